Background: an optimization exercise with open tools, aiming at small area, a short achievable clock period and few clock cycles per item. Do not read the settings as production practice.
Function was checked by simulation only, so behaviour that the tests miss may differ from the original.
Order is by start time. A run may have started before the one above it ended, and the first run may already hold edits.
The series may have gaps, and a smaller design here may also do less where the tests do not look.
Power is estimated from default activity; no workload was simulated.

File: run.sh
#!/bin/bash
# synth_recipe.tcl (not shown) runs the flow's synth.tcl, then flattens the netlist and writes it again
# the make line also repeats each setting of config.mk as NAME=value (left out here)
make -C /OpenROAD-flow-scripts/flow DESIGN_CONFIG=/design/flow/config.mk WORK_HOME=/design/flow/orfs CLKGATE_MAP_FILE= SYNTH_SCRIPT=/design/flow/synth_recipe.tcl finish
File: config.mk
export PLATFORM = sky130hd
export DESIGN_NAME = base122_core
export DESIGN_NICKNAME = base122_core
export VERILOG_FILES = /design/flow/design.v
export SDC_FILE = /design/flow/constraint.sdc
export NUM_CORES = 4
export LEC_CHECK = 0
export CAP_MARGIN = 20
export CORE_MARGIN = 2
export CORE_UTILIZATION = 40
export SLEW_MARGIN = 20
File: constraint.sdc
create_clock -name core_clock -period 4.0 [get_ports {clk}]
set_input_delay 0.8000 -clock core_clock [delete_from_list [all_inputs] [get_ports {clk}]]
set_output_delay 0.8000 -clock core_clock [all_outputs]
set_load 0.01 [all_outputs]
File: design.v
module base122_cls (
    input  wire [6:0] chunk,
    output reg        danger,
    output reg  [2:0] idx
);
    always @(*) begin
        danger = 1'b1;
        idx    = 3'd0;
        case (chunk)
            7'h00: idx = 3'd0;
            7'h0A: idx = 3'd1;
            7'h0D: idx = 3'd2;
            7'h22: idx = 3'd3;
            7'h26: idx = 3'd4;
            7'h5C: idx = 3'd5;
            default: danger = 1'b0;
        endcase
    end
endmodule
module base122_enc (
    input  wire       clk,
    input  wire       rst,
    input  wire       in_valid,
    input  wire [7:0] in_data,
    input  wire       in_last,
    output wire       in_ready,
    output reg        out_valid,
    output reg  [7:0] out_data,
    output reg        out_last,
    input  wire       out_ready
);
    localparam S_CHUNK = 2'd0;   
    localparam S_NEXT  = 2'd1;   
    localparam S_B2    = 2'd2;   
    reg  [1:0]  state;
    reg  [14:0] bits;        
    reg  [3:0]  nbits;       
    reg         eom;         
    reg  [6:0]  held;        
    reg  [2:0]  held_idx;
    reg  [7:0]  b2;          
    reg         b2_last;
    wire        out_free  = !out_valid || out_ready;
    wire        have      = (nbits >= 4'd7) || (eom && nbits != 4'd0);
    wire        exhausted = eom && nbits == 4'd0;
    wire [6:0]  chunk     = bits[14:8];
    wire        chunk_last = eom && nbits <= 4'd7;
    wire        danger;
    wire [2:0]  idx;
    base122_cls u_cls (.chunk(chunk), .danger(danger), .idx(idx));
    reg         take;
    always @(*) begin
        take = 1'b0;
        case (state)
            S_CHUNK: take = have && out_free;
            S_NEXT:  take = have && out_free;
            default: take = 1'b0;
        endcase
    end
    assign in_ready = !eom && (nbits <= 4'd7);
    wire   accept   = in_valid && in_ready;
    wire [14:0] bits_taken  = take ? (bits << 7) : bits;
    wire [3:0]  nbits_taken = take ? ((nbits >= 4'd7) ? nbits - 4'd7 : 4'd0) : nbits;
    wire [14:0] byte_placed = {in_data, 7'd0} >> nbits_taken;
    always @(posedge clk) begin
        if (rst) begin
            state     <= S_CHUNK;
            bits      <= 15'd0;
            nbits     <= 4'd0;
            eom       <= 1'b0;
            out_valid <= 1'b0;
        end else begin
            if (out_valid && out_ready)
                out_valid <= 1'b0;
            if (accept) begin
                bits  <= bits_taken | byte_placed;
                nbits <= nbits_taken + 4'd8;
                eom   <= in_last;
            end else begin
                bits  <= bits_taken;
                nbits <= nbits_taken;
            end
            case (state)
                S_CHUNK: begin
                    if (take) begin
                        if (!danger) begin
                            out_valid <= 1'b1;
                            out_data  <= {1'b0, chunk};
                            out_last  <= chunk_last;
                            if (chunk_last)
                                eom <= 1'b0;
                        end else begin
                            held     <= chunk;
                            held_idx <= idx;
                            state    <= S_NEXT;
                        end
                    end
                end
                S_NEXT: begin
                    if (take) begin
                        out_valid <= 1'b1;
                        out_data  <= {3'b110, held_idx, 1'b1, chunk[6]};
                        out_last  <= 1'b0;
                        b2        <= {2'b10, chunk[5:0]};
                        b2_last   <= chunk_last;
                        state     <= S_B2;
                    end else if (exhausted && out_free) begin
                        out_valid <= 1'b1;
                        out_data  <= {3'b110, 3'd7, 1'b1, held[6]};
                        out_last  <= 1'b0;
                        b2        <= {2'b10, held[5:0]};
                        b2_last   <= 1'b1;
                        state     <= S_B2;
                    end
                end
                default: begin
                    if (out_free) begin
                        out_valid <= 1'b1;
                        out_data  <= b2;
                        out_last  <= b2_last;
                        if (b2_last)
                            eom <= 1'b0;
                        state <= S_CHUNK;
                    end
                end
            endcase
        end
    end
endmodule
module base122_dec (
    input  wire        clk,
    input  wire        rst,
    input  wire        in_valid,
    input  wire [7:0]  in_data,
    input  wire        in_last,
    output wire        in_ready,
    output reg         out_valid,
    output reg  [7:0]  out_data,
    output reg         out_end,
    output reg  [2:0]  out_cause,
    output reg  [15:0] out_epc,
    input  wire        out_ready
);
    localparam S_B1    = 3'd0;   
    localparam S_B2    = 3'd1;   
    localparam S_PUSH2 = 3'd2;   
    localparam S_DRAIN = 3'd3;   
    localparam S_END   = 3'd4;   
    localparam C_NONE     = 3'd0;
    localparam C_LEAD     = 3'd1;
    localparam C_TRUNC    = 3'd2;
    localparam C_CONT     = 3'd3;
    localparam C_OVERLONG = 3'd4;
    localparam C_FIXED    = 3'd5;
    localparam C_INDEX6   = 3'd6;
    localparam C_SHORTPAY = 3'd7;
    reg  [2:0]  state;
    reg  [7:0]  acc;         
    reg  [2:0]  acc_n;       
    reg  [15:0] pc;          
    reg  [7:0]  b1;          
    reg  [6:0]  pay;         
    reg         pend_last;   
    reg  [2:0]  cause;
    reg  [15:0] epc;
    wire out_free = !out_valid || out_ready;
    assign in_ready = out_free && (state == S_B1 || state == S_B2 || state == S_DRAIN);
    wire   accept   = in_valid && in_ready;
    wire [10:0] scalar = {b1[4:0], in_data[5:0]};
    wire [2:0]  k      = scalar[10:8];
    wire        fbit   = scalar[7];
    wire [6:0]  p      = scalar[6:0];
    wire        p_danger;
    wire [2:0]  p_idx;       
    base122_cls u_cls (.chunk(p), .danger(p_danger), .idx(p_idx));
    reg  [6:0]  dval;
    always @(*) begin
        case (k)
            3'd0:    dval = 7'h00;
            3'd1:    dval = 7'h0A;
            3'd2:    dval = 7'h0D;
            3'd3:    dval = 7'h22;
            3'd4:    dval = 7'h26;
            default: dval = 7'h5C;
        endcase
    end
    reg        push;
    reg  [6:0] push_v;
    reg  [2:0] b2_cause;
    always @(*) begin
        b2_cause = C_NONE;
        if (in_data[7:6] != 2'b10)       b2_cause = C_CONT;
        else if (scalar < 11'd128)       b2_cause = C_OVERLONG;
        else if (!fbit)                  b2_cause = C_FIXED;
        else if (k == 3'd6)              b2_cause = C_INDEX6;
        else if (k == 3'd7 && !p_danger) b2_cause = C_SHORTPAY;
    end
    always @(*) begin
        push   = 1'b0;
        push_v = 7'd0;
        case (state)
            S_B1: begin
                push   = accept && !in_data[7];
                push_v = in_data[6:0];
            end
            S_B2: begin
                push   = accept && b2_cause == C_NONE;
                push_v = (k == 3'd7) ? p : dval;
            end
            S_PUSH2: begin
                push   = out_free;
                push_v = pay;
            end
            default: ;
        endcase
    end
    wire [14:0] window    = {acc, 7'd0} | ({8'd0, push_v} << (4'd8 - {1'b0, acc_n}));
    wire        push_emit = push && acc_n != 3'd0;
    always @(posedge clk) begin
        if (rst) begin
            state     <= S_B1;
            acc       <= 8'd0;
            acc_n     <= 3'd0;
            pc        <= 16'd0;
            cause     <= C_NONE;
            epc       <= 16'd0;
            out_valid <= 1'b0;
        end else begin
            if (out_valid && out_ready)
                out_valid <= 1'b0;
            if (accept)
                pc <= pc + 16'd1;
            if (push) begin
                if (acc_n == 3'd0) begin
                    acc   <= window[14:7];
                    acc_n <= 3'd7;
                end else begin
                    acc   <= {window[6:0], 1'b0};
                    acc_n <= acc_n - 3'd1;
                end
            end
            if (push_emit) begin
                out_valid <= 1'b1;
                out_data  <= window[14:7];
                out_end   <= 1'b0;
            end
            case (state)
                S_B1: begin
                    if (accept) begin
                        if (!in_data[7]) begin
                            if (in_last)
                                state <= S_END;
                        end else if (in_data[7:5] != 3'b110) begin
                            cause <= C_LEAD;
                            epc   <= pc;
                            state <= in_last ? S_END : S_DRAIN;
                        end else if (in_last) begin
                            cause <= C_TRUNC;
                            epc   <= pc;
                            state <= S_END;
                        end else begin
                            b1    <= in_data;
                            state <= S_B2;
                        end
                    end
                end
                S_B2: begin
                    if (accept) begin
                        if (b2_cause != C_NONE) begin
                            cause <= b2_cause;
                            epc   <= pc - 16'd1;
                            state <= in_last ? S_END : S_DRAIN;
                        end else if (k == 3'd7) begin
                            state <= in_last ? S_END : S_B1;
                        end else begin
                            pay       <= p;
                            pend_last <= in_last;
                            state     <= S_PUSH2;
                        end
                    end
                end
                S_PUSH2: begin
                    if (out_free)
                        state <= pend_last ? S_END : S_B1;
                end
                S_DRAIN: begin
                    if (accept && in_last)
                        state <= S_END;
                end
                default: begin
                    if (out_free) begin
                        out_valid <= 1'b1;
                        out_end   <= 1'b1;
                        out_cause <= cause;
                        out_epc   <= epc;
                        out_data  <= 8'd0;
                        acc       <= 8'd0;
                        acc_n     <= 3'd0;
                        pc        <= 16'd0;
                        cause     <= C_NONE;
                        epc       <= 16'd0;
                        state     <= S_B1;
                    end
                end
            endcase
        end
    end
endmodule
module base122_core (
    input  wire        clk,
    input  wire        rst,
    input  wire        enc_in_valid,
    input  wire [7:0]  enc_in_data,
    input  wire        enc_in_last,
    output wire        enc_in_ready,
    output wire        enc_out_valid,
    output wire [7:0]  enc_out_data,
    output wire        enc_out_last,
    input  wire        enc_out_ready,
    input  wire        dec_in_valid,
    input  wire [7:0]  dec_in_data,
    input  wire        dec_in_last,
    output wire        dec_in_ready,
    output wire        dec_out_valid,
    output wire [7:0]  dec_out_data,
    output wire        dec_out_end,
    output wire [2:0]  dec_out_cause,
    output wire [15:0] dec_out_epc,
    input  wire        dec_out_ready
);
    base122_enc u_enc (
        .clk(clk), .rst(rst),
        .in_valid(enc_in_valid), .in_data(enc_in_data), .in_last(enc_in_last),
        .in_ready(enc_in_ready),
        .out_valid(enc_out_valid), .out_data(enc_out_data), .out_last(enc_out_last),
        .out_ready(enc_out_ready)
    );
    base122_dec u_dec (
        .clk(clk), .rst(rst),
        .in_valid(dec_in_valid), .in_data(dec_in_data), .in_last(dec_in_last),
        .in_ready(dec_in_ready),
        .out_valid(dec_out_valid), .out_data(dec_out_data), .out_end(dec_out_end),
        .out_cause(dec_out_cause), .out_epc(dec_out_epc),
        .out_ready(dec_out_ready)
    );
endmodule
==> results.json, run 1 <==
{
  "run_status": "timing/DRC/antenna clean",
  "fin_skew_ns": 0.0103,
  "synth_compound_area_share_pct": 19.5,
  "synth_fa_ha_area_share_pct": 0.978,
  "max_freq_ghz": 0.310,
  "period_minus_slack_ns": 3.22,
  "antenna_cells": 0,
  "ant_nets": 0,
  "maxCapViolations": 0,
  "track_usage_pct": 20.2,
  "yosysWarnings": 3,
  "crit_fanout": 6,
  "cts_tree": "built",
  "synth_fp_nets": 884,
  "synthSimpleGateAreaFrac_pct": 23.1,
  "pwr-share-seq_pct": 32.6,
  "worstReg2RegEnd": "u_enc.out_data[4]",
  "critical_path_class": "input pin to output port",
  "slew_viol_final": 0,
  "synth_xor_xnor_area_share_pct": 3.41,
  "antenna_found_initial": 0,
  "synth_edf_count": 67,
  "routed_wl_um": 19900,
  "cp.required_ns": 3.20,
  "multi_input_area_mm2": 0.00385,
  "avgSynthCellArea_um2": 8.99,
  "post-route-period-util_pct": 80.6,
  "synthToLayoutAreaGrowth_pct": 18.4,
  "hp-class": "register to register",
  "min_to": "u_dec.out_epc[6]",
  "wire_per_inst_um": 17.3,
  "finalHoldViolCount": 0,
  "yosysUniqueCellTypes": 88,
  "initial_core_util_pct": 40.9,
  "via_count": 6547,
  "p_switching_mw": 2.43,
  "holdPathStages": 0,
  "internal_power_mw": 3.62,
  "numPortBuffers": 64,
  "mostFrequentLayoutCells": "nand2_1 (109), nor2_1 (79), dfxtp_1 (73)",
  "yosysSeqAreaShare_pct": 45.2,
  "cts.sinks": 140,
  "htreeDepth": 4,
  "dp_hpwl_um": 13900,
  "grt_pass1_wl_um": 32700,
  "clkTransAtPathRegs_ns": 0.06,
  "fillCellCount": 1779,
  "fin_nets": 932,
  "synthMuxAreaShare_pct": 3.18,
  "dr.pass1.iters": 9,
  "die_h_um": 143,
  "crit_path_end_kind": "output port",
  "tightest_slew_ns": 0.965,
  "netlist_area_mm2": 0.00768,
  "irDropWorstVdd_mv": 0.382,
  "grt_max_degree": 46,
  "startpoint_type": "input pin",
  "grt_pass1_vias": 6381,
  "regToRegStartpoint": "u_enc.nbits[0]",
  "finalSetupViolations": 0,
  "rows": 50,
  "drc": 0,
  "regArea_mm2": 0.00347,
  "clkLatencyLatePin_ns": 0.43,
  "comb_power_share_pct": 41.2,
  "cts_buffer_depth": 2,
  "dieWidth_um": 143,
  "synth_comb_area_leader": "simple AND/OR/NAND/NOR gates",
  "ios": 65,
  "slew_headroom_pct": 35.2,
  "post_cts_buffers": 0,
  "reg2reg_depth": 7,
  "rsz0062_at_grt": "no",
  "final_util_pct": 48.4,
  "cts-root-buf": "clkbuf_16",
  "powerDensity_mw_per_mm2": 666,
  "first_iter_violations": 509,
  "setup-tns-final_ns": 0,
  "synth_seq_cells": 140,
  "viasPerCell": 5.70,
  "swShare_pct": 40.2,
  "arrival_ns": 2.42,
  "ctsResizeCount": 0,
  "cts_hold_buf": 0,
  "grt_overflow": 0,
  "place_congestion": 0.911,
  "p_leak_nw": 3.20,
  "final_common_cell": "nand2_1",
  "drive_gt1_share_pct": 10.9,
  "p_clk_share_pct": 26.2,
  "cts_made_buffers": 17,
  "core_area_mm2": 0.0188,
  "dieArea_mm2": 0.0203,
  "rrSetupSlack_ns": 1.05,
  "synth_cells": 854,
  "synthArstFlopShare_pct": 0,
  "min_from": "u_dec.epc[6]",
  "ys.flop_type": "dfxtp_1"
}
routing by layer:
| layer | GRT usage [%] | wire length (um) | vias up | share of wire, % |
|---|---|---|---|---|
| met4 | 6.88 | 423 | 0 | 2.1 |
| met3 | 4.41 | 828 | 42 | 4.2 |
| met1 | 25.7 | 9070 | 3097 | 46 |
| met2 | 34.2 | 9590 | 182 | 48 |
| li1 | - | - | 3226 | - |
| met5 | 0 | 0 | - | 0 |
layout make-up:
class,instances,area share [%]
inverter,26,1.07
clock buffer,17,4.68
sequential,140,38.2
timing repair buffer,83,8.57
clock inverter,15,1.79
multi-input combinational,634,42.4
tap,234,3.22
per-stage QoR:
stage               setup WS (ns)  area [um^2]  instances  power, mW  hold WS (ns)
floorplan                    1.10         7680        854       3.68         0.406
global placement            0.645         8490       1117       4.50         0.413
detailed placement          0.610         8490       1117       4.45         0.413
CTS                         0.782         9080       1149       6.06         0.430
global route                0.729         9080       1149       6.44         0.445
finish                      0.777         9080       1149       6.05         0.429
power by group through the flow:
stage,Sequential (mW),Combinational (mW),Clock [mW]
2_1_floorplan,1.94,1.74,0
3_3_place_gp,2.00,2.49,0
3_5_place_dp,2.00,2.46,0
4_1_cts,1.97,2.48,1.62
5_1_grt,2.01,2.75,1.68
6_report,1.97,2.50,1.59
synth_stat cells, drive strengths merged (4+ instances only):
cell / number / area, um^2
edfxtp: 67 / 2010
a211oi: 6 / 45.0
nand4: 7 / 43.8
o21ai: 54 / 270
nor3b: 4 / 46.3
a22oi: 7 / 52.6
a21o: 4 / 31.3
a221o: 4 / 40.0
ha: 6 / 75.1
xnor2: 14 / 130
a21oi: 57 / 308
nor2b: 9 / 56.3
o211ai: 8 / 60.1
or2: 6 / 37.5
or3: 12 / 85.1
o31ai: 7 / 52.6
a31oi: 20 / 125
nand3b: 7 / 52.6
a32oi: 8 / 70.1
xor2: 15 / 131
nand2b: 20 / 128
nor4: 9 / 62.6
mux2i: 12 / 120
buf: 25 / 149
nor2: 82 / 313
dfxtp: 73 / 1460
and2: 7 / 43.8
nand2: 111 / 422
nor3: 26 / 156
nand3: 37 / 185
inv: 23 / 86.3
clkbuf: 29 / 109
mux2: 9 / 101
o32ai: 4 / 42.6
o221ai: 8 / 70.1
and3: 8 / 50.1
o22ai: 6 / 37.5
cells by family after synthesis:
logic type / count (synthesis)
AO/OA/AOI/OAI: 222
XOR/XNOR: 29
adder cells (fa/ha/maj): 6
buffers and inverters: 80
flip-flops: 140
multiplexers: 22
AND/OR/NAND/NOR: 355
critical path: stages:
cell,delay [ns]
clkdlybuf4s50_1,0.48
nand2b_1,0.28
and3_1,0.28
clkdlybuf4s50_1,0.58
flip-flops by register name, summed over array words and instances, names as in the netlist, 2 cells and up:
name	flops
u_dec.epc	16
u_dec.out_epc	16
u_dec.pc	16
u_enc.bits	15
u_dec.acc	8
u_dec.out_data	8
u_enc.out_data	8
u_dec.pay	7
u_enc.held	7
u_enc.b2	6
u_dec.b1	5
u_enc.nbits	4
u_dec.acc_n	3
u_dec.cause	3
u_dec.out_cause	3
u_dec.state	3
u_enc.held_idx	3
u_enc.state	2
how the worst max path moves through the flow:
stage                        end  cells past startpoint            from
4_1_cts             dec_in_ready                      4   dec_out_ready
3_3_place_gp        u_dec.epc[2]                      8  dec_in_data[3]
2_1_floorplan  u_enc.out_data[0]                      8   enc_out_ready
5_1_grt             dec_in_ready                      4   dec_out_ready
3_5_place_dp        u_dec.epc[6]                      8  dec_in_data[3]
6_report            dec_in_ready                      4   dec_out_ready
Testbench counts, summed over its fixed seeds: cycles 36,702, items 37,672.
==> run 2, diff against run 1 <==
==> design.v (replaced) <==
module base122_cls (
    input  wire [6:0] chunk,
    output reg        danger,
    output reg  [2:0] idx
);
    always @(*) begin
        danger = 1'b1;
        idx    = 3'd0;
        case (chunk)
            7'h00: idx = 3'd0;
            7'h0A: idx = 3'd1;
            7'h0D: idx = 3'd2;
            7'h22: idx = 3'd3;
            7'h26: idx = 3'd4;
            7'h5C: idx = 3'd5;
            default: danger = 1'b0;
        endcase
    end
endmodule
module base122_enc (
    input  wire       clk,
    input  wire       rst,
    input  wire       in_valid,
    input  wire [7:0] in_data,
    input  wire       in_last,
    output wire       in_ready,
    output reg        out_valid,
    output reg  [7:0] out_data,
    output reg        out_last,
    input  wire       out_ready
);
    reg  [22:0] bits;        
    reg  [4:0]  nb;          
    reg         eom;         
    reg         e2;          
    wire        go    = !out_valid || out_ready;
    wire [6:0]  chunk = bits[22:16];
    wire        p6    = bits[15];
    wire        danger;
    wire [2:0]  idx;
    base122_cls u_cls (.chunk(chunk), .danger(danger), .idx(idx));
    wire        ge8 = nb[4] | (nb[3]);
    wire        ge7 = ge8 | (nb[2:0] == 3'd7);
    wire        ge6 = ge7 | (nb[2:0] == 3'd6);
    wire        nz  = nb != 5'd0;
    reg         have;
    reg  [3:0]  take;        
    reg  [7:0]  byte_o;
    reg         last_o;
    always @(*) begin
        if (e2) begin
            have   = ge6 || eom;
            take   = 4'd6;
            byte_o = {2'b10, bits[22:17]};
            last_o = eom && !ge7;
        end else if (!danger) begin
            have   = ge7 || (eom && nz);
            take   = 4'd7;
            byte_o = {1'b0, chunk};
            last_o = eom && !ge8;
        end else if (ge8) begin
            have   = 1'b1;
            take   = 4'd8;
            byte_o = {3'b110, idx, 1'b1, p6};
            last_o = 1'b0;
        end else begin
            have   = eom && nz;
            take   = 4'd1;
            byte_o = {7'b1101111, chunk[6]};
            last_o = 1'b0;
        end
    end
    wire        emit   = go && have;
    assign in_ready    = !eom && !nb[4];
    wire        accept = in_valid && in_ready;
    wire [22:0] bits_i = bits | ({in_data & {8{accept}}, 15'd0} >> nb[3:0]);
    reg  [22:0] bits_s;
    always @(*) begin
        case (take)
            4'd1:    bits_s = {bits_i[21:0], 1'b0};
            4'd6:    bits_s = {bits_i[16:0], 6'd0};
            4'd7:    bits_s = {bits_i[15:0], 7'd0};
            default: bits_s = {bits_i[14:0], 8'd0};
        endcase
    end
    always @(posedge clk) begin
        if (rst) begin
            bits      <= 23'd0;
            nb        <= 5'd0;
            eom       <= 1'b0;
            e2        <= 1'b0;
            out_valid <= 1'b0;
        end else begin
            if (emit) begin
                bits      <= bits_s;
                nb        <= (last_o ? 5'd0 : nb - {1'b0, take}) + (accept ? 5'd8 : 5'd0);
                e2        <= !e2 && danger;
                out_valid <= 1'b1;
                out_data  <= byte_o;
                out_last  <= last_o;
                if (last_o)
                    eom <= 1'b0;
            end else begin
                bits <= bits_i;
                if (accept)
                    nb <= nb + 5'd8;
                if (out_ready)
                    out_valid <= 1'b0;
            end
            if (accept)
                eom <= in_last;
        end
    end
endmodule
module base122_dec (
    input  wire        clk,
    input  wire        rst,
    input  wire        in_valid,
    input  wire [7:0]  in_data,
    input  wire        in_last,
    output wire        in_ready,
    output reg         out_valid,
    output reg  [7:0]  out_data,
    output reg         out_end,
    output reg  [2:0]  out_cause,
    output wire [15:0] out_epc,
    input  wire        out_ready
);
    localparam C_NONE     = 3'd0;
    localparam C_LEAD     = 3'd1;
    localparam C_TRUNC    = 3'd2;
    localparam C_CONT     = 3'd3;
    localparam C_OVERLONG = 3'd4;
    localparam C_FIXED    = 3'd5;
    localparam C_INDEX6   = 3'd6;
    localparam C_SHORTPAY = 3'd7;
    reg  [6:0]  acc;         
    reg  [2:0]  an;          
    reg         e2;          
    reg  [4:0]  b1s;         
    reg         pv;          
    reg  [6:0]  pd;
    reg  [15:0] pc;          
    reg  [2:0]  cause;
    reg         drain;       
    reg         endp;        
    assign out_epc = pc;
    wire go       = !out_valid || out_ready;
    wire err_hold = out_valid && out_end && (out_cause != C_NONE);
    wire flush    = endp && pv && (an != 3'd0);
    wire issue    = go && endp && !flush;
    assign in_ready = go && !err_hold && (!endp || (!flush && cause == C_NONE));
    wire   accept   = in_valid && in_ready;
    wire [2:0]  k = b1s[4:2];
    wire [6:0]  p = {b1s[0], in_data[5:0]};
    wire        p_danger;
    wire [2:0]  p_idx;
    base122_cls u_cls (.chunk(p), .danger(p_danger), .idx(p_idx));
    reg  [6:0]  dval;
    always @(*) begin
        case (k)
            3'd0:    dval = 7'h00;
            3'd1:    dval = 7'h0A;
            3'd2:    dval = 7'h0D;
            3'd3:    dval = 7'h22;
            3'd4:    dval = 7'h26;
            default: dval = 7'h5C;
        endcase
    end
    reg  [2:0] b2_cause;
    always @(*) begin
        b2_cause = C_NONE;
        if (in_data[7:6] != 2'b10)         b2_cause = C_CONT;
        else if (b1s[4:1] == 4'd0)         b2_cause = C_OVERLONG;
        else if (!b1s[1])                  b2_cause = C_FIXED;
        else if (k == 3'd6)                b2_cause = C_INDEX6;
        else if (k == 3'd7 && !p_danger)   b2_cause = C_SHORTPAY;
    end
    wire        act  = accept && !drain;         
    wire        lit  = act && !e2 && !in_data[7];
    wire        b1ok = act && !e2 && in_data[7:5] == 3'b110 && !in_last;
    wire        b2ok = act && e2 && b2_cause == C_NONE;
    wire        two  = b2ok && k != 3'd7;         
    reg  [2:0]  err;
    always @(*) begin
        err = C_NONE;
        if (act && !e2) begin
            if (in_data[7] && in_data[7:5] != 3'b110) err = C_LEAD;
            else if (in_data[7] && in_last)           err = C_TRUNC;
        end else if (act && e2)
            err = b2_cause;
    end
    wire        fresh = endp && !flush;          
    wire        push  = go && (flush || (!endp && pv) || lit || b2ok);
    wire [6:0]  new1  = lit ? in_data[6:0] : (two ? dval : p);
    wire [6:0]  pushv = (pv && !fresh) ? pd : new1;
    wire        npend = (pv && !fresh) ? (lit || b2ok) : two;    
    wire [6:0]  npd   = (pv && !fresh) ? new1 : p;
    wire [2:0]  an_e  = fresh ? 3'd0 : an;
    wire [13:0] window = {acc, 7'd0} | ({7'd0, pushv} << (3'd7 - an_e));
    wire        emit   = push && an_e != 3'd0;
    always @(posedge clk) begin
        if (rst) begin
            acc       <= 7'd0;
            an        <= 3'd0;
            e2        <= 1'b0;
            pv        <= 1'b0;
            pc        <= 16'd0;
            cause     <= C_NONE;
            drain     <= 1'b0;
            endp      <= 1'b0;
            out_valid <= 1'b0;
        end else begin
            if (out_valid && out_ready) begin
                out_valid <= 1'b0;
                if (out_end && out_cause != C_NONE)
                    pc <= 16'd0;
            end
            if (push) begin
                if (an_e == 3'd0) begin
                    acc <= pushv;
                    an  <= 3'd7;
                end else begin
                    acc <= {window[5:0], 1'b0};
                    an  <= an_e - 3'd1;
                end
            end
            if (go) begin
                pv <= npend;
                pd <= npd;
            end
            if (emit) begin
                out_valid <= 1'b1;
                out_data  <= window[13:6];
                out_end   <= 1'b0;
            end
            if (issue) begin
                out_valid <= 1'b1;
                out_end   <= 1'b1;
                out_cause <= cause;
                cause     <= C_NONE;
                endp      <= 1'b0;
                if (!push) begin
                    acc <= 7'd0;
                    an  <= 3'd0;
                end
            end
            if (accept) begin
                if (drain) begin
                    if (in_last) begin
                        drain <= 1'b0;
                        endp  <= 1'b1;
                    end
                end else if (err != C_NONE) begin
                    cause <= err;
                    e2    <= 1'b0;
                    if (in_last) endp  <= 1'b1;
                    else         drain <= 1'b1;
                end else if (lit) begin
                    pc <= in_last ? 16'd0 : pc + 16'd1;
                    if (in_last) endp <= 1'b1;
                end else if (b1ok) begin
                    e2  <= 1'b1;
                    b1s <= in_data[4:0];
                end else begin
                    e2 <= 1'b0;
                    pc <= in_last ? 16'd0 : pc + 16'd2;
                    if (in_last) endp <= 1'b1;
                end
            end
        end
    end
endmodule
module base122_core (
    input  wire        clk,
    input  wire        rst,
    input  wire        enc_in_valid,
    input  wire [7:0]  enc_in_data,
    input  wire        enc_in_last,
    output wire        enc_in_ready,
    output wire        enc_out_valid,
    output wire [7:0]  enc_out_data,
    output wire        enc_out_last,
    input  wire        enc_out_ready,
    input  wire        dec_in_valid,
    input  wire [7:0]  dec_in_data,
    input  wire        dec_in_last,
    output wire        dec_in_ready,
    output wire        dec_out_valid,
    output wire [7:0]  dec_out_data,
    output wire        dec_out_end,
    output wire [2:0]  dec_out_cause,
    output wire [15:0] dec_out_epc,
    input  wire        dec_out_ready
);
    base122_enc u_enc (
        .clk(clk), .rst(rst),
        .in_valid(enc_in_valid), .in_data(enc_in_data), .in_last(enc_in_last),
        .in_ready(enc_in_ready),
        .out_valid(enc_out_valid), .out_data(enc_out_data), .out_last(enc_out_last),
        .out_ready(enc_out_ready)
    );
    base122_dec u_dec (
        .clk(clk), .rst(rst),
        .in_valid(dec_in_valid), .in_data(dec_in_data), .in_last(dec_in_last),
        .in_ready(dec_in_ready),
        .out_valid(dec_out_valid), .out_data(dec_out_data), .out_end(dec_out_end),
        .out_cause(dec_out_cause), .out_epc(dec_out_epc),
        .out_ready(dec_out_ready)
    );
endmodule
==> run 2 against run 1 <==
Against the previous run: critical endpoint unchanged; global-route usage rose by 2.4 points; cell area fell by 13%; still clean; sequential cell count fell by 42; non-clock buffer count rose by 3; combinational power fell by 7%; setup slack got worse by 0.47 ns; clock skew barely moved.
==> results.json, run 2 <==
{
  "synthToLayoutAreaGrowth_pct": 16.7,
  "synth_edf_count": 33,
  "p_leak_nw": 2.92,
  "critPathCapture": "dec_in_ready",
  "dr.pass1.iters": 5,
  "core_area_mm2": 0.0166,
  "ys.flop_type": "dfxtp_1",
  "hp-class": "register to register",
  "cp_slowest_stage_delay_ns": 0.64,
  "max_freq_ghz": 0.271,
  "post-route-period-util_pct": 92.4,
  "yosysSeqAreaShare_pct": 33.7,
  "yosysTopAreaCell": "dfxtp_1",
  "path_cells": "clkdlybuf4s50_1 > or4b_4 > a311oi_1 > clkdlybuf4s50_1",
  "worstReg2RegEnd": "u_enc.nb[4]",
  "dieWidth_um": 134,
  "cp_num_buf_inv": 2,
  "cp.required_ns": 3.20,
  "critPathMostFrequentCell": "clkdlybuf4s50_1",
  "wire_per_inst_um": 18.7,
  "rrSetupSlack_ns": 0.53,
  "yosysWarnings": 3,
  "numPortBuffers": 64,
  "initial_core_util_pct": 40.9,
  "powerDensity_mw_per_mm2": 580,
  "regToRegStartpoint": "u_enc.bits[19]",
  "period_minus_slack_ns": 3.70,
  "ctsResizeCount": 0,
  "cp_slowest_cell": "clkdlybuf4s50_1",
  "grt_max_degree": 46,
  "startpoint_type": "input pin",
  "avgSynthCellArea_um2": 8.18,
  "cts_made_buffers": 9,
  "tightest_slew_ns": 0.900,
  "setup-tns-final_ns": 0,
  "yosysMostFrequentCell": "nor2_1",
  "die_h_um": 134,
  "finalHoldViolCount": 0,
  "grt_pass1_wl_um": 33500,
  "cts_hold_buf": 0,
  "regMostFlops": "u_enc.bits",
  "startpoint": "dec_out_ready",
  "fin_nets": 908,
  "critical_path_class": "input pin to output port",
  "place_congestion": 0.903,
  "ys_top_cells_by_count": "nor2_1 (80), a21oi_1 (74), nand2_1 (73)",
  "reg.largest.list": "u_enc.bits (23), u_dec.pc (16)",
  "arrival_ns": 2.90,
  "antenna_found_initial": 0,
  "final_util_pct": 47.8,
  "viasPerCell": 6.32,
  "dp_cells": 1082,
  "layout.cells.non_filler": 1098,
  "dieArea_mm2": 0.0181,
  "yosysUniqueCellTypes": 88,
  "via_count": 6939,
  "synth_fp_nets": 868,
  "synth_cells": 833,
  "ant_nets": 0,
  "cpLargestDelayFamily": "buffers and inverters",
  "clkLatencyLatePin_ns": 0.35,
  "first_iter_violations": 594,
  "drc": 0,
  "synthTopCellsByArea": "dfxtp_1 (19%), edfxtp_1 (15%), a21oi_1 (5.4%)",
  "mostFrequentLayoutCells": "nor2_1 (80), a21oi_1 (74), nand2_1 (73)",
  "cts_buffer_depth": 2,
  "run_status": "timing/DRC/antenna clean",
  "synthArstFlopShare_pct": 0,
  "reg2reg_depth": 13,
  "cts.sinks": 98,
  "irDropWorstVdd_mv": 0.374,
  "yosysTopAreaCellShare_pct": 19.1,
  "slew_viol_final": 0,
  "cts-root-buf": "clkbuf_16",
  "netlist_area_mm2": 0.00681,
  "dp_hpwl_um": 14900,
  "largest_reg_flops": 23,
  "crit_cells": 4,
  "fillCellCount": 1607,
  "final_common_cell": "nor2_1",
  "rsz0062_at_grt": "no",
  "grt_overflow": 0,
  "rows": 47,
  "maxCapViolations": 0,
  "crit_path_end_kind": "output port",
  "clkTransAtPathRegs_ns": 0.07,
  "total_power_mw": 4.61,
  "drive_gt1_share_pct": 8.77,
  "track_usage_pct": 22.7,
  "fin_skew_ns": 0.0103,
  "grt_pass1_vias": 6486,
  "finalSetupViolations": 0,
  "cts_tree": "built",
  "ios": 65,
  "htreeDepth": 3,
  "post_cts_buffers": 0,
  "crit_fanout": 5,
  "synth_seq_cells": 98,
  "routed_wl_um": 20500,
  "slew_headroom_pct": 39.7,
  "antenna_cells": 0
}
-- run 2: cell count changes in the layout (fill, tap and decap cells not counted), moves of 12 or more --
cell / previous run / this run
xor2_1: 15 / 3
a21oi_1: 53 / 74
nand2_1: 109 / 73
a211oi_1: 6 / 20
edfxtp_1: 67 / 33
-- run 2: area by class of cell --
class	instances	area (um^2)	share of cell area [%]
Clock buffer	9	225	2.83
Clock inverter	7	70.1	0.882
Inverter	28	105	1.32
Multi-Input combinational cell	650	4180	52.6
Sequential cell	98	2290	28.8
Tap cell	220	275	3.46
Timing Repair Buffer	86	801	10.1
-- run 2: cells by family (layout without fill, tap and decap cells) --
group / Yosys count / after routing / share of synthesized area, %
and+or+nand+nor: 315 / 315 / 23.9
AOI/OAI and AO/OA: 295 / 295 / 30.2
DFF: 98 / 98 / 33.7
buffers and inverters: 85 / 130 / 4.98
muxes: 22 / 22 / 4.28
adders and majority gates: 11 / 11 / 2.13
xor gates and xnor gates: 7 / 7 / 0.900
-- run 2: metrics by stage --
| stage | setup WS, ns | instance area [um^2] | hold WS [ns] |
|---|---|---|---|
| 2_1_floorplan | 0.815 | 6810 | 0.447 |
| 3_3_place_gp | 0.266 | 7650 | 0.472 |
| 3_5_place_dp | 0.213 | 7650 | 0.470 |
| 4_1_cts | 0.282 | 7950 | 0.480 |
| 5_1_grt | 0.186 | 7950 | 0.497 |
| 6_report | 0.304 | 7950 | 0.481 |
-- run 2: how the worst min path moves through the flow --
stage / start / endpoint / slack, ns / cells after the start
3_3_place_gp: u_dec.pc[15] / u_dec.pc[15] / 0.47 / 1
3_5_place_dp: u_dec.pc[15] / u_dec.pc[15] / 0.47 / 1
6_report: u_dec.pc[15] / u_dec.pc[15] / 0.48 / 1
2_1_floorplan: u_dec.acc[0] / u_dec.acc[0] / 0.45 / 2
4_1_cts: u_dec.pc[15] / u_dec.pc[15] / 0.48 / 1
5_1_grt: u_dec.pc[15] / u_dec.pc[15] / 0.50 / 1
-- run 2: worst reg2reg max path, cell delays in order, from the launching register on --
cell,delay (ns)
dfxtp_1,0.52
nor4bb_1,0.46
o31ai_1,0.15
nand3_1,0.15
nand2_1,0.18
inv_1,0.28
ha_1,0.28
a21o_1,0.15
a21oi_1,0.17
xor2_1,0.18
nor2_1,0.06
ha_1,0.20
or3_1,0.36
a311oi_1,0.24
-- run 2: layer usage --
metal | vias up | track usage, % | routed length, um
li1 | 3262 | - | -
met5 | - | 0 | 0
met1 | 3275 | 30.8 | 9160
met2 | 352 | 36.0 | 9400
met3 | 50 | 3.83 | 1450
met4 | 0 | 8.95 | 517
-- run 2: power by group --
part / switching [mW] / internal, mW / total [mW]
registers: 0.173 / 1.22 / 1.39
clock network: 0.404 / 0.483 / 0.887
logic: 1.39 / 0.938 / 2.33
Testbench counts for the RTL of run 2, summed over its fixed seeds: cycles 21,481, items 37,672.
==> run 3, diff against run 2 <==
--- a/config.mk
+++ b/config.mk
@@ -6,6 +6,8 @@
 export NUM_CORES = 4
 export LEC_CHECK = 0
+export ABC_CLOCK_PERIOD_IN_PS = 2000
 export CAP_MARGIN = 20
 export CORE_MARGIN = 2
 export CORE_UTILIZATION = 40
+export SETUP_SLACK_MARGIN = 1.5
 export SLEW_MARGIN = 20
==> run 3 against run 2 <==
Against the previous run: sequential power increased by 4%; worst hold slack gained 0.0032 ns; wire length increased by 16%; total power grew 17%; die area stayed put; non-clock buffer count rose by 77; largest cell class unchanged.
==> results.json, run 3 <==
{
  "fin_area_mm2": 0.00964,
  "die_h_um": 134,
  "rows": 47,
  "cts-root-buf": "clkbuf_16",
  "tightest_slew_ns": 0.828,
  "powerDensity_mw_per_mm2": 562,
  "crit_fanout": 6,
  "hp-class": "register to register",
  "reg.largest.list": "u_enc.bits (23), u_dec.pc (16)",
  "synth_edf_count": 33,
  "layout.cells.non_filler": 1179,
  "synth_seq_cells": 98,
  "yosysSeqAreaShare_pct": 33.7,
  "ant_nets": 0,
  "grt_max_degree": 62,
  "slew_viol_final": 0,
  "cp.required_ns": 4.27,
  "grt_pass1_wl_um": 36400,
  "cp_num_buf_inv": 2,
  "cts_tree": "built",
  "yosysUniqueCellTypes": 88,
  "synth_fp_nets": 868,
  "multi_input_area_mm2": 0.00514,
  "dp_cells": 1081,
  "routed_wl_um": 23700,
  "synthToLayoutAreaGrowth_pct": 41.6,
  "track_usage_pct": 24.7,
  "yosysTopAreaCell": "dfxtp_1",
  "numPortBuffers": 64,
  "fillCellCount": 1377,
  "dieWidth_um": 134,
  "synthArstFlopShare_pct": 0,
  "ys.flop_type": "dfxtp_1",
  "finalSetupViolations": 0,
  "total_power_mw": 5.42,
  "final_common_cell": "buf_4",
  "grt_overflow": 0,
  "clkLatencyLatePin_ns": 0.36,
  "regMostFlops": "u_enc.bits",
  "arrival_ns": 3.20,
  "initial_core_util_pct": 40.9,
  "via_count": 7666,
  "grt_pass1_vias": 7171,
  "rsz0062_at_grt": "yes",
  "yosysTopAreaCellShare_pct": 19.1,
  "first_iter_violations": 850,
  "setup-tns-final_ns": 0,
  "cts_buffer_depth": 2,
  "ios": 65,
  "htreeDepth": 3,
  "startpoint_type": "register",
  "cts_made_buffers": 9,
  "clkTransAtPathRegs_ns": 0.07,
  "drc": 0,
  "period_minus_slack_ns": 2.93,
  "antenna_cells": 0,
  "dieArea_mm2": 0.0181,
  "core_area_mm2": 0.0166,
  "yosysMostFrequentCell": "nor2_1",
  "dr.pass1.iters": 5,
  "cp_slowest_cell": "dfxtp_4",
  "cp_slowest_stage_delay_ns": 0.37,
  "wire_per_inst_um": 20.1,
  "final_util_pct": 57.9,
  "place_congestion": 0.924,
  "netlist_area_mm2": 0.00681,
  "antenna_found_initial": 0,
  "dp_hpwl_um": 14500,
  "post_dp_cell_area_mm2": 0.00779,
  "p_leak_nw": 3.56,
  "maxCapViolations": 0,
  "post-route-period-util_pct": 73.4,
  "crit_path_end_kind": "register",
  "cpLargestDelayFamily": "simple AND/OR/NAND/NOR gates",
  "cts.sinks": 98,
  "synth_cells": 833,
  "largest_reg_flops": 23,
  "slew_headroom_pct": 44.7,
  "ys_top_cells_by_count": "nor2_1 (80), a21oi_1 (74), nand2_1 (73)",
  "mostFrequentLayoutCells": "buf_4 (72), nor2_1 (71), nand2_1 (63)",
  "synthTopCellsByArea": "dfxtp_1 (19%), edfxtp_1 (15%), a21oi_1 (5.4%)",
  "fin_nets": 989,
  "irDropWorstVdd_mv": 0.317,
  "cts_hold_buf": 0,
  "drive_gt1_share_pct": 32.4,
  "max_freq_ghz": 0.341,
  "regArea_mm2": 0.00231,
  "path_cells": "and4bb_2 > nand4b_1 > buf_4 > nand3_2 > nand2_4 > inv_6 > ha_1 > a21o_1 > a21oi_2 > xor2_1 > nor2_1 > ha_2 > or3_1 > a311oi_1",
  "fin_skew_ns": 0.0118,
  "finalHoldViolCount": 0,
  "critical_path_class": "register to register",
  "viasPerCell": 6.50,
  "run_status": "timing/DRC/antenna clean",
  "yosysWarnings": 3,
  "avgSynthCellArea_um2": 8.18
}
-- run 3: cell counts after synthesis --
No cell type changed its count.
-- run 3: through the flow --
step,setup slack [ns],hold WS [ns]
global route,0.980,0.512
floorplan,1.04,0.444
detailed placement,0.265,0.465
global placement,0.337,0.460
finish,1.07,0.484
CTS,1.10,0.475
-- run 3: layout make-up --
class                      instances  area share [%]
sequential                        98            24.0
inverter                          28            1.30
clock inverter                     6           0.402
tap                              220            2.86
timing repair buffer             163            15.5
timing repair inverter             1          0.0649
clock buffer                      10            2.60
multi-input combinational        653            53.3
-- run 3: logic make-up after synthesis --
family          share of synthesized area [%]
compound gates                           30.2
xor+xnor                                0.900
fa+ha+maj                                2.13
buf+inv                                  4.98
flops                                    33.7
mux                                      4.28
simple gates                             23.9
-- run 3: path summary, 6_finish.rpt --
path | from | endpoint | slack, ns | cells after the start
hold reg to reg | u_dec.pc[15] | u_dec.pc[15] | 0.48 | 1
hold / removal | u_dec.pc[15] | u_dec.pc[15] | 0.48 | 1
setup / recovery | u_enc.bits[17] | u_enc.nb[4] | 1.07 | 14
setup reg to reg | u_enc.bits[17] | u_enc.nb[4] | 1.07 | 14
-- run 3: layer usage --
metal / vias up / GRT usage [%] / routed length (um)
li1: 3438 / - / -
met1: 3706 / 31.9 / 9930
met2: 450 / 40.7 / 11200
met3: 72 / 4.39 / 1850
met4: 0 / 10.3 / 812
met5: - / 0 / 0
-- run 3: power by group --
group	internal, mW	total [mW]	switching [mW]
clock	0.460	0.871	0.411
combinational	1.38	3.11	1.73
sequential	1.23	1.44	0.201
-- run 3: what timing repair did --
item,in CTS,in global routing
hold endpoints to repair,0,0
pin swaps,65,32
gates resized for setup,170,80
setup buffers,58,18
cloned,4,2
endpoints found under the setup margin,96,98
==> run 4, diff against run 3 <==
--- a/config.mk
+++ b/config.mk
@@ -6,5 +6,4 @@
 export NUM_CORES = 4
 export LEC_CHECK = 0
-export ABC_CLOCK_PERIOD_IN_PS = 2000
 export CAP_MARGIN = 20
 export CORE_MARGIN = 2
==> run 4 against run 3 <==
Against the previous run: still clean on timing, DRC and antenna; synthesized cell count unchanged; non-clock buffer count unchanged; final cell count unchanged; largest power group unchanged; highest routed layer unchanged.
==> results.json, run 4 <==
{
  "grt_max_degree": 62,
  "arrival_ns": 3.20,
  "cp.required_ns": 4.27,
  "synth_compound_area_share_pct": 30.2,
  "maxCapViolations": 0,
  "final_common_cell": "buf_4",
  "rrSetupSlack_ns": 1.07,
  "cts-root-buf": "clkbuf_16",
  "synthMuxAreaShare_pct": 4.28,
  "drc": 0,
  "dp_cells": 1081,
  "regMostFlops": "u_enc.bits",
  "synth_edf_count": 33,
  "slew_viol_final": 0,
  "cp_slowest_stage_delay_ns": 0.37,
  "period_minus_slack_ns": 2.93,
  "netlist_area_mm2": 0.00681,
  "cts.sinks": 98,
  "max_freq_ghz": 0.341,
  "finalSetupViolations": 0,
  "synthArstFlopShare_pct": 0,
  "regToRegStartpoint": "u_enc.bits[17]",
  "yosysWarnings": 3,
  "synth_fa_ha_area_share_pct": 2.13,
  "comb_power_share_pct": 57.4,
  "powerDensity_mw_per_mm2": 562,
  "fillCellCount": 1377,
  "numPortBuffers": 64,
  "yosysMostFrequentCell": "nor2_1",
  "worstReg2RegEnd": "u_enc.nb[4]",
  "routed_wl_um": 23700,
  "cp_num_buf_inv": 2,
  "synth_cells": 833,
  "irDropWorstVdd_mv": 0.317,
  "startpoint_type": "register",
  "setup-tns-final_ns": 0,
  "run_status": "timing/DRC/antenna clean",
  "p_clk_share_pct": 16.1,
  "hp-class": "register to register",
  "grt_overflow": 0,
  "p_leak_nw": 3.56,
  "critical_path_class": "register to register",
  "fin_nets": 989,
  "fin_skew_ns": 0.0118,
  "crit_cells": 14,
  "clkLatencyLatePin_ns": 0.36,
  "cts_made_buffers": 9,
  "reg2reg_depth": 14,
  "antenna_found_initial": 0,
  "grt_pass1_wl_um": 36400,
  "reg.largest.list": "u_enc.bits (23), u_dec.pc (16)",
  "path_cells": "and4bb_2 > nand4b_1 > buf_4 > nand3_2 > nand2_4 > inv_6 > ha_1 > a21o_1 > a21oi_2 > xor2_1 > nor2_1 > ha_2 > or3_1 > a311oi_1",
  "cp_slowest_cell": "dfxtp_4",
  "critPathCapture": "u_enc.nb[4]",
  "htreeDepth": 3,
  "ys_top_cells_by_count": "nor2_1 (80), a21oi_1 (74), nand2_1 (73)",
  "pre_cts_ws_ns": 0.265,
  "dr.pass1.iters": 5,
  "synthToLayoutAreaGrowth_pct": 41.6,
  "yosysTopAreaCell": "dfxtp_1",
  "dp_hpwl_um": 14500,
  "synth_comb_area_leader": "compound AO/OA/AOI/OAI gates",
  "finalHoldViolCount": 0,
  "cts_tree": "built",
  "initial_core_util_pct": 40.9,
  "p_switching_mw": 2.35,
  "mostFrequentLayoutCells": "buf_4 (72), nor2_1 (71), nand2_1 (63)",
  "die_h_um": 134,
  "layout.cells.non_filler": 1179,
  "fin_area_mm2": 0.00964,
  "startpoint": "u_enc.bits[17]",
  "largest_reg_flops": 23,
  "slew_headroom_pct": 44.7,
  "ant_nets": 0,
  "cts_buffer_depth": 2,
  "grt_pass1_vias": 7171,
  "yosysSeqAreaShare_pct": 33.7,
  "synthTopCellsByArea": "dfxtp_1 (19%), edfxtp_1 (15%), a21oi_1 (5.4%)",
  "ys.flop_type": "dfxtp_1",
  "post_dp_cell_area_mm2": 0.00779,
  "yosysUniqueCellTypes": 88,
  "setup_slack_ns": 1.07,
  "rsz0062_at_grt": "yes",
  "synthSimpleGateAreaFrac_pct": 23.9,
  "antenna_cells": 0,
  "crit_fanout": 6,
  "viasPerCell": 6.50,
  "tightest_slew_ns": 0.828,
  "drive_gt1_share_pct": 32.4,
  "swShare_pct": 43.3,
  "ios": 65,
  "pwr-share-seq_pct": 26.5,
  "synth_xor_xnor_area_share_pct": 0.900,
  "synth_fp_nets": 868,
  "cpLargestDelayFamily": "simple AND/OR/NAND/NOR gates",
  "dieWidth_um": 134,
  "wire_per_inst_um": 20.1,
  "first_iter_violations": 850,
  "internal_power_mw": 3.07,
  "track_usage_pct": 24.7,
  "core_area_mm2": 0.0166,
  "rows": 47,
  "via_count": 7666,
  "clkTransAtPathRegs_ns": 0.07,
  "place_congestion": 0.924,
  "crit_path_end_kind": "register",
  "synth_seq_cells": 98,
  "cts_hold_buf": 0,
  "avgSynthCellArea_um2": 8.18,
  "post-route-period-util_pct": 73.4,
  "dieArea_mm2": 0.0181,
  "yosysTopAreaCellShare_pct": 19.1
}
-- run 4: cell counts after synthesis --
No cell type changed its count.
-- run 4: cell families (layout without fill, tap and decap cells) --
kind of cell | Yosys count | after routing
adders and majority gates | 11 | 11
DFF | 98 | 98
muxes | 22 | 22
and+or+nand+nor | 315 | 316
xor gates and xnor gates | 7 | 7
buffers and inverters | 85 | 208
AOI/OAI and AO/OA | 295 | 297
-- run 4: stage by stage --
stage | total power, mW | util, % | hold slack (ns)
finish | 5.42 | 57.9 | 0.484
global route | 5.70 | 57.9 | 0.512
CTS | 5.04 | 54.9 | 0.475
detailed placement | 3.76 | 46.8 | 0.465
global placement | 3.74 | 46.8 | 0.460
floorplan | 3.13 | - | 0.444
-- run 4: power by group through the flow --
stage               clock network (mW)  logic, mW  registers (mW)
finish                           0.871       3.11            1.44
global route                     0.926       3.32            1.46
CTS                              0.881       2.75            1.41
detailed placement                   0       2.34            1.42
global placement                     0       2.32            1.41
floorplan                            0       1.79            1.34
-- run 4: timing repair --
item                       in CTS  in global routing
setup buffers                  58                 18
resized for setup             170                 80
cloned                          4                  2
pin swaps                      65                 32
setup endpoints to repair      96                 98
-- run 4: worst min path at each step --
stage | cells after the start | startpoint | to | slack (ns)
finish | 1 | u_dec.pc[15] | u_dec.pc[15] | 0.48
global route | 2 | u_dec.acc[0] | u_dec.acc[0] | 0.51
CTS | 1 | u_dec.pc[15] | u_dec.pc[15] | 0.48
detailed placement | 1 | u_dec.pc[15] | u_dec.pc[15] | 0.46
global placement | 1 | u_dec.pc[15] | u_dec.pc[15] | 0.46
floorplan | 2 | u_dec.acc[0] | u_dec.acc[0] | 0.44
-- run 4: area by class of cell --
| type | count | area [um^2] | area share, % |
|---|---|---|---|
| timing repair buffer | 163 | 1490 | 15.5 |
| tap | 220 | 275 | 2.86 |
| multi-input combinational | 653 | 5140 | 53.3 |
| clock buffer | 10 | 250 | 2.60 |
| clock inverter | 6 | 38.8 | 0.402 |
| sequential | 98 | 2310 | 24.0 |
| inverter | 28 | 125 | 1.30 |
| timing repair inverter | 1 | 6.26 | 0.0649 |
-- run 4: metal layers --
metal  share of wire (%)  vias up  wire length (um)  global-route usage, %
met2                  47      450             11200                   40.7
li1                    -     3438                 -                      -
met3                 7.8       72              1850                   4.39
met5                   0        -                 0                      0
met1                  42     3706              9930                   31.9
met4                 3.4        0               812                   10.3
==> run 5, diff against run 4 <==
--- a/design.v
+++ b/design.v
@@ -72,7 +72,10 @@
     end
     wire        emit   = go && have;
-    assign in_ready    = !eom && !nb[4];
-    wire        accept = in_valid && in_ready;
-    wire [22:0] bits_i = bits | ({in_data & {8{accept}}, 15'd0} >> nb[3:0]);
+    reg  [7:0]  ib;
+    reg         ibl;
+    reg         ibv;
+    wire        accept = ibv && !eom && !nb[4];
+    assign in_ready    = !ibv || accept;
+    wire [22:0] bits_i = bits | ({ib & {8{accept}}, 15'd0} >> nb[3:0]);
     reg  [22:0] bits_s;
     always @(*) begin
@@ -84,4 +87,14 @@
         endcase
     end
+    wire [4:0]  nb_p8 = nb + 5'd8;
+    reg  [4:0]  nb_t;
+    always @(*) begin
+        case (take)
+            4'd1:    nb_t = accept ? nb + 5'd7 : nb - 5'd1;
+            4'd6:    nb_t = accept ? nb + 5'd2 : nb - 5'd6;
+            4'd7:    nb_t = accept ? nb + 5'd1 : nb - 5'd7;
+            default: nb_t = accept ? nb        : nb - 5'd8;
+        endcase
+    end
     always @(posedge clk) begin
         if (rst) begin
@@ -91,8 +104,15 @@
             e2        <= 1'b0;
             out_valid <= 1'b0;
+            ibv       <= 1'b0;
         end else begin
+            if (in_valid && in_ready) begin
+                ibv <= 1'b1;
+                ib  <= in_data;
+                ibl <= in_last;
+            end else if (accept)
+                ibv <= 1'b0;
             if (emit) begin
                 bits      <= bits_s;
-                nb        <= (last_o ? 5'd0 : nb - {1'b0, take}) + (accept ? 5'd8 : 5'd0);
+                nb        <= last_o ? 5'd0 : nb_t;
                 e2        <= !e2 && danger;
                 out_valid <= 1'b1;
@@ -104,10 +124,10 @@
                 bits <= bits_i;
                 if (accept)
-                    nb <= nb + 5'd8;
+                    nb <= nb_p8;
                 if (out_ready)
                     out_valid <= 1'b0;
             end
             if (accept)
-                eom <= in_last;
+                eom <= ibl;
         end
     end
@@ -150,8 +170,14 @@
     wire flush    = endp && pv && (an != 3'd0);
     wire issue    = go && endp && !flush;
-    assign in_ready = go && !err_hold && (!endp || (!flush && cause == C_NONE));
-    wire   accept   = in_valid && in_ready;
+    reg  [7:0]  ib;
+    reg         ibl;
+    reg         ibv;
+    wire        eng_ready = go && !err_hold && (!endp || (!flush && cause == C_NONE));
+    wire        accept    = ibv && eng_ready;
+    assign in_ready = !ibv || eng_ready;
+    wire [7:0]  d  = ib;
+    wire        dl = ibl;
     wire [2:0]  k = b1s[4:2];
-    wire [6:0]  p = {b1s[0], in_data[5:0]};
+    wire [6:0]  p = {b1s[0], d[5:0]};
     wire        p_danger;
     wire [2:0]  p_idx;
@@ -168,17 +194,20 @@
         endcase
     end
-    reg  [2:0] b2_cause;
+    reg  [2:0] b1_cause;
     always @(*) begin
-        b2_cause = C_NONE;
-        if (in_data[7:6] != 2'b10)         b2_cause = C_CONT;
-        else if (b1s[4:1] == 4'd0)         b2_cause = C_OVERLONG;
-        else if (!b1s[1])                  b2_cause = C_FIXED;
-        else if (k == 3'd6)                b2_cause = C_INDEX6;
-        else if (k == 3'd7 && !p_danger)   b2_cause = C_SHORTPAY;
-    end
+        b1_cause = C_NONE;
+        if (b1s[4:1] == 4'd0)    b1_cause = C_OVERLONG;
+        else if (!b1s[1])        b1_cause = C_FIXED;
+        else if (k == 3'd6)      b1_cause = C_INDEX6;
+    end
+    wire       cont_bad = d[7:6] != 2'b10;
+    wire       b1_bad   = b1_cause != C_NONE;
+    wire       sp_bad   = k == 3'd7 && !p_danger;
+    wire [2:0] b2_cause = cont_bad ? C_CONT : b1_bad ? b1_cause : sp_bad ? C_SHORTPAY : C_NONE;
+    wire       b2_good  = !cont_bad && !b1_bad && !sp_bad;
     wire        act  = accept && !drain;         
-    wire        lit  = act && !e2 && !in_data[7];
-    wire        b1ok = act && !e2 && in_data[7:5] == 3'b110 && !in_last;
-    wire        b2ok = act && e2 && b2_cause == C_NONE;
+    wire        lit  = act && !e2 && !d[7];
+    wire        b1ok = act && !e2 && d[7:5] == 3'b110 && !dl;
+    wire        b2ok = act && e2 && b2_good;
     wire        two  = b2ok && k != 3'd7;         
     reg  [2:0]  err;
@@ -186,6 +215,6 @@
         err = C_NONE;
         if (act && !e2) begin
-            if (in_data[7] && in_data[7:5] != 3'b110) err = C_LEAD;
-            else if (in_data[7] && in_last)           err = C_TRUNC;
+            if (d[7] && d[7:5] != 3'b110) err = C_LEAD;
+            else if (d[7] && dl)           err = C_TRUNC;
         end else if (act && e2)
             err = b2_cause;
@@ -193,5 +222,5 @@
     wire        fresh = endp && !flush;          
     wire        push  = go && (flush || (!endp && pv) || lit || b2ok);
-    wire [6:0]  new1  = lit ? in_data[6:0] : (two ? dval : p);
+    wire [6:0]  new1  = lit ? d[6:0] : (two ? dval : p);
     wire [6:0]  pushv = (pv && !fresh) ? pd : new1;
     wire        npend = (pv && !fresh) ? (lit || b2ok) : two;    
@@ -211,5 +240,12 @@
             endp      <= 1'b0;
             out_valid <= 1'b0;
+            ibv       <= 1'b0;
         end else begin
+            if (in_valid && in_ready) begin
+                ibv <= 1'b1;
+                ib  <= in_data;
+                ibl <= in_last;
+            end else if (accept)
+                ibv <= 1'b0;
             if (out_valid && out_ready) begin
                 out_valid <= 1'b0;
@@ -248,5 +284,5 @@
             if (accept) begin
                 if (drain) begin
-                    if (in_last) begin
+                    if (dl) begin
                         drain <= 1'b0;
                         endp  <= 1'b1;
@@ -255,16 +291,16 @@
                     cause <= err;
                     e2    <= 1'b0;
-                    if (in_last) endp  <= 1'b1;
+                    if (dl) endp  <= 1'b1;
                     else         drain <= 1'b1;
                 end else if (lit) begin
-                    pc <= in_last ? 16'd0 : pc + 16'd1;
-                    if (in_last) endp <= 1'b1;
+                    pc <= dl ? 16'd0 : pc + 16'd1;
+                    if (dl) endp <= 1'b1;
                 end else if (b1ok) begin
                     e2  <= 1'b1;
-                    b1s <= in_data[4:0];
+                    b1s <= d[4:0];
                 end else begin
                     e2 <= 1'b0;
-                    pc <= in_last ? 16'd0 : pc + 16'd2;
-                    if (in_last) endp <= 1'b1;
+                    pc <= dl ? 16'd0 : pc + 16'd2;
+                    if (dl) endp <= 1'b1;
                 end
             end
==> run 5 against run 4 <==
Against the previous run: global-route usage is 0.49 points lower; die area is 13% higher; maximum frequency is 14% higher; critical path depth is 7 lower; largest cell class unchanged; highest routed layer unchanged.
==> results.json, run 5 <==
{
  "setup-tns-final_ns": 0,
  "startpoint_type": "register",
  "synthTopCellsByArea": "edfxtp_1 (20%), dfxtp_1 (17%), a21oi_1 (4.7%)",
  "setup_slack_ns": 1.43,
  "largest_reg_flops": 23,
  "antenna_cells": 0,
  "clkLatencyLatePin_ns": 0.44,
  "tightest_slew_ns": 0.693,
  "pre_cts_ws_ns": 0.367,
  "synth_seq_cells": 118,
  "path_cells": "o31a_1 > o21a_4 > o31ai_2 > a21oi_1 > or3_4 > a22oi_2 > a22oi_1",
  "critical_path_class": "register to register",
  "slew_headroom_pct": 53.8,
  "initial_core_util_pct": 41.0,
  "cp_slowest_cell": "o31a_1",
  "crit_path_end_kind": "register",
  "viasPerCell": 6.14,
  "core_area_mm2": 0.0188,
  "grt_max_degree": 59,
  "fin_skew_ns": 0.00981,
  "regArea_mm2": 0.00290,
  "place_congestion": 0.896,
  "p_leak_nw": 3.54,
  "synth_cells": 883,
  "ys.flop_type": "dfxtp_1",
  "hp-class": "register to register",
  "cts.sinks": 118,
  "mostFrequentLayoutCells": "nand2_1 (71), a21oi_1 (69), nor2_1 (68)",
  "powerDensity_mw_per_mm2": 546,
  "cts-root-buf": "clkbuf_16",
  "slew_viol_final": 0,
  "clkTransAtPathRegs_ns": 0.06,
  "yosysTopAreaCell": "edfxtp_1",
  "numPortBuffers": 64,
  "fin_nets": 1014,
  "dp_hpwl_um": 16800,
  "regMostFlops": "u_enc.bits",
  "dr.pass1.iters": 6,
  "synthArstFlopShare_pct": 0,
  "final_common_cell": "nand2_1",
  "die_h_um": 143,
  "synth_fp_nets": 917,
  "finalHoldViolCount": 0,
  "final_util_pct": 53.2,
  "period_minus_slack_ns": 2.57,
  "arrival_ns": 2.74,
  "yosysWarnings": 3,
  "reg.largest.list": "u_enc.bits (23), u_dec.pc (16)",
  "dieWidth_um": 143,
  "post-route-period-util_pct": 64.2,
  "netlist_area_mm2": 0.00773,
  "run_status": "timing/DRC/antenna clean",
  "ys_top_cells_by_count": "nand2_1 (78), a21oi_1 (73), nor2_1 (73)",
  "cts_made_buffers": 17,
  "first_iter_violations": 944,
  "drive_gt1_share_pct": 23.7,
  "yosysUniqueCellTypes": 97,
  "yosysSeqAreaShare_pct": 37.2,
  "finalSetupViolations": 0,
  "multi_input_area_mm2": 0.00490,
  "crit_fanout": 5,
  "synthToLayoutAreaGrowth_pct": 29.7,
  "yosysMostFrequentCell": "nand2_1",
  "track_usage_pct": 24.2,
  "cp.required_ns": 4.17,
  "maxCapViolations": 0,
  "routed_wl_um": 25100,
  "wire_per_inst_um": 20.0,
  "cts_buffer_depth": 2,
  "ios": 65,
  "rows": 50,
  "cpLargestDelayFamily": "compound AO/OA/AOI/OAI gates",
  "drc": 0,
  "avgSynthCellArea_um2": 8.75,
  "yosysTopAreaCellShare_pct": 19.8,
  "rsz0062_at_grt": "yes",
  "cp_slowest_stage_delay_ns": 0.42,
  "via_count": 7696,
  "antenna_found_initial": 0,
  "grt_pass1_wl_um": 38400,
  "grt_overflow": 0,
  "cts_tree": "built",
  "dieArea_mm2": 0.0204,
  "irDropWorstVdd_mv": 0.381,
  "fillCellCount": 1734,
  "htreeDepth": 4,
  "max_freq_ghz": 0.389,
  "grt_pass1_vias": 6948,
  "cp_num_buf_inv": 0,
  "total_power_mw": 5.47,
  "ant_nets": 0,
  "synth_edf_count": 51
}
## run 5: cell count changes after synthesis, moves of 6 or more
cell      delta
clkbuf_1    -10
a31oi_1      -8
o211ai_1    +12
and3_1       -6
a311oi_1     -6
o22ai_1      +8
o21a_1       +6
nor2_1       -7
o21ai_0      +6
edfxtp_1    +18
nor2b_1      +7
a211oi_1    -11
a32oi_1      +6
## run 5: where the power goes
part           internal, mW  total [mW]  switching, mW
Sequential             1.44        1.62          0.178
Combinational         0.959        2.28           1.32
Clock                 0.930        1.57          0.638
## run 5: final timing paths
kind | from | endpoint | slack [ns] | depth (start not counted)
hold reg to reg | u_enc.ibl | u_enc.eom | 0.50 | 2
setup / recovery | u_dec.out_cause[1] | u_dec.out_data[1] | 1.43 | 7
hold / removal | u_enc.ibl | u_enc.eom | 0.50 | 2
setup reg to reg | u_dec.out_cause[1] | u_dec.out_data[1] | 1.43 | 7
## run 5: layout make-up
type | instances | area share, %
clock buffers | 17 | 4.25
repair inverters | 1 | 0.0749
repair buffers | 131 | 11.6
clock inverters | 15 | 1.71
inverters | 29 | 1.17
multi-input cells | 682 | 49.0
flip-flops and latches | 118 | 29.0
well taps | 260 | 3.25
## run 5: what timing repair did
action / CTS / global route
hold buffers: 0 / 0
setup endpoints to repair: 105 / 75
gates cloned: 1 / 3
setup buffers: 18 / 29
endpoints found under the hold margin: 0 / 0
resized for setup: 63 / 47
pin swaps: 10 / 19
## run 5: metrics by stage
| stage | instance area [um^2] | instances | hold slack [ns] |
|---|---|---|---|
| after floorplan | 7820 | 883 | 0.431 |
| after global placement | 8630 | 1170 | 0.465 |
| after detailed placement | 8630 | 1170 | 0.456 |
| after CTS | 9570 | 1221 | 0.502 |
| after global routing | 10000 | 1253 | 0.525 |
| final | 10000 | 1253 | 0.501 |
## run 5: worst reg2reg max path: stages (launching register included)
cell      delay, ns
edfxtp_1       0.39
o31a_1         0.42
o21a_4         0.28
o31ai_2        0.37
a21oi_1        0.13
or3_4          0.39
a22oi_2        0.21
a22oi_1        0.12
## run 5: per-layer routing
| metal | part of all wire [%] | GRT usage (%) | vias up |
|---|---|---|---|
| met5 | 0 | 0 | - |
| met4 | 2.6 | 9.07 | 0 |
| met3 | 7.7 | 5.47 | 48 |
| met2 | 44 | 36.1 | 353 |
| met1 | 45 | 34.1 | 3685 |
| li1 | - | - | 3610 |
## run 5: cells by family (layout without fill, tap and decap cells)
logic type / Yosys count / in the layout / synth area share [%]
XOR/XNOR: 7 / 7 / 0.794
flip-flops: 118 / 118 / 37.2
buffers and inverters: 85 / 193 / 4.94
adder cells (fa/ha/maj): 10 / 10 / 1.72
multiplexers: 30 / 30 / 4.86
AO/OA/AOI/OAI: 321 / 323 / 29.8
AND/OR/NAND/NOR: 312 / 312 / 20.7
Testbench counts for the RTL of run 5, summed over its fixed seeds: cycles 21,489, items 37,672.
==> run 6, diff against run 5 <==
--- a/design.v
+++ b/design.v
@@ -40,61 +40,31 @@
     wire [2:0]  idx;
     base122_cls u_cls (.chunk(chunk), .danger(danger), .idx(idx));
-    wire        ge8 = nb[4] | (nb[3]);
+    wire        ge8 = nb[4] | nb[3];
     wire        ge7 = ge8 | (nb[2:0] == 3'd7);
     wire        ge6 = ge7 | (nb[2:0] == 3'd6);
     wire        nz  = nb != 5'd0;
-    reg         have;
-    reg  [3:0]  take;        
-    reg  [7:0]  byte_o;
-    reg         last_o;
-    always @(*) begin
-        if (e2) begin
-            have   = ge6 || eom;
-            take   = 4'd6;
-            byte_o = {2'b10, bits[22:17]};
-            last_o = eom && !ge7;
-        end else if (!danger) begin
-            have   = ge7 || (eom && nz);
-            take   = 4'd7;
-            byte_o = {1'b0, chunk};
-            last_o = eom && !ge8;
-        end else if (ge8) begin
-            have   = 1'b1;
-            take   = 4'd8;
-            byte_o = {3'b110, idx, 1'b1, p6};
-            last_o = 1'b0;
-        end else begin
-            have   = eom && nz;
-            take   = 4'd1;
-            byte_o = {7'b1101111, chunk[6]};
-            last_o = 1'b0;
-        end
-    end
+    assign in_ready    = !eom && !nb[4];
+    wire        accept = in_valid && in_ready;
+    wire        esc = !e2 && danger;
+    wire        have_e = ge8 || (eom && nz);             
+    wire        have_n = e2 ? (ge6 || eom) : (ge7 || (eom && nz));
+    wire        have   = esc ? have_e : have_n;
+    wire        last_n = eom && (e2 ? !ge7 : !ge8);
+    wire        last_o = !esc && last_n;
+    wire [7:0]  byte_e = ge8 ? {3'b110, idx, 1'b1, p6} : {7'b1101111, chunk[6]};
+    wire [7:0]  byte_n = e2 ? {2'b10, bits[22:17]} : {1'b0, chunk};
+    wire [7:0]  byte_o = esc ? byte_e : byte_n;
     wire        emit   = go && have;
-    reg  [7:0]  ib;
-    reg         ibl;
-    reg         ibv;
-    wire        accept = ibv && !eom && !nb[4];
-    assign in_ready    = !ibv || accept;
-    wire [22:0] bits_i = bits | ({ib & {8{accept}}, 15'd0} >> nb[3:0]);
-    reg  [22:0] bits_s;
-    always @(*) begin
-        case (take)
-            4'd1:    bits_s = {bits_i[21:0], 1'b0};
-            4'd6:    bits_s = {bits_i[16:0], 6'd0};
-            4'd7:    bits_s = {bits_i[15:0], 7'd0};
-            default: bits_s = {bits_i[14:0], 8'd0};
-        endcase
-    end
-    wire [4:0]  nb_p8 = nb + 5'd8;
-    reg  [4:0]  nb_t;
-    always @(*) begin
-        case (take)
-            4'd1:    nb_t = accept ? nb + 5'd7 : nb - 5'd1;
-            4'd6:    nb_t = accept ? nb + 5'd2 : nb - 5'd6;
-            4'd7:    nb_t = accept ? nb + 5'd1 : nb - 5'd7;
-            default: nb_t = accept ? nb        : nb - 5'd8;
-        endcase
-    end
+    wire [22:0] bits_i = bits | ({in_data & {8{accept}}, 15'd0} >> nb[3:0]);
+    wire [22:0] bits_e = ge8 ? {bits_i[14:0], 8'd0} : {bits_i[21:0], 1'd0};
+    wire [22:0] bits_n = e2 ? {bits_i[16:0], 6'd0} : {bits_i[15:0], 7'd0};
+    wire [22:0] bits_s = esc ? bits_e : bits_n;
+    wire [4:0]  c1 = accept ? nb + 5'd7 : nb - 5'd1;
+    wire [4:0]  c6 = accept ? nb + 5'd2 : (ge6 ? nb - 5'd6 : 5'd0);
+    wire [4:0]  c7 = accept ? nb + 5'd1 : (ge7 ? nb - 5'd7 : 5'd0);
+    wire [4:0]  c8 = accept ? nb        : nb - 5'd8;
+    wire [4:0]  nb_e = ge8 ? c8 : c1;
+    wire [4:0]  nb_n = e2 ? c6 : c7;
+    wire [4:0]  nb_s = esc ? nb_e : nb_n;
     always @(posedge clk) begin
         if (rst) begin
@@ -104,15 +74,8 @@
             e2        <= 1'b0;
             out_valid <= 1'b0;
-            ibv       <= 1'b0;
         end else begin
-            if (in_valid && in_ready) begin
-                ibv <= 1'b1;
-                ib  <= in_data;
-                ibl <= in_last;
-            end else if (accept)
-                ibv <= 1'b0;
             if (emit) begin
                 bits      <= bits_s;
-                nb        <= last_o ? 5'd0 : nb_t;
+                nb        <= nb_s;
                 e2        <= !e2 && danger;
                 out_valid <= 1'b1;
@@ -124,10 +87,10 @@
                 bits <= bits_i;
                 if (accept)
-                    nb <= nb_p8;
+                    nb <= nb + 5'd8;
                 if (out_ready)
                     out_valid <= 1'b0;
             end
             if (accept)
-                eom <= ibl;
+                eom <= in_last;
         end
     end
@@ -155,4 +118,7 @@
     localparam C_INDEX6   = 3'd6;
     localparam C_SHORTPAY = 3'd7;
+    reg  [7:0]  ib0;         
+    reg         ib0l;
+    reg         ib0v;
     reg  [6:0]  acc;         
     reg  [2:0]  an;          
@@ -163,21 +129,21 @@
     reg  [15:0] pc;          
     reg  [2:0]  cause;
+    reg         bad;         
     reg         drain;       
     reg         endp;        
-    assign out_epc = pc;
-    wire go       = !out_valid || out_ready;
-    wire err_hold = out_valid && out_end && (out_cause != C_NONE);
-    wire flush    = endp && pv && (an != 3'd0);
-    wire issue    = go && endp && !flush;
-    reg  [7:0]  ib;
-    reg         ibl;
-    reg         ibv;
-    wire        eng_ready = go && !err_hold && (!endp || (!flush && cause == C_NONE));
-    wire        accept    = ibv && eng_ready;
-    assign in_ready = !ibv || eng_ready;
-    wire [7:0]  d  = ib;
-    wire        dl = ibl;
-    wire [2:0]  k = b1s[4:2];
-    wire [6:0]  p = {b1s[0], d[5:0]};
+    reg         eh;          
+    assign out_epc  = pc;
+    wire [7:0]  d  = ib0;
+    wire        dl = ib0l;
+    wire go    = !out_valid || out_ready;
+    wire flush = endp && pv;
+    wire fresh = endp && !pv;
+    wire issue = go && fresh;
+    wire eng_ready = go && !eh && !(endp && (pv || bad));
+    wire accept    = ib0v && eng_ready;
+    assign in_ready = !ib0v || eng_ready;
+    wire [2:0]  k  = b1s[4:2];
+    wire        k7 = k == 3'd7;
+    wire [6:0]  p  = {b1s[0], d[5:0]};
     wire        p_danger;
     wire [2:0]  p_idx;
@@ -203,5 +169,5 @@
     wire       cont_bad = d[7:6] != 2'b10;
     wire       b1_bad   = b1_cause != C_NONE;
-    wire       sp_bad   = k == 3'd7 && !p_danger;
+    wire       sp_bad   = k7 && !p_danger;
     wire [2:0] b2_cause = cont_bad ? C_CONT : b1_bad ? b1_cause : sp_bad ? C_SHORTPAY : C_NONE;
     wire       b2_good  = !cont_bad && !b1_bad && !sp_bad;
@@ -210,25 +176,27 @@
     wire        b1ok = act && !e2 && d[7:5] == 3'b110 && !dl;
     wire        b2ok = act && e2 && b2_good;
-    wire        two  = b2ok && k != 3'd7;         
+    wire        unit = lit || b2ok;              
     reg  [2:0]  err;
     always @(*) begin
         err = C_NONE;
-        if (act && !e2) begin
+        if (!e2) begin
             if (d[7] && d[7:5] != 3'b110) err = C_LEAD;
-            else if (d[7] && dl)           err = C_TRUNC;
-        end else if (act && e2)
+            else if (d[7] && dl)          err = C_TRUNC;
+        end else
             err = b2_cause;
     end
-    wire        fresh = endp && !flush;          
-    wire        push  = go && (flush || (!endp && pv) || lit || b2ok);
-    wire [6:0]  new1  = lit ? d[6:0] : (two ? dval : p);
-    wire [6:0]  pushv = (pv && !fresh) ? pd : new1;
-    wire        npend = (pv && !fresh) ? (lit || b2ok) : two;    
-    wire [6:0]  npd   = (pv && !fresh) ? new1 : p;
-    wire [2:0]  an_e  = fresh ? 3'd0 : an;
+    wire        usepd = pv;                      
+    wire        push  = go && (pv || unit);
+    wire [6:0]  new1  = !e2 ? d[6:0] : (k7 ? p : dval);
+    wire [6:0]  pushv = usepd ? pd : new1;
+    wire        npend = usepd ? unit : (b2ok && !k7);    
+    wire [6:0]  npd   = usepd ? new1 : p;
+    wire [2:0]  an_e   = fresh ? 3'd0 : an;
     wire [13:0] window = {acc, 7'd0} | ({7'd0, pushv} << (3'd7 - an_e));
     wire        emit   = push && an_e != 3'd0;
+    wire [15:0] pc_inc = pc + (e2 ? 16'd2 : 16'd1);
     always @(posedge clk) begin
         if (rst) begin
+            ib0v      <= 1'b0;
             acc       <= 7'd0;
             an        <= 3'd0;
@@ -237,19 +205,21 @@
             pc        <= 16'd0;
             cause     <= C_NONE;
+            bad       <= 1'b0;
             drain     <= 1'b0;
             endp      <= 1'b0;
+            eh        <= 1'b0;
             out_valid <= 1'b0;
-            ibv       <= 1'b0;
         end else begin
-            if (in_valid && in_ready) begin
-                ibv <= 1'b1;
-                ib  <= in_data;
-                ibl <= in_last;
-            end else if (accept)
-                ibv <= 1'b0;
+            if (in_ready) begin
+                ib0  <= in_data;
+                ib0l <= in_last;
+                ib0v <= in_valid;
+            end
             if (out_valid && out_ready) begin
                 out_valid <= 1'b0;
-                if (out_end && out_cause != C_NONE)
+                if (eh) begin
+                    eh <= 1'b0;
                     pc <= 16'd0;
+                end
             end
             if (push) begin
@@ -275,5 +245,7 @@
                 out_end   <= 1'b1;
                 out_cause <= cause;
+                eh        <= bad;
                 cause     <= C_NONE;
+                bad       <= 1'b0;
                 endp      <= 1'b0;
                 if (!push) begin
@@ -290,10 +262,8 @@
                 end else if (err != C_NONE) begin
                     cause <= err;
+                    bad   <= 1'b1;
                     e2    <= 1'b0;
                     if (dl) endp  <= 1'b1;
-                    else         drain <= 1'b1;
-                end else if (lit) begin
-                    pc <= dl ? 16'd0 : pc + 16'd1;
-                    if (dl) endp <= 1'b1;
+                    else    drain <= 1'b1;
                 end else if (b1ok) begin
                     e2  <= 1'b1;
@@ -301,5 +271,5 @@
                 end else begin
                     e2 <= 1'b0;
-                    pc <= dl ? 16'd0 : pc + 16'd2;
+                    pc <= dl ? 16'd0 : pc_inc;
                     if (dl) endp <= 1'b1;
                 end
--- a/config.mk
+++ b/config.mk
@@ -9,4 +9,4 @@
 export CORE_MARGIN = 2
 export CORE_UTILIZATION = 40
-export SETUP_SLACK_MARGIN = 1.5
+export SETUP_SLACK_MARGIN = 1.6
 export SLEW_MARGIN = 20
==> run 6 against run 5 <==
Against the previous run: critical endpoint is now u_dec.out_end; cell area decreased by 3.2%; die area decreased by 9.8%; combinational power increased by 43%; largest cell class unchanged; still clean; non-clock buffer count increased by 45.
==> results.json, run 6 <==
{
  "clkLatencyLatePin_ns": 0.36,
  "crit_fanout": 4,
  "irDropWorstVdd_mv": 0.382,
  "netlist_area_mm2": 0.00694,
  "yosysMostFrequentCell": "nor2_1",
  "cpLargestDelayFamily": "simple AND/OR/NAND/NOR gates",
  "synth_comb_area_leader": "compound AO/OA/AOI/OAI gates",
  "max_freq_ghz": 0.402,
  "slew_headroom_pct": 48.5,
  "cts_buffer_depth": 2,
  "clkTransAtPathRegs_ns": 0.08,
  "rows": 48,
  "post-route-period-util_pct": 62.3,
  "fin_nets": 991,
  "routed_wl_um": 23100,
  "synth_fp_nets": 856,
  "dieArea_mm2": 0.0184,
  "gr-usage-met2_pct": 40.5,
  "busiest_layer": "met2",
  "cts_hold_buf": 0,
  "core_area_mm2": 0.0171,
  "cp.required_ns": 4.08,
  "fin_skew_ns": 0.00832,
  "yosysUniqueCellTypes": 80,
  "cts_tree": "built",
  "avgSynthCellArea_um2": 8.55,
  "slew_viol_final": 0,
  "ys_top_cells_by_count": "nor2_1 (80), a21oi_1 (78), nand2_1 (71)",
  "cts.sinks": 110,
  "initial_core_util_pct": 40.6,
  "cts_made_buffers": 9,
  "ant_nets": 0,
  "startpoint_type": "register",
  "dieWidth_um": 136,
  "ios": 65,
  "arrival_ns": 2.57,
  "p_leak_nw": 3.57,
  "synthArstFlopShare_pct": 0,
  "yosysTopAreaCellShare_pct": 19.6,
  "powerDensity_mw_per_mm2": 582,
  "wire_per_inst_um": 19.6,
  "die_h_um": 136,
  "track_usage_pct": 23.2,
  "grt_pass1_vias": 6764,
  "reg.largest.list": "u_enc.bits (23), u_dec.pc (16)",
  "critical_path_class": "register to register",
  "met1_usage_pct": 26.8,
  "numPortBuffers": 64,
  "synthToLayoutAreaGrowth_pct": 39.6,
  "yosysWarnings": 3,
  "htreeDepth": 3,
  "via_count": 7309,
  "yosysTopAreaCell": "dfxtp_1",
  "largest_reg_flops": 23,
  "antenna_found_initial": 0,
  "synthTopCellsByArea": "dfxtp_1 (20%), edfxtp_1 (18%), a21oi_1 (5.6%)",
  "regMostFlops": "u_enc.bits",
  "worst_hold_slack_ns": 0.444,
  "place_congestion": 0.921,
  "grt_max_degree": 45,
  "maxCapViolations": 0,
  "fin_area_mm2": 0.00969,
  "finalSetupViolations": 0,
  "grtUsageMet3_pct": 5.24,
  "viasPerCell": 6.21,
  "crit_path_end_kind": "register",
  "drive_gt1_share_pct": 28.8,
  "synth_compound_area_share_pct": 27.4,
  "synth_xor_xnor_area_share_pct": 0.883,
  "post_dp_cell_area_mm2": 0.00781,
  "setup-tns-final_ns": 0,
  "path_cells": "buf_6 > ha_4 > a21bo_4 > nor2_4 > o31ai_2 > o22ai_2 > a21oi_1 > or4_4 > nand2b_1",
  "yosysSeqAreaShare_pct": 37.8,
  "ys.flop_type": "dfxtp_1",
  "cts-root-buf": "clkbuf_16",
  "drc": 0,
  "synth_seq_cells": 110,
  "cp_num_buf_inv": 1,
  "tightest_slew_ns": 0.769,
  "run_status": "timing/DRC/antenna clean",
  "first_iter_violations": 978,
  "finalHoldViolCount": 0,
  "synth_fa_ha_area_share_pct": 3.71,
  "dr.pass1.iters": 6,
  "rsz0062_at_grt": "yes",
  "synthMuxAreaShare_pct": 4.88,
  "final_common_cell": "buf_4",
  "cp_slowest_cell": "or4_4",
  "grt_pass1_wl_um": 34100,
  "synthSimpleGateAreaFrac_pct": 19.5,
  "synth_cells": 812,
  "antenna_cells": 0,
  "grt_overflow": 0,
  "period_minus_slack_ns": 2.49,
  "cp_slowest_stage_delay_ns": 0.51,
  "hp-class": "register to register",
  "mostFrequentLayoutCells": "buf_4 (84), nor2_1 (70), a21oi_1 (69)",
  "synth_edf_count": 42,
  "dp_hpwl_um": 13900
}
==> run 6: cell types whose count changed in the layout (fill, tap and decap cells not counted), moves of 7 or more <==
| cell | delta |
|---|---|
| buf_4 | +24 |
| o21ai_0 | -14 |
| and2_1 | -13 |
| or3_1 | -13 |
| a31oi_1 | -12 |
| nand3_1 | -10 |
| edfxtp_1 | -9 |
| inv_1 | +9 |
| clkdlybuf4s50_1 | -8 |
| o211ai_1 | -8 |
| a221oi_2 | +7 |
| dfxtp_1 | +7 |
==> run 6: area by class of cell <==
cell class | count | area (um^2)
sequential | 110 | 2640
clock buffer | 10 | 229
timing repair inverter | 1 | 7.51
multi-input combinational | 608 | 4630
timing repair buffer | 176 | 1680
fill | 1446 | 7420
clock inverter | 6 | 43.8
inverter | 41 | 178
tap | 225 | 282
==> run 6: through the flow <==
step / power (mW) / std cells / worst slack, ns / utilization, %
final: 5.64 / 1177 / 1.51 / 56.6
after global routing: 5.90 / 1177 / 1.41 / 56.6
after CTS: 5.10 / 1122 / 1.48 / 51.8
after detailed placement: 3.75 / 1065 / 0.655 / 45.7
after global placement: 3.72 / 1065 / 0.674 / 45.7
after floorplan: 3.15 / 812 / 1.59 / -
==> run 6: cell families (layout without fill, tap and decap cells) <==
family / count (synthesis) / after routing
AOI/OAI and AO/OA: 273 / 275
xor gates and xnor gates: 7 / 7
adders and majority gates: 20 / 20
buffers and inverters: 96 / 234
DFF: 110 / 110
muxes: 28 / 28
and+or+nand+nor: 278 / 278
==> run 6: power by group <==
group	switching, mW	leakage (nW)	internal (mW)
logic	1.81	2.48	1.45
registers	0.147	0.955	1.35
clock network	0.447	0.128	0.428
==> run 6: final timing paths <==
kind | endpoint | slack, ns | cells past startpoint | start
max | u_dec.out_end | 1.51 | 9 | u_dec.b1s[3]
max reg2reg | u_dec.out_end | 1.51 | 9 | u_dec.b1s[3]
min reg2reg | u_dec.out_cause[0] | 0.44 | 0 | u_dec.cause[0]
min | u_dec.out_cause[0] | 0.44 | 0 | u_dec.cause[0]
==> run 6: repair_timing <==
| item | in CTS | in global routing |
|---|---|---|
| pin swaps | 31 | 40 |
| gates cloned | 3 | 8 |
| setup endpoints to repair | 92 | 85 |
| gates resized for setup | 115 | 96 |
| setup buffers | 38 | 47 |
==> run 6: routing by layer <==
layer	share of wire [%]	wire (um)	vias up
met1	38	8690	3452
met3	7.5	1730	112
li1	-	-	3316
met2	50	11600	429
met4	4.6	1060	0
met5	0	0	-
Testbench counts for the RTL of run 6, summed over its fixed seeds: cycles 21,485, items 37,672.
==> run 7, diff against run 6 <==
--- a/config.mk
+++ b/config.mk
@@ -6,7 +6,10 @@
 export NUM_CORES = 4
 export LEC_CHECK = 0
+export ABC_AREA = 1
 export CAP_MARGIN = 20
 export CORE_MARGIN = 2
 export CORE_UTILIZATION = 40
-export SETUP_SLACK_MARGIN = 1.6
+export CTS_BUF_LIST = sky130_fd_sc_hd__clkbuf_8
+export CTS_CLUSTER_SIZE = 30
+export SETUP_SLACK_MARGIN = 1.9
 export SLEW_MARGIN = 20
==> run 7 against run 6 <==
Against the previous run: still clean on timing, DRC and antenna; clock skew up 0.017 ns; maximum frequency grew 17%; global-route usage is 1.9 points lower; count of clock-buffer cells in the layout fell by 1; worst hold slack worse by 0.0058 ns; first-iteration DRC count down 53%; sequential cell count is the same; final cell count is 17% higher; non-clock buffer count down 42; cell area is 5.3% lower; via count down 1.3%; critical path type is now input pin to output port.
==> results.json, run 7 <==
{
  "setup_slack_ns": 1.88,
  "yosysUniqueCellTypes": 46,
  "pre_cts_ws_ns": 0.965,
  "worst_hold_slack_ns": 0.439,
  "cts_made_buffers": 9,
  "synth_fp_nets": 1087,
  "htreeDepth": 3,
  "critPathCapture": "dec_in_ready",
  "via_count": 7217,
  "grt_pass1_vias": 6350,
  "yosysTopAreaCell": "dfxtp_1",
  "cp.required_ns": 3.20,
  "tightest_slew_ns": 0.820,
  "dp_hpwl_um": 13100,
  "crit_fanout": 3,
  "initial_core_util_pct": 40.9,
  "reg.largest.list": "u_enc.bits (23), u_dec.pc (16)",
  "dp_cells": 1297,
  "rrSetupSlack_ns": 1.97,
  "yosysWarnings": 3,
  "fin_nets": 1191,
  "startpoint_type": "input pin",
  "yosysSeqAreaShare_pct": 37.1,
  "cts.sinks": 110,
  "hp-class": "register to register",
  "grt_pass1_wl_um": 31800,
  "p_leak_nw": 4.05,
  "synthTopCellsByArea": "dfxtp_1 (19%), nand2_1 (18%), edfxtp_1 (18%)",
  "antenna_found_initial": 0,
  "ant_nets": 0,
  "max_freq_ghz": 0.471,
  "layout.cells.non_filler": 1377,
  "wire_per_inst_um": 14.5,
  "grt_max_degree": 31,
  "antenna_cells": 0,
  "yosysTopAreaCellShare_pct": 19.2,
  "cts-root-buf": "clkbuf_8",
  "run_status": "timing/DRC/antenna clean",
  "synthToLayoutAreaGrowth_pct": 29.6,
  "crit_path_end_kind": "output port",
  "cts_tree": "built",
  "largest_reg_flops": 23,
  "reg2reg_depth": 14,
  "numPortBuffers": 64,
  "synth_edf_count": 42,
  "mostFrequentLayoutCells": "nand2_1 (316), nand3_1 (100), inv_1 (87)",
  "viasPerCell": 5.24,
  "yosysMostFrequentCell": "nand2_1",
  "rsz0062_at_grt": "yes",
  "grt_overflow": 0,
  "cts_buffer_depth": 2,
  "regMostFlops": "u_enc.bits",
  "clkTransAtPathRegs_ns": 0.10,
  "routed_wl_um": 20000,
  "total_power_mw": 6.02,
  "finalHoldViolCount": 0,
  "rows": 48,
  "final_common_cell": "nand2_1",
  "track_usage_pct": 21.3,
  "place_congestion": 0.901,
  "synth_cells": 1043,
  "core_area_mm2": 0.0173,
  "die_h_um": 137,
  "synth_seq_cells": 110,
  "dieWidth_um": 137,
  "worstReg2RegEnd": "u_dec.out_data[6]",
  "setup-tns-final_ns": 0,
  "slew_viol_final": 0,
  "maxCapViolations": 0,
  "synthArstFlopShare_pct": 0,
  "slew_headroom_pct": 45.3,
  "startpoint": "dec_out_ready",
  "irDropWorstVdd_mv": 0.368,
  "dieArea_mm2": 0.0188,
  "finalSetupViolations": 0,
  "first_iter_violations": 455,
  "arrival_ns": 1.32,
  "drc": 0,
  "dr.pass1.iters": 5,
  "drive_gt1_share_pct": 21.8,
  "powerDensity_mw_per_mm2": 657,
  "post-route-period-util_pct": 53.0,
  "ys.flop_type": "dfxtp_1",
  "netlist_area_mm2": 0.00708,
  "avgSynthCellArea_um2": 6.79,
  "critical_path_class": "input pin to output port",
  "regToRegStartpoint": "u_dec.b1s[2]",
  "clkLatencyLatePin_ns": 0.40,
  "ys_top_cells_by_count": "nand2_1 (343), nand3_1 (110), inv_1 (103)",
  "ios": 65,
  "period_minus_slack_ns": 2.12,
  "fin_skew_ns": 0.0256
}
[run 7: cells by family after synthesis]
group	share of synthesized area (%)
compound gates	13.0
xor+xnor	0.742
buf+inv	9.40
fa+ha+maj	3.64
mux	0.141
flops	37.1
simple gates	36.0
[run 7: final cells by class]
class                      count  area, um^2
clock inverter                 7        46.3
timing repair buffer         134        1290
tap                          225         282
clock buffer                   9         124
sequential                   110        2670
fill                        1648        8120
multi-input combinational    777        4290
inverter                     115         478
[run 7: critical path: stages]
cell and delay [ns]:
buf_2 0.12, inv_2 0.06, nand2_4 0.06, nand3_4 0.11
nand2_4 0.06, buf_6 0.12
[run 7: how the worst min path moves through the flow]
stage                         from                  to  slack (ns)  depth (start not counted)
detailed placement  u_dec.cause[0]  u_dec.out_cause[0]        0.41                          0
floorplan           u_dec.cause[0]  u_dec.out_cause[0]        0.41                          0
CTS                 u_dec.cause[0]  u_dec.out_cause[0]        0.44                          0
global placement    u_dec.cause[0]  u_dec.out_cause[0]        0.41                          0
finish              u_dec.cause[0]  u_dec.out_cause[0]        0.44                          0
global route        u_dec.cause[0]  u_dec.out_cause[0]        0.46                          0
[run 7: metrics by stage]
| step | cell area [um^2] | util, % |
|---|---|---|
| after CTS | 8620 | 49.8 |
| after floorplan | 7160 | - |
| after global routing | 9170 | 53.0 |
| after global placement | 7880 | 45.6 |
| final | 9170 | 53.0 |
| after detailed placement | 7880 | 45.6 |
[run 7: routing by layer]
layer  up-vias  global-route usage (%)  share of wire (%)  wire [um]
met2       232                    34.9                 47       9350
met5         -                       0                  0          0
met1      3269                    28.0                 45       8940
li1       3674                       -                  -          -
met3        42                    2.70                5.4       1080
met4         0                    9.11                3.2        635
[run 7: power by group]
group | total (mW) | internal [mW] | leakage (nW) | switching [mW]
sequential | 1.52 | 1.41 | 0.962 | 0.115
clock | 0.640 | 0.228 | 0.0851 | 0.412
combinational | 3.86 | 1.50 | 3.00 | 2.36
total | 6.02 | 3.14 | 4.05 | 2.89
[run 7: what timing repair did]
action                                  in CTS  in global routing
setup buffers                               31                 28
gates cloned                                 4                  1
endpoints found under the setup margin     142                 92
gates resized for setup                    132                 95
hold buffers                                 0                  0
pin swaps                                   11                 30
==> run 8, diff against run 7 <==
--- a/design.v
+++ b/design.v
@@ -49,22 +49,20 @@
     wire        have_e = ge8 || (eom && nz);             
     wire        have_n = e2 ? (ge6 || eom) : (ge7 || (eom && nz));
-    wire        have   = esc ? have_e : have_n;
     wire        last_n = eom && (e2 ? !ge7 : !ge8);
-    wire        last_o = !esc && last_n;
     wire [7:0]  byte_e = ge8 ? {3'b110, idx, 1'b1, p6} : {7'b1101111, chunk[6]};
     wire [7:0]  byte_n = e2 ? {2'b10, bits[22:17]} : {1'b0, chunk};
-    wire [7:0]  byte_o = esc ? byte_e : byte_n;
-    wire        emit   = go && have;
+    wire        emit_e = go && have_e;
+    wire        emit_n = go && have_n;
+    wire        emit   = esc ? emit_e : emit_n;
     wire [22:0] bits_i = bits | ({in_data & {8{accept}}, 15'd0} >> nb[3:0]);
-    wire [22:0] bits_e = ge8 ? {bits_i[14:0], 8'd0} : {bits_i[21:0], 1'd0};
-    wire [22:0] bits_n = e2 ? {bits_i[16:0], 6'd0} : {bits_i[15:0], 7'd0};
-    wire [22:0] bits_s = esc ? bits_e : bits_n;
+    wire [22:0] bits_e = emit_e ? (ge8 ? {bits_i[14:0], 8'd0} : {bits_i[21:0], 1'd0}) : bits_i;
+    wire [22:0] bits_n = emit_n ? (e2 ? {bits_i[16:0], 6'd0} : {bits_i[15:0], 7'd0}) : bits_i;
+    wire [4:0]  nb_i = accept ? nb + 5'd8 : nb;
     wire [4:0]  c1 = accept ? nb + 5'd7 : nb - 5'd1;
     wire [4:0]  c6 = accept ? nb + 5'd2 : (ge6 ? nb - 5'd6 : 5'd0);
     wire [4:0]  c7 = accept ? nb + 5'd1 : (ge7 ? nb - 5'd7 : 5'd0);
     wire [4:0]  c8 = accept ? nb        : nb - 5'd8;
-    wire [4:0]  nb_e = ge8 ? c8 : c1;
-    wire [4:0]  nb_n = e2 ? c6 : c7;
-    wire [4:0]  nb_s = esc ? nb_e : nb_n;
+    wire [4:0]  nb_e = emit_e ? (ge8 ? c8 : c1) : nb_i;
+    wire [4:0]  nb_n = emit_n ? (e2 ? c6 : c7) : nb_i;
     always @(posedge clk) begin
         if (rst) begin
@@ -75,22 +73,17 @@
             out_valid <= 1'b0;
         end else begin
-            if (emit) begin
-                bits      <= bits_s;
-                nb        <= nb_s;
-                e2        <= !e2 && danger;
-                out_valid <= 1'b1;
-                out_data  <= byte_o;
-                out_last  <= last_o;
-                if (last_o)
-                    eom <= 1'b0;
-            end else begin
-                bits <= bits_i;
-                if (accept)
-                    nb <= nb + 5'd8;
-                if (out_ready)
-                    out_valid <= 1'b0;
+            bits <= esc ? bits_e : bits_n;
+            nb   <= esc ? nb_e : nb_n;
+            if (emit)
+                e2 <= esc;
+            if (go) begin
+                out_valid <= emit;
+                out_data  <= esc ? byte_e : byte_n;
+                out_last  <= !esc && last_n;
             end
             if (accept)
                 eom <= in_last;
+            else if (!esc && emit_n && last_n)
+                eom <= 1'b0;
         end
     end
@@ -216,10 +209,12 @@
                 ib0v <= in_valid;
             end
-            if (out_valid && out_ready) begin
-                out_valid <= 1'b0;
-                if (eh) begin
-                    eh <= 1'b0;
-                    pc <= 16'd0;
-                end
+            if (out_valid && out_ready && eh)
+                pc <= 16'd0;
+            if (go) begin
+                out_valid <= emit || fresh;
+                out_data  <= window[13:6];
+                out_end   <= fresh;
+                out_cause <= cause;
+                eh        <= fresh && bad;
             end
             if (push) begin
@@ -236,14 +231,5 @@
                 pd <= npd;
             end
-            if (emit) begin
-                out_valid <= 1'b1;
-                out_data  <= window[13:6];
-                out_end   <= 1'b0;
-            end
             if (issue) begin
-                out_valid <= 1'b1;
-                out_end   <= 1'b1;
-                out_cause <= cause;
-                eh        <= bad;
                 cause     <= C_NONE;
                 bad       <= 1'b0;
--- a/config.mk
+++ b/config.mk
@@ -12,4 +12,4 @@
 export CTS_BUF_LIST = sky130_fd_sc_hd__clkbuf_8
 export CTS_CLUSTER_SIZE = 30
-export SETUP_SLACK_MARGIN = 1.9
+export SETUP_SLACK_MARGIN = 1.7
 export SLEW_MARGIN = 20
==> run 8 against run 7 <==
Against the previous run: worst hold slack better by 0.0018 ns; via count up 1.9%; wire length up 4.4%; cell area decreased by 2.9%; count of clock-buffer cells in the layout stayed put; global-route usage about the same; critical path depth did not move; combinational power shrank 35%; critical endpoint unchanged.
==> results.json, run 8 <==
{
  "clkLatencyLatePin_ns": 0.40,
  "via_count": 7351,
  "grt_pass1_wl_um": 34000,
  "dp_hpwl_um": 14600,
  "reg.largest.list": "u_enc.bits (23), u_dec.pc (16)",
  "crit_path_end_kind": "output port",
  "dieArea_mm2": 0.0197,
  "slew_viol_final": 0,
  "drc": 0,
  "cts_made_buffers": 9,
  "ys_top_cells_by_count": "nand2_1 (317), inv_1 (94), nand3_1 (94)",
  "cts_buffer_depth": 2,
  "antenna_found_initial": 0,
  "irDropWorstVdd_mv": 0.252,
  "ios": 65,
  "wire_per_inst_um": 15.0,
  "ys.flop_type": "dfxtp_1",
  "dp_cells": 1347,
  "cts_tree": "built",
  "critPathMostFrequentCell": "nand2_2",
  "path_cells": "clkdlybuf4s15_2 > inv_1 > nand2_2 > nand3_2 > nand2_2 > buf_2",
  "synthArstFlopShare_pct": 0,
  "synth_fp_nets": 1124,
  "track_usage_pct": 21.2,
  "numPortBuffers": 64,
  "routed_wl_um": 20900,
  "htreeDepth": 3,
  "cts-root-buf": "clkbuf_8",
  "final_common_cell": "nand2_1",
  "dr.pass1.iters": 5,
  "yosysMostFrequentCell": "nand2_1",
  "die_h_um": 140,
  "hp-class": "register to register",
  "avgSynthCellArea_um2": 6.88,
  "fin_area_mm2": 0.00890,
  "run_status": "timing/DRC/antenna clean",
  "clkTransAtPathRegs_ns": 0.12,
  "fin_nets": 1199,
  "max_freq_ghz": 0.445,
  "netlist_area_mm2": 0.00743,
  "arrival_ns": 1.45,
  "synthToLayoutAreaGrowth_pct": 19.8,
  "largest_reg_flops": 23,
  "cp_slowest_stage_delay_ns": 0.20,
  "cts.sinks": 110,
  "post-route-period-util_pct": 56.2,
  "maxCapViolations": 0,
  "yosysWarnings": 3,
  "multi_input_area_mm2": 0.00438,
  "p_leak_nw": 3.73,
  "regArea_mm2": 0.00265,
  "crit_fanout": 2,
  "startpoint_type": "input pin",
  "yosysTopAreaCellShare_pct": 18.3,
  "period_minus_slack_ns": 2.25,
  "slew_headroom_pct": 49.0,
  "mostFrequentLayoutCells": "nand2_1 (307), nand3_1 (90), inv_1 (87)",
  "cp_num_buf_inv": 3,
  "first_iter_violations": 496,
  "fin_skew_ns": 0.0131,
  "rows": 49,
  "synthTopCellsByArea": "dfxtp_1 (18%), edfxtp_1 (17%), nand2_1 (16%)",
  "ant_nets": 0,
  "cp.required_ns": 3.20,
  "grt_overflow": 0,
  "worst_hold_slack_ns": 0.440,
  "fillCellCount": 1851,
  "synth_seq_cells": 110,
  "finalHoldViolCount": 0,
  "initial_core_util_pct": 41.1,
  "final_util_pct": 49.2,
  "synth_edf_count": 42,
  "layout.cells.non_filler": 1389,
  "cpLargestDelayFamily": "buffers and inverters",
  "yosysUniqueCellTypes": 54,
  "tightest_slew_ns": 0.765,
  "viasPerCell": 5.29,
  "powerDensity_mw_per_mm2": 526,
  "place_congestion": 0.903,
  "rsz0062_at_grt": "yes",
  "antenna_cells": 0,
  "critical_path_class": "input pin to output port",
  "finalSetupViolations": 0,
  "regMostFlops": "u_enc.bits",
  "post_dp_cell_area_mm2": 0.00825,
  "grt_max_degree": 29,
  "drive_gt1_share_pct": 15.4,
  "core_area_mm2": 0.0181,
  "synth_cells": 1080,
  "yosysTopAreaCell": "dfxtp_1",
  "dieWidth_um": 140,
  "grt_pass1_vias": 6676,
  "setup-tns-final_ns": 0,
  "cp_slowest_cell": "clkdlybuf4s15_2",
  "yosysSeqAreaShare_pct": 35.3
}
-- run 8: changes by cell type after synthesis, sizes merged, moves of 3 or more --
| cell | previous run | this run |
|---|---|---|
| a21oi | 53 | 79 |
| nand4 | 30 | 44 |
| nor2 | 73 | 104 |
| nand3 | 113 | 99 |
| a31oi | 3 | 6 |
| clkbuf | 21 | 11 |
| nor3 | 7 | 11 |
| buf | 23 | 26 |
| nand2 | 349 | 334 |
-- run 8: path summary, 6_finish.rpt --
path | endpoint | depth (start not counted) | start | slack (ns)
worst max-delay path | dec_in_ready | 6 | dec_out_ready | 1.75
worst min-delay path | u_dec.out_cause[0] | 0 | u_dec.cause[0] | 0.44
worst max register to register | u_enc.bits[11] | 13 | u_enc.nb[1] | 1.83
worst min register to register | u_dec.out_cause[0] | 0 | u_dec.cause[0] | 0.44
-- run 8: final cells by class --
class,count,area share (%)
Clock inverter,7,0.899
Multi-Input combinational cell,820,49.2
Clock buffer,9,1.39
Tap cell,229,3.22
Sequential cell,110,29.7
Inverter,113,5.20
Timing Repair Buffer,101,10.4
-- run 8: worst reg2reg max path: stages (launching register included) --
cell	delay [ns]
dfxtp_1	0.35
buf_8	0.14
ha_2	0.21
ha_4	0.16
nor2_4	0.05
nand2_1	0.10
nand2_1	0.11
a21oi_4	0.30
nand2_4	0.13
nand2_4	0.12
inv_2	0.09
and2_0	0.16
nor2_1	0.09
a21oi_1	0.06
-- run 8: timing repair --
item                       CTS  global route
pin swaps                    5             8
hold buffers                 0             0
setup buffers               10            16
gates resized for setup     40            62
setup endpoints to repair   75            56
-- run 8: kinds of logic after synthesis --
family                   synth area share (%)
buffers and inverters                    8.47
XOR/XNOR                                0.943
adder cells (fa/ha/maj)                  3.47
AO/OA/AOI/OAI                            14.4
flip-flops                               35.3
multiplexers                            0.269
AND/OR/NAND/NOR                          37.2
-- run 8: stage by stage --
stage / total power, mW / setup slack [ns]
after floorplan: 3.07 / 1.72
after global placement: 3.72 / 0.732
after detailed placement: 3.71 / 0.725
after CTS: 4.52 / 1.71
after global routing: 5.02 / 1.69
final: 4.68 / 1.75
-- run 8: layer usage --
layer / vias to the layer above / share of wire [%] / GRT usage, % / wire (um)
met3: 29 / 5.6 / 4.92 / 1170
li1: 3760 / - / - / -
met5: - / 0 / 0 / 0
met2: 215 / 45 / 34.5 / 9420
met1: 3347 / 47 / 28.7 / 9920
met4: 0 / 1.8 / 4.94 / 382
-- run 8: power by group --
part           switching, mW  internal, mW  leakage, nW
Clock                  0.415         0.298        0.102
Sequential            0.0987          1.35        0.970
Combinational           1.66         0.864         2.66
Testbench counts for the RTL of run 8, summed over its fixed seeds: cycles 21,485, items 37,672.
==> run 9, diff against run 8 <==
--- a/design.v
+++ b/design.v
@@ -111,7 +111,7 @@
     localparam C_INDEX6   = 3'd6;
     localparam C_SHORTPAY = 3'd7;
-    reg  [7:0]  ib0;         
-    reg         ib0l;
-    reg         ib0v;
+    wire [7:0]  d  = in_data;
+    wire        dl = in_last;
+    wire        dv = in_valid;
     reg  [6:0]  acc;         
     reg  [2:0]  an;          
@@ -126,20 +126,17 @@
     reg         endp;        
     reg         eh;          
-    assign out_epc  = pc;
-    wire [7:0]  d  = ib0;
-    wire        dl = ib0l;
+    assign out_epc = pc;
     wire go    = !out_valid || out_ready;
-    wire flush = endp && pv;
     wire fresh = endp && !pv;
     wire issue = go && fresh;
     wire eng_ready = go && !eh && !(endp && (pv || bad));
-    wire accept    = ib0v && eng_ready;
-    assign in_ready = !ib0v || eng_ready;
-    wire [2:0]  k  = b1s[4:2];
-    wire        k7 = k == 3'd7;
-    wire [6:0]  p  = {b1s[0], d[5:0]};
-    wire        p_danger;
-    wire [2:0]  p_idx;
-    base122_cls u_cls (.chunk(p), .danger(p_danger), .idx(p_idx));
+    wire accept    = dv && eng_ready;
+    assign in_ready = eng_ready;
+    wire [2:0]  k        = b1s[4:2];
+    wire        k7       = k == 3'd7;
+    wire [6:0]  p        = {b1s[0], d[5:0]};
+    wire        p_danger = b1s[0] ? (d[5:0] == 6'h1C) :
+                           (d[5:0] == 6'h00 || d[5:0] == 6'h0A || d[5:0] == 6'h0D ||
+                            d[5:0] == 6'h22 || d[5:0] == 6'h26);
     reg  [6:0]  dval;
     always @(*) begin
@@ -163,33 +160,23 @@
     wire       b1_bad   = b1_cause != C_NONE;
     wire       sp_bad   = k7 && !p_danger;
+    wire       b2_good  = !cont_bad && !b1_bad && !sp_bad;
     wire [2:0] b2_cause = cont_bad ? C_CONT : b1_bad ? b1_cause : sp_bad ? C_SHORTPAY : C_NONE;
-    wire       b2_good  = !cont_bad && !b1_bad && !sp_bad;
-    wire        act  = accept && !drain;         
-    wire        lit  = act && !e2 && !d[7];
-    wire        b1ok = act && !e2 && d[7:5] == 3'b110 && !dl;
-    wire        b2ok = act && e2 && b2_good;
-    wire        unit = lit || b2ok;              
-    reg  [2:0]  err;
-    always @(*) begin
-        err = C_NONE;
-        if (!e2) begin
-            if (d[7] && d[7:5] != 3'b110) err = C_LEAD;
-            else if (d[7] && dl)          err = C_TRUNC;
-        end else
-            err = b2_cause;
-    end
-    wire        usepd = pv;                      
+    wire       d_b1   = d[7:5] == 3'b110;
+    wire       d_unit = e2 ? b2_good : !d[7];            
+    wire       d_err  = e2 ? !b2_good : (d[7] && (!d_b1 || dl));
+    wire [2:0] err    = e2 ? b2_cause : (d_b1 ? C_TRUNC : C_LEAD);
+    wire       act  = accept && !drain;                  
+    wire       unit = act && d_unit;
     wire        push  = go && (pv || unit);
     wire [6:0]  new1  = !e2 ? d[6:0] : (k7 ? p : dval);
-    wire [6:0]  pushv = usepd ? pd : new1;
-    wire        npend = usepd ? unit : (b2ok && !k7);    
-    wire [6:0]  npd   = usepd ? new1 : p;
+    wire [6:0]  pushv = pv ? pd : new1;
+    wire        npend = pv ? unit : (unit && e2 && !k7);    
+    wire [6:0]  npd   = pv ? new1 : p;
     wire [2:0]  an_e   = fresh ? 3'd0 : an;
-    wire [13:0] window = {acc, 7'd0} | ({7'd0, pushv} << (3'd7 - an_e));
+    wire [13:0] window = {acc, 7'd0} | ({pushv, 7'd0} >> an_e);
     wire        emit   = push && an_e != 3'd0;
     wire [15:0] pc_inc = pc + (e2 ? 16'd2 : 16'd1);
     always @(posedge clk) begin
         if (rst) begin
-            ib0v      <= 1'b0;
             acc       <= 7'd0;
             an        <= 3'd0;
@@ -204,11 +191,4 @@
             out_valid <= 1'b0;
         end else begin
-            if (in_ready) begin
-                ib0  <= in_data;
-                ib0l <= in_last;
-                ib0v <= in_valid;
-            end
-            if (out_valid && out_ready && eh)
-                pc <= 16'd0;
             if (go) begin
                 out_valid <= emit || fresh;
@@ -226,4 +206,7 @@
                     an  <= an_e - 3'd1;
                 end
+            end else if (issue) begin
+                acc <= 7'd0;
+                an  <= 3'd0;
             end
             if (go) begin
@@ -231,33 +214,27 @@
                 pd <= npd;
             end
+            if (out_valid && out_ready && eh)
+                pc <= 16'd0;
+            else if (unit)
+                pc <= dl ? 16'd0 : pc_inc;
+            if (act) begin
+                e2 <= !e2 && d_b1 && !dl;
+                if (!e2)
+                    b1s <= d[4:0];
+            end
             if (issue) begin
-                cause     <= C_NONE;
-                bad       <= 1'b0;
-                endp      <= 1'b0;
-                if (!push) begin
-                    acc <= 7'd0;
-                    an  <= 3'd0;
-                end
-            end
-            if (accept) begin
-                if (drain) begin
-                    if (dl) begin
-                        drain <= 1'b0;
-                        endp  <= 1'b1;
-                    end
-                end else if (err != C_NONE) begin
-                    cause <= err;
-                    bad   <= 1'b1;
-                    e2    <= 1'b0;
-                    if (dl) endp  <= 1'b1;
-                    else    drain <= 1'b1;
-                end else if (b1ok) begin
-                    e2  <= 1'b1;
-                    b1s <= d[4:0];
-                end else begin
-                    e2 <= 1'b0;
-                    pc <= dl ? 16'd0 : pc_inc;
-                    if (dl) endp <= 1'b1;
-                end
+                cause <= C_NONE;
+                bad   <= 1'b0;
+                endp  <= 1'b0;
+            end
+            if (act && d_err) begin
+                cause <= err;
+                bad   <= 1'b1;
+                if (!dl)
+                    drain <= 1'b1;
+            end
+            if (accept && dl) begin
+                drain <= 1'b0;
+                endp  <= 1'b1;
             end
         end
==> flow/run.sh (new file) <==
#!/bin/bash
# The standard layout (standard.sh, unchanged synthesis and steps), with one
# change: the buffer that global placement puts on every input and output
# port is sky130_fd_sc_hd__buf_1 instead of the tool's own pick (a delay cell).
set -euo pipefail
export BUFFER_PORTS_ARGS="-buffer_cell sky130_fd_sc_hd__buf_1"
bash standard.sh synth > synth.log 2>&1
bash standard.sh finish > layout.log 2>&1
==> standard.sh (new file) <==
#!/bin/bash
# synth_recipe.tcl (not shown) runs the flow's synth.tcl, then flattens the netlist and writes it again
# the make line also repeats each setting of config.mk as NAME=value (left out here)
make -C /OpenROAD-flow-scripts/flow DESIGN_CONFIG=/design/flow/config.mk WORK_HOME=/design/flow/orfs CLKGATE_MAP_FILE= SYNTH_SCRIPT=/design/flow/synth_recipe.tcl "${@:-finish}"
--- a/config.mk
+++ b/config.mk
@@ -11,5 +11,5 @@
 export CORE_UTILIZATION = 40
 export CTS_BUF_LIST = sky130_fd_sc_hd__clkbuf_8
-export CTS_CLUSTER_SIZE = 30
-export SETUP_SLACK_MARGIN = 1.7
+export CTS_CLUSTER_SIZE = 20
+export SETUP_SLACK_MARGIN = 1.9
 export SLEW_MARGIN = 20
removed: run.sh
==> run 9 against run 8 <==
Against the previous run: sequential cell count decreased by 10; cell area decreased by 5.9%; clock power decreased by 7.4%; synthesized cell count decreased by 5.0%; utilization increased by 1.5 points; sequential power decreased by 3%; maximum frequency increased by 5.3%; area after synthesis decreased by 9.1%; clock skew increased by 0.0047 ns; critical endpoint is now enc_in_ready; highest routed layer unchanged.
==> results.json, run 9 <==
{
  "period_minus_slack_ns": 2.13,
  "rows": 47,
  "irDropWorstVdd_mv": 0.323,
  "cts-root-buf": "clkbuf_8",
  "cts_tree": "built",
  "viasPerCell": 5.41,
  "cts_buffer_depth": 2,
  "ant_nets": 0,
  "cts_made_buffers": 9,
  "clkLatencyLatePin_ns": 0.40,
  "reg.largest.list": "u_enc.bits (23), u_dec.pc (16)",
  "hp-class": "register to register",
  "fin_area_mm2": 0.00838,
  "yosysTopAreaCell": "dfxtp_1",
  "arrival_ns": 1.33,
  "core_area_mm2": 0.0165,
  "yosysSeqAreaShare_pct": 34.5,
  "rrSetupSlack_ns": 1.89,
  "reg2reg_depth": 14,
  "p_switching_mw": 2.75,
  "post-route-period-util_pct": 53.3,
  "p_leak_nw": 3.43,
  "critical_path_class": "register to output port",
  "yosysWarnings": 3,
  "clkTransAtPathRegs_ns": 0.11,
  "routed_wl_um": 21200,
  "synth_fp_nets": 1066,
  "pwr-share-seq_pct": 25.0,
  "via_count": 7328,
  "synth_seq_cells": 100,
  "antenna_found_initial": 0,
  "internal_power_mw": 2.81,
  "htreeDepth": 3,
  "largest_reg_flops": 23,
  "ys.flop_type": "dfxtp_1",
  "initial_core_util_pct": 40.9,
  "holdPathStages": 0,
  "finalSetupViolations": 0,
  "dr.pass1.iters": 6,
  "p_clk_share_pct": 11.9,
  "post_dp_cell_area_mm2": 0.00711,
  "ys_top_cells_by_count": "nand2_1 (320), nand3_1 (125), nor2_1 (92)",
  "cp_slowest_stage_delay_ns": 0.40,
  "min_to": "u_dec.out_cause[2]",
  "powerDensity_mw_per_mm2": 664,
  "synth_edf_count": 33,
  "drc": 0,
  "cp.required_ns": 3.20,
  "total_power_mw": 5.56,
  "dieArea_mm2": 0.0180,
  "first_iter_violations": 913,
  "regMostFlops": "u_enc.bits",
  "cp_slowest_cell": "dfxtp_4",
  "comb_power_share_pct": 63.1,
  "synthTopCellsByArea": "dfxtp_1 (20%), nand2_1 (18%), edfxtp_1 (15%)",
  "regToRegStartpoint": "u_enc.nb[1]",
  "avgSynthCellArea_um2": 6.59,
  "grt_pass1_wl_um": 33000,
  "fin_skew_ns": 0.0179,
  "ios": 65,
  "setup-tns-final_ns": 0,
  "max_freq_ghz": 0.469,
  "antenna_cells": 0,
  "fin_nets": 1169,
  "yosysMostFrequentCell": "nand2_1",
  "cts.sinks": 100,
  "dieWidth_um": 134,
  "mostFrequentLayoutCells": "nand2_1 (292), nand3_1 (116), nor2_1 (79)",
  "run_status": "timing/DRC/antenna clean",
  "wire_per_inst_um": 15.7,
  "place_congestion": 0.930,
  "crit_path_end_kind": "output port",
  "cts_hold_buf": 0,
  "min_from": "u_dec.cause[2]",
  "slew_viol_final": 0,
  "startpoint_type": "register",
  "synthArstFlopShare_pct": 0,
  "crit_fanout": 6,
  "numPortBuffers": 64,
  "slew_headroom_pct": 35.4,
  "worstReg2RegEnd": "u_enc.bits[21]",
  "path_cells": "nor2_4 > buf_4 > buf_1",
  "maxCapViolations": 0,
  "tightest_slew_ns": 0.968,
  "finalHoldViolCount": 0,
  "synth_cells": 1026,
  "synthToLayoutAreaGrowth_pct": 24.0,
  "yosysUniqueCellTypes": 54,
  "dp_hpwl_um": 14000,
  "final_common_cell": "nand2_1",
  "swShare_pct": 49.5,
  "grt_pass1_vias": 6486,
  "grt_overflow": 0,
  "grt_max_degree": 30,
  "track_usage_pct": 22.7,
  "yosysTopAreaCellShare_pct": 19.8,
  "drive_gt1_share_pct": 19.8,
  "die_h_um": 134,
  "netlist_area_mm2": 0.00676,
  "rsz0062_at_grt": "yes"
}
## run 9: cell types whose count changed after synthesis, moves of 7 or more
cell      change
a211oi_1      -9
nand3_1      +31
nand4_2       -8
a21oi_1      -13
nand2_2       -7
nand4_1       -9
inv_1         -8
edfxtp_1      -9
o21ai_0      -14
## run 9: power by group through the flow
stage                     Combinational, mW  Clock [mW]  Sequential [mW]
after floorplan                        1.93           0             1.40
after global placement                 2.50           0             1.44
after detailed placement               2.48           0             1.43
after CTS                              3.00       0.667             1.38
after global routing                   3.79       0.707             1.41
final                                  3.51       0.660             1.39
## run 9: metrics by stage
stage          utilization [%]  instances  hold WS, ns  setup slack [ns]
5_1_grt                   50.7       1354        0.481              1.77
3_5_place_dp              43.0       1277        0.429              1.02
3_3_place_gp              43.0       1277        0.415              1.13
6_report                  50.7       1354        0.453              1.87
2_1_floorplan                -       1026        0.409              1.88
4_1_cts                   47.1       1324        0.457              1.89
## run 9: cells by family after synthesis
kind of cell             count (synthesis)  synth area share (%)
AND/OR/NAND/NOR                        612                  39.6
adder cells (fa/ha/maj)                 16                  3.07
XOR/XNOR                                 9                  1.17
flip-flops                             100                  34.5
AO/OA/AOI/OAI                          152                  12.7
buffers and inverters                  137                  8.92
## run 9: worst max path at each step
stage,depth (start not counted),slack [ns],to,startpoint
6_report,3,1.87,enc_in_ready,u_enc.eom
4_1_cts,11,1.89,u_enc.nb[3],u_enc.bits[17]
5_1_grt,14,1.77,u_enc.bits[8],u_enc.nb[1]
3_3_place_gp,11,1.13,u_enc.bits[1],enc_in_valid
3_5_place_dp,11,1.02,u_enc.nb[1],u_enc.nb[1]
2_1_floorplan,3,1.88,u_dec.out_cause[0],rst
## run 9: final cells by class
cell class                 instances  area [um^2]
fill                            1633         8150
multi-input combinational        791         4260
sequential                       100         2360
timing repair buffer             127          837
inverter                          98          447
tap                              220          275
clock buffer                      10          138
clock inverter                     6         47.5
timing repair inverter             2         12.5
## run 9: worst max-delay path: cells and delay by family (launching register included)
family | cells | cell delay (ns)
buffers and inverters | 2 | 0.31
and+or+nand+nor | 1 | 0.23
DFF | 1 | 0.40
## run 9: what timing repair did
action / in CTS / in global routing
pin swaps: 10 / 27
endpoints found under the setup margin: 75 / 73
setup buffers: 30 / 26
resized for setup: 66 / 100
cloned: 1 / 4
## run 9: per-layer routing
metal | share of wire [%] | GRT usage (%) | up-vias
li1 | - | - | 3617
met1 | 47 | 33.2 | 3344
met2 | 44 | 34.5 | 320
met3 | 6.7 | 3.14 | 47
met4 | 2.3 | 7.21 | 0
met5 | 0 | 0 | -
Testbench counts for the RTL of run 9, summed over its fixed seeds: cycles 21,481, items 37,672.
==> run 10, diff against run 9 <==
--- a/config.mk
+++ b/config.mk
@@ -9,5 +9,5 @@
 export CAP_MARGIN = 20
 export CORE_MARGIN = 2
-export CORE_UTILIZATION = 40
+export CORE_UTILIZATION = 60
 export CTS_BUF_LIST = sky130_fd_sc_hd__clkbuf_8
 export CTS_CLUSTER_SIZE = 20
==> run 10 against run 9 <==
Against the previous run: still clean; global-route usage increased by 11 points; non-clock buffer count increased by 7; utilization up 24 points; clock skew up 0.0010 ns; area after synthesis did not move; sequential power barely moved; final cell count decreased by 5.3%; critical path type is now register to register; largest power group unchanged; highest routed layer unchanged.
==> results.json, run 10 <==
{
  "ant_nets": 0,
  "p_leak_nw": 3.44,
  "grt_overflow": 0,
  "drive_gt1_share_pct": 19.4,
  "wire_per_inst_um": 16.8,
  "max_freq_ghz": 0.457,
  "pre_cts_ws_ns": 1.02,
  "antenna_found_initial": 0,
  "cts.sinks": 100,
  "run_status": "timing/DRC/antenna clean",
  "final_util_pct": 75.1,
  "synthToLayoutAreaGrowth_pct": 21.5,
  "critical_path_class": "register to register",
  "slew_viol_final": 0,
  "dr.pass1.iters": 6,
  "track_usage_pct": 33.5,
  "htreeDepth": 3,
  "via_count": 7589,
  "critPathMostFrequentCell": "buf_6",
  "crit_path_end_kind": "register",
  "ys_top_cells_by_count": "nand2_1 (320), nand3_1 (125), nor2_1 (92)",
  "drc": 0,
  "fin_skew_ns": 0.0189,
  "powerDensity_mw_per_mm2": 679,
  "rsz0062_at_grt": "yes",
  "core_area_mm2": 0.0109,
  "setup-tns-final_ns": 0,
  "maxCapViolations": 0,
  "first_iter_violations": 944,
  "clkTransAtPathRegs_ns": 0.10,
  "largest_reg_flops": 23,
  "hp-class": "register to register",
  "arrival_ns": 2.52,
  "yosysWarnings": 3,
  "synthArstFlopShare_pct": 0,
  "avgSynthCellArea_um2": 6.59,
  "viasPerCell": 5.92,
  "synth_cells": 1026,
  "dp_hpwl_um": 13500,
  "rows": 38,
  "worstReg2RegEnd": "u_enc.bits[1]",
  "cts_made_buffers": 9,
  "path_cells": "ha_4 > ha_4 > nor2_4 > nand2_2 > a21oi_4 > nor3_4 > buf_6 > buf_6 > a21oi_4 > buf_6 > nand2_1 > a21oi_2",
  "grt_pass1_vias": 6552,
  "cp_slowest_cell": "dfxtp_4",
  "antenna_cells": 0,
  "grt_max_degree": 36,
  "finalHoldViolCount": 0,
  "irDropWorstVdd_mv": 0.473,
  "min_from": "u_dec.cause[1]",
  "yosysSeqAreaShare_pct": 34.5,
  "reg2reg_depth": 12,
  "netlist_area_mm2": 0.00676,
  "numPortBuffers": 64,
  "final_common_cell": "nand2_1",
  "dieArea_mm2": 0.0121,
  "post-route-period-util_pct": 54.6,
  "reg.largest.list": "u_enc.bits (23), u_dec.pc (16)",
  "synth_fp_nets": 1066,
  "cts_tree": "built",
  "synth_edf_count": 33,
  "finalSetupViolations": 0,
  "synth_seq_cells": 100,
  "grt_pass1_wl_um": 31600,
  "dieWidth_um": 110,
  "cp_slowest_stage_delay_ns": 0.40,
  "tightest_slew_ns": 1.02,
  "holdPathStages": 0,
  "synthTopCellsByArea": "dfxtp_1 (20%), nand2_1 (18%), edfxtp_1 (15%)",
  "ys.flop_type": "dfxtp_1",
  "cts_buffer_depth": 2,
  "regToRegStartpoint": "u_enc.nb[0]",
  "setup_slack_ns": 1.81,
  "period_minus_slack_ns": 2.19,
  "rrSetupSlack_ns": 1.81,
  "die_h_um": 110,
  "clkLatencyLatePin_ns": 0.40,
  "slew_headroom_pct": 31.9,
  "initial_core_util_pct": 61.8,
  "yosysMostFrequentCell": "nand2_1",
  "ios": 65,
  "place_congestion": 0.986,
  "startpoint_type": "register",
  "cts-root-buf": "clkbuf_8",
  "mostFrequentLayoutCells": "nand2_1 (299), nand3_1 (117), nor2_1 (77)",
  "cts_hold_buf": 0,
  "routed_wl_um": 21500,
  "regMostFlops": "u_enc.bits",
  "crit_fanout": 5,
  "min_to": "u_dec.out_cause[1]",
  "yosysTopAreaCellShare_pct": 19.8,
  "fin_nets": 1177,
  "fillCellCount": 905,
  "cp.required_ns": 4.33,
  "yosysUniqueCellTypes": 54,
  "yosysTopAreaCell": "dfxtp_1"
}
## run 10: power breakdown
group | switching (mW) | internal, mW
logic | 2.26 | 1.31
registers | 0.124 | 1.28
clock network | 0.373 | 0.237
total | 2.75 | 2.82
## run 10: through the flow
step | hold slack, ns | cell area [um^2] | cells | power (mW)
finish | 0.449 | 8210 | 1282 | 5.58
global route | 0.461 | 8210 | 1282 | 5.89
CTS | 0.449 | 7620 | 1245 | 4.95
detailed placement | 0.428 | 7010 | 1197 | 3.88
global placement | 0.421 | 7010 | 1197 | 3.88
floorplan | 0.409 | 6790 | 1026 | 3.33
## run 10: how the worst max path moves through the flow
| stage | startpoint | to | slack, ns | depth (start not counted) |
|---|---|---|---|---|
| global route | u_enc.nb[0] | u_enc.bits[3] | 1.77 | 14 |
| floorplan | rst | u_dec.out_cause[0] | 1.88 | 3 |
| detailed placement | u_enc.nb[0] | u_enc.nb[1] | 1.02 | 11 |
| global placement | u_enc.nb[1] | u_enc.nb[1] | 1.15 | 11 |
| CTS | u_enc.bits[17] | u_enc.nb[1] | 1.89 | 12 |
| finish | u_enc.nb[0] | u_enc.bits[1] | 1.81 | 12 |
## run 10: repair_timing
item                       in CTS  in global routing
cloned                          1                  4
setup endpoints to repair      71                 68
setup buffers                  31                 33
pin swaps                      10                 22
gates resized for setup        63                 91
## run 10: cells by family (layout without fill, tap and decap cells)
kind of cell	count (synthesis)	in the layout	share of synthesized area [%]
AOI/OAI and AO/OA	152	152	12.7
xor gates and xnor gates	9	9	1.17
adders and majority gates	16	16	3.07
buffers and inverters	137	251	8.92
DFF	100	100	34.5
and+or+nand+nor	612	614	39.6
## run 10: area by class of cell
cell class                      count  area, um^2  area share, %
Multi-Input combinational cell    791        4220           51.3
Sequential cell                   100        2360           28.8
Timing Repair Buffer              134         823           10.0
Inverter                           98         443           5.40
Tap cell                          140         175           2.13
Clock buffer                       10         138           1.68
Clock inverter                      6        32.5          0.396
Timing Repair inverter              3        17.5          0.213
## run 10: worst max-delay path, delay by kind of cell, from the launching register on
| family | cells | cell delay [ns] |
|---|---|---|
| buffers and inverters | 3 | 0.40 |
| DFF | 1 | 0.40 |
| adders and majority gates | 2 | 0.35 |
| AOI/OAI and AO/OA | 3 | 0.57 |
| and+or+nand+nor | 4 | 0.39 |
## run 10: per-layer routing
metal	routed length, um	share of wire [%]	global-route usage, %
met1	8490	39	39.9
met2	10100	47	57.2
met3	1790	8.3	5.82
met4	1140	5.3	18.8
met5	0	0	0
==> run 11, diff against run 10 <==
--- a/design.v
+++ b/design.v
@@ -179,5 +179,4 @@
     always @(posedge clk) begin
         if (rst) begin
-            acc       <= 7'd0;
             an        <= 3'd0;
             e2        <= 1'b0;
@@ -206,8 +205,6 @@
                     an  <= an_e - 3'd1;
                 end
-            end else if (issue) begin
-                acc <= 7'd0;
+            end else if (issue)
                 an  <= 3'd0;
-            end
             if (go) begin
                 pv <= npend;
@@ -218,9 +215,8 @@
             else if (unit)
                 pc <= dl ? 16'd0 : pc_inc;
-            if (act) begin
+            if (act)
                 e2 <= !e2 && d_b1 && !dl;
-                if (!e2)
-                    b1s <= d[4:0];
-            end
+            if (!e2)
+                b1s <= d[4:0];
             if (issue) begin
                 cause <= C_NONE;
--- a/config.mk
+++ b/config.mk
@@ -9,5 +9,5 @@
 export CAP_MARGIN = 20
 export CORE_MARGIN = 2
-export CORE_UTILIZATION = 60
+export CORE_UTILIZATION = 40
 export CTS_BUF_LIST = sky130_fd_sc_hd__clkbuf_8
 export CTS_CLUSTER_SIZE = 20
==> run 11 against run 10 <==
Against the previous run: combinational power fell by 8.7%; clock power rose by about 20%; register-to-register slack improved by 0.12 ns; first-iteration DRC count fell by 37%; setup slack improved by 0.12 ns; clock skew fell by 0.0031 ns; die area rose by 51%.
==> results.json, run 11 <==
{
  "run_status": "timing/DRC/antenna clean",
  "reg2reg_depth": 12,
  "yosysTopAreaCell": "dfxtp_1",
  "cts-root-buf": "clkbuf_8",
  "pre_cts_ws_ns": 0.942,
  "cp_slowest_cell": "dfxtp_4",
  "yosysWarnings": 3,
  "yosysMostFrequentCell": "nand2_1",
  "synth_cells": 1008,
  "crit_fanout": 8,
  "synthTopCellsByArea": "dfxtp_1 (17%), edfxtp_1 (17%), nand2_1 (16%)",
  "die_h_um": 135,
  "final_common_cell": "nand2_1",
  "initial_core_util_pct": 41.2,
  "dieArea_mm2": 0.0183,
  "core_area_mm2": 0.0167,
  "grt_pass1_wl_um": 32400,
  "layout.cells.non_filler": 1331,
  "fin_skew_ns": 0.0158,
  "setup-tns-final_ns": 0,
  "finalSetupViolations": 0,
  "netlist_area_mm2": 0.00688,
  "cts_hold_buf": 0,
  "drive_gt1_share_pct": 18.6,
  "crit_path_end_kind": "register",
  "clkLatencyLatePin_ns": 0.38,
  "synthToLayoutAreaGrowth_pct": 21.4,
  "cts_tree": "built",
  "dr.pass1.iters": 5,
  "post_dp_cell_area_mm2": 0.00726,
  "irDropWorstVdd_mv": 0.326,
  "ios": 65,
  "reg.largest.list": "u_enc.bits (23), u_dec.pc (16)",
  "dp_cells": 1258,
  "dp_hpwl_um": 13900,
  "ys.flop_type": "dfxtp_1",
  "min_from": "u_dec.cause[2]",
  "worst_hold_slack_ns": 0.447,
  "grt_pass1_vias": 6363,
  "viasPerCell": 5.39,
  "synth_seq_cells": 100,
  "slew_viol_final": 0,
  "track_usage_pct": 22.0,
  "total_power_mw": 5.35,
  "wire_per_inst_um": 15.3,
  "hp-class": "register to register",
  "final_util_pct": 50.0,
  "period_minus_slack_ns": 2.07,
  "setup_slack_ns": 1.93,
  "cts_buffer_depth": 2,
  "p_leak_nw": 3.49,
  "critical_path_class": "register to register",
  "synth_edf_count": 40,
  "htreeDepth": 3,
  "cp_slowest_stage_delay_ns": 0.40,
  "synthArstFlopShare_pct": 0,
  "regToRegStartpoint": "u_enc.nb[1]",
  "powerDensity_mw_per_mm2": 641,
  "grt_overflow": 0,
  "rows": 47,
  "startpoint_type": "register",
  "arrival_ns": 2.37,
  "clkTransAtPathRegs_ns": 0.11,
  "yosysUniqueCellTypes": 56,
  "yosysTopAreaCellShare_pct": 17.5,
  "startpoint": "u_enc.nb[1]",
  "cp.required_ns": 4.30,
  "yosysSeqAreaShare_pct": 34.9,
  "ys_top_cells_by_count": "nand2_1 (294), nand3_1 (107), inv_1 (91)",
  "numPortBuffers": 64,
  "avgSynthCellArea_um2": 6.82,
  "dieWidth_um": 135,
  "routed_wl_um": 20400,
  "antenna_cells": 0,
  "cts.sinks": 100,
  "path_cells": "clkinvlp_4 > ha_4 > nand3_2 > nand2_4 > o21ai_4 > clkinv_4 > nor2_4 > buf_12 > buf_8 > nand2_1 > and3_1 > nor2_2",
  "fin_nets": 1146,
  "grt_max_degree": 25,
  "antenna_found_initial": 1,
  "ant_nets": 0,
  "slew_headroom_pct": 56.4,
  "place_congestion": 0.914,
  "mostFrequentLayoutCells": "nand2_1 (284), nand3_1 (102), inv_1 (79)",
  "fin_area_mm2": 0.00835,
  "via_count": 7170,
  "synth_fp_nets": 1048,
  "drc": 0,
  "largest_reg_flops": 23,
  "post-route-period-util_pct": 51.7,
  "regMostFlops": "u_enc.bits",
  "first_iter_violations": 593,
  "tightest_slew_ns": 0.652,
  "rsz0062_at_grt": "yes",
  "finalHoldViolCount": 0,
  "maxCapViolations": 0,
  "cts_made_buffers": 9,
  "max_freq_ghz": 0.483,
  "holdPathStages": 0
}
==> run 11: cell count changes in the layout (fill, tap and decap cells not counted), moves of 7 or more <==
cell | before | now
nand4_1 | 26 | 35
nand2_1 | 299 | 284
buf_4 | 61 | 47
nand3_1 | 117 | 102
inv_2 | 5 | 13
nand2_2 | 20 | 7
a21oi_1 | 59 | 50
edfxtp_1 | 33 | 40
==> run 11: repair_timing <==
action | 4_1_cts | 5_1_grt
setup buffers | 21 | 31
gates resized for setup | 30 | 94
endpoints found under the setup margin | 68 | 65
pin swaps | 7 | 29
cloned | 2 | 3
==> run 11: final cells by class <==
class	count	area, um^2
Timing Repair Buffer	121	774
Timing Repair inverter	2	10.0
Clock buffer	11	151
Sequential cell	100	2430
Multi-Input combinational cell	766	4190
Fill cell	1737	8350
Tap cell	220	275
Clock inverter	5	63.8
Inverter	106	450
==> run 11: path summary, 6_finish.rpt <==
check                             to  slack (ns)
setup / recovery      u_enc.bits[17]        1.93
hold / removal    u_dec.out_cause[2]        0.45
setup reg to reg      u_enc.bits[17]        1.93
hold reg to reg   u_dec.out_cause[2]        0.45
==> run 11: worst max-delay path: cells and delay by family (launching register included) <==
family	cells	cell delay (ns)
AOI/OAI and AO/OA	1	0.25
adders and majority gates	1	0.17
buffers and inverters	4	0.50
DFF	1	0.40
and+or+nand+nor	6	0.67
==> run 11: layer usage <==
layer	vias to the layer above	routed length, um	global-route usage (%)
met5	-	7	0
li1	3572	-	-
met3	32	1270	2.88
met4	2	356	5.84
met1	3319	9560	32.1
met2	245	9220	34.4
==> run 11: power by group <==
group	switching [mW]	internal, mW	leakage (nW)
Sequential	0.0937	1.27	0.881
Combinational	2.10	1.15	2.50
Clock	0.401	0.332	0.112
==> run 11: logic make-up after synthesis <==
kind of cell             share of synthesized area [%]
flip-flops                                        34.9
XOR/XNOR                                          1.66
adder cells (fa/ha/maj)                           3.02
AO/OA/AOI/OAI                                     12.2
buffers and inverters                             8.93
AND/OR/NAND/NOR                                   39.3
Testbench counts for the RTL of run 11, summed over its fixed seeds: cycles 21,481, items 37,672.
==> run 12, diff against run 11 <==
--- a/config.mk
+++ b/config.mk
@@ -12,4 +12,4 @@
 export CTS_BUF_LIST = sky130_fd_sc_hd__clkbuf_8
 export CTS_CLUSTER_SIZE = 20
-export SETUP_SLACK_MARGIN = 1.9
+export SETUP_SLACK_MARGIN = 2.0
 export SLEW_MARGIN = 20
==> run 12 against run 11 <==
Against the previous run: clock power grew 4.6%; largest cell class unchanged; count of clock-buffer cells in the layout shrank 2; still clean; final cell count grew 1.7%.
==> results.json, run 12 <==
{
  "run_status": "timing/DRC/antenna clean",
  "finalHoldViolCount": 0,
  "synth_edf_count": 40,
  "synthToLayoutAreaGrowth_pct": 28.2,
  "core_area_mm2": 0.0167,
  "synth_seq_cells": 100,
  "clkLatencyLatePin_ns": 0.39,
  "antenna_cells": 0,
  "synth_cells": 1008,
  "reg.largest.list": "u_enc.bits (23), u_dec.pc (16)",
  "synthArstFlopShare_pct": 0,
  "grt_pass1_wl_um": 31900,
  "critPathMostFrequentCell": "buf_6",
  "fin_nets": 1168,
  "ys.flop_type": "dfxtp_1",
  "dp_hpwl_um": 13800,
  "dieArea_mm2": 0.0183,
  "ys_top_cells_by_count": "nand2_1 (294), nand3_1 (107), inv_1 (91)",
  "critPathCapture": "enc_in_ready",
  "cts-root-buf": "clkbuf_8",
  "grt_overflow": 0,
  "powerDensity_mw_per_mm2": 649,
  "grt_pass1_vias": 6329,
  "startpoint": "u_enc.eom",
  "cp.required_ns": 3.20,
  "setup-tns-final_ns": 0,
  "grt_max_degree": 24,
  "cts_tree": "built",
  "track_usage_pct": 21.7,
  "irDropWorstVdd_mv": 0.330,
  "antenna_found_initial": 0,
  "ios": 65,
  "initial_core_util_pct": 41.2,
  "drc": 0,
  "crit_path_end_kind": "output port",
  "p_leak_nw": 3.65,
  "pre_cts_ws_ns": 1.17,
  "gr-usage-met2_pct": 32.8,
  "avgSynthCellArea_um2": 6.82,
  "yosysMostFrequentCell": "nand2_1",
  "setup_slack_ns": 1.96,
  "netlist_area_mm2": 0.00688,
  "yosysSeqAreaShare_pct": 34.9,
  "maxCapViolations": 0,
  "drive_gt1_share_pct": 24.3,
  "cp_slowest_cell": "dfxtp_4",
  "dr.pass1.iters": 5,
  "cp_slowest_stage_delay_ns": 0.38,
  "busiest_layer": "met2",
  "clkTransAtPathRegs_ns": 0.11,
  "die_h_um": 135,
  "synth_fp_nets": 1048,
  "synthTopCellsByArea": "dfxtp_1 (17%), edfxtp_1 (17%), nand2_1 (16%)",
  "cts.sinks": 100,
  "largest_reg_flops": 23,
  "fin_skew_ns": 0.0148,
  "post-route-period-util_pct": 51.0,
  "reg2reg_depth": 14,
  "max_freq_ghz": 0.491,
  "cts_buffer_depth": 2,
  "hp-class": "register to register",
  "tightest_slew_ns": 0.665,
  "dieWidth_um": 135,
  "period_minus_slack_ns": 2.04,
  "yosysTopAreaCell": "dfxtp_1",
  "mostFrequentLayoutCells": "nand2_1 (263), nand3_1 (93), inv_1 (77)",
  "synth_xor_xnor_area_share_pct": 1.66,
  "rows": 47,
  "critical_path_class": "register to output port",
  "synth_fa_ha_area_share_pct": 3.02,
  "htreeDepth": 3,
  "ant_nets": 0,
  "routed_wl_um": 21300,
  "finalSetupViolations": 0,
  "numPortBuffers": 64,
  "fillCellCount": 1647,
  "yosysWarnings": 3,
  "startpoint_type": "register",
  "path_cells": "nor2_4 > buf_6 > buf_6",
  "yosysUniqueCellTypes": 56,
  "slew_headroom_pct": 55.5,
  "regMostFlops": "u_enc.bits",
  "total_power_mw": 5.72,
  "rrSetupSlack_ns": 1.99,
  "synthSimpleGateAreaFrac_pct": 39.3,
  "rsz0062_at_grt": "yes",
  "post_dp_cell_area_mm2": 0.00732,
  "crit_fanout": 5,
  "worstReg2RegEnd": "u_enc.nb[3]",
  "synthMuxAreaShare_pct": 0,
  "arrival_ns": 1.24,
  "cts_hold_buf": 0,
  "cts_made_buffers": 9,
  "via_count": 7482,
  "first_iter_violations": 847,
  "met1_usage_pct": 31.5,
  "regToRegStartpoint": "u_enc.nb[1]",
  "yosysTopAreaCellShare_pct": 17.5,
  "wire_per_inst_um": 15.8,
  "grtUsageMet3_pct": 3.25,
  "final_common_cell": "nand2_1",
  "viasPerCell": 5.53,
  "synth_compound_area_share_pct": 12.2,
  "fin_area_mm2": 0.00881,
  "slew_viol_final": 0,
  "place_congestion": 0.938,
  "synth_comb_area_leader": "simple AND/OR/NAND/NOR gates"
}
==> run 12: cell types whose count changed in the layout (fill, tap and decap cells not counted), moves of 5 or more <==
cell,delta
nand2_1,-21
buf_4,+18
nand2_2,+17
nand3_1,-9
nand3_2,+8
buf_6,+5
==> run 12: worst min-delay path by stage <==
stage,endpoint,from,cells past startpoint,slack (ns)
2_1_floorplan,u_dec.out_cause[0],u_dec.cause[0],0,0.41
3_3_place_gp,u_dec.out_cause[0],u_dec.cause[0],0,0.42
3_5_place_dp,u_dec.out_cause[0],u_dec.cause[0],0,0.42
4_1_cts,u_dec.out_cause[0],u_dec.cause[0],0,0.45
5_1_grt,u_dec.out_cause[0],u_dec.cause[0],0,0.46
6_report,u_dec.out_cause[0],u_dec.cause[0],0,0.45
==> run 12: layer usage <==
layer / vias up / routed length [um]
li1: 3632 / -
met1: 3449 / 9680
met2: 343 / 9440
met3: 58 / 1620
met4: 0 / 606
met5: - / 0
==> run 12: what timing repair did <==
action                     in CTS  in global routing
setup endpoints to repair      76                 81
setup buffers                  23                 48
resized for setup              59                130
pin swaps                      15                 51
cloned                          1                  6
==> run 12: logic make-up (layout without fill, tap and decap cells) <==
logic type / after synthesis / in the layout
simple gates: 589 / 593
compound gates: 145 / 145
buf+inv: 145 / 266
flops: 100 / 100
fa+ha+maj: 16 / 16
xor+xnor: 13 / 13
==> run 12: layout make-up <==
cell class | instances | area, um^2 | area share, %
Timing Repair inverter | 3 | 25.0 | 0.284
Tap cell | 220 | 275 | 3.12
Inverter | 106 | 488 | 5.54
Timing Repair Buffer | 141 | 941 | 10.7
Sequential cell | 100 | 2440 | 27.7
Clock buffer | 9 | 124 | 1.41
Multi-Input combinational cell | 767 | 4410 | 50.1
Clock inverter | 7 | 108 | 1.22
==> run 12: worst max-delay path, delay by kind of cell (launching register included) <==
kind	cells	cell delay [ns]
AND/OR/NAND/NOR	1	0.22
buffers and inverters	2	0.24
flip-flops	1	0.38
==> run 12: power breakdown <==
group | total (mW) | switching [mW] | internal, mW
Combinational | 3.58 | 2.25 | 1.32
Clock | 0.768 | 0.404 | 0.364
Sequential | 1.38 | 0.102 | 1.27
Total | 5.72 | 2.76 | 2.96
==> run 12: per-stage QoR <==
step	hold WS, ns	utilization (%)	std cells
3_5_place_dp	0.422	43.9	1259
2_1_floorplan	0.409	-	1008
3_3_place_gp	0.416	43.9	1259
5_1_grt	0.459	52.8	1353
6_report	0.449	52.8	1353
4_1_cts	0.448	47.5	1299
==> run 13, diff against run 12 <==
--- a/config.mk
+++ b/config.mk
@@ -12,4 +12,4 @@
 export CTS_BUF_LIST = sky130_fd_sc_hd__clkbuf_8
 export CTS_CLUSTER_SIZE = 20
-export SETUP_SLACK_MARGIN = 2.0
+export SETUP_SLACK_MARGIN = 1.8
 export SLEW_MARGIN = 20
==> run 13 against run 12 <==
Against the previous run: still clean; global-route usage is 0.48 points higher; non-clock buffer count is 26 lower; clock skew hardly changed; sequential share of layout area is 1.8 points higher; wire length is 5.3% lower; total power is 7.9% lower; setup slack worse by 0.11 ns; first-iteration DRC count is 27% lower; cell area is 6.9% lower.
==> results.json, run 13 <==
{
  "run_status": "timing/DRC/antenna clean",
  "track_usage_pct": 22.2,
  "place_congestion": 0.948,
  "fin_skew_ns": 0.0147,
  "crit_fanout": 11,
  "synth_cells": 1008,
  "powerDensity_mw_per_mm2": 642,
  "drive_gt1_share_pct": 15.5,
  "ys_top_cells_by_count": "nand2_1 (294), nand3_1 (107), inv_1 (91)",
  "crit_cells": 3,
  "arrival_ns": 1.35,
  "cts_made_buffers": 9,
  "worst_hold_slack_ns": 0.446,
  "cp_slowest_stage_delay_ns": 0.41,
  "slew_viol_final": 0,
  "viasPerCell": 5.39,
  "comb_power_share_pct": 60.2,
  "slew_headroom_pct": 51.5,
  "rrSetupSlack_ns": 1.88,
  "routed_wl_um": 20200,
  "synth_edf_count": 40,
  "clkTransAtPathRegs_ns": 0.11,
  "yosysUniqueCellTypes": 56,
  "max_freq_ghz": 0.465,
  "largest_reg_flops": 23,
  "cts-root-buf": "clkbuf_8",
  "cts.sinks": 100,
  "yosysSeqAreaShare_pct": 34.9,
  "ys.flop_type": "dfxtp_1",
  "irDropWorstVdd_mv": 0.346,
  "total_power_mw": 5.27,
  "synth_seq_cells": 100,
  "path_cells": "nor2_4 > buf_4 > buf_1",
  "startpoint": "u_enc.nb[4]",
  "cp_num_buf_inv": 2,
  "layout.cells.non_filler": 1324,
  "swShare_pct": 48.2,
  "grt_pass1_wl_um": 32500,
  "yosysTopAreaCellShare_pct": 17.5,
  "yosysMostFrequentCell": "nand2_1",
  "cts_buffer_depth": 2,
  "numPortBuffers": 64,
  "maxCapViolations": 0,
  "drc": 0,
  "pre_cts_ws_ns": 1.10,
  "clkLatencyLatePin_ns": 0.40,
  "dp_hpwl_um": 14100,
  "synthTopCellsByArea": "dfxtp_1 (17%), edfxtp_1 (17%), nand2_1 (16%)",
  "p_leak_nw": 3.44,
  "rsz0062_at_grt": "yes",
  "final_common_cell": "nand2_1",
  "wire_per_inst_um": 15.3,
  "finalHoldViolCount": 0,
  "internal_power_mw": 2.73,
  "via_count": 7135,
  "htreeDepth": 3,
  "regMostFlops": "u_enc.bits",
  "hp-class": "register to register",
  "core_area_mm2": 0.0167,
  "finalSetupViolations": 0,
  "cp.required_ns": 3.20,
  "die_h_um": 135,
  "yosysTopAreaCell": "dfxtp_1",
  "ios": 65,
  "setup-tns-final_ns": 0,
  "dr.pass1.iters": 6,
  "synthToLayoutAreaGrowth_pct": 19.3,
  "cpLargestDelayFamily": "flip-flops",
  "grt_overflow": 0,
  "dieArea_mm2": 0.0183,
  "grt_pass1_vias": 6383,
  "tightest_slew_ns": 0.724,
  "worstReg2RegEnd": "u_enc.nb[2]",
  "cp_slowest_cell": "dfxtp_1",
  "mostFrequentLayoutCells": "nand2_1 (286), nand3_1 (106), inv_1 (82)",
  "p_clk_share_pct": 13.9,
  "fin_nets": 1139,
  "yosysWarnings": 3,
  "grt_max_degree": 24,
  "crit_path_end_kind": "output port",
  "dp_cells": 1261,
  "post-route-period-util_pct": 53.8,
  "synth_fp_nets": 1048,
  "regToRegStartpoint": "u_enc.nb[3]",
  "antenna_found_initial": 0,
  "setup_slack_ns": 1.85,
  "reg2reg_depth": 15,
  "p_switching_mw": 2.54,
  "rows": 47,
  "critPathCapture": "enc_in_ready",
  "netlist_area_mm2": 0.00688,
  "critical_path_class": "register to output port",
  "ant_nets": 0,
  "avgSynthCellArea_um2": 6.82,
  "initial_core_util_pct": 41.2,
  "period_minus_slack_ns": 2.15,
  "synthArstFlopShare_pct": 0,
  "reg.largest.list": "u_enc.bits (23), u_dec.pc (16)",
  "antenna_cells": 0,
  "pwr-share-seq_pct": 25.9,
  "dieWidth_um": 135,
  "startpoint_type": "register",
  "first_iter_violations": 620,
  "cts_tree": "built"
}
[run 13: changes by cell type in the layout (fill, tap and decap cells not counted), moves of 10 or more]
cell / previous run / this run
nor2_1: 70 / 80
nand2_1: 263 / 286
nand2_2: 24 / 9
buf_4: 65 / 40
nand3_2: 15 / 3
nand3_1: 93 / 106
[run 13: metrics by stage]
step                instance area (um^2)  utilization, %
floorplan                           6920               -
global placement                    7270            43.5
detailed placement                  7270            43.5
CTS                                 7740            46.4
global route                        8210            49.1
finish                              8210            49.1
[run 13: kinds of logic after synthesis]
| kind of cell | after synthesis | synth area share [%] |
|---|---|---|
| compound gates | 145 | 12.2 |
| flops | 100 | 34.9 |
| simple gates | 589 | 39.3 |
| buf+inv | 145 | 8.93 |
| fa+ha+maj | 16 | 3.02 |
| xor+xnor | 13 | 1.66 |
[run 13: layer usage]
layer	track usage, %	vias up	part of all wire [%]
met1	32.4	3279	48
met2	33.9	273	44
li1	-	3555	-
met5	0	-	0
met3	2.99	28	6.4
met4	6.94	0	1.9
[run 13: layout make-up]
type,count,area (um^2)
inverters,106,459
clock buffers,9,124
repair buffers,115,763
flip-flops and latches,100,2420
clock inverters,7,91.3
multi-input cells,764,4050
repair inverters,3,18.8
fillers,1770,8500
well taps,220,275
[run 13: how the worst min path moves through the flow]
stage,startpoint,end,slack [ns],cells past startpoint
floorplan,u_dec.cause[0],u_dec.out_cause[0],0.41,0
global placement,u_dec.cause[1],u_dec.out_cause[1],0.42,0
detailed placement,u_dec.cause[1],u_dec.out_cause[1],0.42,0
CTS,u_dec.cause[1],u_dec.out_cause[1],0.45,0
global route,u_dec.cause[0],u_dec.out_cause[0],0.47,0
finish,u_dec.cause[1],u_dec.out_cause[1],0.45,0
[run 13: what timing repair did]
action                                  in CTS  in global routing
gates resized for setup                     41                 48
pin swaps                                    7                 14
endpoints found under the setup margin      64                 63
endpoints found under the hold margin        0                  0
cloned                                       5                  1
hold buffers                                 0                  0
setup buffers                               11                 30
[run 13: power by group through the flow]
stage | Clock [mW] | Sequential, mW | Combinational [mW]
finish | 0.735 | 1.36 | 3.17
global route | 0.783 | 1.38 | 3.48
CTS | 0.748 | 1.38 | 2.68
detailed placement | 0 | 1.40 | 2.46
global placement | 0 | 1.40 | 2.48
floorplan | 0 | 1.39 | 1.92
==> run 14, diff against run 13 <==
--- a/design.v
+++ b/design.v
@@ -34,4 +34,5 @@
     reg         eom;         
     reg         e2;          
+    reg         sh;          
     wire        go    = !out_valid || out_ready;
     wire [6:0]  chunk = bits[22:16];
@@ -49,20 +50,20 @@
     wire        have_e = ge8 || (eom && nz);             
     wire        have_n = e2 ? (ge6 || eom) : (ge7 || (eom && nz));
-    wire        last_n = eom && (e2 ? !ge7 : !ge8);
+    wire        last_n = eom && (e2 ? (sh || !ge7) : !ge8);
     wire [7:0]  byte_e = ge8 ? {3'b110, idx, 1'b1, p6} : {7'b1101111, chunk[6]};
-    wire [7:0]  byte_n = e2 ? {2'b10, bits[22:17]} : {1'b0, chunk};
+    wire [7:0]  byte_n = e2 ? {2'b10, sh ? bits[21:16] : bits[22:17]} : {1'b0, chunk};
+    wire        six    = e2 && !sh;                      
     wire        emit_e = go && have_e;
     wire        emit_n = go && have_n;
     wire        emit   = esc ? emit_e : emit_n;
     wire [22:0] bits_i = bits | ({in_data & {8{accept}}, 15'd0} >> nb[3:0]);
-    wire [22:0] bits_e = emit_e ? (ge8 ? {bits_i[14:0], 8'd0} : {bits_i[21:0], 1'd0}) : bits_i;
-    wire [22:0] bits_n = emit_n ? (e2 ? {bits_i[16:0], 6'd0} : {bits_i[15:0], 7'd0}) : bits_i;
+    wire [22:0] bits_e = (emit_e && ge8) ? {bits_i[14:0], 8'd0} : bits_i;
+    wire [22:0] bits_n = emit_n ? (six ? {bits_i[16:0], 6'd0} : {bits_i[15:0], 7'd0}) : bits_i;
     wire [4:0]  nb_i = accept ? nb + 5'd8 : nb;
-    wire [4:0]  c1 = accept ? nb + 5'd7 : nb - 5'd1;
     wire [4:0]  c6 = accept ? nb + 5'd2 : (ge6 ? nb - 5'd6 : 5'd0);
     wire [4:0]  c7 = accept ? nb + 5'd1 : (ge7 ? nb - 5'd7 : 5'd0);
     wire [4:0]  c8 = accept ? nb        : nb - 5'd8;
-    wire [4:0]  nb_e = emit_e ? (ge8 ? c8 : c1) : nb_i;
-    wire [4:0]  nb_n = emit_n ? (e2 ? c6 : c7) : nb_i;
+    wire [4:0]  nb_e = (emit_e && ge8) ? c8 : nb_i;
+    wire [4:0]  nb_n = emit_n ? (six ? c6 : c7) : nb_i;
     always @(posedge clk) begin
         if (rst) begin
@@ -71,10 +72,13 @@
             eom       <= 1'b0;
             e2        <= 1'b0;
+            sh        <= 1'b0;
             out_valid <= 1'b0;
         end else begin
             bits <= esc ? bits_e : bits_n;
             nb   <= esc ? nb_e : nb_n;
-            if (emit)
+            if (emit) begin
                 e2 <= esc;
+                sh <= esc && !ge8;
+            end
             if (go) begin
                 out_valid <= emit;
--- a/config.mk
+++ b/config.mk
@@ -12,4 +12,4 @@
 export CTS_BUF_LIST = sky130_fd_sc_hd__clkbuf_8
 export CTS_CLUSTER_SIZE = 20
-export SETUP_SLACK_MARGIN = 1.8
+export SETUP_SLACK_MARGIN = 1.9
 export SLEW_MARGIN = 20
==> run 14 against run 13 <==
Against the previous run: cell area shrank 5.8%; via count decreased by 7.9%; critical path depth grew 1; setup slack improved by 0.070 ns; worst hold slack got worse by 0.0040 ns; combinational power shrank 26%; critical path type is now input pin to output port; critical endpoint is now dec_in_ready; largest power group unchanged; highest routed layer unchanged.
==> results.json, run 14 <==
{
  "first_iter_violations": 586,
  "htreeDepth": 3,
  "cts_made_buffers": 9,
  "startpoint_type": "input pin",
  "pre_cts_ws_ns": 1.25,
  "via_count": 6570,
  "fin_nets": 1092,
  "cp.required_ns": 3.20,
  "track_usage_pct": 19.8,
  "avgSynthCellArea_um2": 6.76,
  "clkTransAtPathRegs_ns": 0.10,
  "cts_tree": "built",
  "post-route-period-util_pct": 52.0,
  "wire_per_inst_um": 14.0,
  "slew_headroom_pct": 56.1,
  "routed_wl_um": 17900,
  "dieWidth_um": 132,
  "fillCellCount": 1606,
  "finalSetupViolations": 0,
  "ios": 65,
  "finalHoldViolCount": 0,
  "reg.largest.list": "u_enc.bits (23), u_dec.pc (16)",
  "yosysTopAreaCellShare_pct": 18.6,
  "antenna_found_initial": 0,
  "yosysTopAreaCell": "dfxtp_1",
  "crit_path_end_kind": "output port",
  "regArea_mm2": 0.00244,
  "drc": 0,
  "fin_skew_ns": 0.00729,
  "cts_buffer_depth": 2,
  "antenna_cells": 0,
  "grt_max_degree": 28,
  "critical_path_class": "input pin to output port",
  "yosysWarnings": 3,
  "cts.sinks": 101,
  "die_h_um": 132,
  "setup-tns-final_ns": 0,
  "maxCapViolations": 0,
  "place_congestion": 0.881,
  "synthArstFlopShare_pct": 0,
  "synth_seq_cells": 101,
  "ys_top_cells_by_count": "nand2_1 (300), nand3_1 (116), inv_1 (86)",
  "ys.flop_type": "dfxtp_1",
  "arrival_ns": 1.28,
  "slew_viol_final": 0,
  "rows": 46,
  "viasPerCell": 5.14,
  "run_status": "timing/DRC/antenna clean",
  "mostFrequentLayoutCells": "nand2_1 (289), nand3_1 (112), inv_1 (76)",
  "largest_reg_flops": 23,
  "crit_fanout": 5,
  "core_area_mm2": 0.0159,
  "clkLatencyLatePin_ns": 0.39,
  "rsz0062_at_grt": "yes",
  "setup_slack_ns": 1.92,
  "multi_input_area_mm2": 0.00375,
  "powerDensity_mw_per_mm2": 572,
  "dieArea_mm2": 0.0174,
  "cts_hold_buf": 0,
  "synth_edf_count": 40,
  "synth_fp_nets": 1005,
  "synthToLayoutAreaGrowth_pct": 17.9,
  "yosysSeqAreaShare_pct": 37.0,
  "ant_nets": 0,
  "grt_overflow": 0,
  "cts-root-buf": "clkbuf_8",
  "numPortBuffers": 64,
  "grt_pass1_vias": 5832,
  "tightest_slew_ns": 0.656,
  "initial_core_util_pct": 41.1,
  "dr.pass1.iters": 5,
  "worst_hold_slack_ns": 0.442,
  "final_common_cell": "nand2_1",
  "regMostFlops": "u_enc.bits",
  "synthTopCellsByArea": "dfxtp_1 (19%), edfxtp_1 (18%), nand2_1 (17%)",
  "drive_gt1_share_pct": 16.9,
  "irDropWorstVdd_mv": 0.246,
  "max_freq_ghz": 0.480,
  "grt_pass1_wl_um": 28500,
  "dp_hpwl_um": 12200,
  "hp-class": "register to register",
  "yosysUniqueCellTypes": 46,
  "netlist_area_mm2": 0.00656,
  "yosysMostFrequentCell": "nand2_1",
  "synth_cells": 970,
  "p_leak_nw": 3.28,
  "period_minus_slack_ns": 2.08
}
[run 14: changes by cell type in the layout (fill, tap and decap cells not counted), moves of 6 or more]
cell	before	now
nand2_2	9	15
inv_2	10	21
nor3_1	18	9
nor2_2	7	14
nand3_1	106	112
nor2_1	80	69
inv_1	82	76
o21ai_1	13	5
[run 14: layer usage]
metal | GRT usage (%) | routed length [um] | part of all wire [%] | vias up
met5 | 0 | 0 | 0 | -
li1 | - | - | - | 3378
met2 | 31.6 | 8150 | 46 | 207
met4 | 6.16 | 273 | 1.5 | 0
met3 | 3.65 | 1050 | 5.9 | 28
met1 | 27.3 | 8410 | 47 | 2957
[run 14: report_power, final]
group	switching (mW)	total, mW	internal, mW
combinational	1.56	2.36	0.803
clock	0.378	0.668	0.290
sequential	0.110	1.39	1.28
total	2.05	4.42	2.37
[run 14: cells by family after synthesis]
| logic type | count (synthesis) | synth area share, % |
|---|---|---|
| DFF | 101 | 37.0 |
| xor gates and xnor gates | 13 | 1.74 |
| and+or+nand+nor | 579 | 39.2 |
| buffers and inverters | 144 | 9.33 |
| adders and majority gates | 11 | 2.21 |
| AOI/OAI and AO/OA | 122 | 10.6 |
[run 14: layout make-up]
cell class / count / area share (%)
multi-input cells: 727 / 48.6
flip-flops and latches: 101 / 31.6
repair buffers: 109 / 7.98
inverters: 107 / 5.57
well taps: 216 / 3.50
clock buffers: 9 / 1.60
clock inverters: 7 / 0.988
repair inverters: 2 / 0.162
[run 14: worst paths after layout]
kind                       start                 end  slack [ns]  cells after the start
setup reg to reg     u_enc.nb[3]      u_enc.bits[20]        1.98                     14
hold / removal    u_dec.cause[2]  u_dec.out_cause[2]        0.44                      0
hold reg to reg   u_dec.cause[2]  u_dec.out_cause[2]        0.44                      0
setup / recovery   dec_out_ready        dec_in_ready        1.92                      4
[run 14: per-stage QoR]
stage               instance area (um^2)  power (mW)  utilization (%)  std cells
floorplan                           6590        2.91                -        970
global placement                    6930        3.30             43.4       1218
global route                        7730        4.75             48.5       1278
CTS                                 7260        4.05             45.6       1243
finish                              7730        4.42             48.5       1278
detailed placement                  6930        3.29             43.4       1218
[run 14: repair_timing]
action	4_1_cts	5_1_grt
endpoints found under the setup margin	73	79
pin swaps	3	16
cloned	2	3
gates resized for setup	29	53
setup buffers	7	32
[run 14: critical path, cell delays in order]
cell and delay, ns:
buf_2 0.13, nor2_4 0.14, nor2_2 0.07, buf_2 0.14
Testbench counts for the RTL of run 14, summed over its fixed seeds: cycles 21,481, items 37,672.
==> run 15, diff against run 14 <==
--- a/design.v
+++ b/design.v
@@ -34,8 +34,6 @@
     reg         eom;         
     reg         e2;          
-    reg         sh;          
     wire        go    = !out_valid || out_ready;
     wire [6:0]  chunk = bits[22:16];
-    wire        p6    = bits[15];
     wire        danger;
     wire [2:0]  idx;
@@ -43,27 +41,18 @@
     wire        ge8 = nb[4] | nb[3];
     wire        ge7 = ge8 | (nb[2:0] == 3'd7);
-    wire        ge6 = ge7 | (nb[2:0] == 3'd6);
     wire        nz  = nb != 5'd0;
     assign in_ready    = !eom && !nb[4];
     wire        accept = in_valid && in_ready;
-    wire        esc = !e2 && danger;
-    wire        have_e = ge8 || (eom && nz);             
-    wire        have_n = e2 ? (ge6 || eom) : (ge7 || (eom && nz));
-    wire        last_n = eom && (e2 ? (sh || !ge7) : !ge8);
-    wire [7:0]  byte_e = ge8 ? {3'b110, idx, 1'b1, p6} : {7'b1101111, chunk[6]};
-    wire [7:0]  byte_n = e2 ? {2'b10, sh ? bits[21:16] : bits[22:17]} : {1'b0, chunk};
-    wire        six    = e2 && !sh;                      
-    wire        emit_e = go && have_e;
-    wire        emit_n = go && have_n;
-    wire        emit   = esc ? emit_e : emit_n;
+    wire        esc    = !e2 && danger;
+    wire        have_e = ge8 || (eom && nz);
+    wire        have_n = e2 ? (ge7 || eom) : (ge7 || (eom && nz));
+    wire        last_n = eom && !ge8;
+    wire [7:0]  byte_e = ge8 ? {3'b110, idx, 1'b1, bits[15]} : {7'b1101111, chunk[6]};
+    wire [7:0]  byte_n = e2 ? {2'b10, bits[21:16]} : {1'b0, chunk};
+    wire        emit   = go && (esc ? have_e : have_n);
+    wire        take   = go && (esc ? ge8 : have_n);     
     wire [22:0] bits_i = bits | ({in_data & {8{accept}}, 15'd0} >> nb[3:0]);
-    wire [22:0] bits_e = (emit_e && ge8) ? {bits_i[14:0], 8'd0} : bits_i;
-    wire [22:0] bits_n = emit_n ? (six ? {bits_i[16:0], 6'd0} : {bits_i[15:0], 7'd0}) : bits_i;
     wire [4:0]  nb_i = accept ? nb + 5'd8 : nb;
-    wire [4:0]  c6 = accept ? nb + 5'd2 : (ge6 ? nb - 5'd6 : 5'd0);
-    wire [4:0]  c7 = accept ? nb + 5'd1 : (ge7 ? nb - 5'd7 : 5'd0);
-    wire [4:0]  c8 = accept ? nb        : nb - 5'd8;
-    wire [4:0]  nb_e = (emit_e && ge8) ? c8 : nb_i;
-    wire [4:0]  nb_n = emit_n ? (six ? c6 : c7) : nb_i;
+    wire [4:0]  nb_t = accept ? nb + 5'd1 : (ge7 ? nb - 5'd7 : 5'd0);
     always @(posedge clk) begin
         if (rst) begin
@@ -72,13 +61,10 @@
             eom       <= 1'b0;
             e2        <= 1'b0;
-            sh        <= 1'b0;
             out_valid <= 1'b0;
         end else begin
-            bits <= esc ? bits_e : bits_n;
-            nb   <= esc ? nb_e : nb_n;
-            if (emit) begin
+            bits <= take ? {bits_i[15:0], 7'd0} : bits_i;
+            nb   <= take ? nb_t : nb_i;
+            if (emit)
                 e2 <= esc;
-                sh <= esc && !ge8;
-            end
             if (go) begin
                 out_valid <= emit;
@@ -88,5 +74,5 @@
             if (accept)
                 eom <= in_last;
-            else if (!esc && emit_n && last_n)
+            else if (!esc && go && have_n && last_n)
                 eom <= 1'b0;
         end
==> run 15 against run 14 <==
Against the previous run: still clean on timing, DRC and antenna; non-clock buffer count shrank 9; register-to-register slack improved by 0.04 ns; setup slack improved by 0.0055 ns; maximum frequency up 0.27%; total power is 9.5% lower; area after synthesis shrank 11%; combinational power shrank 17%; utilization shrank 0.42 points; sequential share of layout area increased by 3.4 points; highest routed layer unchanged.
==> results.json, run 15 <==
{
  "dieArea_mm2": 0.0156,
  "cts-root-buf": "clkbuf_8",
  "track_usage_pct": 19.2,
  "hp-class": "register to register",
  "yosysTopAreaCellShare_pct": 20.6,
  "die_h_um": 125,
  "synthToLayoutAreaGrowth_pct": 18.3,
  "drc": 0,
  "routed_wl_um": 14900,
  "gr-usage-met2_pct": 30.7,
  "synthSimpleGateAreaFrac_pct": 36.6,
  "synth_edf_count": 40,
  "slew_viol_final": 0,
  "yosysWarnings": 3,
  "drive_gt1_share_pct": 14.0,
  "dieWidth_um": 125,
  "mostFrequentLayoutCells": "nand2_1 (231), nand3_1 (106), nor2_1 (77)",
  "place_congestion": 0.905,
  "period_minus_slack_ns": 2.08,
  "ios": 65,
  "setup_slack_ns": 1.92,
  "post_dp_cell_area_mm2": 0.00625,
  "ys_top_cells_by_count": "nand2_1 (240), nand3_1 (108), nor2_1 (87)",
  "cts.sinks": 100,
  "arrival_ns": 1.28,
  "grtUsageMet3_pct": 2.75,
  "synthTopCellsByArea": "dfxtp_1 (21%), edfxtp_1 (21%), nand2_1 (15%)",
  "first_iter_violations": 415,
  "grt_overflow": 0,
  "rsz0062_at_grt": "yes",
  "dp_hpwl_um": 10200,
  "irDropWorstVdd_mv": 0.312,
  "fin_skew_ns": 0.0133,
  "run_status": "timing/DRC/antenna clean",
  "antenna_found_initial": 0,
  "slew_headroom_pct": 50.7,
  "post-route-period-util_pct": 51.9,
  "synth_comb_area_leader": "simple AND/OR/NAND/NOR gates",
  "busiest_layer": "met2",
  "synth_xor_xnor_area_share_pct": 2.25,
  "synth_cells": 830,
  "yosysSeqAreaShare_pct": 41.2,
  "yosysMostFrequentCell": "nand2_1",
  "powerDensity_mw_per_mm2": 580,
  "cts_buffer_depth": 2,
  "grt_pass1_wl_um": 24700,
  "max_freq_ghz": 0.482,
  "crit_path_end_kind": "output port",
  "dr.pass1.iters": 5,
  "cts_tree": "built",
  "synth_seq_cells": 100,
  "yosysTopAreaCell": "dfxtp_1",
  "finalHoldViolCount": 0,
  "htreeDepth": 3,
  "synthMuxAreaShare_pct": 0,
  "synth_fp_nets": 863,
  "tightest_slew_ns": 0.740,
  "clkLatencyLatePin_ns": 0.38,
  "regMostFlops": "u_enc.bits",
  "synth_compound_area_share_pct": 9.46,
  "viasPerCell": 5.06,
  "startpoint_type": "input pin",
  "netlist_area_mm2": 0.00583,
  "final_common_cell": "nand2_1",
  "fillCellCount": 1504,
  "p_leak_nw": 2.95,
  "via_count": 5588,
  "cts_hold_buf": 0,
  "reg.largest.list": "u_enc.bits (23), u_dec.pc (16)",
  "avgSynthCellArea_um2": 7.03,
  "synth_fa_ha_area_share_pct": 2.06,
  "pre_cts_ws_ns": 1.27,
  "worst_hold_slack_ns": 0.459,
  "grt_max_degree": 27,
  "clkTransAtPathRegs_ns": 0.10,
  "setup-tns-final_ns": 0,
  "ant_nets": 0,
  "grt_pass1_vias": 5057,
  "synthArstFlopShare_pct": 0,
  "met1_usage_pct": 26.6,
  "cp.required_ns": 3.20,
  "fin_nets": 949,
  "antenna_cells": 0,
  "finalSetupViolations": 0,
  "ys.flop_type": "dfxtp_1",
  "wire_per_inst_um": 13.5,
  "largest_reg_flops": 23,
  "rows": 44,
  "fin_area_mm2": 0.00690,
  "core_area_mm2": 0.0144,
  "yosysUniqueCellTypes": 42,
  "cts_made_buffers": 9,
  "crit_fanout": 4,
  "critical_path_class": "input pin to output port",
  "numPortBuffers": 64,
  "maxCapViolations": 0,
  "initial_core_util_pct": 40.6
}
run 15: cell families after synthesis:
logic type	Yosys count
simple gates	488
buf+inv	119
flops	100
compound gates	99
xor+xnor	15
fa+ha+maj	9
run 15: per-stage QoR:
step                utilization, %  std cells  power, mW
finish                        48.0       1105       4.00
global route                  48.0       1105       4.32
CTS                           46.3       1085       3.90
detailed placement            43.5       1057       2.95
global placement              43.5       1057       2.93
floorplan                        -        830       2.62
run 15: worst paths after layout:
| kind | startpoint | endpoint | slack [ns] | cells past startpoint |
|---|---|---|---|---|
| worst max register to register | u_dec.b1s[4] | u_dec.out_data[0] | 2.02 | 11 |
| worst max-delay path | dec_out_ready | dec_in_ready | 1.92 | 4 |
| worst min-delay path | u_enc.bits[6] | u_enc.bits[6] | 0.46 | 2 |
| worst min register to register | u_enc.bits[6] | u_enc.bits[6] | 0.46 | 2 |
run 15: cell type report:
class | count | area [um^2] | share of cell area, %
clock buffer | 11 | 151 | 2.19
clock inverter | 5 | 56.3 | 0.816
inverter | 90 | 352 | 5.09
multi-input combinational | 615 | 3140 | 45.4
sequential | 100 | 2420 | 35.1
tap | 184 | 230 | 3.34
timing repair buffer | 100 | 558 | 8.08
run 15: report_power, final:
part           switching (mW)  total, mW  internal (mW)
clock network           0.363      0.689          0.326
logic                    1.28       1.95          0.667
registers              0.0895       1.37           1.28
run 15: per-layer routing:
metal	vias up	part of all wire (%)
li1	2897	-
met1	2520	49
met2	153	45
met3	18	4.6
met4	0	1.8
met5	-	0
run 15: worst max-delay path, cell delays in order:
cell and delay, ns:
buf_4 0.13, nor2_4 0.16, nor2_4 0.06, buf_6 0.12
run 15: what timing repair did:
item / in CTS / in global routing
resized for setup: 30 / 39
pin swaps: 4 / 12
endpoints found under the hold margin: 0 / 0
setup buffers: 8 / 20
cloned: 4 / 0
endpoints found under the setup margin: 73 / 66
Testbench counts for the RTL of run 15, summed over its fixed seeds: cycles 21,481, items 37,672.
==> run 16, diff against run 15 <==
--- a/config.mk
+++ b/config.mk
@@ -9,7 +9,7 @@
 export CAP_MARGIN = 20
 export CORE_MARGIN = 2
-export CORE_UTILIZATION = 40
+export CORE_UTILIZATION = 60
 export CTS_BUF_LIST = sky130_fd_sc_hd__clkbuf_8
 export CTS_CLUSTER_SIZE = 20
-export SETUP_SLACK_MARGIN = 1.9
+export SETUP_SLACK_MARGIN = 2.1
 export SLEW_MARGIN = 20
==> run 16 against run 15 <==
Against the previous run: maximum frequency is 4.2% higher; largest cell class unchanged; highest routed layer unchanged; area after synthesis stayed put; worst hold slack improved by 0.0032 ns; critical path type unchanged; first-iteration DRC count increased by 13%; utilization is 30 points higher; count of clock-buffer cells in the layout shrank 2; still clean on timing, DRC and antenna.
==> results.json, run 16 <==
{
  "max_freq_ghz": 0.502,
  "wire_per_inst_um": 15.0,
  "finalSetupViolations": 0,
  "via_count": 6115,
  "fillCellCount": 684,
  "clkTransAtPathRegs_ns": 0.10,
  "comb_power_share_pct": 52.1,
  "routed_wl_um": 16000,
  "grt_overflow": 0,
  "grt_max_degree": 28,
  "p_switching_mw": 1.93,
  "worstReg2RegEnd": "u_dec.out_data[0]",
  "ys.flop_type": "dfxtp_1",
  "swShare_pct": 45.4,
  "internal_power_mw": 2.32,
  "dieArea_mm2": 0.0105,
  "synthArstFlopShare_pct": 0,
  "drc": 0,
  "cts_buffer_depth": 2,
  "min_to": "u_enc.bits[6]",
  "crit_fanout": 3,
  "initial_core_util_pct": 62.5,
  "yosysTopAreaCell": "dfxtp_1",
  "synth_seq_cells": 100,
  "regMostFlops": "u_enc.bits",
  "largest_reg_flops": 23,
  "fin_nets": 970,
  "p_clk_share_pct": 15.1,
  "cts-root-buf": "clkbuf_8",
  "rsz0062_at_grt": "yes",
  "drive_gt1_share_pct": 22.5,
  "core_area_mm2": 0.00933,
  "reg.largest.list": "u_enc.bits (23), u_dec.pc (16)",
  "synthToLayoutAreaGrowth_pct": 24.4,
  "post-route-period-util_pct": 49.8,
  "slew_headroom_pct": 53.7,
  "die_h_um": 103,
  "synth_fp_nets": 863,
  "cts_tree": "built",
  "cts_made_buffers": 9,
  "dp_hpwl_um": 9850,
  "cp.required_ns": 3.20,
  "startpoint_type": "input pin",
  "yosysWarnings": 3,
  "regToRegStartpoint": "u_dec.b1s[2]",
  "hp-class": "register to register",
  "synth_cells": 830,
  "fin_area_mm2": 0.00726,
  "htreeDepth": 3,
  "yosysTopAreaCellShare_pct": 20.6,
  "reg2reg_depth": 11,
  "avgSynthCellArea_um2": 7.03,
  "final_common_cell": "nand2_1",
  "maxCapViolations": 0,
  "yosysSeqAreaShare_pct": 41.2,
  "viasPerCell": 5.71,
  "place_congestion": 0.928,
  "crit_path_end_kind": "output port",
  "fin_skew_ns": 0.0153,
  "setup-tns-final_ns": 0,
  "rrSetupSlack_ns": 2.10,
  "yosysMostFrequentCell": "nand2_1",
  "powerDensity_mw_per_mm2": 585,
  "min_from": "u_enc.bits[6]",
  "post_dp_cell_area_mm2": 0.00615,
  "tightest_slew_ns": 0.692,
  "ys_top_cells_by_count": "nand2_1 (240), nand3_1 (108), nor2_1 (87)",
  "synthTopCellsByArea": "dfxtp_1 (21%), edfxtp_1 (21%), nand2_1 (15%)",
  "pwr-share-seq_pct": 32.8,
  "finalHoldViolCount": 0,
  "dieWidth_um": 103,
  "p_leak_nw": 3.09,
  "slew_viol_final": 0,
  "grt_pass1_vias": 5121,
  "synth_edf_count": 40,
  "ant_nets": 0,
  "antenna_found_initial": 0,
  "ios": 65,
  "cts.sinks": 100,
  "dr.pass1.iters": 5,
  "numPortBuffers": 64,
  "cts_hold_buf": 0,
  "rows": 35,
  "period_minus_slack_ns": 1.99,
  "clkLatencyLatePin_ns": 0.38,
  "netlist_area_mm2": 0.00583,
  "critical_path_class": "input pin to output port",
  "track_usage_pct": 28.6,
  "grt_pass1_wl_um": 24000,
  "run_status": "timing/DRC/antenna clean",
  "first_iter_violations": 471,
  "antenna_cells": 0,
  "holdPathStages": 2,
  "arrival_ns": 1.19,
  "irDropWorstVdd_mv": 0.322,
  "yosysUniqueCellTypes": 42,
  "mostFrequentLayoutCells": "nand2_1 (221), nand3_1 (98), inv_1 (67)"
}
==> run 16: cell type report <==
type | instances | area [um^2] | share of cell area [%]
repair buffers | 119 | 722 | 9.95
clock inverters | 7 | 70.1 | 0.966
clock buffers | 9 | 124 | 1.71
flip-flops and latches | 100 | 2440 | 33.6
multi-input cells | 617 | 3360 | 46.3
inverters | 90 | 380 | 5.24
well taps | 129 | 161 | 2.22
==> run 16: worst max-delay path: stages <==
cell	delay (ns)
buf_8	0.10
nor2_4	0.11
nor2_4	0.06
buf_6	0.12
==> run 16: through the flow <==
step | cells | worst slack [ns] | total power [mW] | util (%) | hold WS [ns]
5_1_grt | 1071 | 1.98 | 4.49 | 77.8 | 0.468
4_1_cts | 1036 | 1.99 | 3.73 | 71.3 | 0.465
3_5_place_dp | 996 | 1.18 | 2.91 | 65.9 | 0.442
3_3_place_gp | 996 | 1.31 | 2.88 | 65.9 | 0.435
6_report | 1071 | 2.01 | 4.24 | 77.8 | 0.462
2_1_floorplan | 830 | 1.81 | 2.66 | - | 0.409
==> run 16: worst max-delay path by stage <==
| stage | slack, ns | startpoint | to | cells past startpoint |
|---|---|---|---|---|
| floorplan | 1.81 | dec_out_ready | u_dec.acc[0] | 11 |
| global placement | 1.31 | rst | u_dec.pc[13] | 5 |
| detailed placement | 1.18 | rst | u_dec.pc[1] | 5 |
| CTS | 1.99 | dec_out_ready | dec_in_ready | 4 |
| global route | 1.98 | u_dec.pv | dec_in_ready | 4 |
| finish | 2.01 | dec_out_ready | dec_in_ready | 4 |
==> run 16: logic make-up after synthesis <==
kind of cell | share of synthesized area (%)
AOI/OAI and AO/OA | 9.46
xor gates and xnor gates | 2.25
adders and majority gates | 2.06
buffers and inverters | 8.43
DFF | 41.2
and+or+nand+nor | 36.6
==> run 16: power by group through the flow <==
| stage | combinational (mW) | clock (mW) | sequential, mW |
|---|---|---|---|
| 2_1_floorplan | 1.27 | 0 | 1.39 |
| 4_1_cts | 1.73 | 0.642 | 1.36 |
| 5_1_grt | 2.40 | 0.687 | 1.41 |
| 6_report | 2.21 | 0.641 | 1.39 |
| 3_3_place_gp | 1.48 | 0 | 1.40 |
| 3_5_place_dp | 1.51 | 0 | 1.41 |
==> run 16: layer usage <==
layer	global-route usage (%)	vias to the layer above	routed length, um	share of wire, %
li1	-	2950	-	-
met1	39.7	2807	6800	42
met2	46.2	324	7640	48
met3	5.69	34	1280	8.0
met4	7.18	0	297	1.9
met5	0	-	0	0
==> run 16: repair_timing <==
item,4_1_cts,5_1_grt
hold endpoints to repair,0,0
gates resized for setup,47,115
cloned,4,2
setup endpoints to repair,96,76
pin swaps,9,41
setup buffers,20,33
==> run 17, diff against run 16 <==
--- a/design.v
+++ b/design.v
@@ -89,5 +89,5 @@
     output reg  [7:0]  out_data,
     output reg         out_end,
-    output reg  [2:0]  out_cause,
+    output wire [2:0]  out_cause,
     output wire [15:0] out_epc,
     input  wire        out_ready
@@ -116,9 +116,11 @@
     reg         endp;        
     reg         eh;          
-    assign out_epc = pc;
+    reg         rdy;         
+    assign out_epc   = pc;
+    assign out_cause = (out_end && !eh) ? C_NONE : cause;
     wire go    = !out_valid || out_ready;
     wire fresh = endp && !pv;
     wire issue = go && fresh;
-    wire eng_ready = go && !eh && !(endp && (pv || bad));
+    wire eng_ready = go && rdy;
     wire accept    = dv && eng_ready;
     assign in_ready = eng_ready;
@@ -167,4 +169,9 @@
     wire        emit   = push && an_e != 3'd0;
     wire [15:0] pc_inc = pc + (e2 ? 16'd2 : 16'd1);
+    wire        taken_eh = out_valid && out_ready && eh;
+    wire        eh_n     = go ? (fresh && bad) : eh;
+    wire        endp_n   = (accept && dl) || (endp && !issue);
+    wire        pv_n     = go ? npend : pv;
+    wire        bad_n    = (act && d_err) || (bad && !taken_eh);
     always @(posedge clk) begin
         if (rst) begin
@@ -172,4 +179,5 @@
             e2        <= 1'b0;
             pv        <= 1'b0;
+            rdy       <= 1'b1;
             pc        <= 16'd0;
             cause     <= C_NONE;
@@ -184,6 +192,4 @@
                 out_data  <= window[13:6];
                 out_end   <= fresh;
-                out_cause <= cause;
-                eh        <= fresh && bad;
             end
             if (push) begin
@@ -197,11 +203,15 @@
             end else if (issue)
                 an  <= 3'd0;
-            if (go) begin
-                pv <= npend;
+            if (go)
                 pd <= npd;
-            end
-            if (out_valid && out_ready && eh)
-                pc <= 16'd0;
-            else if (unit)
+            pv   <= pv_n;
+            eh   <= eh_n;
+            endp <= endp_n;
+            bad  <= bad_n;
+            rdy  <= !eh_n && !(endp_n && (pv_n || bad_n));
+            if (taken_eh) begin
+                pc    <= 16'd0;
+                cause <= C_NONE;
+            end else if (unit)
                 pc <= dl ? 16'd0 : pc_inc;
             if (act)
@@ -209,19 +219,11 @@
             if (!e2)
                 b1s <= d[4:0];
-            if (issue) begin
-                cause <= C_NONE;
-                bad   <= 1'b0;
-                endp  <= 1'b0;
-            end
             if (act && d_err) begin
                 cause <= err;
-                bad   <= 1'b1;
                 if (!dl)
                     drain <= 1'b1;
             end
-            if (accept && dl) begin
+            if (accept && dl)
                 drain <= 1'b0;
-                endp  <= 1'b1;
-            end
         end
     end
==> run 17 against run 16 <==
Against the previous run: non-clock buffer count down 12; global-route usage increased by 0.57 points; sequential share of layout area shrank 0.68 points; clock skew up 0.0016 ns; sequential power down 4%; maximum frequency fell by 0.11%.
==> results.json, run 17 <==
{
  "run_status": "timing/DRC/antenna clean",
  "cts.sinks": 98,
  "initial_core_util_pct": 61.3,
  "min_from": "u_enc.bits[3]",
  "layout.cells.non_filler": 983,
  "antenna_cells": 0,
  "crit_path_end_kind": "output port",
  "grt_pass1_wl_um": 23500,
  "synth_fa_ha_area_share_pct": 2.15,
  "slew_headroom_pct": 62.4,
  "tightest_slew_ns": 0.560,
  "synth_edf_count": 37,
  "rrSetupSlack_ns": 2.10,
  "avgSynthCellArea_um2": 7.27,
  "dieWidth_um": 100,
  "irDropWorstVdd_mv": 0.382,
  "fin_skew_ns": 0.0170,
  "grt_max_degree": 24,
  "synth_seq_cells": 98,
  "synth_compound_area_share_pct": 12.9,
  "synth_comb_area_leader": "simple AND/OR/NAND/NOR gates",
  "synth_fp_nets": 800,
  "synth_cells": 767,
  "cts_made_buffers": 9,
  "final_common_cell": "nand2_1",
  "p_leak_nw": 2.93,
  "reg2reg_depth": 10,
  "rsz0062_at_grt": "yes",
  "die_h_um": 100,
  "viasPerCell": 5.93,
  "post-route-period-util_pct": 49.9,
  "worstReg2RegEnd": "u_dec.acc[4]",
  "ios": 65,
  "critical_path_class": "input pin to output port",
  "grt_overflow": 0,
  "synthArstFlopShare_pct": 0,
  "routed_wl_um": 15700,
  "core_area_mm2": 0.00911,
  "via_count": 5830,
  "clkTransAtPathRegs_ns": 0.11,
  "slew_viol_final": 0,
  "finalSetupViolations": 0,
  "dp_cells": 923,
  "cts_buffer_depth": 2,
  "synthToLayoutAreaGrowth_pct": 28.7,
  "period_minus_slack_ns": 1.99,
  "rows": 35,
  "numPortBuffers": 64,
  "synthSimpleGateAreaFrac_pct": 34.2,
  "cp.required_ns": 3.20,
  "crit_fanout": 3,
  "arrival_ns": 1.19,
  "dr.pass1.iters": 6,
  "setup-tns-final_ns": 0,
  "yosysTopAreaCell": "dfxtp_1",
  "startpoint_type": "input pin",
  "dp_hpwl_um": 9680,
  "synthMuxAreaShare_pct": 0,
  "powerDensity_mw_per_mm2": 534,
  "grt_pass1_vias": 5046,
  "finalHoldViolCount": 0,
  "yosysSeqAreaShare_pct": 41.8,
  "cts-root-buf": "clkbuf_8",
  "yosysTopAreaCellShare_pct": 21.9,
  "place_congestion": 0.924,
  "regMostFlops": "u_enc.bits",
  "max_freq_ghz": 0.501,
  "dieArea_mm2": 0.0101,
  "drc": 0,
  "yosysUniqueCellTypes": 43,
  "fin_nets": 900,
  "drive_gt1_share_pct": 28.1,
  "reg.largest.list": "u_enc.bits (23), u_dec.pc (16)",
  "antenna_found_initial": 0,
  "yosysMostFrequentCell": "nand2_1",
  "htreeDepth": 3,
  "track_usage_pct": 29.2,
  "ys_top_cells_by_count": "nand2_1 (189), nand3_1 (85), inv_1 (69), nor2_1 (69), dfxtp_1 (61)",
  "clkLatencyLatePin_ns": 0.37,
  "yosysWarnings": 3,
  "maxCapViolations": 0,
  "cts_tree": "built",
  "holdPathStages": 2,
  "first_iter_violations": 471,
  "wire_per_inst_um": 15.9,
  "hp-class": "register to register",
  "largest_reg_flops": 23,
  "regToRegStartpoint": "u_dec.b1s[2]",
  "min_to": "u_enc.bits[3]",
  "synth_xor_xnor_area_share_pct": 1.10,
  "ant_nets": 0,
  "synthTopCellsByArea": "dfxtp_1 (22%), edfxtp_1 (20%), nand2_1 (13%)",
  "mostFrequentLayoutCells": "nand2_1 (166), nand3_1 (66), inv_1 (57)",
  "netlist_area_mm2": 0.00558,
  "ys.flop_type": "dfxtp_1"
}
[run 17: report_power, final]
group / internal, mW / switching [mW] / leakage [nW]
registers: 1.24 / 0.101 / 0.859
clock network: 0.244 / 0.402 / 0.0958
logic: 0.658 / 1.19 / 1.98
total: 2.14 / 1.69 / 2.93
[run 17: per-layer routing]
| metal | global-route usage (%) | vias to the layer above | wire (um) |
|---|---|---|---|
| met4 | 9.48 | 0 | 427 |
| li1 | - | 2796 | - |
| met3 | 4.32 | 52 | 1050 |
| met5 | 0 | - | 0 |
| met2 | 49.1 | 274 | 7690 |
| met1 | 38.8 | 2708 | 6490 |
[run 17: what timing repair did]
item                       CTS  global route
gates resized for setup     74           153
gates cloned                 4             0
hold buffers                 0             0
pin swaps                   13            38
setup buffers               21            19
setup endpoints to repair   81            85
[run 17: worst max path at each step]
stage                    from                to  cells past startpoint
6_report        dec_out_ready      dec_in_ready                      4
5_1_grt         dec_out_ready      dec_in_ready                      4
4_1_cts         u_dec.out_end  dec_out_cause[0]                      2
3_5_place_dp   dec_in_data[1]       u_dec.pc[3]                     16
3_3_place_gp   dec_in_data[1]       u_dec.pc[3]                     16
2_1_floorplan  dec_in_data[1]      u_dec.acc[0]                     14
[run 17: critical path, cell delays in order]
cell,delay (ns)
buf_8,0.10
nor2_4,0.11
nor2_4,0.07
buf_6,0.12
[run 17: cell families after synthesis]
| logic type | after synthesis |
|---|---|
| XOR/XNOR | 7 |
| AO/OA/AOI/OAI | 126 |
| adder cells (fa/ha/maj) | 9 |
| AND/OR/NAND/NOR | 422 |
| flip-flops | 98 |
| buffers and inverters | 105 |
[run 17: per-stage QoR]
stage | cell area (um^2) | util, % | worst slack, ns | hold WS, ns | total power, mW
finish | 7180 | 78.8 | 2.01 | 0.481 | 3.84
global route | 7180 | 78.8 | 1.99 | 0.504 | 4.07
CTS | 6530 | 71.7 | 2.00 | 0.480 | 3.57
detailed placement | 5920 | 65.0 | 1.04 | 0.459 | 2.68
global placement | 5920 | 65.0 | 1.17 | 0.447 | 2.65
floorplan | 5650 | - | 1.97 | 0.439 | 2.39
[run 17: cell type report]
class	count	area, um^2
Fill cell	628	1930
Clock inverter	7	67.6
Tap cell	111	139
Clock buffer	9	124
Timing Repair inverter	1	7.51
Inverter	83	383
Sequential cell	98	2370
Multi-Input combinational cell	567	3390
Timing Repair Buffer	107	706
Testbench counts for the RTL of run 17, summed over its fixed seeds: cycles 21,481, items 37,672.
==> run 18, diff against run 17 <==
==> flow/run.sh (replaced) <==
#!/bin/bash
# The standard layout (standard.sh, unchanged synthesis and steps), with two
# changes: the buffer that global placement puts on every input and output
# port is sky130_fd_sc_hd__buf_1 instead of the tool's own pick (a delay
# cell), and clock tree synthesis adds no dummy loads.
set -euo pipefail
export BUFFER_PORTS_ARGS="-buffer_cell sky130_fd_sc_hd__buf_1"
export CTS_ARGS="-sink_clustering_enable -repair_clock_nets -sink_clustering_size 20 -buf_list sky130_fd_sc_hd__clkbuf_8 -dont_use_dummy_load"
bash standard.sh synth > synth.log 2>&1
bash standard.sh finish > layout.log 2>&1
--- a/config.mk
+++ b/config.mk
@@ -9,7 +9,7 @@
 export CAP_MARGIN = 20
 export CORE_MARGIN = 2
-export CORE_UTILIZATION = 60
+export CORE_UTILIZATION = 40
 export CTS_BUF_LIST = sky130_fd_sc_hd__clkbuf_8
 export CTS_CLUSTER_SIZE = 20
-export SETUP_SLACK_MARGIN = 2.1
+export SETUP_SLACK_MARGIN = 1.9
 export SLEW_MARGIN = 20
==> run 18 against run 17 <==
Against the previous run: area after synthesis unchanged; still clean on timing, DRC and antenna; critical path type unchanged; utilization down 32 points; synthesized cell count unchanged; largest power group unchanged; critical endpoint unchanged; clock power down about 20%; sequential power about the same; combinational power down 17%; die area up 48%; via count down 11%; clock skew up 0.0058 ns; cell area down 11%; sequential cell count unchanged; total power down 12%.
==> results.json, run 18 <==
{
  "yosysMostFrequentCell": "nand2_1",
  "yosysSeqAreaShare_pct": 41.8,
  "setup-tns-final_ns": 0,
  "yosysWarnings": 3,
  "ys_top_cells_by_count": "nand2_1 (189), nand3_1 (85), inv_1 (69), nor2_1 (69), dfxtp_1 (61)",
  "synth_cells": 767,
  "period_minus_slack_ns": 2.07,
  "swShare_pct": 41.9,
  "pre_cts_ws_ns": 1.26,
  "grt_pass1_vias": 4651,
  "via_count": 5213,
  "cts_buffer_depth": 2,
  "ios": 65,
  "place_congestion": 0.906,
  "tightest_slew_ns": 0.842,
  "grt_overflow": 0,
  "first_iter_violations": 500,
  "yosysUniqueCellTypes": 43,
  "finalSetupViolations": 0,
  "startpoint_type": "input pin",
  "comb_power_share_pct": 45.6,
  "grt_max_degree": 23,
  "synth_fp_nets": 800,
  "dieArea_mm2": 0.0149,
  "cts-root-buf": "clkbuf_8",
  "ys.flop_type": "dfxtp_1",
  "htreeDepth": 3,
  "track_usage_pct": 19.3,
  "slew_headroom_pct": 43.8,
  "post-route-period-util_pct": 51.7,
  "cts_hold_buf": 0,
  "layout.cells.non_filler": 1020,
  "irDropWorstVdd_mv": 0.237,
  "synthArstFlopShare_pct": 0,
  "crit_path_end_kind": "output port",
  "drive_gt1_share_pct": 14.2,
  "synthTopCellsByArea": "dfxtp_1 (22%), edfxtp_1 (20%), nand2_1 (13%)",
  "synth_edf_count": 37,
  "netlist_area_mm2": 0.00558,
  "setup_slack_ns": 1.93,
  "largest_reg_flops": 23,
  "numPortBuffers": 64,
  "max_freq_ghz": 0.483,
  "yosysTopAreaCellShare_pct": 21.9,
  "crit_fanout": 4,
  "pwr-share-seq_pct": 39.2,
  "avgSynthCellArea_um2": 7.27,
  "wire_per_inst_um": 13.5,
  "worst_hold_slack_ns": 0.475,
  "antenna_cells": 0,
  "synthToLayoutAreaGrowth_pct": 15.1,
  "rsz0062_at_grt": "yes",
  "mostFrequentLayoutCells": "nand2_1 (182), nand3_1 (85), inv_1 (63), nor2_1 (63), buf_1 (57)",
  "slew_viol_final": 0,
  "p_leak_nw": 2.61,
  "ant_nets": 0,
  "core_area_mm2": 0.0138,
  "clkLatencyLatePin_ns": 0.37,
  "initial_core_util_pct": 40.5,
  "yosysTopAreaCell": "dfxtp_1",
  "final_common_cell": "nand2_1",
  "routed_wl_um": 13800,
  "hp-class": "register to register",
  "cts_made_buffers": 9,
  "fin_skew_ns": 0.0228,
  "drc": 0,
  "reg.largest.list": "u_enc.bits (23), u_dec.pc (16)",
  "viasPerCell": 5.11,
  "clkTransAtPathRegs_ns": 0.09,
  "dp_cells": 993,
  "antenna_found_initial": 0,
  "powerDensity_mw_per_mm2": 527,
  "p_switching_mw": 1.42,
  "regMostFlops": "u_enc.bits",
  "dr.pass1.iters": 5,
  "cts.sinks": 98,
  "arrival_ns": 1.27,
  "grt_pass1_wl_um": 22800,
  "total_power_mw": 3.38,
  "final_util_pct": 46.6,
  "die_h_um": 122,
  "rows": 43,
  "p_clk_share_pct": 15.2,
  "fin_nets": 875,
  "run_status": "timing/DRC/antenna clean",
  "maxCapViolations": 0,
  "fin_area_mm2": 0.00642,
  "dp_hpwl_um": 9980,
  "synth_seq_cells": 98,
  "internal_power_mw": 1.97,
  "dieWidth_um": 122,
  "cts_tree": "built",
  "cp.required_ns": 3.20,
  "critical_path_class": "input pin to output port",
  "finalHoldViolCount": 0,
  "post_dp_cell_area_mm2": 0.00596
}
run 18: final cells by class:
class,count,area [um^2]
Clock buffer,9,124
Sequential cell,98,2350
Inverter,83,343
Tap cell,180,225
Fill cell,1469,7350
Timing Repair Buffer,84,405
Multi-Input combinational cell,566,2970
run 18: power groups by stage:
stage | clock network, mW | logic, mW | registers, mW
global placement | 0 | 1.33 | 1.34
CTS | 0.534 | 1.47 | 1.32
finish | 0.515 | 1.54 | 1.33
detailed placement | 0 | 1.33 | 1.34
global route | 0.575 | 1.74 | 1.35
floorplan | 0 | 1.03 | 1.35
run 18: cell families (layout without fill, tap and decap cells):
kind of cell	Yosys count	after routing	share of synthesized area (%)
AO/OA/AOI/OAI	126	126	12.9
buffers and inverters	105	176	7.83
flip-flops	98	98	41.8
XOR/XNOR	7	7	1.10
adder cells (fa/ha/maj)	9	9	2.15
AND/OR/NAND/NOR	422	424	34.2
run 18: critical path, stage by stage:
cell    delay, ns
buf_2        0.12
nor2_4       0.14
nor2_2       0.06
buf_2        0.15
run 18: timing repair:
item	CTS	global route
cloned	2	0
gates resized for setup	35	35
setup buffers	7	9
setup endpoints to repair	70	61
pin swaps	3	7
run 18: final timing paths:
| path | from | endpoint | slack, ns | cells after the start |
|---|---|---|---|---|
| worst max-delay path | dec_out_ready | dec_in_ready | 1.93 | 4 |
| worst min-delay path | u_enc.bits[3] | u_enc.bits[3] | 0.48 | 2 |
| worst max register to register | u_dec.e2 | u_dec.pc[10] | 2.04 | 9 |
| worst min register to register | u_enc.bits[3] | u_enc.bits[3] | 0.48 | 2 |
run 18: layer usage:
layer	routed length, um	vias to the layer above	global-route usage (%)
met5	0	-	0
met4	214	0	6.11
met3	692	15	3.18
met2	6190	139	29.4
met1	6720	2341	27.9
li1	-	2718	-
==> run 19, diff against run 18 <==
--- a/config.mk
+++ b/config.mk
@@ -12,4 +12,4 @@
 export CTS_BUF_LIST = sky130_fd_sc_hd__clkbuf_8
 export CTS_CLUSTER_SIZE = 20
-export SETUP_SLACK_MARGIN = 1.9
+export SETUP_SLACK_MARGIN = 1.8
 export SLEW_MARGIN = 20
==> run 19 against run 18 <==
Against the previous run: critical path depth unchanged; count of clock-buffer cells in the layout unchanged; clock skew down 0.0030 ns; maximum frequency down 2.8%; area after synthesis unchanged; clock power about the same; global-route usage down 0.41 points; critical path type unchanged; critical endpoint unchanged; largest power group unchanged.
==> results.json, run 19 <==
{
  "synthTopCellsByArea": "dfxtp_1 (22%), edfxtp_1 (20%), nand2_1 (13%)",
  "regMostFlops": "u_enc.bits",
  "cp_slowest_stage_delay_ns": 0.21,
  "htreeDepth": 3,
  "fin_area_mm2": 0.00630,
  "cp_num_buf_inv": 2,
  "routed_wl_um": 13700,
  "crit_fanout": 6,
  "place_congestion": 0.871,
  "startpoint_type": "input pin",
  "total_power_mw": 3.32,
  "track_usage_pct": 18.9,
  "rows": 43,
  "yosysUniqueCellTypes": 43,
  "post_dp_cell_area_mm2": 0.00596,
  "reg.largest.list": "u_enc.bits (23), u_dec.pc (16)",
  "antenna_found_initial": 0,
  "core_area_mm2": 0.0138,
  "yosysWarnings": 3,
  "arrival_ns": 1.33,
  "powerDensity_mw_per_mm2": 526,
  "finalHoldViolCount": 0,
  "cts-root-buf": "clkbuf_8",
  "post-route-period-util_pct": 53.2,
  "ys_top_cells_by_count": "nand2_1 (189), nand3_1 (85), inv_1 (69), nor2_1 (69), dfxtp_1 (61)",
  "p_leak_nw": 2.55,
  "clkLatencyLatePin_ns": 0.38,
  "fin_nets": 868,
  "synthArstFlopShare_pct": 0,
  "ys.flop_type": "dfxtp_1",
  "yosysTopAreaCell": "dfxtp_1",
  "p_switching_mw": 1.39,
  "avgSynthCellArea_um2": 7.27,
  "drc": 0,
  "rrSetupSlack_ns": 1.96,
  "final_common_cell": "nand2_1",
  "crit_path_end_kind": "output port",
  "synthToLayoutAreaGrowth_pct": 12.9,
  "yosysSeqAreaShare_pct": 41.8,
  "hp-class": "register to register",
  "yosysTopAreaCellShare_pct": 21.9,
  "initial_core_util_pct": 40.5,
  "viasPerCell": 5.14,
  "path_cells": "buf_1 > nor2_4 > nor2_4 > buf_2",
  "worstReg2RegEnd": "u_enc.bits[8]",
  "largest_reg_flops": 23,
  "critPathMostFrequentCell": "nor2_4",
  "cts_hold_buf": 0,
  "rsz0062_at_grt": "yes",
  "critical_path_class": "input pin to output port",
  "cpLargestDelayFamily": "simple AND/OR/NAND/NOR gates",
  "first_iter_violations": 391,
  "synth_cells": 767,
  "slew_viol_final": 0,
  "dr.pass1.iters": 5,
  "holdPathStages": 2,
  "slew_headroom_pct": 44.6,
  "mostFrequentLayoutCells": "nand2_1 (184), nand3_1 (84), inv_1 (66)",
  "maxCapViolations": 0,
  "ant_nets": 0,
  "drive_gt1_share_pct": 11.9,
  "run_status": "timing/DRC/antenna clean",
  "pwr-share-seq_pct": 40.0,
  "reg2reg_depth": 13,
  "layout.cells.non_filler": 1013,
  "dp_cells": 993,
  "numPortBuffers": 64,
  "synth_edf_count": 37,
  "fin_skew_ns": 0.0198,
  "finalSetupViolations": 0,
  "die_h_um": 122,
  "via_count": 5202,
  "min_from": "u_enc.bits[5]",
  "yosysMostFrequentCell": "nand2_1",
  "internal_power_mw": 1.92,
  "grt_pass1_vias": 4568,
  "synth_fp_nets": 800,
  "grt_overflow": 0,
  "clkTransAtPathRegs_ns": 0.08,
  "cts.sinks": 98,
  "cts_made_buffers": 9,
  "cp.required_ns": 3.20,
  "dieArea_mm2": 0.0149,
  "dp_hpwl_um": 9990,
  "regToRegStartpoint": "u_enc.nb[3]",
  "period_minus_slack_ns": 2.13,
  "wire_per_inst_um": 13.6,
  "irDropWorstVdd_mv": 0.213,
  "synth_seq_cells": 98,
  "cts_buffer_depth": 2,
  "grt_max_degree": 23,
  "comb_power_share_pct": 44.4,
  "max_freq_ghz": 0.470,
  "netlist_area_mm2": 0.00558,
  "tightest_slew_ns": 0.830,
  "swShare_pct": 42.1,
  "cts_tree": "built",
  "ios": 65,
  "grt_pass1_wl_um": 22300,
  "antenna_cells": 0,
  "setup-tns-final_ns": 0,
  "dieWidth_um": 122,
  "cp_slowest_cell": "nor2_4",
  "min_to": "u_enc.bits[5]",
  "p_clk_share_pct": 15.6
}
## run 19: changes by cell type in the layout (fill, tap and decap cells not counted), sizes merged
cell / previous run / this run
buf: 80 / 76
clkinvlp: 4 / 3
clkbuf: 13 / 10
clkinv: 3 / 4
## run 19: power groups by stage
stage / registers, mW / clock network (mW) / logic, mW
finish: 1.33 / 0.517 / 1.47
global route: 1.34 / 0.577 / 1.65
CTS: 1.32 / 0.540 / 1.37
detailed placement: 1.34 / 0 / 1.32
global placement: 1.34 / 0 / 1.32
floorplan: 1.35 / 0 / 1.03
## run 19: repair_timing
item / 4_1_cts / 5_1_grt
gates resized for setup: 25 / 17
setup endpoints to repair: 54 / 42
setup buffers: 1 / 8
gates cloned: 2 / 0
pin swaps: 2 / 2
## run 19: layer usage
metal | wire length (um) | global-route usage, % | vias up
met5 | 0 | 0 | -
met4 | 198 | 6.25 | 0
met3 | 614 | 3.18 | 13
met2 | 6120 | 28.3 | 123
met1 | 6810 | 27.6 | 2362
li1 | - | - | 2704
## run 19: worst max path at each step
stage	start	end	slack [ns]	depth (start not counted)
after floorplan	dec_out_ready	u_dec.acc[0]	1.88	8
after global placement	dec_in_data[1]	u_dec.acc[5]	1.30	15
after detailed placement	dec_in_data[1]	u_dec.acc[6]	1.23	15
after CTS	dec_in_data[0]	u_dec.acc[4]	1.80	15
after global routing	u_dec.e2	u_dec.pc[10]	1.78	9
final	dec_out_ready	dec_in_ready	1.87	4
## run 19: layout make-up
| class | instances | area (um^2) |
|---|---|---|
| fillers | 1493 | 7480 |
| multi-input cells | 566 | 2930 |
| clock buffers | 9 | 124 |
| flip-flops and latches | 98 | 2340 |
| well taps | 180 | 225 |
| repair buffers | 77 | 342 |
| inverters | 83 | 335 |
## run 19: cell families after synthesis
kind of cell	synth area share [%]
adders and majority gates	2.15
DFF	41.8
xor gates and xnor gates	1.10
and+or+nand+nor	34.2
AOI/OAI and AO/OA	12.9
buffers and inverters	7.83
## run 19: tightest hold or removal path: stages (launching register included)
cell     delay (ns)
dfxtp_1        0.31
a21oi_1        0.05
nor2_1         0.09
## run 19: stage by stage
step                      setup WS (ns)  utilization [%]  hold slack [ns]
after floorplan                    1.88                -            0.439
after global placement             1.30             43.3            0.452
after detailed placement           1.23             43.3            0.460
after CTS                          1.80             44.9            0.474
after global routing               1.78             45.7            0.494
final                              1.87             45.7            0.479
==> run 20, diff against run 19 <==
--- a/design.v
+++ b/design.v
@@ -117,6 +117,7 @@
     reg         eh;          
     reg         rdy;         
-    assign out_epc   = pc;
-    assign out_cause = (out_end && !eh) ? C_NONE : cause;
+    reg         vend;        
+    assign out_epc   = vend ? 16'd0 : pc;
+    assign out_cause = vend ? C_NONE : cause;
     wire go    = !out_valid || out_ready;
     wire fresh = endp && !pv;
@@ -186,4 +187,5 @@
             endp      <= 1'b0;
             eh        <= 1'b0;
+            vend      <= 1'b0;
             out_valid <= 1'b0;
         end else begin
@@ -192,4 +194,5 @@
                 out_data  <= window[13:6];
                 out_end   <= fresh;
+                vend      <= fresh && !bad;
             end
             if (push) begin
--- a/config.mk
+++ b/config.mk
@@ -12,4 +12,4 @@
 export CTS_BUF_LIST = sky130_fd_sc_hd__clkbuf_8
 export CTS_CLUSTER_SIZE = 20
-export SETUP_SLACK_MARGIN = 1.8
+export SETUP_SLACK_MARGIN = 1.9
 export SLEW_MARGIN = 20
==> run 20 against run 19 <==
Against the previous run: via count is 5.9% higher; die area is 3.1% higher; total power is 5.0% higher; utilization is 1.9 points higher; synthesized cell count is 8.0% higher; critical endpoint unchanged.
==> results.json, run 20 <==
{
  "final_util_pct": 47.6,
  "synthArstFlopShare_pct": 0,
  "synth_xor_xnor_area_share_pct": 0.760,
  "drc": 0,
  "final_common_cell": "nand2_1",
  "grt_overflow": 0,
  "setup_slack_ns": 1.94,
  "reg.largest.list": "u_enc.bits (23), u_dec.pc (16)",
  "dieWidth_um": 124,
  "yosysUniqueCellTypes": 47,
  "p_switching_mw": 1.44,
  "cp_slowest_cell": "buf_2",
  "drive_gt1_share_pct": 13.5,
  "cts_buffer_depth": 2,
  "synth_fa_ha_area_share_pct": 2.09,
  "finalSetupViolations": 0,
  "irDropWorstVdd_mv": 0.207,
  "p_leak_nw": 2.87,
  "crit_fanout": 3,
  "setup-tns-final_ns": 0,
  "track_usage_pct": 19.4,
  "yosysSeqAreaShare_pct": 40.8,
  "synthSimpleGateAreaFrac_pct": 36.7,
  "numPortBuffers": 64,
  "internal_power_mw": 2.04,
  "place_congestion": 0.867,
  "total_power_mw": 3.48,
  "worst_hold_slack_ns": 0.469,
  "period_minus_slack_ns": 2.06,
  "pwr-share-seq_pct": 38.4,
  "pre_cts_ws_ns": 1.39,
  "synth_compound_area_share_pct": 10.8,
  "critical_path_class": "input pin to output port",
  "synth_comb_area_leader": "simple AND/OR/NAND/NOR gates",
  "dieArea_mm2": 0.0154,
  "routed_wl_um": 14500,
  "ios": 65,
  "cp_num_buf_inv": 2,
  "fin_nets": 938,
  "maxCapViolations": 0,
  "crit_path_end_kind": "output port",
  "powerDensity_mw_per_mm2": 522,
  "grt_max_degree": 26,
  "viasPerCell": 5.09,
  "ys_top_cells_by_count": "nand2_1 (219), nor2_1 (96), nand3_1 (93)",
  "arrival_ns": 1.26,
  "synthTopCellsByArea": "dfxtp_1 (22%), edfxtp_1 (19%), nand2_1 (14%)",
  "finalHoldViolCount": 0,
  "rsz0062_at_grt": "yes",
  "grt_pass1_wl_um": 23500,
  "post_dp_cell_area_mm2": 0.00617,
  "startpoint_type": "input pin",
  "cts_tree": "built",
  "cp.required_ns": 3.20,
  "layout.cells.non_filler": 1083,
  "hp-class": "register to register",
  "run_status": "timing/DRC/antenna clean",
  "dr.pass1.iters": 5,
  "synth_fp_nets": 861,
  "die_h_um": 124,
  "rows": 43,
  "grt_pass1_vias": 4832,
  "slew_headroom_pct": 52.5,
  "largest_reg_flops": 23,
  "first_iter_violations": 492,
  "synthMuxAreaShare_pct": 0,
  "post-route-period-util_pct": 51.4,
  "dp_cells": 1049,
  "yosysMostFrequentCell": "nand2_1",
  "antenna_cells": 0,
  "antenna_found_initial": 0,
  "cts_made_buffers": 9,
  "cts-root-buf": "clkbuf_8",
  "wire_per_inst_um": 13.4,
  "comb_power_share_pct": 46.5,
  "regMostFlops": "u_enc.bits",
  "max_freq_ghz": 0.486,
  "initial_core_util_pct": 41.2,
  "yosysTopAreaCellShare_pct": 21.5,
  "clkLatencyLatePin_ns": 0.37,
  "synth_seq_cells": 99,
  "dp_hpwl_um": 10400,
  "synth_cells": 828,
  "avgSynthCellArea_um2": 6.96,
  "fin_area_mm2": 0.00667,
  "synth_edf_count": 37,
  "cts.sinks": 99,
  "fin_skew_ns": 0.0204,
  "via_count": 5509,
  "ys.flop_type": "dfxtp_1",
  "cpLargestDelayFamily": "buffers and inverters",
  "ant_nets": 0,
  "slew_viol_final": 0,
  "synthToLayoutAreaGrowth_pct": 15.7,
  "netlist_area_mm2": 0.00576,
  "core_area_mm2": 0.0140,
  "mostFrequentLayoutCells": "nand2_1 (211), nand3_1 (90), nor2_1 (88)",
  "tightest_slew_ns": 0.711,
  "p_clk_share_pct": 15.0,
  "path_cells": "buf_2 > nor2_4 > nor2_4 > buf_2",
  "rrSetupSlack_ns": 1.97,
  "htreeDepth": 3,
  "yosysWarnings": 3,
  "clkTransAtPathRegs_ns": 0.07,
  "yosysTopAreaCell": "dfxtp_1",
  "swShare_pct": 41.4,
  "cp_slowest_stage_delay_ns": 0.15
}
-- run 20: changes by cell type after synthesis, moves of 4 or more --
cell      delta
clkbuf_1     +9
inv_1       +17
inv_2        -7
nand2_1     +30
nand3_1      +8
nor2_1      +27
nor3_1       -6
o21ai_0      +9
o21ai_1     -13
o21ai_2      -4
-- run 20: cell type report --
| class | count | area [um^2] |
|---|---|---|
| fillers | 1466 | 7320 |
| multi-input cells | 605 | 3070 |
| repair buffers | 92 | 482 |
| inverters | 98 | 395 |
| well taps | 180 | 225 |
| clock buffers | 9 | 124 |
| flip-flops and latches | 99 | 2370 |
-- run 20: cells by family after synthesis --
family	after synthesis
compound gates	112
buf+inv	126
xor+xnor	5
fa+ha+maj	9
simple gates	477
flops	99
-- run 20: final timing paths --
path / to / from / depth (start not counted)
worst max-delay path: dec_in_ready / dec_out_ready / 4
worst min-delay path: u_enc.bits[0] / u_enc.bits[0] / 2
worst max register to register: u_dec.pc[12] / u_dec.e2 / 8
worst min register to register: u_enc.bits[0] / u_enc.bits[0] / 2
-- run 20: power by group through the flow --
stage	registers, mW	logic, mW	clock network, mW
global route	1.36	1.83	0.585
detailed placement	1.36	1.36	0
global placement	1.35	1.37	0
floorplan	1.36	1.09	0
finish	1.34	1.62	0.523
CTS	1.34	1.50	0.545
-- run 20: layer usage --
metal / GRT usage, % / share of wire, % / up-vias
met5: 0 / 0 / -
met4: 6.74 / 1.5 / 0
met3: 3.07 / 4.0 / 16
met2: 29.6 / 45 / 142
met1: 27.8 / 50 / 2477
li1: - / - / 2874
-- run 20: timing repair --
action / 4_1_cts / 5_1_grt
setup buffers: 9 / 14
gates cloned: 1 / 1
pin swaps: 4 / 7
hold buffers: 0 / 0
hold endpoints to repair: 0 / 0
resized for setup: 32 / 39
setup endpoints to repair: 83 / 70
-- run 20: worst register-to-register path, stage by stage (launching register included) --
cell and delay, ns:
dfxtp_4 0.43, inv_1 0.15, ha_1 0.25, fa_2 0.45, nand3_2 0.14, nor4_2 0.07, or2_2 0.27, nand4_1 0.09
a21oi_1 0.07
Testbench counts for the RTL of run 20, summed over its fixed seeds: cycles 21,481, items 37,672.
==> run 21, diff against run 20 <==
--- a/design.v
+++ b/design.v
@@ -112,12 +112,10 @@
     reg  [15:0] pc;          
     reg  [2:0]  cause;
-    reg         bad;         
     reg         drain;       
     reg         endp;        
     reg         eh;          
     reg         rdy;         
-    reg         vend;        
-    assign out_epc   = vend ? 16'd0 : pc;
-    assign out_cause = vend ? C_NONE : cause;
+    assign out_epc   = pc;
+    assign out_cause = cause;
     wire go    = !out_valid || out_ready;
     wire fresh = endp && !pv;
@@ -166,13 +164,11 @@
     wire        npend = pv ? unit : (unit && e2 && !k7);    
     wire [6:0]  npd   = pv ? new1 : p;
-    wire [2:0]  an_e   = fresh ? 3'd0 : an;
-    wire [13:0] window = {acc, 7'd0} | ({pushv, 7'd0} >> an_e);
-    wire        emit   = push && an_e != 3'd0;
+    wire [13:0] window = {acc, 7'd0} | ({pushv, 7'd0} >> an);
+    wire        emit   = push && an != 3'd0;
     wire [15:0] pc_inc = pc + (e2 ? 16'd2 : 16'd1);
     wire        taken_eh = out_valid && out_ready && eh;
-    wire        eh_n     = go ? (fresh && bad) : eh;
+    wire        eh_n     = go ? (fresh && cause != C_NONE) : eh;
     wire        endp_n   = (accept && dl) || (endp && !issue);
     wire        pv_n     = go ? npend : pv;
-    wire        bad_n    = (act && d_err) || (bad && !taken_eh);
     always @(posedge clk) begin
         if (rst) begin
@@ -183,9 +179,7 @@
             pc        <= 16'd0;
             cause     <= C_NONE;
-            bad       <= 1'b0;
             drain     <= 1'b0;
             endp      <= 1'b0;
             eh        <= 1'b0;
-            vend      <= 1'b0;
             out_valid <= 1'b0;
         end else begin
@@ -194,13 +188,12 @@
                 out_data  <= window[13:6];
                 out_end   <= fresh;
-                vend      <= fresh && !bad;
             end
             if (push) begin
-                if (an_e == 3'd0) begin
+                if (an == 3'd0) begin
                     acc <= pushv;
                     an  <= 3'd7;
                 end else begin
                     acc <= {window[5:0], 1'b0};
-                    an  <= an_e - 3'd1;
+                    an  <= an - 3'd1;
                 end
             end else if (issue)
@@ -211,6 +204,5 @@
             eh   <= eh_n;
             endp <= endp_n;
-            bad  <= bad_n;
-            rdy  <= !eh_n && !(endp_n && (pv_n || bad_n));
+            rdy  <= !eh_n && !endp_n;
             if (taken_eh) begin
                 pc    <= 16'd0;
==> run 21 against run 20 <==
Against the previous run: setup slack lost 0.030 ns; die area shrank 2.7%; sequential cell count shrank 2; critical path depth is the same; sequential power is essentially flat; sequential share of layout area grew 0.090 points; synthesized cell count shrank 6.2%; cell area shrank 1.7%; largest cell class unchanged.
==> results.json, run 21 <==
{
  "antenna_cells": 0,
  "ys.flop_type": "dfxtp_1",
  "die_h_um": 122,
  "clkTransAtPathRegs_ns": 0.07,
  "synth_cells": 777,
  "synth_fp_nets": 810,
  "powerDensity_mw_per_mm2": 497,
  "rsz0062_at_grt": "yes",
  "largest_reg_flops": 23,
  "first_iter_violations": 490,
  "regMostFlops": "u_enc.bits",
  "final_common_cell": "nand2_1",
  "dp_hpwl_um": 9940,
  "maxCapViolations": 0,
  "post-route-period-util_pct": 52.2,
  "regToRegStartpoint": "u_dec.e2",
  "dp_cells": 991,
  "setup-tns-final_ns": 0,
  "startpoint": "dec_out_ready",
  "routed_wl_um": 14100,
  "viasPerCell": 5.10,
  "holdPathStages": 2,
  "htreeDepth": 3,
  "pre_cts_ws_ns": 1.31,
  "layout.cells.non_filler": 1026,
  "avgSynthCellArea_um2": 7.21,
  "critical_path_class": "input pin to output port",
  "core_area_mm2": 0.0138,
  "drive_gt1_share_pct": 15.7,
  "critPathMostFrequentCell": "nor2_4",
  "yosysSeqAreaShare_pct": 41.3,
  "antenna_found_initial": 0,
  "cp_slowest_cell": "nor2_4",
  "reg.largest.list": "u_enc.bits (23), u_dec.pc (16)",
  "irDropWorstVdd_mv": 0.188,
  "synth_edf_count": 37,
  "dr.pass1.iters": 5,
  "finalHoldViolCount": 0,
  "yosysTopAreaCellShare_pct": 21.4,
  "ant_nets": 0,
  "max_freq_ghz": 0.479,
  "drc": 0,
  "cts_buffer_depth": 2,
  "hp-class": "register to register",
  "crit_path_end_kind": "output port",
  "initial_core_util_pct": 40.7,
  "mostFrequentLayoutCells": "nand2_1 (183), nor2_1 (81), nand3_1 (70)",
  "ios": 65,
  "cts_tree": "built",
  "dieArea_mm2": 0.0150,
  "cp_slowest_stage_delay_ns": 0.16,
  "rrSetupSlack_ns": 1.96,
  "run_status": "timing/DRC/antenna clean",
  "worstReg2RegEnd": "u_dec.pc[10]",
  "wire_per_inst_um": 13.7,
  "reg2reg_depth": 10,
  "setup_slack_ns": 1.91,
  "tightest_slew_ns": 0.795,
  "synthArstFlopShare_pct": 0,
  "cp.required_ns": 3.20,
  "arrival_ns": 1.29,
  "synthTopCellsByArea": "dfxtp_1 (21%), edfxtp_1 (20%), nand2_1 (13%)",
  "synthToLayoutAreaGrowth_pct": 16.9,
  "rows": 43,
  "yosysMostFrequentCell": "nand2_1",
  "yosysTopAreaCell": "dfxtp_1",
  "via_count": 5234,
  "cts-root-buf": "clkbuf_8",
  "slew_viol_final": 0,
  "startpoint_type": "input pin",
  "place_congestion": 0.869,
  "finalSetupViolations": 0,
  "synth_seq_cells": 97,
  "track_usage_pct": 19.5,
  "critPathCapture": "dec_in_ready",
  "fin_skew_ns": 0.0277,
  "p_leak_nw": 2.67,
  "numPortBuffers": 64,
  "path_cells": "buf_2 > nor2_4 > nor2_4 > buf_1",
  "grt_overflow": 0,
  "crit_fanout": 5,
  "period_minus_slack_ns": 2.09,
  "cts_hold_buf": 0,
  "cts.sinks": 97,
  "slew_headroom_pct": 46.9,
  "clkLatencyLatePin_ns": 0.38,
  "grt_pass1_vias": 4674,
  "netlist_area_mm2": 0.00560,
  "cts_made_buffers": 9,
  "ys_top_cells_by_count": "nand2_1 (191), nor2_1 (93), nand3_1 (71)",
  "yosysWarnings": 3,
  "grt_max_degree": 25,
  "dieWidth_um": 122,
  "grt_pass1_wl_um": 23200,
  "yosysUniqueCellTypes": 50,
  "fin_nets": 881
}
-- run 21: where the power goes --
part	internal [mW]	switching [mW]	leakage, nW
clock network	0.203	0.319	0.0647
logic	0.505	0.897	1.75
registers	1.21	0.122	0.851
-- run 21: stage by stage --
| step | power [mW] | hold WS [ns] | area, um^2 | util (%) |
|---|---|---|---|---|
| final | 3.25 | 0.470 | 6550 | 47.6 |
| after global routing | 3.51 | 0.530 | 6550 | 47.6 |
| after CTS | 3.15 | 0.471 | 6230 | 45.3 |
| after detailed placement | 2.51 | 0.455 | 5950 | 43.2 |
| after global placement | 2.51 | 0.449 | 5950 | 43.2 |
| after floorplan | 2.30 | 0.435 | 5640 | - |
-- run 21: final cells by class --
cell class / count / area (um^2)
flip-flops and latches: 97 / 2340
multi-input cells: 575 / 3030
well taps: 180 / 225
repair buffers: 89 / 502
fillers: 1477 / 7220
clock buffers: 9 / 124
inverters: 75 / 327
repair inverters: 1 / 7.51
-- run 21: logic make-up after synthesis --
kind of cell | Yosys count | synth area share (%)
AOI/OAI and AO/OA | 117 | 12.1
xor gates and xnor gates | 6 | 0.938
adders and majority gates | 9 | 2.14
buffers and inverters | 106 | 7.97
DFF | 97 | 41.3
and+or+nand+nor | 442 | 35.6
-- run 21: timing repair --
item                       CTS  global route
resized for setup           25            80
setup endpoints to repair   56            62
pin swaps                    3            21
setup buffers               10            14
cloned                       2             0
-- run 21: worst max-delay path, delay by kind of cell --
family	cells	cell delay, ns
AND/OR/NAND/NOR	2	0.22
buffers and inverters	2	0.26
-- run 21: how the worst min path moves through the flow --
stage                       start             to  slack, ns
floorplan           u_enc.bits[5]  u_enc.bits[5]       0.44
finish              u_enc.bits[0]  u_enc.bits[0]       0.47
CTS                 u_enc.bits[0]  u_enc.bits[0]       0.47
detailed placement  u_enc.bits[0]  u_enc.bits[0]       0.45
global placement    u_enc.bits[0]  u_enc.bits[0]       0.45
global route        u_enc.bits[5]  u_enc.bits[5]       0.53
-- run 21: routing by layer --
| metal | share of wire, % | vias up | track usage, % | wire [um] |
|---|---|---|---|---|
| li1 | - | 2719 | - | - |
| met1 | 50 | 2370 | 29.2 | 6980 |
| met2 | 45 | 131 | 28.7 | 6280 |
| met3 | 4.3 | 14 | 2.28 | 608 |
| met4 | 1.4 | 0 | 6.68 | 198 |
| met5 | 0 | - | 0 | 0 |
Testbench counts for the RTL of run 21, summed over its fixed seeds: cycles 21,637, items 37,672.
==> run 22, diff against run 21 <==
--- a/config.mk
+++ b/config.mk
@@ -12,4 +12,4 @@
 export CTS_BUF_LIST = sky130_fd_sc_hd__clkbuf_8
 export CTS_CLUSTER_SIZE = 20
-export SETUP_SLACK_MARGIN = 1.9
+export SETUP_SLACK_MARGIN = 2.0
 export SLEW_MARGIN = 20
==> run 22 against run 21 <==
Against the previous run: still clean; clock power is 2% lower; critical path depth is 8 higher; clock skew shrank 0.017 ns; register-to-register slack better by 0.06 ns; sequential cell count is the same; setup slack better by 0.070 ns; first-iteration DRC count is 2.7% higher; largest cell class unchanged.
==> results.json, run 22 <==
{
  "run_status": "timing/DRC/antenna clean",
  "wl_met2_um": 7200,
  "critPathCapture": "u_dec.acc[4]",
  "powerDensity_mw_per_mm2": 511,
  "yosysWarnings": 3,
  "yosysTopAreaCellShare_pct": 21.4,
  "first_iter_violations": 503,
  "viasPerCell": 5.16,
  "final_util_pct": 51.5,
  "initial_core_util_pct": 40.7,
  "rows": 43,
  "setup-tns-final_ns": 0,
  "worst_hold_slack_ns": 0.474,
  "routed_wl_um": 15300,
  "clkTransAtPathRegs_ns": 0.09,
  "mostFrequentLayoutCells": "nand2_1 (181), nor2_1 (77), buf_4 (68)",
  "irDropWorstVdd_mv": 0.243,
  "critical_path_class": "input pin to register",
  "cts_made_buffers": 9,
  "ant_nets": 0,
  "fin_skew_ns": 0.0105,
  "synthArstFlopShare_pct": 0,
  "numPortBuffers": 64,
  "hp-class": "register to register",
  "synth_edf_count": 37,
  "yosysUniqueCellTypes": 50,
  "tightest_slew_ns": 0.793,
  "die_h_um": 122,
  "reg2reg_depth": 11,
  "crit_path_end_kind": "register",
  "slew_headroom_pct": 47.1,
  "cp_slowest_stage_delay_ns": 0.24,
  "dp_hpwl_um": 10100,
  "cts_buffer_depth": 2,
  "reg.largest.list": "u_enc.bits (23), u_dec.pc (16)",
  "multi_input_area_mm2": 0.00314,
  "fillCellCount": 1376,
  "post-route-period-util_pct": 50.4,
  "cts.sinks": 97,
  "avgSynthCellArea_um2": 7.21,
  "grt_pass1_wl_um": 23200,
  "regArea_mm2": 0.00234,
  "fin_nets": 930,
  "synthToLayoutAreaGrowth_pct": 26.7,
  "ys.flop_type": "dfxtp_1",
  "drc": 0,
  "slew_viol_final": 0,
  "synth_fp_nets": 810,
  "dieWidth_um": 122,
  "yosysTopAreaCell": "dfxtp_1",
  "wl_met3_um": 702,
  "finalHoldViolCount": 0,
  "cp.required_ns": 4.06,
  "final_common_cell": "nand2_1",
  "worstReg2RegEnd": "u_enc.bits[17]",
  "synth_cells": 777,
  "period_minus_slack_ns": 2.02,
  "cp_slowest_cell": "nor2_4",
  "fin_area_mm2": 0.00710,
  "pre_cts_ws_ns": 1.33,
  "netlist_area_mm2": 0.00560,
  "clkLatencyLatePin_ns": 0.37,
  "met1_length_um": 7130,
  "crit_fanout": 8,
  "synth_seq_cells": 97,
  "synthTopCellsByArea": "dfxtp_1 (21%), edfxtp_1 (20%), nand2_1 (13%)",
  "antenna_cells": 0,
  "yosysMostFrequentCell": "nand2_1",
  "grt_pass1_vias": 4772,
  "rsz0062_at_grt": "yes",
  "track_usage_pct": 19.4,
  "largest_reg_flops": 23,
  "cts_tree": "built",
  "post_dp_cell_area_mm2": 0.00600,
  "arrival_ns": 2.07,
  "ys_top_cells_by_count": "nand2_1 (191), nor2_1 (93), nand3_1 (71)",
  "grt_max_degree": 24,
  "ios": 65,
  "core_area_mm2": 0.0138,
  "max_freq_ghz": 0.496,
  "yosysSeqAreaShare_pct": 41.3,
  "top_layer": "met4",
  "startpoint": "dec_in_data[5]",
  "grt_overflow": 0,
  "maxCapViolations": 0,
  "startpoint_type": "input pin",
  "setup_slack_ns": 1.98,
  "place_congestion": 0.864,
  "regMostFlops": "u_enc.bits",
  "wire_per_inst_um": 14.2,
  "regToRegStartpoint": "u_enc.nb[1]",
  "rrSetupSlack_ns": 2.02,
  "finalSetupViolations": 0,
  "path_cells": "buf_2 > inv_2 > nand2_1 > nor2_1 > a31oi_1 > nand2_1 > nand2_1 > nand2_2 > nand2_4 > nand2_4 > nand2_4 > nor2_4",
  "dr.pass1.iters": 5,
  "p_leak_nw": 2.95,
  "drive_gt1_share_pct": 24.2,
  "htreeDepth": 3,
  "via_count": 5542,
  "cts-root-buf": "clkbuf_8",
  "dieArea_mm2": 0.0150,
  "antenna_found_initial": 0
}
-- run 22: through the flow --
stage / total power [mW] / std cells
2_1_floorplan: 2.30 / 777
3_3_place_gp: 2.53 / 994
3_5_place_dp: 2.53 / 994
4_1_cts: 3.17 / 1020
5_1_grt: 3.89 / 1075
6_report: 3.62 / 1075
-- run 22: power by group --
part           total (mW)  switching [mW]  internal, mW
Combinational        1.79            1.06         0.732
Sequential           1.32           0.111          1.21
Clock               0.509           0.307         0.202
-- run 22: kinds of logic (layout without fill, tap and decap cells) --
family          after synthesis  in the layout  synth area share, %
xor+xnor                      6              6                0.938
compound gates              117            117                 12.1
fa+ha+maj                     9              9                 2.14
buf+inv                     106            223                 7.97
flops                        97             97                 41.3
simple gates                442            443                 35.6
-- run 22: repair_timing --
action | in CTS | in global routing
setup endpoints to repair | 70 | 58
pin swaps | 8 | 36
setup buffers | 15 | 53
hold buffers | 0 | 0
resized for setup | 46 | 105
gates cloned | 2 | 2
-- run 22: area by class of cell --
type | count | area share [%]
inverter | 75 | 5.10
sequential | 97 | 33.0
clock buffer | 9 | 1.75
multi-input combinational | 575 | 44.3
timing repair inverter | 3 | 0.370
tap | 180 | 3.17
timing repair buffer | 136 | 12.4
-- run 22: metal layers --
metal	global-route usage, %	vias to the layer above
met5	0	-
met3	3.11	20
met2	31.3	151
met1	26.5	2540
li1	-	2831
met4	6.75	0
-- run 22: worst min path at each step --
stage,startpoint,endpoint,slack [ns],cells after the start
finish,u_enc.bits[5],u_enc.bits[5],0.47,2
global route,u_dec.endp,u_dec.endp,0.53,2
CTS,u_dec.drain,u_dec.drain,0.48,2
detailed placement,u_enc.bits[0],u_enc.bits[0],0.46,2
global placement,u_enc.bits[0],u_enc.bits[0],0.45,2
floorplan,u_enc.bits[5],u_enc.bits[5],0.44,2
-- run 22: worst max-delay path: cells and delay by family --
kind,cells,cell delay (ns)
buf+inv,2,0.23
simple gates,9,0.93
compound gates,1,0.12
==> run 23, diff against run 22 <==
--- a/config.mk
+++ b/config.mk
@@ -9,7 +9,7 @@
 export CAP_MARGIN = 20
 export CORE_MARGIN = 2
-export CORE_UTILIZATION = 40
+export CORE_UTILIZATION = 50
 export CTS_BUF_LIST = sky130_fd_sc_hd__clkbuf_8
 export CTS_CLUSTER_SIZE = 20
-export SETUP_SLACK_MARGIN = 2.0
+export SETUP_SLACK_MARGIN = 1.9
 export SLEW_MARGIN = 20
==> run 23 against run 22 <==
Against the previous run: critical path depth shrank 8; setup slack lost 0.048 ns; largest power group unchanged; cell area shrank 8.2%; worst hold slack lost 0.0058 ns; largest cell class unchanged; total power shrank 9.7%; first-iteration DRC count shrank 35%; critical endpoint is now dec_in_ready; sequential cell count is the same; combinational power shrank about 20%.
==> results.json, run 23 <==
{
  "run_status": "timing/DRC/antenna clean",
  "antenna_cells": 0,
  "grt_pass1_wl_um": 23400,
  "period_minus_slack_ns": 2.06,
  "hp-class": "register to register",
  "mostFrequentLayoutCells": "nand2_1 (185), nor2_1 (83), nand3_1 (70)",
  "cts.sinks": 97,
  "largest_reg_flops": 23,
  "synth_fp_nets": 810,
  "yosysWarnings": 3,
  "fin_nets": 886,
  "yosysTopAreaCell": "dfxtp_1",
  "yosysSeqAreaShare_pct": 41.3,
  "place_congestion": 0.922,
  "finalSetupViolations": 0,
  "worstReg2RegEnd": "u_enc.bits[21]",
  "clkLatencyLatePin_ns": 0.37,
  "viasPerCell": 5.49,
  "grt_pass1_vias": 4907,
  "tightest_slew_ns": 0.841,
  "cp.required_ns": 3.20,
  "synth_seq_cells": 97,
  "cts_hold_buf": 0,
  "drive_gt1_share_pct": 15.6,
  "maxCapViolations": 0,
  "die_h_um": 110,
  "slew_viol_final": 0,
  "yosysUniqueCellTypes": 50,
  "routed_wl_um": 15000,
  "critical_path_class": "input pin to output port",
  "first_iter_violations": 328,
  "max_freq_ghz": 0.484,
  "drc": 0,
  "crit_fanout": 3,
  "dieWidth_um": 110,
  "cts_tree": "built",
  "clkTransAtPathRegs_ns": 0.08,
  "avgSynthCellArea_um2": 7.21,
  "rows": 38,
  "dieArea_mm2": 0.0121,
  "arrival_ns": 1.26,
  "dp_hpwl_um": 10700,
  "reg2reg_depth": 12,
  "ios": 65,
  "numPortBuffers": 64,
  "synthArstFlopShare_pct": 0,
  "crit_path_end_kind": "output port",
  "dr.pass1.iters": 5,
  "finalHoldViolCount": 0,
  "cp_slowest_cell": "nor2_4",
  "fin_area_mm2": 0.00651,
  "yosysTopAreaCellShare_pct": 21.4,
  "total_power_mw": 3.27,
  "synthTopCellsByArea": "dfxtp_1 (21%), edfxtp_1 (20%), nand2_1 (13%)",
  "rsz0062_at_grt": "yes",
  "synth_cells": 777,
  "setup-tns-final_ns": 0,
  "ant_nets": 0,
  "rrSetupSlack_ns": 1.97,
  "htreeDepth": 3,
  "cts_made_buffers": 9,
  "grt_max_degree": 25,
  "grt_overflow": 0,
  "regToRegStartpoint": "u_enc.nb[3]",
  "wire_per_inst_um": 15.1,
  "post-route-period-util_pct": 51.6,
  "post_dp_cell_area_mm2": 0.00592,
  "initial_core_util_pct": 51.5,
  "core_area_mm2": 0.0109,
  "synth_edf_count": 37,
  "ys_top_cells_by_count": "nand2_1 (191), nor2_1 (93), nand3_1 (71)",
  "via_count": 5441,
  "synthToLayoutAreaGrowth_pct": 16.2,
  "fin_skew_ns": 0.0157,
  "p_leak_nw": 2.71,
  "reg.largest.list": "u_enc.bits (23), u_dec.pc (16)",
  "netlist_area_mm2": 0.00560,
  "slew_headroom_pct": 43.9,
  "irDropWorstVdd_mv": 0.319,
  "min_to": "u_dec.drain",
  "regMostFlops": "u_enc.bits",
  "holdPathStages": 2,
  "min_from": "u_dec.drain",
  "cts_buffer_depth": 2,
  "startpoint_type": "input pin",
  "antenna_found_initial": 0,
  "track_usage_pct": 24.9,
  "yosysMostFrequentCell": "nand2_1",
  "cp_slowest_stage_delay_ns": 0.14,
  "final_common_cell": "nand2_1",
  "path_cells": "buf_2 > nor2_4 > nor2_4 > buf_2",
  "cts-root-buf": "clkbuf_8",
  "powerDensity_mw_per_mm2": 502,
  "ys.flop_type": "dfxtp_1"
}
-- run 23: cell counts after synthesis --
Identical to the previous run, type by type.
-- run 23: layer usage --
metal / GRT usage, % / part of all wire [%] / vias to the layer above
li1: - / - / 2731
met1: 32.6 / 44 / 2489
met2: 39.3 / 46 / 186
met3: 4.03 / 5.8 / 35
met4: 13.1 / 3.6 / 0
met5: 0 / 0 / -
-- run 23: cell families (layout without fill, tap and decap cells) --
| group | Yosys count | count (layout) | synth area share [%] |
|---|---|---|---|
| XOR/XNOR | 6 | 6 | 0.938 |
| AO/OA/AOI/OAI | 117 | 117 | 12.1 |
| adder cells (fa/ha/maj) | 9 | 9 | 2.14 |
| buffers and inverters | 106 | 179 | 7.97 |
| AND/OR/NAND/NOR | 442 | 443 | 35.6 |
| flip-flops | 97 | 97 | 41.3 |
-- run 23: layout make-up --
class / count / area [um^2]
Fill cell: 1036 / 4380
Multi-Input combinational cell: 575 / 3020
Sequential cell: 97 / 2330
Timing Repair Buffer: 94 / 531
Inverter: 75 / 323
Tap cell: 140 / 175
Clock buffer: 9 / 124
Timing Repair inverter: 1 / 8.76
-- run 23: repair_timing --
item | 4_1_cts | 5_1_grt
resized for setup | 28 | 70
pin swaps | 5 | 16
cloned | 1 | 1
setup buffers | 8 | 19
endpoints found under the setup margin | 60 | 65
-- run 23: worst max-delay path by stage --
stage                         from           end
detailed placement     u_enc.nb[3]   u_enc.nb[2]
CTS                    u_dec.an[1]  u_dec.acc[5]
global route        dec_in_data[1]  u_dec.acc[2]
global placement    dec_in_data[1]  u_dec.acc[6]
finish               dec_out_ready  dec_in_ready
floorplan            dec_out_ready  u_dec.acc[0]
-- run 23: where the power goes --
part,total [mW],internal [mW],switching (mW)
combinational,1.43,0.499,0.936
clock,0.522,0.203,0.319
sequential,1.31,1.20,0.110
-- run 23: worst max-delay path, delay by kind of cell --
family	cells	cell delay, ns
buf+inv	2	0.27
simple gates	2	0.20
-- run 23: metrics by stage --
stage | std cells | setup slack (ns) | utilization (%) | hold slack (ns)
finish | 991 | 1.94 | 59.8 | 0.468
global route | 991 | 1.86 | 59.8 | 0.511
CTS | 971 | 1.90 | 56.8 | 0.475
detailed placement | 953 | 1.33 | 54.3 | 0.455
global placement | 953 | 1.37 | 54.3 | 0.456
floorplan | 777 | 1.85 | - | 0.435
==> run 24, diff against run 23 <==
--- a/design.v
+++ b/design.v
@@ -112,4 +112,5 @@
     reg  [15:0] pc;          
     reg  [2:0]  cause;
+    reg         bad;         
     reg         drain;       
     reg         endp;        
@@ -117,5 +118,5 @@
     reg         rdy;         
     assign out_epc   = pc;
-    assign out_cause = cause;
+    assign out_cause = (out_end && !eh) ? C_NONE : cause;
     wire go    = !out_valid || out_ready;
     wire fresh = endp && !pv;
@@ -164,11 +165,13 @@
     wire        npend = pv ? unit : (unit && e2 && !k7);    
     wire [6:0]  npd   = pv ? new1 : p;
-    wire [13:0] window = {acc, 7'd0} | ({pushv, 7'd0} >> an);
-    wire        emit   = push && an != 3'd0;
+    wire [2:0]  an_e   = fresh ? 3'd0 : an;
+    wire [13:0] window = {acc, 7'd0} | ({pushv, 7'd0} >> an_e);
+    wire        emit   = push && an_e != 3'd0;
     wire [15:0] pc_inc = pc + (e2 ? 16'd2 : 16'd1);
     wire        taken_eh = out_valid && out_ready && eh;
-    wire        eh_n     = go ? (fresh && cause != C_NONE) : eh;
+    wire        eh_n     = go ? (fresh && bad) : eh;
     wire        endp_n   = (accept && dl) || (endp && !issue);
     wire        pv_n     = go ? npend : pv;
+    wire        bad_n    = (act && d_err) || (bad && !taken_eh);
     always @(posedge clk) begin
         if (rst) begin
@@ -179,4 +182,5 @@
             pc        <= 16'd0;
             cause     <= C_NONE;
+            bad       <= 1'b0;
             drain     <= 1'b0;
             endp      <= 1'b0;
@@ -190,10 +194,10 @@
             end
             if (push) begin
-                if (an == 3'd0) begin
+                if (an_e == 3'd0) begin
                     acc <= pushv;
                     an  <= 3'd7;
                 end else begin
                     acc <= {window[5:0], 1'b0};
-                    an  <= an - 3'd1;
+                    an  <= an_e - 3'd1;
                 end
             end else if (issue)
@@ -204,5 +208,6 @@
             eh   <= eh_n;
             endp <= endp_n;
-            rdy  <= !eh_n && !endp_n;
+            bad  <= bad_n;
+            rdy  <= !eh_n && !(endp_n && (pv_n || bad_n));
             if (taken_eh) begin
                 pc    <= 16'd0;
==> run 24 against run 23 <==
Against the previous run: via count down 0.28%; area after synthesis down 0.42%; clock skew up 0.0015 ns; non-clock buffer count unchanged; utilization about the same; count of clock-buffer cells in the layout unchanged; global-route usage down 0.59 points; die area down 0.41%; final cell count down 0.20%; sequential power about the same; clock power down 1%.
==> results.json, run 24 <==
{
  "initial_core_util_pct": 51.5,
  "max_freq_ghz": 0.488,
  "p_clk_share_pct": 15.0,
  "synth_seq_cells": 98,
  "clkTransAtPathRegs_ns": 0.08,
  "ant_nets": 0,
  "total_power_mw": 3.43,
  "powerDensity_mw_per_mm2": 530,
  "yosysTopAreaCell": "dfxtp_1",
  "period_minus_slack_ns": 2.05,
  "cp_slowest_stage_delay_ns": 0.17,
  "ys_top_cells_by_count": "nand2_1 (189), nand3_1 (85), inv_1 (69), nor2_1 (69), dfxtp_1 (61)",
  "cts_tree": "built",
  "track_usage_pct": 24.3,
  "synthArstFlopShare_pct": 0,
  "via_count": 5426,
  "pwr-share-seq_pct": 39.0,
  "post-route-period-util_pct": 51.2,
  "critPathMostFrequentCell": "buf_2",
  "dieArea_mm2": 0.0120,
  "finalSetupViolations": 0,
  "synth_cells": 767,
  "yosysSeqAreaShare_pct": 41.8,
  "yosysUniqueCellTypes": 43,
  "fin_nets": 884,
  "cts_buffer_depth": 2,
  "dieWidth_um": 110,
  "p_switching_mw": 1.43,
  "mostFrequentLayoutCells": "nand2_1 (180), nand3_1 (85), inv_1 (63)",
  "swShare_pct": 41.6,
  "cp.required_ns": 3.20,
  "wire_per_inst_um": 14.3,
  "rsz0062_at_grt": "yes",
  "cts_made_buffers": 9,
  "ios": 65,
  "run_status": "timing/DRC/antenna clean",
  "critical_path_class": "input pin to output port",
  "drive_gt1_share_pct": 15.5,
  "multi_input_area_mm2": 0.00294,
  "cts.sinks": 98,
  "finalHoldViolCount": 0,
  "comb_power_share_pct": 46.0,
  "fillCellCount": 1041,
  "netlist_area_mm2": 0.00558,
  "grt_overflow": 0,
  "rows": 38,
  "path_cells": "buf_2 > nor2_4 > nor2_2 > buf_2",
  "ys.flop_type": "dfxtp_1",
  "core_area_mm2": 0.0108,
  "synthToLayoutAreaGrowth_pct": 16.1,
  "first_iter_violations": 368,
  "largest_reg_flops": 23,
  "worst_hold_slack_ns": 0.472,
  "htreeDepth": 3,
  "antenna_cells": 0,
  "cp_slowest_cell": "buf_2",
  "setup-tns-final_ns": 0,
  "fin_skew_ns": 0.0172,
  "maxCapViolations": 0,
  "drc": 0,
  "antenna_found_initial": 0,
  "slew_viol_final": 0,
  "cpLargestDelayFamily": "buffers and inverters",
  "cp_num_buf_inv": 2,
  "grt_max_degree": 23,
  "grt_pass1_wl_um": 23000,
  "arrival_ns": 1.25,
  "irDropWorstVdd_mv": 0.356,
  "clkLatencyLatePin_ns": 0.38,
  "grt_pass1_vias": 4830,
  "cts-root-buf": "clkbuf_8",
  "avgSynthCellArea_um2": 7.27,
  "p_leak_nw": 2.67,
  "dr.pass1.iters": 5,
  "yosysMostFrequentCell": "nand2_1",
  "die_h_um": 110,
  "dp_hpwl_um": 10200,
  "regArea_mm2": 0.00235,
  "crit_fanout": 3,
  "numPortBuffers": 64,
  "yosysTopAreaCellShare_pct": 21.9,
  "synthTopCellsByArea": "dfxtp_1 (22%), edfxtp_1 (20%), nand2_1 (13%)",
  "synth_fp_nets": 800,
  "slew_headroom_pct": 42.8,
  "synth_edf_count": 37,
  "final_common_cell": "nand2_1",
  "yosysWarnings": 3,
  "internal_power_mw": 2.00,
  "reg.largest.list": "u_enc.bits (23), u_dec.pc (16)",
  "hp-class": "register to register",
  "viasPerCell": 5.49,
  "place_congestion": 0.896,
  "tightest_slew_ns": 0.857,
  "crit_path_end_kind": "output port",
  "regMostFlops": "u_enc.bits",
  "startpoint_type": "input pin",
  "routed_wl_um": 14200
}
==> run 24: cell types whose count changed after synthesis, moves of 4 or more <==
cell / before / now
nor2_1: 93 / 69
nand3_1: 71 / 85
clkbuf_1: 19 / 8
o21ai_1: 9 / 19
a21oi_1: 41 / 35
o211ai_1: 1 / 7
and2_1: 6 / 2
clkinv_1: 1 / 5
inv_2: 5 / 9
o21ai_2: 1 / 5
==> run 24: final timing paths <==
check	slack, ns	to	from	cells after the start
max	1.95	dec_in_ready	dec_out_ready	4
min reg2reg	0.47	u_enc.bits[5]	u_enc.bits[5]	2
max reg2reg	2.01	u_dec.pc[14]	u_dec.e2	9
min	0.47	u_enc.bits[5]	u_enc.bits[5]	2
==> run 24: power by group through the flow <==
stage	Sequential [mW]	Clock [mW]	Combinational, mW
2_1_floorplan	1.35	0	1.03
4_1_cts	1.33	0.535	1.45
5_1_grt	1.35	0.567	1.78
6_report	1.34	0.515	1.58
3_5_place_dp	1.35	0	1.33
3_3_place_gp	1.34	0	1.32
==> run 24: metal layers <==
layer | share of wire [%] | up-vias | wire (um) | GRT usage [%]
met2 | 46 | 161 | 6480 | 37.3
met4 | 1.1 | 0 | 160 | 7.41
met5 | 0 | - | 0 | 0
li1 | - | 2747 | - | -
met3 | 5.9 | 13 | 836 | 5.04
met1 | 47 | 2505 | 6700 | 34.4
==> run 24: cell families (layout without fill, tap and decap cells) <==
logic type	count (synthesis)	in the layout	synth area share, %
simple gates	422	423	34.2
flops	98	98	41.8
fa+ha+maj	9	9	2.15
buf+inv	105	186	7.83
xor+xnor	7	7	1.10
compound gates	126	126	12.9
==> run 24: final cells by class <==
class | instances | share of cell area (%)
clock buffer | 9 | 1.91
inverter | 83 | 5.43
multi-input combinational | 565 | 45.4
sequential | 98 | 36.3
tap | 140 | 2.70
timing repair buffer | 94 | 8.32
==> run 24: tightest hold or removal path: stages (launching register included) <==
cell and delay, ns:
dfxtp_1 0.31, a21oi_1 0.04, nor2_1 0.08
==> run 24: repair_timing <==
| item | CTS | global route |
|---|---|---|
| pin swaps | 4 | 6 |
| gates cloned | 1 | 2 |
| hold buffers | 0 | 0 |
| setup buffers | 8 | 17 |
| hold endpoints to repair | 0 | 0 |
| setup endpoints to repair | 69 | 63 |
| gates resized for setup | 29 | 41 |
==> run 24: metrics by stage <==
step	cell area [um^2]	worst slack, ns	util (%)	cells
2_1_floorplan	5590	1.91	-	767
3_3_place_gp	5900	1.29	54.5	952
3_5_place_dp	5900	1.16	54.5	952
4_1_cts	6190	1.91	57.1	970
5_1_grt	6480	1.87	59.8	989
6_report	6480	1.95	59.8	989
Testbench counts for the RTL of run 24, summed over its fixed seeds: cycles 21,481, items 37,672.

## afterwards: timing with drivers on the ports
Ports are ideal in the flow. The routed layouts listed here were re-timed in OpenROAD. Step 1, drivers: a clkbuf_16 drives clk and a buf_2 each remaining input, both assumed. Step 2, shift: input delay + t, output delay - t, t = (earliest + latest rising clock arrival at the registers) / 2. This alone moves slack from input paths to output paths. a / b / c = no drivers / after step 1 / after step 2; a / b = the first two.
run | t, ns | setup slack, ns | slew at the worst register clock pin (ns)
run 1 | 0.467 | 0.777 / 0.753 / 0.597 | 0.07 / 0.07
run 2 | 0.387 | 0.304 / 0.282 / 0.143 | 0.07 / 0.07
run 3 | 0.395 | 1.065 / 1.065 / 0.670 | 0.07 / 0.07
run 4 | 0.395 | 1.065 / 1.065 / 0.670 | 0.07 / 0.07
run 5 | 0.479 | 1.430 / 1.409 / 1.084 | 0.06 / 0.06
run 6 | 0.404 | 1.510 / 1.510 / 1.194 | 0.08 / 0.08
run 7 | 0.422 | 1.878 / 1.857 / 1.610 | 0.12 / 0.12
run 8 | 0.425 | 1.753 / 1.730 / 1.375 | 0.12 / 0.12
run 9 | 0.429 | 1.866 / 1.830 / 1.550 | 0.12 / 0.12
run 10 | 0.430 | 1.814 / 1.814 / 1.565 | 0.11 / 0.11
run 11 | 0.411 | 1.931 / 1.898 / 1.540 | 0.11 / 0.11
run 12 | 0.417 | 1.962 / 1.925 / 1.596 | 0.11 / 0.11
run 13 | 0.429 | 1.849 / 1.809 / 1.517 | 0.12 / 0.12
run 14 | 0.422 | 1.918 / 1.897 / 1.558 | 0.10 / 0.10
run 15 | 0.404 | 1.924 / 1.902 / 1.643 | 0.10 / 0.10
run 16 | 0.408 | 2.008 / 1.968 / 1.658 | 0.11 / 0.11
run 17 | 0.399 | 2.005 / 1.964 / 1.662 | 0.11 / 0.11
run 18 | 0.399 | 1.931 / 1.889 / 1.618 | 0.10 / 0.10
run 19 | 0.404 | 1.871 / 1.831 / 1.554 | 0.10 / 0.10
run 20 | 0.397 | 1.943 / 1.877 / 1.525 | 0.10 / 0.10
run 21 | 0.407 | 1.913 / 1.894 / 1.588 | 0.10 / 0.10
run 22 | 0.400 | 1.983 / 1.963 / 1.577 | 0.09 / 0.09
run 23 | 0.401 | 1.935 / 1.908 / 1.607 | 0.09 / 0.09
run 24 | 0.404 | 1.951 / 1.930 / 1.602 | 0.09 / 0.09
After both steps every run listed still meets setup and hold. The setup slack of run 20, which loses most, moves by -0.066 ns with the drivers and by -0.418 ns with both steps.
